This design comes from an exercise in tuning for small area, a short achievable clock period and few clock cycles on the open sky130 flow, not from production work.
RTL that was checked went through simulation tests only; none was proved equivalent to the original.
The runs stand in the order in which they began. Some may have run side by side, so a run need not build on the results above it, and the first need not be the original design.
Not every run is shown, and edits may drop behaviour that the tests do not exercise.
Only the layout flow was run in runs 3 to 5; the RTL was not checked for function there.
No activity file was given, so power comes from the tool's default toggle rates.

[flow/design.v]
module prc_layout (
    input  wire [3:0] i,
    output reg  [2:0] width,
    output reg  [3:0] mask,
    output reg  [5:0] shift
);
    always @(*) begin
        case (i)
            4'd0:  begin width = 3'd4; mask = 4'hF; shift = 6'd0;  end
            4'd1:  begin width = 3'd4; mask = 4'hF; shift = 6'd4;  end
            4'd2:  begin width = 3'd4; mask = 4'hF; shift = 6'd8;  end
            4'd3:  begin width = 3'd4; mask = 4'hF; shift = 6'd12; end
            4'd4:  begin width = 3'd4; mask = 4'hF; shift = 6'd16; end
            4'd5:  begin width = 3'd4; mask = 4'hF; shift = 6'd20; end
            4'd6:  begin width = 3'd4; mask = 4'hF; shift = 6'd24; end
            4'd7:  begin width = 3'd4; mask = 4'hF; shift = 6'd28; end
            4'd8:  begin width = 3'd3; mask = 4'h7; shift = 6'd32; end
            4'd9:  begin width = 3'd3; mask = 4'h7; shift = 6'd35; end
            4'd10: begin width = 3'd3; mask = 4'h7; shift = 6'd38; end
            4'd11: begin width = 3'd3; mask = 4'h7; shift = 6'd41; end
            4'd12: begin width = 3'd2; mask = 4'h3; shift = 6'd44; end
            4'd13: begin width = 3'd2; mask = 4'h3; shift = 6'd46; end
            4'd14: begin width = 3'd1; mask = 4'h1; shift = 6'd48; end
            default: begin width = 3'd0; mask = 4'h0; shift = 6'd49; end
        endcase
    end
endmodule
module prc_field (
    input  wire [63:0] h,
    input  wire [3:0]  i,
    output wire [3:0]  f
);
    wire [2:0] width;
    wire [3:0] mask;
    wire [5:0] shift;
    prc_layout u_lay (.i(i), .width(width), .mask(mask), .shift(shift));
    wire [63:0] sh = h >> shift;
    assign f = sh[3:0] & mask;
endmodule
module prc_nth_unused (
    input  wire [15:0] used,
    input  wire [7:0]  n,
    output reg  [3:0]  pos,
    output reg         ok
);
    integer p;
    reg [4:0] zeros_below;
    always @(*) begin
        pos = 4'd0;
        ok = 1'b0;
        zeros_below = 5'd0;
        for (p = 0; p < 16; p = p + 1) begin
            if (!used[p]) begin
                if ({3'b000, zeros_below} == n) begin
                    pos = p[3:0];
                    ok = 1'b1;
                end
                zeros_below = zeros_below + 5'd1;
            end
        end
    end
endmodule
module prc_count_below (
    input  wire [15:0] used,
    input  wire [7:0]  v,
    output reg  [4:0]  count
);
    integer p;
    always @(*) begin
        count = 5'd0;
        for (p = 0; p < 16; p = p + 1)
            if (p < v && used[p])
                count = count + 5'd1;
    end
endmodule
module prc_lowest_unused (
    input  wire [15:0] used,
    output reg  [4:0]  lo
);
    integer p;
    always @(*) begin
        lo = 5'd16;
        for (p = 15; p >= 0; p = p - 1)
            if (!used[p])
                lo = p[4:0];
    end
endmodule
module prc (
    input  wire         clk,
    input  wire         rst,
    input  wire         req_valid,
    output wire         req_ready,
    input  wire [1:0]   req_op,
    input  wire [2:0]   req_reg,
    input  wire [127:0] req_wdata,
    output reg          rsp_valid,
    output reg  [127:0] rsp_rdata
);
    localparam OP_RD  = 2'd0;
    localparam OP_WR  = 2'd1;
    localparam OP_CMD = 2'd2;
    localparam R_HASH = 3'd0;
    localparam R_ARR  = 3'd1;
    localparam R_USED = 3'd2;
    localparam R_VAL  = 3'd3;
    localparam R_STAT = 3'd4;
    localparam C_INVPERM = 4'd1;
    localparam C_INVHASH = 4'd2;
    localparam C_SELECT  = 4'd3;
    localparam C_OPRANGE = 4'd4;
    localparam C_ILLEGAL = 4'd5;
    reg [63:0]  hash_r;
    reg [127:0] arr_r;
    reg [15:0]  used_r;
    reg [7:0]   val_r;
    reg         st_err, st_ovf;
    reg [3:0]   st_cause, st_pos;
    wire [31:0] status = {20'd0, st_pos, st_cause, 2'b00, st_ovf, st_err};
    localparam S_IDLE = 2'd0;
    localparam S_DEC  = 2'd1;
    localparam S_ENC  = 2'd2;
    reg [1:0]   state;
    reg [3:0]   step;
    reg [15:0]  pass_used;
    reg [119:0] pass_arr;
    reg [63:0]  pass_hash;
    reg         pass_ovf;
    assign req_ready = (state == S_IDLE);
    wire fire = req_valid && req_ready;
    wire [7:0] cmd = req_wdata[7:0];
    wire [3:0] cmd_op = cmd[7:4];
    wire [3:0] cmd_idx = cmd[3:0];
    wire       idx0 = (cmd_idx == 4'd0);
    wire [2:0] lay_width;
    wire [3:0] lay_mask;
    wire [5:0] lay_shift;
    prc_layout u_lay_cmd (.i(cmd_idx), .width(lay_width), .mask(lay_mask), .shift(lay_shift));
    wire [3:0] unpack_f;
    prc_field u_field_cmd (.h(hash_r), .i(cmd_idx), .f(unpack_f));
    wire [63:0] pack_hash = hash_r | ({56'd0, val_r} << lay_shift);
    wire        pack_ovf = (val_r > {4'd0, lay_mask});
    wire [4:0] cub_count;
    prc_count_below u_cub (.used(used_r), .v(val_r), .count(cub_count));
    wire [3:0] nthu_pos;
    wire       nthu_ok;
    prc_nth_unused u_nthu (.used(used_r), .n(val_r), .pos(nthu_pos), .ok(nthu_ok));
    wire [3:0] dec_f;
    prc_field u_field_dec (.h(hash_r), .i(step), .f(dec_f));
    wire [3:0] dec_code;
    wire       dec_ok;
    prc_nth_unused u_dec_sel (.used(pass_used), .n({4'd0, dec_f}), .pos(dec_code), .ok(dec_ok));
    wire [7:0] enc_e = arr_r[8*step +: 8];
    wire       enc_bad = (enc_e[7:4] != 4'd0) || pass_used[enc_e[3:0]];
    wire [4:0] enc_lo;
    prc_lowest_unused u_lo (.used(pass_used), .lo(enc_lo));
    wire [3:0] enc_rank = enc_e[3:0] - enc_lo[3:0];
    wire [2:0] step_width;
    wire [3:0] step_mask;
    wire [5:0] step_shift;
    prc_layout u_lay_step (.i(step), .width(step_width), .mask(step_mask), .shift(step_shift));
    wire [63:0] enc_hash = pass_hash | ({60'd0, enc_rank} << step_shift);
    wire        enc_ovf = pass_ovf || (enc_rank > step_mask);
    reg [127:0] rd_data;
    always @(*) begin
        case (req_reg)
            R_HASH:  rd_data = {64'd0, hash_r};
            R_ARR:   rd_data = arr_r;
            R_USED:  rd_data = {112'd0, used_r};
            R_VAL:   rd_data = {120'd0, val_r};
            R_STAT:  rd_data = {96'd0, status};
            default: rd_data = 128'd0;
        endcase
    end
    always @(posedge clk) begin
        if (rst) begin
            hash_r    <= 64'd0;
            arr_r     <= 128'd0;
            used_r    <= 16'd0;
            val_r     <= 8'd0;
            st_err    <= 1'b0;
            st_ovf    <= 1'b0;
            st_cause  <= 4'd0;
            st_pos    <= 4'd0;
            state     <= S_IDLE;
            step      <= 4'd0;
            pass_used <= 16'd0;
            pass_arr  <= 120'd0;
            pass_hash <= 64'd0;
            pass_ovf  <= 1'b0;
            rsp_valid <= 1'b0;
            rsp_rdata <= 128'd0;
        end else begin
            rsp_valid <= 1'b0;
            case (state)
                S_IDLE: begin
                    if (fire) begin
                        rsp_rdata <= 128'd0;
                        case (req_op)
                            OP_RD: begin
                                rsp_rdata <= rd_data;
                                rsp_valid <= 1'b1;
                            end
                            OP_WR: begin
                                case (req_reg)
                                    R_HASH: hash_r <= req_wdata[63:0];
                                    R_ARR:  arr_r  <= req_wdata;
                                    R_USED: used_r <= req_wdata[15:0];
                                    R_VAL:  val_r  <= req_wdata[7:0];
                                    default: ;
                                endcase
                                rsp_valid <= 1'b1;
                            end
                            default: begin
                                st_err   <= 1'b0;
                                st_ovf   <= 1'b0;
                                st_cause <= 4'd0;
                                st_pos   <= 4'd0;
                                rsp_valid <= 1'b1;
                                case (cmd_op)
                                    4'h1: val_r <= {5'd0, lay_width};
                                    4'h2: val_r <= {2'd0, lay_shift};
                                    4'h3: val_r <= {4'd0, lay_mask};
                                    4'h4: val_r <= {4'd0, unpack_f};
                                    4'h5: begin
                                        hash_r <= pack_hash;
                                        st_ovf <= pack_ovf;
                                    end
                                    4'h6: if (idx0) used_r <= 16'd0;
                                    4'h7: if (idx0) begin
                                        if (val_r > 8'd15) begin
                                            st_err   <= 1'b1;
                                            st_cause <= C_OPRANGE;
                                        end else begin
                                            used_r <= used_r | (16'd1 << val_r[3:0]);
                                        end
                                    end
                                    4'h8: if (idx0) val_r <= {3'd0, cub_count};
                                    4'h9: if (idx0) begin
                                        if (!nthu_ok) begin
                                            st_err   <= 1'b1;
                                            st_cause <= C_SELECT;
                                        end else begin
                                            val_r <= {4'd0, nthu_pos};
                                        end
                                    end
                                    4'hA: if (idx0) begin
                                        state     <= S_DEC;
                                        rsp_valid <= 1'b0;
                                    end
                                    4'hB: if (idx0) begin
                                        state     <= S_ENC;
                                        rsp_valid <= 1'b0;
                                    end
                                    default: ;
                                endcase
                                if (cmd_op == 4'h0 || cmd_op >= 4'hC ||
                                    (cmd_op >= 4'h6 && !idx0)) begin
                                    st_err   <= 1'b1;
                                    st_cause <= C_ILLEGAL;
                                end
                                step      <= 4'd0;
                                pass_used <= 16'd0;
                                pass_hash <= 64'd0;
                                pass_ovf  <= 1'b0;
                            end
                        endcase
                    end
                end
                S_DEC: begin
                    if (!dec_ok) begin
                        st_err    <= 1'b1;
                        st_cause  <= C_INVHASH;
                        st_pos    <= step;
                        state     <= S_IDLE;
                        rsp_valid <= 1'b1;
                    end else begin
                        if (step != 4'd15) pass_arr[8*step +: 8] <= {4'd0, dec_code};
                        pass_used <= pass_used | (16'd1 << dec_code);
                        step <= step + 4'd1;
                        if (step == 4'd15) begin
                            arr_r     <= {4'd0, dec_code, pass_arr[119:0]};
                            state     <= S_IDLE;
                            rsp_valid <= 1'b1;
                        end
                    end
                end
                S_ENC: begin
                    if (enc_bad) begin
                        st_err    <= 1'b1;
                        st_cause  <= C_INVPERM;
                        st_pos    <= step;
                        state     <= S_IDLE;
                        rsp_valid <= 1'b1;
                    end else begin
                        pass_hash <= enc_hash;
                        pass_ovf  <= enc_ovf;
                        pass_used <= pass_used | (16'd1 << enc_e[3:0]);
                        step <= step + 4'd1;
                        if (step == 4'd15) begin
                            hash_r    <= enc_hash;
                            st_ovf    <= enc_ovf;
                            state     <= S_IDLE;
                            rsp_valid <= 1'b1;
                        end
                    end
                end
                default: state <= S_IDLE;
            endcase
        end
    end
endmodule
[flow/run.sh]
#!/bin/bash
# synth_recipe.tcl (not shown) runs the flow's synth.tcl, then flattens the netlist and writes it again
# the make line also repeats each setting of config.mk as NAME=value (left out here)
make -C /OpenROAD-flow-scripts/flow DESIGN_CONFIG=/design/flow/config.mk WORK_HOME=/design/flow/orfs CLKGATE_MAP_FILE= SYNTH_SCRIPT=/design/flow/synth_recipe.tcl finish
[flow/config.mk]
export PLATFORM = sky130hd
export DESIGN_NAME = prc
export DESIGN_NICKNAME = prc
export VERILOG_FILES = /design/flow/design.v
export SDC_FILE = /design/flow/constraint.sdc
export NUM_CORES = 4
export LEC_CHECK = 0
export CAP_MARGIN = 20
export CORE_MARGIN = 2
export CORE_UTILIZATION = 40
export SLEW_MARGIN = 20
[flow/constraint.sdc]
create_clock -name core_clock -period 12.0 [get_ports {clk}]
set_input_delay 2.4000 -clock core_clock [delete_from_list [all_inputs] [get_ports {clk}]]
set_output_delay 2.4000 -clock core_clock [all_outputs]
set_load 0.01 [all_outputs]
==> results of run 1 <==
[cells in the final DEF, fill, tap and decap left out, drive strengths merged, types with 72 or more instances in the layout]
| cell type | netlist | final |
|---|---|---|
| o211ai | 77 | 77 |
| o21ai | 198 | 198 |
| nand2 | 343 | 343 |
| buf | 88 | 104 |
| dfxtp | 571 | 571 |
| xnor2 | 153 | 153 |
| a21oi | 300 | 300 |
| mux4 | 97 | 97 |
| mux2i | 261 | 261 |
| ha | 72 | 72 |
| a22oi | 159 | 159 |
| inv | 88 | 88 |
| nor3 | 95 | 95 |
| nor2 | 676 | 676 |
| clkdlybuf4s50 | 0 | 264 |
| clkbuf | 290 | 84 |
| a211oi | 199 | 199 |
| nand3 | 82 | 82 |
[worst paths after layout]
check | startpoint | end | slack (ns)
setup / recovery | pass_used[0] | u_field_dec.shift[0] | 0.69
hold / removal | st_cause[0] | st_cause[0] | 0.46
setup reg to reg | pass_used[0] | u_field_dec.shift[0] | 0.69
hold reg to reg | st_cause[0] | st_cause[0] | 0.46
[cell type report]
| type | instances | area [sq um] |
|---|---|---|
| Fill cell | 8988 | 48800 |
| Tap cell | 1243 | 1560 |
| Multi-Input combinational cell | 3469 | 24100 |
| Inverter | 89 | 338 |
| Antenna cell | 5 | 12.5 |
| Clock inverter | 30 | 477 |
| Timing Repair Buffer | 368 | 3550 |
| Sequential cell | 571 | 11400 |
| Clock buffer | 84 | 1800 |
[through the flow]
stage,hold WS [ns],utilization
after floorplan,0.415,-
after global placement,0.436,0.443
after detailed placement,0.443,0.443
after CTS,0.457,0.468
after global routing,0.473,0.470
final,0.457,0.470
[tightest hold or removal path, cell delays in order (launching register included)]
cell	delay, ns
sky130_fd_sc_hd__dfxtp_1	0.31
sky130_fd_sc_hd__nand2_1	0.05
sky130_fd_sc_hd__a21oi_1	0.05
[flip-flops by register name, summed over array words and instances, names as in the netlist, 2 cells and up]
signal / flops
arr_r: 128
rsp_rdata: 128
pass_arr: 120
hash_r: 64
pass_hash: 64
pass_used: 16
used_r: 16
val_r: 8
u_field_dec.shift: 6
st_pos: 4
step: 4
u_field_dec.mask: 4
st_cause: 3
state: 2
[cell families (layout without fill, tap and decap cells)]
| family | count (synthesis) | after routing | synth area share |
|---|---|---|---|
| simple gates | 1536 | 1537 | 0.189 |
| compound gates | 1239 | 1239 | 0.223 |
| flops | 571 | 571 | 0.307 |
| buf+inv | 467 | 571 | 0.0514 |
| mux | 390 | 390 | 0.138 |
| xor+xnor | 229 | 229 | 0.0662 |
| fa+ha+maj | 74 | 74 | 0.0250 |
| other cells | 0 | 5 | 0 |
[repair_timing]
item | in CTS | in global routing
setup endpoints to repair | 0 | 289
hold endpoints to repair | 0 | 0
setup buffers | 0 | 11
gates resized for setup | 0 | 10
[per-layer routing]
metal | track usage | share of wire
met1 | 0.402 | 0.42
met2 | 0.444 | 0.43
met3 | 0.0624 | 0.098
met4 | 0.125 | 0.047
met5 | 0 | 0.00057
==> metrics list, run 1 <==
- Sum of negative setup slack: 0 ns
- Max-cap violations in this run came to 0.
- The first routing iteration left 3,958 violations.
- Of the synthesized area, sequential elements account for 0.307.
* Highest cell delay on the worst timing path: 0.46 ns
* Warnings from Yosys: 5
- The net count of the finished layout is 4,769.
* Data arrival, critical path: 11.84 ns
* Via Count: 35,847
* Endpoints failing hold: 0
- Ranked by total cell area, the synthesized netlist is headed by sky130_fd_sc_hd__dfxtp_1 (31%), sky130_fd_sc_hd__mux2i_1 (7.0%), sky130_fd_sc_hd__nor2_1 (6.8%).
- DRC errors left: 0
- Number of clock sinks: 571
- Number of iterations in the first detailed-routing pass: 7
- TritonCTS built the clock tree.
- In this run, synthesis produced a sequential element count of 571.
- Among all flip-flop cells after synthesis, the most frequent one is sky130_fd_sc_hd__dfxtp_1.
* Most used standard cell by instance count after synthesis: sky130_fd_sc_hd__nor2_1
* Global-route wire length before repair: 215,000 um
- Share of layout cells above drive strength 1: 0.0982
* Hold Path Cell Cnt: 2
- Cell area after layout: 43,300 sq um
- Setup violations remaining at the end of the flow were counted as 0.
- During I/O placement, the number of pins put on the boundary was 266.
- The finished layout holds 5,859 standard cells, fillers aside.
- Top cell type by total area after synthesis: sky130_fd_sc_hd__dfxtp_1
* Pin count of the biggest net entering global routing: 117
* Setup slack after placement: 0.218 ns
* Cell area after technology mapping: 37,300 sq um
- Half-perimeter wire length of the detailed placement result: 104,000 um
- Static timing analysis puts the maximum clock frequency at 88.5 MHz.
- Grouping stages by cell kind, the critical path spends the most delay in adder cells.
- Crit Path Category: register to register
- Each instance of the synthesized netlist takes up on average 8.27 sq um.
* Max transition margin: 0.0663
- Routability congestion estimate: 0.955
* Critical Path End Type: register
- The via count of the first global-routing pass came to 32,909.
- Final Max Slew Viols: 0
- Number of buffers on the longest clock path: 3
- Gate count of the mapped netlist: 4,506
- The number of antenna violations at the first check in global routing is 9.
- Clock Tree Root: sky130_fd_sc_hd__clkbuf_16
* Share of async-settable or async-resettable flops after synthesis: 0
* Final wirelength: 145,000 um
* Number of enable flip-flop cells after synthesis: 0
* Port-buffer cells: 265
- Number of buffer and inverter instances along the worst setup path: 5
- The worst path in the final design needs a cycle of 11.31 ns, including I/O delays and setup.
- Tightest Hold Check Type: register to register
* Number of placed instances, taps included: 5,727
- Number of hold buffers added after CTS: 0
- Of all nets on the critical path, the largest fanout is 10.
- In this run the horizontal extent of the chip is 309 um.
* Worst EP required: 12.53 ns
- Worst clock skew: 0.0467 ns
* Status: timing/DRC/antenna clean
* Worst-case reg-to-reg path depth: 49
- Vias per cell: 6.12
- Max stage delay cell, worst path: sky130_fd_sc_hd__dfxtp_1
- At the later pin of the worst-skew pair, clock insertion delay measures 0.66 ns.
* Routed wire length per instance: 24.8 um
* GRT Util Overall: 0.293
* Yosys top cell area share: 0.307
- Core Area: 92,100 sq um
* Depth of the critical timing path with buffers and inverters included: 49
- Total global routing overflow: 0
- The die covers 95,700 sq um.
- The worst setup path is launched from a register.
* Total CTS buffers: 61
* Smallest setup slack after layout: 0.695 ns
- In the finished design, the share of the clock period the worst path needs comes to 0.942.
- The die is 309 um tall.
- Reg clk slew, reported paths: 0.06 ns
- Number of nets still failing antenna checks after routing: 0
* Leading cell types by count after synthesis: sky130_fd_sc_hd__nor2_1 (673), sky130_fd_sc_hd__dfxtp_1 (571), sky130_fd_sc_hd__nand2_1 (342)
- In this run the cell area measured after placement is 40,800 sq um.
* Number of distinct library cells after synthesis: 114
- H-tree depth reported by CTS: 2
- Relative to the synthesized area, the layout overhead comes to 16.1%.
- For the pin with the worst max-slew slack, the measured transition is 1.39 ns.
- Standard-cell rows: 111
- Setup repair after global routing could not meet its margin everywhere.
- Most Frequent Cell on Critical Path: sky130_fd_sc_hd__ha_1
- Initial cell density of the core: 0.405
Testbench counts, summed over its fixed seeds: cycles 56,689.
Power of run 1 is left out: the tool's default activity adds up to more than one toggle a clock period on the data nets, which glitch-free logic cannot reach.
==> run 2: changes to the inputs <==
==> flow/design.v (replaced) <==
module prc_pc4 (input wire [3:0] x, output wire [2:0] n);
    assign n = {2'b0, x[0]} + {2'b0, x[1]} + {2'b0, x[2]} + {2'b0, x[3]};
endmodule
module prc_cub (
    input  wire [15:0] used,
    input  wire [7:0]  v,
    output wire [4:0]  count
);
    wire [15:0] m;
    genvar g;
    generate
        for (g = 0; g < 16; g = g + 1) begin : g_m
            assign m[g] = used[g] && ((v[7:4] != 4'd0) || (v[3:0] > g));
        end
    endgenerate
    wire [2:0] c0, c1, c2, c3;
    prc_pc4 u0 (.x(m[3:0]),   .n(c0));
    prc_pc4 u1 (.x(m[7:4]),   .n(c1));
    prc_pc4 u2 (.x(m[11:8]),  .n(c2));
    prc_pc4 u3 (.x(m[15:12]), .n(c3));
    assign count = ({2'b0, c0} + {2'b0, c1}) + ({2'b0, c2} + {2'b0, c3});
endmodule
module prc_nthu (
    input  wire [15:0] used,
    input  wire [7:0]  n,
    output wire [3:0]  pos,
    output wire        ok
);
    wire [15:0] z = ~used;
    wire [1:0] b [0:7];
    genvar g;
    generate
        for (g = 0; g < 8; g = g + 1) begin : g_b
            assign b[g] = {1'b0, z[2*g]} + {1'b0, z[2*g+1]};
        end
    endgenerate
    wire [2:0] q0 = b[0] + b[1];
    wire [2:0] q1 = b[2] + b[3];
    wire [2:0] q2 = b[4] + b[5];
    wire [2:0] q3 = b[6] + b[7];
    wire [3:0] h0 = q0 + q1;
    wire [3:0] h1 = q2 + q3;
    wire [4:0] s [0:8];
    assign s[0] = 5'd0;
    assign s[1] = {3'd0, b[0]};
    assign s[2] = {2'd0, q0};
    assign s[3] = {2'd0, q0} + {3'd0, b[2]};
    assign s[4] = {1'd0, h0};
    assign s[5] = {1'd0, h0} + {3'd0, b[4]};
    assign s[6] = {1'd0, h0} + {2'd0, q2};
    assign s[7] = {1'd0, h0} + {2'd0, q2} + {3'd0, b[6]};
    assign s[8] = {1'd0, h0} + {1'd0, h1};
    wire [4:0] nn = n[4:0];
    assign ok = (n[7:5] == 3'd0) && (nn < s[8]);
    wire [7:0] ge;
    generate
        for (g = 1; g < 8; g = g + 1) begin : g_ge
            assign ge[g] = (nn >= s[g]);
        end
    endgenerate
    assign ge[0] = 1'b1;
    reg [2:0] blk;
    integer k;
    always @(*) begin
        blk = 3'd0;
        for (k = 1; k < 8; k = k + 1)
            if (ge[k]) blk = k;
    end
    wire [4:0] sb = s[blk];
    wire       zlo = z[{blk, 1'b0}];
    assign pos = {blk, !(zlo && (nn == sb))};
endmodule
module prc_dec1 (
    input  wire [31:0] h,         
    output reg  [31:0] codes,     
    output reg  [31:0] list       
);
    reg [3:0] l [0:15];
    reg [3:0] d, c;
    integer i, k;
    always @(*) begin
        for (k = 0; k < 16; k = k + 1) l[k] = k;
        for (i = 0; i < 8; i = i + 1) begin
            d = h[4*i +: 4];
            c = 4'd0;
            for (k = 0; k < 16 - i; k = k + 1)
                c = c | (l[k] & {4{d == k}});
            codes[4*i +: 4] = c;
            for (k = 0; k < 15 - i; k = k + 1)
                l[k] = (d > k) ? l[k] : l[k+1];
        end
        for (k = 0; k < 8; k = k + 1) list[4*k +: 4] = l[k];
    end
endmodule
module prc_dec2 (
    input  wire [31:0] list_in,
    input  wire [16:0] h,         
    output reg  [31:0] codes      
);
    reg [3:0] l [0:7];
    reg [2:0] d;
    reg [3:0] c;
    integer i, k;
    always @(*) begin
        for (k = 0; k < 8; k = k + 1) l[k] = list_in[4*k +: 4];
        for (i = 8; i < 16; i = i + 1) begin
            case (i)
                8:  d = h[2:0];
                9:  d = h[5:3];
                10: d = h[8:6];
                11: d = h[11:9];
                12: d = {1'b0, h[13:12]};
                13: d = {1'b0, h[15:14]};
                14: d = {2'b0, h[16]};
                default: d = 3'd0;
            endcase
            c = 4'd0;
            for (k = 0; k < 16 - i; k = k + 1)
                c = c | (l[k] & {4{d == k}});
            codes[4*(i-8) +: 4] = c;
            for (k = 0; k < 15 - i; k = k + 1)
                l[k] = (d > k) ? l[k] : l[k+1];
        end
    end
endmodule
module prc_dec_chk (
    input  wire [48:0] h,
    output wire        err,
    output reg  [3:0]  pos
);
    wire [15:0] bad;
    assign bad[0] = 1'b0;
    genvar g;
    generate
        for (g = 1; g < 8; g = g + 1) begin : g_lo
            assign bad[g] = (h[4*g +: 4] >= 16 - g);
        end
    endgenerate
    assign bad[8]  = 1'b0;                  
    assign bad[9]  = (h[37:35] >= 3'd7);
    assign bad[10] = (h[40:38] >= 3'd6);
    assign bad[11] = (h[43:41] >= 3'd5);
    assign bad[12] = 1'b0;                  
    assign bad[13] = (h[47:46] >= 2'd3);
    assign bad[14] = (h[48] >= 1'b1) && 1'b0;  
    assign bad[15] = 1'b0;
    assign err = |bad;
    integer i;
    always @(*) begin
        pos = 4'd0;
        for (i = 15; i >= 0; i = i - 1)
            if (bad[i]) pos = i;
    end
endmodule
module prc_enc (
    input  wire [127:0] a,
    output reg  [51:0]  hash,
    output reg          ovf,
    output wire         err,
    output reg  [3:0]   pos
);
    function [5:0] f_shift(input [3:0] i);
        case (i)
            4'd0:  f_shift = 6'd0;   4'd1:  f_shift = 6'd4;
            4'd2:  f_shift = 6'd8;   4'd3:  f_shift = 6'd12;
            4'd4:  f_shift = 6'd16;  4'd5:  f_shift = 6'd20;
            4'd6:  f_shift = 6'd24;  4'd7:  f_shift = 6'd28;
            4'd8:  f_shift = 6'd32;  4'd9:  f_shift = 6'd35;
            4'd10: f_shift = 6'd38;  4'd11: f_shift = 6'd41;
            4'd12: f_shift = 6'd44;  4'd13: f_shift = 6'd46;
            4'd14: f_shift = 6'd48;  default: f_shift = 6'd49;
        endcase
    endfunction
    function [3:0] f_mask(input [3:0] i);
        if (i < 4'd8)       f_mask = 4'hF;
        else if (i < 4'd12) f_mask = 4'h7;
        else if (i < 4'd14) f_mask = 4'h3;
        else if (i < 4'd15) f_mask = 4'h1;
        else                f_mask = 4'h0;
    endfunction
    reg [15:0] u, oh, t;
    reg [15:0] bad;
    reg [3:0]  v, lo, rank;
    integer i, k;
    always @(*) begin
        u = 16'd0;
        hash = 52'd0;
        ovf = 1'b0;
        for (i = 0; i < 16; i = i + 1) begin
            v = a[8*i +: 4];
            for (k = 0; k < 16; k = k + 1) oh[k] = (v == k);
            bad[i] = (a[8*i+4 +: 4] != 4'd0) || |(u & oh);
            t[0] = u[0];
            for (k = 1; k < 16; k = k + 1) t[k] = t[k-1] & u[k];
            lo[3] = t[7];
            lo[2] = (t[3] & !t[7]) | t[11];
            lo[1] = (t[1] & !t[3]) | (t[5] & !t[7]) | (t[9] & !t[11]) | t[13];
            lo[0] = (t[0] & !t[1]) | (t[2] & !t[3]) | (t[4] & !t[5]) | (t[6] & !t[7])
                  | (t[8] & !t[9]) | (t[10] & !t[11]) | (t[12] & !t[13]) | (t[14] & !t[15]);
            rank = v - lo;
            if (i < 15) begin
                if (rank > f_mask(i)) ovf = 1'b1;
                hash = hash | ({48'd0, rank} << f_shift(i));
            end
            u = u | oh;
        end
        pos = 4'd0;
        for (i = 15; i >= 0; i = i - 1)
            if (bad[i]) pos = i;
    end
    assign err = |bad;
endmodule
module prc_pack (
    input  wire [63:0] h,
    input  wire [7:0]  v,
    input  wire [3:0]  idx,
    output reg  [63:0] hn
);
    always @(*) begin
        case (idx)
            4'd0:  hn = h | ({56'd0, v} << 0);
            4'd1:  hn = h | ({56'd0, v} << 4);
            4'd2:  hn = h | ({56'd0, v} << 8);
            4'd3:  hn = h | ({56'd0, v} << 12);
            4'd4:  hn = h | ({56'd0, v} << 16);
            4'd5:  hn = h | ({56'd0, v} << 20);
            4'd6:  hn = h | ({56'd0, v} << 24);
            4'd7:  hn = h | ({56'd0, v} << 28);
            4'd8:  hn = h | ({56'd0, v} << 32);
            4'd9:  hn = h | ({56'd0, v} << 35);
            4'd10: hn = h | ({56'd0, v} << 38);
            4'd11: hn = h | ({56'd0, v} << 41);
            4'd12: hn = h | ({56'd0, v} << 44);
            4'd13: hn = h | ({56'd0, v} << 46);
            4'd14: hn = h | ({56'd0, v} << 48);
            default: hn = h | ({56'd0, v} << 49);
        endcase
    end
endmodule
module prc (
    input  wire         clk,
    input  wire         rst,
    input  wire         req_valid,
    output wire         req_ready,
    input  wire [1:0]   req_op,
    input  wire [2:0]   req_reg,
    input  wire [127:0] req_wdata,
    output reg          rsp_valid,
    output wire [127:0] rsp_rdata
);
    reg [63:0]  hash_r;
    reg [127:0] arr_r;
    reg [15:0]  used_r;
    reg [7:0]   val_r;
    reg         st_err, st_ovf;
    reg [2:0]   st_cause;
    reg [3:0]   st_pos;
    reg         dec_pend;
    reg [31:0]  dec_list;
    reg         enc_hold;
    reg         rs_hash, rs_arr, rs_used, rs_val, rs_stat;
    assign req_ready = !enc_hold;
    wire fire = req_valid && !enc_hold;
    wire is_wr  = (req_op == 2'd1);
    wire is_cmd = (req_op == 2'd2);
    wire [3:0] cmd_op  = req_wdata[7:4];
    wire [3:0] cmd_idx = req_wdata[3:0];
    wire       idx0    = (cmd_idx == 4'd0);
    wire c_lwidth = (cmd_op == 4'h1);
    wire c_lshift = (cmd_op == 4'h2);
    wire c_lmask  = (cmd_op == 4'h3);
    wire c_unpack = (cmd_op == 4'h4);
    wire c_pack   = (cmd_op == 4'h5);
    wire c_clru   = (cmd_op == 4'h6) && idx0;
    wire c_mark   = (cmd_op == 4'h7) && idx0;
    wire c_cub    = (cmd_op == 4'h8) && idx0;
    wire c_nthu   = (cmd_op == 4'h9) && idx0;
    wire c_dec    = (cmd_op == 4'hA) && idx0;
    wire c_enc    = (cmd_op == 4'hB) && idx0;
    wire c_ill    = !(c_lwidth | c_lshift | c_lmask | c_unpack | c_pack |
                      c_clru | c_mark | c_cub | c_nthu | c_dec | c_enc);
    reg [2:0] lay_width;
    reg [3:0] lay_mask;
    reg [5:0] lay_shift;
    always @(*) begin
        case (cmd_idx)
            4'd0:  begin lay_width = 3'd4; lay_mask = 4'hF; lay_shift = 6'd0;  end
            4'd1:  begin lay_width = 3'd4; lay_mask = 4'hF; lay_shift = 6'd4;  end
            4'd2:  begin lay_width = 3'd4; lay_mask = 4'hF; lay_shift = 6'd8;  end
            4'd3:  begin lay_width = 3'd4; lay_mask = 4'hF; lay_shift = 6'd12; end
            4'd4:  begin lay_width = 3'd4; lay_mask = 4'hF; lay_shift = 6'd16; end
            4'd5:  begin lay_width = 3'd4; lay_mask = 4'hF; lay_shift = 6'd20; end
            4'd6:  begin lay_width = 3'd4; lay_mask = 4'hF; lay_shift = 6'd24; end
            4'd7:  begin lay_width = 3'd4; lay_mask = 4'hF; lay_shift = 6'd28; end
            4'd8:  begin lay_width = 3'd3; lay_mask = 4'h7; lay_shift = 6'd32; end
            4'd9:  begin lay_width = 3'd3; lay_mask = 4'h7; lay_shift = 6'd35; end
            4'd10: begin lay_width = 3'd3; lay_mask = 4'h7; lay_shift = 6'd38; end
            4'd11: begin lay_width = 3'd3; lay_mask = 4'h7; lay_shift = 6'd41; end
            4'd12: begin lay_width = 3'd2; lay_mask = 4'h3; lay_shift = 6'd44; end
            4'd13: begin lay_width = 3'd2; lay_mask = 4'h3; lay_shift = 6'd46; end
            4'd14: begin lay_width = 3'd1; lay_mask = 4'h1; lay_shift = 6'd48; end
            default: begin lay_width = 3'd0; lay_mask = 4'h0; lay_shift = 6'd49; end
        endcase
    end
    reg [3:0] unpack_f;
    always @(*) begin
        case (cmd_idx)
            4'd0:  unpack_f = hash_r[3:0];
            4'd1:  unpack_f = hash_r[7:4];
            4'd2:  unpack_f = hash_r[11:8];
            4'd3:  unpack_f = hash_r[15:12];
            4'd4:  unpack_f = hash_r[19:16];
            4'd5:  unpack_f = hash_r[23:20];
            4'd6:  unpack_f = hash_r[27:24];
            4'd7:  unpack_f = hash_r[31:28];
            4'd8:  unpack_f = {1'b0, hash_r[34:32]};
            4'd9:  unpack_f = {1'b0, hash_r[37:35]};
            4'd10: unpack_f = {1'b0, hash_r[40:38]};
            4'd11: unpack_f = {1'b0, hash_r[43:41]};
            4'd12: unpack_f = {2'b0, hash_r[45:44]};
            4'd13: unpack_f = {2'b0, hash_r[47:46]};
            4'd14: unpack_f = {3'b0, hash_r[48]};
            default: unpack_f = 4'd0;
        endcase
    end
    wire [63:0] pack_hash;
    prc_pack u_pack (.h(hash_r), .v(val_r), .idx(cmd_idx), .hn(pack_hash));
    wire pack_ovf = (val_r > {4'd0, lay_mask});
    wire [4:0] cub_count;
    prc_cub u_cub (.used(used_r), .v(val_r), .count(cub_count));
    wire [3:0] nthu_pos;
    wire       nthu_ok;
    prc_nthu u_nthu (.used(used_r), .n(val_r), .pos(nthu_pos), .ok(nthu_ok));
    wire        dec_err;
    wire [3:0]  dec_epos;
    prc_dec_chk u_dchk (.h(hash_r[48:0]), .err(dec_err), .pos(dec_epos));
    wire [31:0] dec_lo, dec_list_n, dec_hi;
    prc_dec1 u_dec1 (.h(hash_r[31:0]), .codes(dec_lo), .list(dec_list_n));
    prc_dec2 u_dec2 (.list_in(dec_list), .h(hash_r[48:32]), .codes(dec_hi));
    wire [51:0] enc_hash;
    wire        enc_ovf, enc_err;
    wire [3:0]  enc_epos;
    prc_enc u_enc (.a(arr_r), .hash(enc_hash), .ovf(enc_ovf), .err(enc_err), .pos(enc_epos));
    wire [31:0] status = {20'd0, st_pos, 1'b0, st_cause, 2'b00, st_ovf, st_err};
    assign rsp_rdata = ({128{rs_hash}} & {64'd0, hash_r})
                     | ({128{rs_arr}}  & arr_r)
                     | ({128{rs_used}} & {112'd0, used_r})
                     | ({128{rs_val}}  & {120'd0, val_r})
                     | ({128{rs_stat}} & {96'd0, status});
    wire do_cmd = fire && is_cmd;
    wire do_enc = (do_cmd && c_enc && !dec_pend) || enc_hold;
    function [63:0] spread(input [31:0] c);
        integer j;
        for (j = 0; j < 8; j = j + 1) spread[8*j +: 8] = {4'd0, c[4*j +: 4]};
    endfunction
    always @(posedge clk) begin
        dec_list <= dec_list_n;
        rs_hash <= (req_reg == 3'd0);
        rs_arr  <= (req_reg == 3'd1);
        rs_used <= (req_reg == 3'd2);
        rs_val  <= (req_reg == 3'd3);
        rs_stat <= (req_reg == 3'd4);
        if (rst) begin
            hash_r    <= 64'd0;
            arr_r     <= 128'd0;
            used_r    <= 16'd0;
            val_r     <= 8'd0;
            st_err    <= 1'b0;
            st_ovf    <= 1'b0;
            st_cause  <= 3'd0;
            st_pos    <= 4'd0;
            dec_pend  <= 1'b0;
            enc_hold  <= 1'b0;
            rsp_valid <= 1'b0;
        end else begin
            rsp_valid <= fire;
            enc_hold  <= do_cmd && c_enc && dec_pend;
            dec_pend  <= 1'b0;
            if (dec_pend)
                arr_r[127:64] <= spread(dec_hi);
            if (do_enc) begin
                if (enc_err) begin
                    st_err   <= 1'b1;
                    st_ovf   <= 1'b0;
                    st_cause <= 3'd1;
                    st_pos   <= enc_epos;
                end else begin
                    hash_r   <= {12'd0, enc_hash};
                    st_err   <= 1'b0;
                    st_ovf   <= enc_ovf;
                    st_cause <= 3'd0;
                    st_pos   <= 4'd0;
                end
            end
            if (fire && is_wr) begin
                case (req_reg)
                    3'd0: hash_r <= req_wdata[63:0];
                    3'd1: arr_r  <= req_wdata;
                    3'd2: used_r <= req_wdata[15:0];
                    3'd3: val_r  <= req_wdata[7:0];
                    default: ;
                endcase
            end
            if (do_cmd && !c_enc) begin
                st_err   <= 1'b0;
                st_ovf   <= 1'b0;
                st_cause <= 3'd0;
                st_pos   <= 4'd0;
                if (c_lwidth) val_r <= {5'd0, lay_width};
                if (c_lshift) val_r <= {2'd0, lay_shift};
                if (c_lmask)  val_r <= {4'd0, lay_mask};
                if (c_unpack) val_r <= {4'd0, unpack_f};
                if (c_pack) begin
                    hash_r <= pack_hash;
                    st_ovf <= pack_ovf;
                end
                if (c_clru) used_r <= 16'd0;
                if (c_mark) begin
                    if (val_r[7:4] != 4'd0) begin
                        st_err   <= 1'b1;
                        st_cause <= 3'd4;
                    end else begin
                        used_r <= used_r | (16'd1 << val_r[3:0]);
                    end
                end
                if (c_cub) val_r <= {3'd0, cub_count};
                if (c_nthu) begin
                    if (!nthu_ok) begin
                        st_err   <= 1'b1;
                        st_cause <= 3'd3;
                    end else begin
                        val_r <= {4'd0, nthu_pos};
                    end
                end
                if (c_dec) begin
                    if (dec_err) begin
                        st_err   <= 1'b1;
                        st_cause <= 3'd2;
                        st_pos   <= dec_epos;
                    end else begin
                        arr_r[63:0] <= spread(dec_lo);
                        dec_pend    <= 1'b1;
                    end
                end
                if (c_ill) begin
                    st_err   <= 1'b1;
                    st_cause <= 3'd5;
                end
            end
        end
    end
endmodule
--- a/flow/config.mk
+++ b/flow/config.mk
@@ -5,6 +5,7 @@
 export SDC_FILE = /design/flow/constraint.sdc
 export NUM_CORES = 4
 export LEC_CHECK = 0
+export ABC_CLOCK_PERIOD_IN_PS = 4000
 export CAP_MARGIN = 20
 export CORE_MARGIN = 2
 export CORE_UTILIZATION = 40
==> metrics list, run 2 <==
- TritonCTS clock tree: built
- Most Frequent Cell on Critical Path: sky130_fd_sc_hd__inv_1
- The tree is rooted in a sky130_fd_sc_hd__clkbuf_16.
- The placement-stage cell area was 39,100 sq um (-4.2%).
- The fraction of registers with async set/reset came to 0 (unchanged).
- Hold Startpoint: hash_r[62]
- Number of distinct library cells after synthesis: 111 (-2.6%)
- Dividing total power by cell area gives a power density of 69.9 nW/um^2.
- The overall die area was 91,000 sq um (-4.9%).
* Total global routing overflow: 0 (unchanged)
- The average footprint of a synthesized cell is 6.96 sq um (-16%).
* Vias per cell: 6.96 (+14%)
* Top cells by area, synth: sky130_fd_sc_hd__dfxtp_1 (15%), sky130_fd_sc_hd__mux2i_1 (7.4%), sky130_fd_sc_hd__a21oi_1 (6.4%)
- Number of hold buffers added after CTS: 0 (unchanged)
* Highest cell delay on the worst timing path: 0.72 ns (+0.26 ns)
* Commonest cells after routing, fill and taps aside: sky130_fd_sc_hd__nand2_1 (577), sky130_fd_sc_hd__nor2_1 (483), sky130_fd_sc_hd__a21oi_1 (455), sky130_fd_sc_hd__o21ai_0 (292), sky130_fd_sc_hd__clkdlybuf4s50_1 (264)
* Number of primary I/O pins: 266 (unchanged)
- Yosys top cell area share: 0.150 (-0.157)
* Gate count of the mapped netlist: 5,093 (+13%)
* Port-buffer cells: 265 (unchanged)
* Global-route layer with the greatest usage: met2
* Cell area after technology mapping: 35,400 sq um (-5.0%)
* Most flop-heavy register: arr_r
- Compared with the post-synthesis result, the final layout area differs by 14.2%.
- Leading cell types by count after synthesis: sky130_fd_sc_hd__nand2_1 (577), sky130_fd_sc_hd__nor2_1 (484), sky130_fd_sc_hd__a21oi_1 (455)
* Die Width: 302 um (-2.5%)
- The global-route total usage across every layer was 0.431 (+0.139).
- Number of clock sinks: 265 (-54%)
- VDD sags by at most 108 uV.
- The worst setup path is of the register to register kind.
- Post-CTS setup buffer count: 0 (unchanged)
- The estimated wirelength of the detail-placed design was 159,000 um (+53%).
* Registers with the highest flip-flop counts: arr_r: 128 flops, hash_r: 64 flops, dec_list: 32 flops
- Top cell type by total area after synthesis: sky130_fd_sc_hd__dfxtp_1
* Max Fclk: 134 MHz (+52%)
- The required time reported for the critical path endpoint came to 12.53 ns (about the same).
- Most common library cell in the layout ignoring fill and taps: sky130_fd_sc_hd__nand2_1
- Fraction of met3 tracks used by global routing: 0.151 (+0.0888)
- DRC errors left: 0 (unchanged)
- Core Area: 88,100 sq um (-4.3%)
* Data arrival, critical path: 7.99 ns (-3.85 ns)
* Sum of negative setup slack: 0 ns (unchanged)
- The clock insertion delay at the later pin of the skew report was 0.63 ns (-0.03 ns).
- Number of nets still failing antenna checks after routing: 0 (unchanged)
- Number of iterations in the first detailed-routing pass: 10 (+3)
* Final wirelength: 205,000 um (+41%)
- The setup-violating endpoint count in the final report came to 0 (unchanged).
* Endpoints failing hold: 0 (unchanged)
* Highest fanout seen on the critical path: 13 (+3)
- The register with the most flip-flops in the layout has 128 of them.
- Global-route wire length before repair: 291,000 um (+35%)
- The worst hold slack across all endpoints is 0.468 ns (+0.0104 ns).
- Standard-cell rows: 109 (-1.8%)
* Met2 track utilization from global routing: 0.610 (+0.166)
- The maximum buffer depth of the clock tree is 3 (unchanged).
* Pin count of the biggest net entering global routing: 94 (-20%)
- Part of the Yosys area used for sequential elements: 0.150 (-0.157)
* Total CTS buffers: 37 (-39%)
* Number of cells upsized or downsized after cts: 0 (unchanged)
* Tcrit/Tclk final: 0.621 (-0.321)
* Warnings from Yosys: 9 (+4)
- Reg2reg start: used_r[0]
* Core occupancy in the finished layout: 0.459 (-0.0110)
* Net count reported at finish: 5,423 (+14%)
* Most used standard cell by instance count after synthesis: sky130_fd_sc_hd__nand2_1
* Die Ht: 302 um (-2.5%)
- Status: timing/DRC/antenna clean
* Element type at the critical path start: register
- The worst setup path is captured at a register.
* Final Max Slew Viols: 0 (unchanged)
* Initial antenna violation count: 12 (+3)
- Tightest Hold Check Type: register to register
- The detailed-route wire length per cell came to 32.4 um (+30%).
* Final min period: 7.46 ns (-3.85 ns)
- Drt initial violations: 7,627 (+93%)
* Max stage delay cell, worst path: sky130_fd_sc_hd__or4b_2
* Initial cell density of the core: 0.402 (-0.00281)
- The clock-pin transition on the worst setup and hold timing paths was 0.06 ns (about the same).
- Overall power: 2.83 mW
- Leakage power: 15.4 nW
- Synthesis-stage register bit count: 265 (-54%)
- The number of max-capacitance violations reported was 0 (unchanged).
- The proportion of layout cells with a drive suffix above 1 is 0.0787 (-0.0196).
* Worst setup path startpoint: used_r[0]
* H-tree depth reported by CTS: 2 (unchanged)
- The clock skew came to 0.0624 ns (+0.0157 ns).
* Via Count: 44,050 (+23%)
- Cell area after layout: 40,400 sq um (-6.6%)
- The via count of the first global-routing pass was 39,891 (+21%).
* Unrepaired setup endpoints after global routing: no
- Met1 demand-to-capacity share in global routing: 0.600 (+0.198)
- In the synthesized netlist the dominant register cell turns out to be sky130_fd_sc_hd__dfxtp_1.
- Number of enable flip-flop cells after synthesis: 0 (unchanged)
- Worst slew pin tran: 1.27 ns (-0.118 ns)
- Routability congestion estimate: 1.04 (+9.3%)
- The headroom to the max-slew limit is 0.148 (+0.0817).
==> run 2: cell count changes after synthesis, moves of 54 or more <==
cell,previous run,this run
sky130_fd_sc_hd__dfxtp_1,571,265
sky130_fd_sc_hd__nand2_1,342,577
sky130_fd_sc_hd__nor2_1,673,484
sky130_fd_sc_hd__a21oi_1,298,455
sky130_fd_sc_hd__a211oi_1,196,66
sky130_fd_sc_hd__xnor2_1,143,28
sky130_fd_sc_hd__o21ai_0,192,292
sky130_fd_sc_hd__mux4_2,97,13
sky130_fd_sc_hd__nand3_1,81,150
sky130_fd_sc_hd__inv_1,79,147
sky130_fd_sc_hd__a22oi_1,159,92
sky130_fd_sc_hd__and2_1,59,113
==> run 2: routing by layer <==
metal / share of wire / vias to the layer above
li1: - / 19160
met1: 0.41 / 21164
met2: 0.40 / 3224
met3: 0.15 / 498
met4: 0.041 / 4
met5: 0.00017 / -
==> run 2: report_power, final <==
group	switching, mW	internal (mW)	leakage (nW)
clock	0.518	0.716	0.641
combinational	0.435	0.235	12.6
sequential	0.0289	0.895	2.14
==> run 2: cells by family after synthesis <==
| logic type | Yosys count | share of synthesized area |
|---|---|---|
| and+or+nand+nor | 2076 | 0.306 |
| AOI/OAI and AO/OA | 1606 | 0.300 |
| adders and majority gates | 157 | 0.0626 |
| muxes | 329 | 0.0995 |
| xor gates and xnor gates | 55 | 0.0136 |
| DFF | 265 | 0.150 |
| buffers and inverters | 604 | 0.0689 |
| other | 1 | 0.000106 |
==> run 2: final timing paths <==
| path | to | slack (ns) | cells past startpoint |
|---|---|---|---|
| setup / recovery | val_r[0] | 4.54 | 25 |
| hold / removal | hash_r[62] | 0.47 | 2 |
| setup reg to reg | val_r[0] | 4.54 | 25 |
| hold reg to reg | hash_r[62] | 0.47 | 2 |
==> run 2: worst max-delay path, delay by kind of cell, from the launching register on <==
family	cells	cell delay (ns)
adders and majority gates	8	3.52
and+or+nand+nor	3	1.41
xor gates and xnor gates	2	0.37
buffers and inverters	6	0.53
DFF	1	0.39
AOI/OAI and AO/OA	6	1.15
==> run 2: final cells by class <==
| class | count | area [sq um] |
|---|---|---|
| Fill cell | 9153 | 47700 |
| Multi-Input combinational cell | 4228 | 27800 |
| Sequential cell | 265 | 5310 |
| Timing Repair Buffer | 437 | 3940 |
| Tap cell | 1165 | 1460 |
| Clock buffer | 49 | 1050 |
| Inverter | 162 | 608 |
| Clock inverter | 19 | 277 |
| Antenna cell | 5 | 12.5 |
==> run 2: per-stage QoR <==
stage	std cells	setup slack, ns
2_1_floorplan	5097	5.65
3_3_place_gp	6255	4.72
3_5_place_dp	6257	4.71
4_1_cts	6325	4.67
5_1_grt	6325	4.14
6_report	6330	4.54
Testbench counts for the RTL of run 2, summed over its fixed seeds: cycles 13,690.
==> run 3: changes to the inputs <==
==> flow/design.v (replaced) <==
module prc_pc4 (input wire [3:0] x, output wire [2:0] n);
    assign n = {2'b0, x[0]} + {2'b0, x[1]} + {2'b0, x[2]} + {2'b0, x[3]};
endmodule
module prc_cub (
    input  wire [15:0] used,
    input  wire [7:0]  v,
    output wire [4:0]  count
);
    wire [15:0] m;
    genvar g;
    generate
        for (g = 0; g < 16; g = g + 1) begin : g_m
            assign m[g] = used[g] && ((v[7:4] != 4'd0) || (v[3:0] > g));
        end
    endgenerate
    wire [2:0] c0, c1, c2, c3;
    prc_pc4 u0 (.x(m[3:0]),   .n(c0));
    prc_pc4 u1 (.x(m[7:4]),   .n(c1));
    prc_pc4 u2 (.x(m[11:8]),  .n(c2));
    prc_pc4 u3 (.x(m[15:12]), .n(c3));
    assign count = ({2'b0, c0} + {2'b0, c1}) + ({2'b0, c2} + {2'b0, c3});
endmodule
module prc_nthu_blk (
    input  wire [3:0] z,
    input  wire [3:0] n,
    output wire       hit,
    output reg  [1:0] pos,
    output wire [3:0] rest
);
    reg [2:0] c;
    always @(*) begin
        case (z)
            4'h0: c = 3'd0; 4'h1: c = 3'd1; 4'h2: c = 3'd1; 4'h3: c = 3'd2;
            4'h4: c = 3'd1; 4'h5: c = 3'd2; 4'h6: c = 3'd2; 4'h7: c = 3'd3;
            4'h8: c = 3'd1; 4'h9: c = 3'd2; 4'hA: c = 3'd2; 4'hB: c = 3'd3;
            4'hC: c = 3'd2; 4'hD: c = 3'd3; 4'hE: c = 3'd3; default: c = 3'd4;
        endcase
    end
    assign hit  = (n[3:2] == 2'd0) && ({1'b0, n[1:0]} < c);
    assign rest = n - {1'b0, c};
    always @(*) begin
        case ({z, n[1:0]})
            6'h00: pos = 2'd0;
            6'h01: pos = 2'd0;
            6'h02: pos = 2'd0;
            6'h03: pos = 2'd0;
            6'h04: pos = 2'd0;
            6'h05: pos = 2'd0;
            6'h06: pos = 2'd0;
            6'h07: pos = 2'd0;
            6'h08: pos = 2'd1;
            6'h09: pos = 2'd0;
            6'h0a: pos = 2'd0;
            6'h0b: pos = 2'd0;
            6'h0c: pos = 2'd0;
            6'h0d: pos = 2'd1;
            6'h0e: pos = 2'd0;
            6'h0f: pos = 2'd0;
            6'h10: pos = 2'd2;
            6'h11: pos = 2'd0;
            6'h12: pos = 2'd0;
            6'h13: pos = 2'd0;
            6'h14: pos = 2'd0;
            6'h15: pos = 2'd2;
            6'h16: pos = 2'd0;
            6'h17: pos = 2'd0;
            6'h18: pos = 2'd1;
            6'h19: pos = 2'd2;
            6'h1a: pos = 2'd0;
            6'h1b: pos = 2'd0;
            6'h1c: pos = 2'd0;
            6'h1d: pos = 2'd1;
            6'h1e: pos = 2'd2;
            6'h1f: pos = 2'd0;
            6'h20: pos = 2'd3;
            6'h21: pos = 2'd0;
            6'h22: pos = 2'd0;
            6'h23: pos = 2'd0;
            6'h24: pos = 2'd0;
            6'h25: pos = 2'd3;
            6'h26: pos = 2'd0;
            6'h27: pos = 2'd0;
            6'h28: pos = 2'd1;
            6'h29: pos = 2'd3;
            6'h2a: pos = 2'd0;
            6'h2b: pos = 2'd0;
            6'h2c: pos = 2'd0;
            6'h2d: pos = 2'd1;
            6'h2e: pos = 2'd3;
            6'h2f: pos = 2'd0;
            6'h30: pos = 2'd2;
            6'h31: pos = 2'd3;
            6'h32: pos = 2'd0;
            6'h33: pos = 2'd0;
            6'h34: pos = 2'd0;
            6'h35: pos = 2'd2;
            6'h36: pos = 2'd3;
            6'h37: pos = 2'd0;
            6'h38: pos = 2'd1;
            6'h39: pos = 2'd2;
            6'h3a: pos = 2'd3;
            6'h3b: pos = 2'd0;
            6'h3c: pos = 2'd0;
            6'h3d: pos = 2'd1;
            6'h3e: pos = 2'd2;
            6'h3f: pos = 2'd3;
            default: pos = 2'd0;
        endcase
    end
endmodule
module prc_dec1 (
    input  wire [31:0] h,         
    output reg  [31:0] codes,     
    output reg  [31:0] list       
);
    reg [3:0] l [0:15];
    reg [3:0] d, c;
    integer i, k;
    always @(*) begin
        for (k = 0; k < 16; k = k + 1) l[k] = k;
        for (i = 0; i < 8; i = i + 1) begin
            d = h[4*i +: 4];
            c = 4'd0;
            for (k = 0; k < 16 - i; k = k + 1)
                c = c | (l[k] & {4{d == k}});
            codes[4*i +: 4] = c;
            for (k = 0; k < 15 - i; k = k + 1)
                l[k] = (d > k) ? l[k] : l[k+1];
        end
        for (k = 0; k < 8; k = k + 1) list[4*k +: 4] = l[k];
    end
endmodule
module prc_dec2 (
    input  wire [31:0] list_in,
    input  wire [16:0] h,         
    output reg  [31:0] codes      
);
    reg [3:0] l [0:7];
    reg [2:0] d;
    reg [3:0] c;
    integer i, k;
    always @(*) begin
        for (k = 0; k < 8; k = k + 1) l[k] = list_in[4*k +: 4];
        for (i = 8; i < 16; i = i + 1) begin
            case (i)
                8:  d = h[2:0];
                9:  d = h[5:3];
                10: d = h[8:6];
                11: d = h[11:9];
                12: d = {1'b0, h[13:12]};
                13: d = {1'b0, h[15:14]};
                14: d = {2'b0, h[16]};
                default: d = 3'd0;
            endcase
            c = 4'd0;
            for (k = 0; k < 16 - i; k = k + 1)
                c = c | (l[k] & {4{d == k}});
            codes[4*(i-8) +: 4] = c;
            for (k = 0; k < 15 - i; k = k + 1)
                l[k] = (d > k) ? l[k] : l[k+1];
        end
    end
endmodule
module prc_dec_chk (
    input  wire [48:0] h,
    output wire        err,
    output reg  [3:0]  pos
);
    wire [15:0] bad;
    assign bad[0] = 1'b0;
    genvar g;
    generate
        for (g = 1; g < 8; g = g + 1) begin : g_lo
            assign bad[g] = (h[4*g +: 4] >= 16 - g);
        end
    endgenerate
    assign bad[8]  = 1'b0;                  
    assign bad[9]  = (h[37:35] >= 3'd7);
    assign bad[10] = (h[40:38] >= 3'd6);
    assign bad[11] = (h[43:41] >= 3'd5);
    assign bad[12] = 1'b0;                  
    assign bad[13] = (h[47:46] >= 2'd3);
    assign bad[14] = (h[48] >= 1'b1) && 1'b0;  
    assign bad[15] = 1'b0;
    assign err = |bad;
    integer i;
    always @(*) begin
        pos = 4'd0;
        for (i = 15; i >= 0; i = i - 1)
            if (bad[i]) pos = i;
    end
endmodule
module prc_enc1 (
    input  wire [63:0] a,
    output reg  [31:0] hash,
    output wire        bad_any,
    output reg  [2:0]  pos,
    output reg  [15:0] used
);
    reg [15:0] u, oh, t;
    reg [7:0]  bad;
    reg [3:0]  v, lo;
    integer i, k;
    always @(*) begin
        u = 16'd0;
        for (i = 0; i < 8; i = i + 1) begin
            v = a[8*i +: 4];
            for (k = 0; k < 16; k = k + 1) oh[k] = (v == k);
            bad[i] = (a[8*i+4 +: 4] != 4'd0) || |(u & oh);
            t[0] = u[0];
            for (k = 1; k < 16; k = k + 1) t[k] = t[k-1] & u[k];
            lo[3] = t[7];
            lo[2] = (t[3] & !t[7]) | t[11];
            lo[1] = (t[1] & !t[3]) | (t[5] & !t[7]) | (t[9] & !t[11]) | t[13];
            lo[0] = (t[0] & !t[1]) | (t[2] & !t[3]) | (t[4] & !t[5]) | (t[6] & !t[7])
                  | (t[8] & !t[9]) | (t[10] & !t[11]) | (t[12] & !t[13]) | (t[14] & !t[15]);
            hash[4*i +: 4] = v - lo;
            u = u | oh;
        end
        used = u;
        pos = 3'd0;
        for (i = 7; i >= 0; i = i - 1)
            if (bad[i]) pos = i;
    end
    assign bad_any = |bad;
endmodule
module prc_enc2 (
    input  wire [63:0] a,         
    input  wire [15:0] used,
    output reg  [19:0] hash,
    output reg         ovf,
    output wire        bad_any,
    output reg  [2:0]  pos
);
    reg [15:0] u, oh, t;
    reg [7:0]  bad;
    reg [3:0]  v, lo, rank;
    integer i, k;
    always @(*) begin
        u = used;
        hash = 20'd0;
        ovf = 1'b0;
        for (i = 0; i < 8; i = i + 1) begin
            v = a[8*i +: 4];
            for (k = 0; k < 16; k = k + 1) oh[k] = (v == k);
            bad[i] = (a[8*i+4 +: 4] != 4'd0) || |(u & oh);
            t[0] = u[0];
            for (k = 1; k < 16; k = k + 1) t[k] = t[k-1] & u[k];
            lo[3] = t[7];
            lo[2] = (t[3] & !t[7]) | t[11];
            lo[1] = (t[1] & !t[3]) | (t[5] & !t[7]) | (t[9] & !t[11]) | t[13];
            lo[0] = (t[0] & !t[1]) | (t[2] & !t[3]) | (t[4] & !t[5]) | (t[6] & !t[7])
                  | (t[8] & !t[9]) | (t[10] & !t[11]) | (t[12] & !t[13]) | (t[14] & !t[15]);
            rank = v - lo;
            case (i)
                0: begin hash = hash | {16'd0, rank};        ovf = ovf | rank[3];             end
                1: begin hash = hash | ({16'd0, rank} << 3);  ovf = ovf | rank[3];             end
                2: begin hash = hash | ({16'd0, rank} << 6);  ovf = ovf | rank[3];             end
                3: begin hash = hash | ({16'd0, rank} << 9);  ovf = ovf | rank[3];             end
                4: begin hash = hash | ({16'd0, rank} << 12); ovf = ovf | (rank[3:2] != 2'd0); end
                5: begin hash = hash | ({16'd0, rank} << 14); ovf = ovf | (rank[3:2] != 2'd0); end
                6: begin hash = hash | ({16'd0, rank} << 16); ovf = ovf | (rank[3:1] != 3'd0); end
                default: ;   
            endcase
            u = u | oh;
        end
        pos = 3'd0;
        for (i = 7; i >= 0; i = i - 1)
            if (bad[i]) pos = i;
    end
    assign bad_any = |bad;
endmodule
module prc_pack (
    input  wire [63:0] h,
    input  wire [7:0]  v,
    input  wire [3:0]  idx,
    output reg  [63:0] hn
);
    always @(*) begin
        case (idx)
            4'd0:  hn = h | ({56'd0, v} << 0);
            4'd1:  hn = h | ({56'd0, v} << 4);
            4'd2:  hn = h | ({56'd0, v} << 8);
            4'd3:  hn = h | ({56'd0, v} << 12);
            4'd4:  hn = h | ({56'd0, v} << 16);
            4'd5:  hn = h | ({56'd0, v} << 20);
            4'd6:  hn = h | ({56'd0, v} << 24);
            4'd7:  hn = h | ({56'd0, v} << 28);
            4'd8:  hn = h | ({56'd0, v} << 32);
            4'd9:  hn = h | ({56'd0, v} << 35);
            4'd10: hn = h | ({56'd0, v} << 38);
            4'd11: hn = h | ({56'd0, v} << 41);
            4'd12: hn = h | ({56'd0, v} << 44);
            4'd13: hn = h | ({56'd0, v} << 46);
            4'd14: hn = h | ({56'd0, v} << 48);
            default: hn = h | ({56'd0, v} << 49);
        endcase
    end
endmodule
module prc (
    input  wire         clk,
    input  wire         rst,
    input  wire         req_valid,
    output wire         req_ready,
    input  wire [1:0]   req_op,
    input  wire [2:0]   req_reg,
    input  wire [127:0] req_wdata,
    output reg          rsp_valid,
    output wire [127:0] rsp_rdata
);
    reg [63:0]  hash_r;
    reg [127:0] arr_r;
    reg         arr_z;       
    reg [15:0]  used_r;
    reg [7:0]   val_r;
    reg         st_err, st_ovf;
    reg [2:0]   st_cause;
    reg [3:0]   st_pos;
    reg [7:0]   cmd_q;
    reg         cmd_v;
    reg         wrote_hash, wrote_arr;    
    reg         nt_busy;
    reg [1:0]   nt_blk;
    reg [3:0]   nt_n;
    reg [31:0]  dec_list;
    reg [15:0]  enc_used;
    reg         rs_hash, rs_arr, rs_used, rs_val, rs_stat;
    wire [3:0] q_op  = cmd_q[7:4];
    wire [3:0] q_idx = cmd_q[3:0];
    wire       idx0  = (q_idx == 4'd0);
    wire q_lwidth = (q_op == 4'h1);
    wire q_lshift = (q_op == 4'h2);
    wire q_lmask  = (q_op == 4'h3);
    wire q_unpack = (q_op == 4'h4);
    wire q_pack   = (q_op == 4'h5);
    wire q_clru   = (q_op == 4'h6) && idx0;
    wire q_mark   = (q_op == 4'h7) && idx0;
    wire q_cub    = (q_op == 4'h8) && idx0;
    wire q_nthu   = (q_op == 4'h9) && idx0;
    wire q_dec    = (q_op == 4'hA) && idx0;
    wire q_enc    = (q_op == 4'hB) && idx0;
    wire q_ill    = !(q_lwidth | q_lshift | q_lmask | q_unpack | q_pack |
                      q_clru | q_mark | q_cub | q_nthu | q_dec | q_enc);
    wire haz  = (q_dec && wrote_hash) || (q_enc && wrote_arr);
    wire exec = cmd_v && !haz;
    assign req_ready = !(cmd_v && (haz || q_nthu)) && !nt_busy;
    wire fire   = req_valid && req_ready;
    wire is_wr  = (req_op == 2'd1);
    wire is_cmd = (req_op == 2'd2);
    reg [2:0] lay_width;
    reg [3:0] lay_mask;
    reg [5:0] lay_shift;
    always @(*) begin
        case (q_idx)
            4'd0:  begin lay_width = 3'd4; lay_mask = 4'hF; lay_shift = 6'd0;  end
            4'd1:  begin lay_width = 3'd4; lay_mask = 4'hF; lay_shift = 6'd4;  end
            4'd2:  begin lay_width = 3'd4; lay_mask = 4'hF; lay_shift = 6'd8;  end
            4'd3:  begin lay_width = 3'd4; lay_mask = 4'hF; lay_shift = 6'd12; end
            4'd4:  begin lay_width = 3'd4; lay_mask = 4'hF; lay_shift = 6'd16; end
            4'd5:  begin lay_width = 3'd4; lay_mask = 4'hF; lay_shift = 6'd20; end
            4'd6:  begin lay_width = 3'd4; lay_mask = 4'hF; lay_shift = 6'd24; end
            4'd7:  begin lay_width = 3'd4; lay_mask = 4'hF; lay_shift = 6'd28; end
            4'd8:  begin lay_width = 3'd3; lay_mask = 4'h7; lay_shift = 6'd32; end
            4'd9:  begin lay_width = 3'd3; lay_mask = 4'h7; lay_shift = 6'd35; end
            4'd10: begin lay_width = 3'd3; lay_mask = 4'h7; lay_shift = 6'd38; end
            4'd11: begin lay_width = 3'd3; lay_mask = 4'h7; lay_shift = 6'd41; end
            4'd12: begin lay_width = 3'd2; lay_mask = 4'h3; lay_shift = 6'd44; end
            4'd13: begin lay_width = 3'd2; lay_mask = 4'h3; lay_shift = 6'd46; end
            4'd14: begin lay_width = 3'd1; lay_mask = 4'h1; lay_shift = 6'd48; end
            default: begin lay_width = 3'd0; lay_mask = 4'h0; lay_shift = 6'd49; end
        endcase
    end
    reg [3:0] unpack_f;
    always @(*) begin
        case (q_idx)
            4'd0:  unpack_f = hash_r[3:0];
            4'd1:  unpack_f = hash_r[7:4];
            4'd2:  unpack_f = hash_r[11:8];
            4'd3:  unpack_f = hash_r[15:12];
            4'd4:  unpack_f = hash_r[19:16];
            4'd5:  unpack_f = hash_r[23:20];
            4'd6:  unpack_f = hash_r[27:24];
            4'd7:  unpack_f = hash_r[31:28];
            4'd8:  unpack_f = {1'b0, hash_r[34:32]};
            4'd9:  unpack_f = {1'b0, hash_r[37:35]};
            4'd10: unpack_f = {1'b0, hash_r[40:38]};
            4'd11: unpack_f = {1'b0, hash_r[43:41]};
            4'd12: unpack_f = {2'b0, hash_r[45:44]};
            4'd13: unpack_f = {2'b0, hash_r[47:46]};
            4'd14: unpack_f = {3'b0, hash_r[48]};
            default: unpack_f = 4'd0;
        endcase
    end
    wire [63:0] pack_hash;
    prc_pack u_pack (.h(hash_r), .v(val_r), .idx(q_idx), .hn(pack_hash));
    wire pack_ovf = (val_r > {4'd0, lay_mask});
    wire [4:0] cub_count;
    prc_cub u_cub (.used(used_r), .v(val_r), .count(cub_count));
    wire [1:0] nb_blk = nt_busy ? nt_blk : 2'd0;
    wire [3:0] nb_n   = nt_busy ? nt_n : val_r[3:0];
    reg  [3:0] nb_used;
    always @(*) begin
        case (nb_blk)
            2'd0: nb_used = used_r[3:0];
            2'd1: nb_used = used_r[7:4];
            2'd2: nb_used = used_r[11:8];
            default: nb_used = used_r[15:12];
        endcase
    end
    wire       nb_hit;
    wire [1:0] nb_pos;
    wire [3:0] nb_rest;
    prc_nthu_blk u_nthu (.z(~nb_used), .n(nb_n), .hit(nb_hit), .pos(nb_pos), .rest(nb_rest));
    wire        dec_err;
    wire [3:0]  dec_epos;
    prc_dec_chk u_dchk (.h(hash_r[48:0]), .err(dec_err), .pos(dec_epos));
    wire [31:0] dec_lo, dec_list_n, dec_hi;
    prc_dec1 u_dec1 (.h(hash_r[31:0]), .codes(dec_lo), .list(dec_list_n));
    prc_dec2 u_dec2 (.list_in(dec_list), .h(hash_r[48:32]), .codes(dec_hi));
    wire [31:0] enc_lo;
    wire        enc_bad_lo, enc_bad_hi, enc_ovf;
    wire [2:0]  enc_pos_lo, enc_pos_hi;
    wire [15:0] enc_used_n;
    wire [19:0] enc_hi;
    prc_enc1 u_enc1 (.a(arr_r[63:0]), .hash(enc_lo), .bad_any(enc_bad_lo),
                     .pos(enc_pos_lo), .used(enc_used_n));
    prc_enc2 u_enc2 (.a(arr_r[127:64]), .used(enc_used), .hash(enc_hi), .ovf(enc_ovf),
                     .bad_any(enc_bad_hi), .pos(enc_pos_hi));
    wire       enc_err  = arr_z || enc_bad_lo || enc_bad_hi;
    wire [3:0] enc_epos = arr_z ? 4'd1 : enc_bad_lo ? {1'b0, enc_pos_lo} : {1'b1, enc_pos_hi};
    wire [31:0] status = {20'd0, st_pos, 1'b0, st_cause, 2'b00, st_ovf, st_err};
    assign rsp_rdata = ({128{rs_hash}} & {64'd0, hash_r})
                     | ({128{rs_arr}}  & arr_r)
                     | ({128{rs_used}} & {112'd0, used_r})
                     | ({128{rs_val}}  & {120'd0, val_r})
                     | ({128{rs_stat}} & {96'd0, status});
    wire arr_z_n = rst ? 1'b1 :
                   ((fire && is_wr && req_reg == 3'd1) || (exec && q_dec && !dec_err)) ? 1'b0 :
                   arr_z;
    function [63:0] spread(input [31:0] c);
        integer j;
        for (j = 0; j < 8; j = j + 1) spread[8*j +: 8] = {4'd0, c[4*j +: 4]};
    endfunction
    always @(posedge clk) begin
        dec_list <= dec_list_n;
        enc_used <= enc_used_n;
        rs_hash  <= (req_reg == 3'd0);
        rs_arr   <= (req_reg == 3'd1) && !arr_z_n;
        rs_used  <= (req_reg == 3'd2);
        rs_val   <= (req_reg == 3'd3);
        rs_stat  <= (req_reg == 3'd4);
        if (req_ready) cmd_q <= req_wdata[7:0];
        if (rst) begin
            hash_r     <= 64'd0;
            arr_z      <= 1'b1;
            used_r     <= 16'd0;
            val_r      <= 8'd0;
            st_err     <= 1'b0;
            st_ovf     <= 1'b0;
            st_cause   <= 3'd0;
            st_pos     <= 4'd0;
            cmd_v      <= 1'b0;
            wrote_hash <= 1'b0;
            wrote_arr  <= 1'b0;
            nt_busy    <= 1'b0;
            nt_blk     <= 2'd0;
            nt_n       <= 4'd0;
            rsp_valid  <= 1'b0;
        end else begin
            rsp_valid  <= fire;
            cmd_v      <= (fire && is_cmd) || (cmd_v && haz);
            wrote_hash <= exec && (q_pack || q_enc);
            wrote_arr  <= exec && q_dec;
            if (nt_busy) begin
                if (nb_hit) begin
                    val_r   <= {4'd0, nb_blk, nb_pos};
                    nt_busy <= 1'b0;
                end else if (nb_blk == 2'd3) begin
                    st_err   <= 1'b1;
                    st_cause <= 3'd3;
                    nt_busy  <= 1'b0;
                end
                nt_blk <= nb_blk + 2'd1;
                nt_n   <= nb_rest;
            end
            if (exec) begin
                st_err   <= 1'b0;
                st_ovf   <= 1'b0;
                st_cause <= 3'd0;
                st_pos   <= 4'd0;
                if (q_lwidth) val_r <= {5'd0, lay_width};
                if (q_lshift) val_r <= {2'd0, lay_shift};
                if (q_lmask)  val_r <= {4'd0, lay_mask};
                if (q_unpack) val_r <= {4'd0, unpack_f};
                if (q_pack) begin
                    hash_r <= pack_hash;
                    st_ovf <= pack_ovf;
                end
                if (q_clru) used_r <= 16'd0;
                if (q_mark) begin
                    if (val_r[7:4] != 4'd0) begin
                        st_err   <= 1'b1;
                        st_cause <= 3'd4;
                    end else begin
                        used_r <= used_r | (16'd1 << val_r[3:0]);
                    end
                end
                if (q_cub) val_r <= {3'd0, cub_count};
                if (q_nthu) begin
                    if (val_r[7:4] != 4'd0) begin
                        st_err   <= 1'b1;
                        st_cause <= 3'd3;
                    end else if (nb_hit) begin
                        val_r <= {4'd0, nb_blk, nb_pos};
                    end else begin
                        nt_busy <= 1'b1;
                        nt_blk  <= 2'd1;
                        nt_n    <= nb_rest;
                    end
                end
                if (q_dec) begin
                    if (dec_err) begin
                        st_err   <= 1'b1;
                        st_cause <= 3'd2;
                        st_pos   <= dec_epos;
                    end else begin
                        arr_r <= {spread(dec_hi), spread(dec_lo)};
                        arr_z <= 1'b0;
                    end
                end
                if (q_enc) begin
                    if (enc_err) begin
                        st_err   <= 1'b1;
                        st_cause <= 3'd1;
                        st_pos   <= enc_epos;
                    end else begin
                        hash_r <= {12'd0, enc_hi, enc_lo};
                        st_ovf <= enc_ovf;
                    end
                end
                if (q_ill) begin
                    st_err   <= 1'b1;
                    st_cause <= 3'd5;
                end
            end
            if (fire && is_wr) begin
                case (req_reg)
                    3'd0: hash_r <= req_wdata[63:0];
                    3'd1: begin arr_r <= req_wdata; arr_z <= 1'b0; end
                    3'd2: used_r <= req_wdata[15:0];
                    3'd3: val_r  <= req_wdata[7:0];
                    default: ;
                endcase
            end
        end
    end
endmodule
==> flow/flow/run.sh (new file) <==
#!/bin/bash
# The standard layout flow (standard.sh, unchanged synthesis), with
# repair_timing asked to keep extra setup slack so that it works on paths
# well below the 12 ns clock. Each step's full log is under orfs/logs/.
set -euo pipefail
export SETUP_SLACK_MARGIN=7.5
bash standard.sh > standard.log 2>&1
==> flow/standard.sh (new file) <==
#!/bin/bash
# synth_recipe.tcl (not shown) runs the flow's synth.tcl, then flattens the netlist and writes it again
# the make line also repeats each setting of config.mk as NAME=value (left out here)
make -C /OpenROAD-flow-scripts/flow DESIGN_CONFIG=/design/flow/config.mk WORK_HOME=/design/flow/orfs CLKGATE_MAP_FILE= SYNTH_SCRIPT=/design/flow/synth_recipe.tcl "${@:-finish}"
removed: flow/run.sh
==> metrics list, run 3 <==
- Half-perimeter wire length of the detailed placement result: 121,000 um (-24%)
* Number of distinct library cells after synthesis: 115 (+3.6%)
- Worst vdd ir: 88.3 uV (-19%)
* Hold Slack: 0.468 ns (+0.000285 ns)
* Drt initial violations: 6,601 (-13%)
- The path class of the tightest hold or removal check is register to register.
- Routability congestion estimate: 1.03 (-1.4%)
* Number of hold buffers added after CTS: 0 (unchanged)
- Average size of a mapped cell: 7.44 sq um (+6.9%)
- The maximum net fanout on the critical path came to 22 (+9).
- The post-detailed-route count of antenna-violating nets is 0 (unchanged).
* Final non-filler cell total: 6,017 (-4.9%)
* Share of async-settable or async-resettable flops after synthesis: 0 (unchanged)
- The final hold violation count is 0 (unchanged).
* Number of placed instances, taps included: 5,725 (-8.5%)
* Area of the multi-input gates: 26,200 sq um (-5.8%)
* Reg power frac: 0.350 (+0.023)
* Number of enable flip-flop cells after synthesis: 136 (+136)
- Most used standard cell by instance count after synthesis: sky130_fd_sc_hd__nand2_1
- The number of flip-flops under the largest register name is 128 (unchanged).
- The number of clock buffers inserted by TritonCTS came to 40 (+8.1%).
- Cell area after technology mapping: 34,300 sq um (-3.1%)
- Worst slew pin tran: 1.22 ns (-0.0438 ns)
- Number of primary I/O pins: 266 (unchanged)
- The overall routed net length came to 170,000 um (-17%).
- Most Frequent Cell on Critical Path: sky130_fd_sc_hd__a21oi_1
* Clock Tree Root: sky130_fd_sc_hd__clkbuf_16
- Setup repair after global routing could not meet its margin everywhere.
- Synth-to-Final Area Change: 23.5%
- The top cell types in the final layout, fill and taps aside, are sky130_fd_sc_hd__nand2_1 (474), sky130_fd_sc_hd__nor2_1 (453), sky130_fd_sc_hd__a21oi_1 (331), sky130_fd_sc_hd__o21ai_0 (328), sky130_fd_sc_hd__buf_4 (249).
* Most flop-heavy register: arr_r
- The register bit total from synthesis came to 310 (+17%).
* Number of iterations in the first detailed-routing pass: 10 (unchanged)
- Combinational cell fraction of total power: 0.306 (+0.069)
- Via Count: 41,172 (-6.5%)
* Yosys top cell area share: 0.119 (-0.0307)
- The critical path is of the register to register type.
- The maximum number of pins on one net before global-route repair is 99 (+5.3%).
* Tcrit/Tclk final: 0.388 (-0.233)
* Max Fclk: 215 MHz (+60%)
- The first-pass GRT wire length came to 247,000 um (-15%).
* Number of clock sinks: 310 (+17%)
* Reg clk slew, reported paths: 0.06 ns (about the same)
- DRC errors left: 0 (unchanged)
- Leakage power: 16.9 nW (+9.5%)
- Max-capacitance violation count: 0 (unchanged)
* Status: timing/DRC/antenna clean
* Worst clock skew: 0.0428 ns (-0.0196 ns)
* Number of buffers on the longest clock path: 3 (unchanged)
- The starting density of the core came to 0.403 (+0.000877).
* Vias per cell: 6.84 (-1.7%)
- H-tree depth reported by CTS: 2 (unchanged)
- For this run, the leading register cell type out of synthesis is sky130_fd_sc_hd__dfxtp_1.
- The sum of internal, switching and leakage power is 3.54 mW (+25%).
- Highest cell delay on the worst timing path: 0.54 ns (-0.18 ns)
* Storage element area: 7600 sq um (+43%)
- Most common library cell in the layout ignoring fill and taps: sky130_fd_sc_hd__nand2_1
- Critical path's top delay family: compound AO/OA/AOI/OAI gates
- Data arrival, critical path: 5.11 ns (-2.88 ns)
* Registers with the highest flip-flop counts: arr_r: 128 flops, hash_r: 64 flops, dec_list: 32 flops
- The overall die area is 88,100 sq um (-3.1%).
* Routed wire length per instance: 28.2 um (-13%)
* Power per Cell Area: 83.6 nW/um^2 (+20%)
* Max transition margin: 0.177 (+0.0287)
* Gate count of the mapped netlist: 4,613 (-9.4%)
* Worst EP required: 12.45 ns (-0.08 ns)
- Port-buffer cells: 265 (unchanged)
- Part of the Yosys area used for sequential elements: 0.221 (+0.0708)
- The post-route minimum period is 4.66 ns (-2.80 ns).
* Cell internal pwr: 2.29 mW (+24%)
- Max stage delay cell, worst path: sky130_fd_sc_hd__nor4bb_4
- The number of inserted filler cells in the final layout is 8,451 (-7.7%).
* Clock insertion delay at the later pin of the skew report: 0.59 ns (-0.04 ns)
- The number of cell rows came to 107 (-1.8%).
- Element type at the critical path start: register
- The setup-violating endpoint count in the final report is 0 (unchanged).
- The sum of negative setup slack came to 0 ns (unchanged).
- Final Max Slew Viols: 0 (unchanged)
- Die Width: 297 um (-1.6%)
- The count of nets after finishing came to 5,075 (-6.4%).
- After synthesis, the most frequently instantiated cells are sky130_fd_sc_hd__nand2_1 (480), sky130_fd_sc_hd__nor2_1 (463), sky130_fd_sc_hd__a21oi_1 (334).
- The placeable core region is 85,100 sq um (-3.4%).
* TritonCTS clock tree: built
- Clock share of power: 0.345 (-0.092)
- Top cells by area, synth: sky130_fd_sc_hd__edfxtp_1 (12%), sky130_fd_sc_hd__dfxtp_1 (10%), sky130_fd_sc_hd__mux2i_1 (6.4%)
- STA classifies the critical path endpoint as a register.
- Number of global-route vias before repair: 37,102 (-7.0%)
- Initial antenna violation count: 12 (unchanged)
* Net Sw Frac: 0.355 (+0.00766)
- Critical Path, Cell by Cell: buf_4, nor4bb_4, nor4_4, buf_4, and2_1, o21ai_0, a31oi_1, o31ai_1, and3_1, inv_1, ha_1, a21o_1, a21oi_1, xor2_1, xnor2_1, nand4_1, a21oi_1, a21oi_1
- Total global routing overflow: 0 (unchanged)
- The total number of yosys warnings came to 10 (+1).
- The biggest area contributor in the post-synthesis netlist is sky130_fd_sc_hd__edfxtp_1.
- Die Ht: 297 um (-1.6%)
- The number of buffers and inverters on the critical path was 3 (-3).
- Share of layout cells above drive strength 1: 0.148 (+0.0694)
* Switching power of the nets: 1.26 mW (+28%)
- The global-route total usage across every layer is 0.362 (-0.0690).
## run 3: changes by cell type in the layout (fill, tap and decap cells not counted), moves of 30 or more
cell,change
sky130_fd_sc_hd__dlygate4sd2_1,+87
sky130_fd_sc_hd__a22o_1,+50
sky130_fd_sc_hd__a21oi_1,-124
sky130_fd_sc_hd__dfxtp_1,-105
sky130_fd_sc_hd__inv_1,-34
sky130_fd_sc_hd__nor4_1,-34
sky130_fd_sc_hd__nand2_1,-103
sky130_fd_sc_hd__nor2_1,-30
sky130_fd_sc_hd__ha_1,-48
sky130_fd_sc_hd__clkdlybuf4s50_1,-111
sky130_fd_sc_hd__buf_4,+79
sky130_fd_sc_hd__mux2i_1,-44
sky130_fd_sc_hd__o21ai_0,+36
sky130_fd_sc_hd__edfxtp_1,+136
## run 3: power by group through the flow
stage | logic, mW | registers [mW] | clock network (mW)
finish | 1.08 | 1.24 | 1.22
global route | 1.13 | 1.25 | 1.27
CTS | 0.980 | 1.24 | 1.23
detailed placement | 0.850 | 1.29 | 0
global placement | 0.853 | 1.29 | 0
floorplan | 0.584 | 1.22 | 0
## run 3: worst reg2reg max path: cells and delay by family, from the launching register on
family                   cells  cell delay [ns]
XOR/XNOR                     2             0.41
AND/OR/NAND/NOR              5             1.46
flip-flops                   1             0.33
AO/OA/AOI/OAI                7             1.47
adder cells (fa/ha/maj)      1             0.26
buffers and inverters        3             0.61
## run 3: worst paths after layout
check | to | slack (ns) | startpoint | cells after the start
setup / recovery | st_ovf | 7.34 | arr_r[67] | 18
hold / removal | hash_r[60] | 0.47 | hash_r[60] | 2
setup reg to reg | st_ovf | 7.34 | arr_r[67] | 18
hold reg to reg | hash_r[60] | 0.47 | hash_r[60] | 2
## run 3: kinds of logic (layout without fill, tap and decap cells)
| logic type | Yosys count | count (layout) | share of synthesized area |
|---|---|---|---|
| buf+inv | 515 | 761 | 0.0593 |
| xor+xnor | 47 | 47 | 0.0120 |
| flops | 310 | 310 | 0.221 |
| other cells | 1 | 10 | 0.000109 |
| mux | 287 | 287 | 0.0922 |
| compound gates | 1524 | 1524 | 0.299 |
| fa+ha+maj | 105 | 105 | 0.0429 |
| simple gates | 1824 | 1829 | 0.274 |
## run 3: routing by layer
layer | GRT usage | part of all wire | up-vias
met5 | 0 | 0.00051 | -
met4 | 0.132 | 0.048 | 12
met3 | 0.123 | 0.15 | 541
met2 | 0.523 | 0.41 | 3124
met1 | 0.498 | 0.40 | 19498
li1 | - | - | 17997
## run 3: cell type report
| class | instances | area share |
|---|---|---|
| diodes | 5 | 0.000295 |
| clock buffers | 58 | 0.0279 |
| clock inverters | 15 | 0.00283 |
| inverters | 119 | 0.0107 |
| multi-input cells | 3797 | 0.618 |
| flip-flops and latches | 310 | 0.179 |
| well taps | 1144 | 0.0338 |
| repair buffers | 569 | 0.128 |
## run 3: what timing repair did
item                                    CTS  global route
setup buffers                           153            49
gates resized for setup                 259           158
pin swaps                                35            56
endpoints found under the setup margin  321           188
cloned                                   10             2
## run 3: metrics by stage
stage	instance area (sq um)	setup slack, ns	util
6_report	42400	7.34	0.498
3_5_place_dp	37600	6.45	0.442
5_1_grt	42400	7.34	0.498
3_3_place_gp	37600	6.41	0.442
4_1_cts	41200	7.34	0.484
2_1_floorplan	34400	7.49	-
==> run 4: changes to the inputs <==
==> flow/flow/run.sh (replaced) <==
#!/bin/bash
# The standard layout flow (standard.sh, unchanged synthesis), with
# two placement/repair settings changed:
#  - every port still gets a buffer, but a plain buf_1 that repair can size,
#    instead of the default slow delay cell;
#  - repair_timing is asked to keep extra setup slack so that it works on
#    paths well below the 12 ns clock.
# Each ORFS step's full log is under orfs/logs/; standard.sh's own output is
# in standard.log.
set -euo pipefail
export BUFFER_PORTS_ARGS="-buffer_cell sky130_fd_sc_hd__buf_1"
export SETUP_SLACK_MARGIN=7.5
bash standard.sh > standard.log 2>&1
--- a/flow/config.mk
+++ b/flow/config.mk
@@ -5,7 +5,6 @@
 export SDC_FILE = /design/flow/constraint.sdc
 export NUM_CORES = 4
 export LEC_CHECK = 0
-export ABC_CLOCK_PERIOD_IN_PS = 4000
 export CAP_MARGIN = 20
 export CORE_MARGIN = 2
 export CORE_UTILIZATION = 40
==> metrics list, run 4 <==
* Worst EP required: 12.47 ns (+0.02 ns)
- The sum of negative setup slack came to 0 ns (unchanged).
* Critical Path, Cell by Cell: buf_4, nor4b_2, nor3_4, buf_4, nor2_1, nand3_1, nor4_2, nor2_1, ha_1, a21o_1, a21oi_1, xnor2_1, xnor2_1, nor4b_1, nand4_1, a21oi_1, a21oi_1
* Top cell type by total area after synthesis: sky130_fd_sc_hd__edfxtp_1
- The headroom to the max-slew limit is 0.223 (+0.0467).
- Number of clock sinks: 310 (unchanged)
- The data arrival time of the critical path was 5.16 ns (+0.05 ns).
- Yosys instantiated no cell more often than sky130_fd_sc_hd__nand2_1.
- Smallest setup slack after layout: 7.31 ns (-0.0343 ns)
- Registers with the highest flip-flop counts: arr_r: 128 flops, hash_r: 64 flops, dec_list: 32 flops
- The clock-pin transition on the worst setup and hold timing paths was 0.06 ns (about the same).
* H-tree depth reported by CTS: 2 (unchanged)
- The slew at the pin closest to its max-slew limit is 1.16 ns (-0.0677 ns).
- Number of distinct library cells after synthesis: 115 (unchanged)
- The post-detailed-route DRC marker count is 0 (unchanged).
- Leading cell types by count after synthesis: sky130_fd_sc_hd__nand2_1 (480), sky130_fd_sc_hd__nor2_1 (463), sky130_fd_sc_hd__a21oi_1 (334)
* Tightest Hold Check Type: register to register
- The netlist area before placement came to 34,300 sq um (unchanged).
- The sum of overflow across all layers after global routing is 0 (unchanged).
- Yosys attributes the largest share of cell area to sky130_fd_sc_hd__edfxtp_1 (12%), sky130_fd_sc_hd__dfxtp_1 (10%), sky130_fd_sc_hd__mux2i_1 (6.4%).
- Flip-flop count of the largest register, all copies and words added: 128 (unchanged)
* Clock share of power: 0.357 (+0.012)
* Part of the Yosys area used for sequential elements: 0.221 (unchanged)
- Worst-case reg-to-reg path depth: 17 (-1)
- Critical Path End Type: register
- The portion of total power attributed to sequential cells came to 0.349 (about the same).
- The boundary pin count came to 266 (unchanged).
- The overall die area came to 88,100 sq um (unchanged).
- Tcrit/Tclk final: 0.391 (+0.00286)
- Switching power of the nets: 1.30 mW (+3.5%)
* Total of endpoints with negative setup slack in the final report: 0 (unchanged)
- The worst hold slack across all endpoints was 0.480 ns (+0.0123 ns).
* Number of global-route vias before repair: 36,877 (-0.61%)
- The maximum buffer depth of the clock tree is 3 (unchanged).
- The number of DRC markers after the initial detailed-route iteration is 6,630 (+0.44%).
* Clock insertion delay at the later pin of the skew report: 0.61 ns (+0.02 ns)
* Max stage delay cell, worst path: sky130_fd_sc_hd__nor4b_2
- Core Area: 85,100 sq um (unchanged)
* Overall power: 3.58 mW (+0.95%)
* Most flop-heavy register: arr_r
- The detailed-route wire length per cell was 28.6 um (+1.2%).
- Number of iterations in the first detailed-routing pass: 10 (unchanged)
- Worst clock skew: 0.0302 ns (-0.0126 ns)
- Leaving out fill and tap cells, the most frequent cell in the layout is sky130_fd_sc_hd__nand2_1.
* Warnings from Yosys: 10 (unchanged)
- The register bit total from synthesis was 310 (unchanged).
* Vias per cell: 6.86 (+0.32%)
- Element type at the critical path start: register
- Half-perimeter wire length of the detailed placement result: 125,000 um (+3.6%)
* Die Ht: 297 um (unchanged)
- The cell area after layout was 40,400 sq um (-4.6%).
- Initial cell density of the core: 0.403 (unchanged)
- The number of antenna violations at the first check in global routing came to 8 (-4).
- The final max-slew violation count is 0 (unchanged).
- Number of enable flip-flop cells after synthesis: 136 (unchanged)
- The combinational cell fraction of total power was 0.294 (-0.012).
- Number of fill cells: 8,622 (+2.0%)
- Worst vdd ir: 95.9 uV (+8.6%)
* Number of hold buffers added after CTS: 0 (unchanged)
* Share of async-settable or async-resettable flops after synthesis: 0 (unchanged)
- The switching portion of total power is 0.364 (+0.00909).
* Critical path's top delay family: simple AND/OR/NAND/NOR gates
* Net count reported at finish: 5,102 (+0.53%)
* Yosys top cell area share: 0.119 (unchanged)
* Standard-cell rows: 107 (unchanged)
- Crit Path Category: register to register
- Worst reg2reg path endpoint: st_ovf
* Number of nets still failing antenna checks after routing: 0 (unchanged)
- The instance count of the mapped netlist is 4,613 (unchanged).
* Hold Path Cell Cnt: 2 (unchanged)
* Synth-to-Final Area Change: 17.9%
- The number of max-capacitance violations reported was 0 (unchanged).
- Pin count of the biggest net entering global routing: 84 (-15%)
* Final wirelength: 173,000 um (+1.7%)
* Unrepaired setup endpoints after global routing: yes
- The delay of the slowest cell on the worst path is 0.54 ns (about the same).
- The final hold violation count was 0 (unchanged).
- The maximum net fanout on the critical path came to 6 (-73%).
- The placement-stage cell area came to 36,000 sq um (-4.3%).
* Die Width: 297 um (unchanged)
- The average footprint of a synthesized cell came to 7.44 sq um (unchanged).
- The global-route total usage across every layer is 0.367 (+0.00479).
- The proportion of layout cells with a drive suffix above 1 was 0.145 (-0.00274).
- Among the stages of the critical path, the cell type that occurs most often is sky130_fd_sc_hd__a21oi_1.
- The post-route minimum period came to 4.69 ns (+0.0343 ns).
- The startpoint identified for the worst register-to-register timing path is arr_r[64].
- Routability congestion estimate: 1.03 (+0.45%)
- The post-place setup slack is 6.50 ns (+0.0544 ns).
- The run finished with no timing, DRC or antenna violations.
- The startpoint identified for the worst hold timing path is hash_r[59].
- For this run, the leading register cell type out of synthesis is sky130_fd_sc_hd__dfxtp_1.
- Max Fclk: 213 MHz (-0.73%)
* Global-route wire length before repair: 249,000 um (+0.56%)
* Via Count: 41,518 (+0.84%)
- Total CTS buffers: 42 (+5.0%)
- Number of buffer and inverter instances along the worst setup path: 2 (-1)
- The areal power density over the cells is 88.5 nW/um^2 (+5.8%).
- The register-to-register setup slack was 7.31 ns (-0.03 ns).
- The leakage power came to 15.3 nW (-9.4%).
- TritonCTS built the clock tree.
* End point of the worst hold path: hash_r[59]
* Cell internal pwr: 2.28 mW (-0.48%)
- CTS placed an instance of sky130_fd_sc_hd__clkbuf_16 at the clock tree root.
- In the layout the commonest cells are sky130_fd_sc_hd__nand2_1 (477), sky130_fd_sc_hd__nor2_1 (455), sky130_fd_sc_hd__a21oi_1 (330), sky130_fd_sc_hd__o21ai_0 (327), sky130_fd_sc_hd__buf_4 (283).
- The number of buffers added on ports is 265 (unchanged).
-- run 4: cell type report --
type,count,area [sq um],area share
diodes,6,15.0,0.000371
clock buffers,55,1220,0.0303
clock inverters,23,163,0.00402
inverters,119,452,0.0112
multi-input cells,3797,25800,0.637
flip-flops and latches,310,7580,0.188
well taps,1144,1430,0.0354
repair buffers,594,3810,0.0942
-- run 4: worst max path at each step --
stage / from / to / slack, ns / cells after the start
global placement: arr_r[66] / hash_r[48] / 6.35 / 11
floorplan: nt_busy / val_r[2] / 7.49 / 21
global route: arr_r[66] / st_ovf / 7.23 / 23
CTS: cmd_q[3] / req_ready / 7.40 / 7
detailed placement: arr_r[64] / hash_r[48] / 6.50 / 11
finish: arr_r[64] / st_ovf / 7.31 / 17
-- run 4: kinds of logic (layout without fill, tap and decap cells) --
kind of cell    after synthesis  after routing  synth area share
simple gates               1824           1829             0.274
compound gates             1524           1524             0.299
buf+inv                     515            791            0.0593
flops                       310            310             0.221
mux                         287            287            0.0922
fa+ha+maj                   105            105            0.0429
xor+xnor                     47             47            0.0120
other cells                   1             11          0.000109
-- run 4: per-layer routing --
layer / up-vias / wire (um) / GRT usage
met1: 19852 / 70000 / 0.518
met4: 2 / 8350 / 0.142
met2: 3116 / 69900 / 0.519
met3: 519 / 24600 / 0.111
li1: 18029 / - / -
met5: - / 13 / 0
-- run 4: power by group through the flow --
stage,clock [mW],combinational [mW],sequential [mW]
after global placement,0,0.832,1.30
after CTS,1.28,0.938,1.25
after detailed placement,0,0.824,1.30
final,1.28,1.05,1.25
after floorplan,0,0.584,1.22
after global routing,1.32,1.10,1.25
-- run 4: worst min-delay path, cell delays in order, from the launching register on --
cell and delay (ns):
sky130_fd_sc_hd__dfxtp_1 0.31, sky130_fd_sc_hd__nand3_1 0.06, sky130_fd_sc_hd__a21oi_1 0.06
-- run 4: per-stage QoR --
step / cells / util
after CTS: 5950 / 0.460
after global routing: 6046 / 0.475
after detailed placement: 5727 / 0.423
after floorplan: 4617 / -
after global placement: 5727 / 0.423
final: 6048 / 0.475
-- run 4: timing repair --
item / in CTS / in global routing
setup endpoints to repair: 240 / 146
setup buffers: 141 / 89
gates cloned: 4 / 3
resized for setup: 106 / 99
pin swaps: 28 / 28
==> run 5: changes to the inputs <==
--- a/flow/design.v
+++ b/flow/design.v
@@ -191,19 +191,22 @@
     end
 endmodule
 module prc_enc1 (
-    input  wire [63:0] a,
-    output reg  [31:0] hash,
+    input  wire [79:0] a,
+    output reg  [38:0] hash,
+    output reg         ovf,
     output wire        bad_any,
-    output reg  [2:0]  pos,
+    output reg  [3:0]  pos,
     output reg  [15:0] used
 );
     reg [15:0] u, oh, t;
-    reg [7:0]  bad;
-    reg [3:0]  v, lo;
+    reg [9:0]  bad;
+    reg [3:0]  v, lo, rank;
     integer i, k;
     always @(*) begin
         u = 16'd0;
-        for (i = 0; i < 8; i = i + 1) begin
+        hash = 39'd0;
+        ovf = 1'b0;
+        for (i = 0; i < 10; i = i + 1) begin
             v = a[8*i +: 4];
             for (k = 0; k < 16; k = k + 1) oh[k] = (v == k);
             bad[i] = (a[8*i+4 +: 4] != 4'd0) || |(u & oh);
@@ -214,33 +217,36 @@
             lo[1] = (t[1] & !t[3]) | (t[5] & !t[7]) | (t[9] & !t[11]) | t[13];
             lo[0] = (t[0] & !t[1]) | (t[2] & !t[3]) | (t[4] & !t[5]) | (t[6] & !t[7])
                   | (t[8] & !t[9]) | (t[10] & !t[11]) | (t[12] & !t[13]) | (t[14] & !t[15]);
-            hash[4*i +: 4] = v - lo;
+            rank = v - lo;
+            if (i < 8) hash[4*i +: 4] = rank;
+            else if (i == 8) begin hash = hash | ({35'd0, rank} << 32); ovf = ovf | rank[3]; end
+            else             begin hash = hash | ({35'd0, rank} << 35); ovf = ovf | rank[3]; end
             u = u | oh;
         end
         used = u;
-        pos = 3'd0;
-        for (i = 7; i >= 0; i = i - 1)
+        pos = 4'd0;
+        for (i = 9; i >= 0; i = i - 1)
             if (bad[i]) pos = i;
     end
     assign bad_any = |bad;
 endmodule
 module prc_enc2 (
-    input  wire [63:0] a,         
+    input  wire [47:0] a,         
     input  wire [15:0] used,
-    output reg  [19:0] hash,
+    output reg  [13:0] hash,
     output reg         ovf,
     output wire        bad_any,
     output reg  [2:0]  pos
 );
     reg [15:0] u, oh, t;
-    reg [7:0]  bad;
+    reg [5:0]  bad;
     reg [3:0]  v, lo, rank;
     integer i, k;
     always @(*) begin
         u = used;
-        hash = 20'd0;
+        hash = 14'd0;
         ovf = 1'b0;
-        for (i = 0; i < 8; i = i + 1) begin
+        for (i = 0; i < 6; i = i + 1) begin
             v = a[8*i +: 4];
             for (k = 0; k < 16; k = k + 1) oh[k] = (v == k);
             bad[i] = (a[8*i+4 +: 4] != 4'd0) || |(u & oh);
@@ -253,19 +259,17 @@
                   | (t[8] & !t[9]) | (t[10] & !t[11]) | (t[12] & !t[13]) | (t[14] & !t[15]);
             rank = v - lo;
             case (i)
-                0: begin hash = hash | {16'd0, rank};        ovf = ovf | rank[3];             end
-                1: begin hash = hash | ({16'd0, rank} << 3);  ovf = ovf | rank[3];             end
-                2: begin hash = hash | ({16'd0, rank} << 6);  ovf = ovf | rank[3];             end
-                3: begin hash = hash | ({16'd0, rank} << 9);  ovf = ovf | rank[3];             end
-                4: begin hash = hash | ({16'd0, rank} << 12); ovf = ovf | (rank[3:2] != 2'd0); end
-                5: begin hash = hash | ({16'd0, rank} << 14); ovf = ovf | (rank[3:2] != 2'd0); end
-                6: begin hash = hash | ({16'd0, rank} << 16); ovf = ovf | (rank[3:1] != 3'd0); end
+                0: begin hash = hash | {10'd0, rank};        ovf = ovf | rank[3];             end
+                1: begin hash = hash | ({10'd0, rank} << 3);  ovf = ovf | rank[3];             end
+                2: begin hash = hash | ({10'd0, rank} << 6);  ovf = ovf | (rank[3:2] != 2'd0); end
+                3: begin hash = hash | ({10'd0, rank} << 8);  ovf = ovf | (rank[3:2] != 2'd0); end
+                4: begin hash = hash | ({10'd0, rank} << 10); ovf = ovf | (rank[3:1] != 3'd0); end
                 default: ;   
             endcase
             u = u | oh;
         end
         pos = 3'd0;
-        for (i = 7; i >= 0; i = i - 1)
+        for (i = 5; i >= 0; i = i - 1)
             if (bad[i]) pos = i;
     end
     assign bad_any = |bad;
@@ -323,7 +327,10 @@
     reg [1:0]   nt_blk;
     reg [3:0]   nt_n;
     reg [31:0]  dec_list;
-    reg [15:0]  enc_used;
+    reg [15:0]  enc_used;        
+    reg [38:0]  enc_lo;          
+    reg         enc_ovf_lo, enc_bad_lo;
+    reg [3:0]   enc_pos_lo;
     reg         rs_hash, rs_arr, rs_used, rs_val, rs_stat;
     wire [3:0] q_op  = cmd_q[7:4];
     wire [3:0] q_idx = cmd_q[3:0];
@@ -417,17 +424,20 @@
     wire [31:0] dec_lo, dec_list_n, dec_hi;
     prc_dec1 u_dec1 (.h(hash_r[31:0]), .codes(dec_lo), .list(dec_list_n));
     prc_dec2 u_dec2 (.list_in(dec_list), .h(hash_r[48:32]), .codes(dec_hi));
-    wire [31:0] enc_lo;
-    wire        enc_bad_lo, enc_bad_hi, enc_ovf;
-    wire [2:0]  enc_pos_lo, enc_pos_hi;
+    wire [38:0] enc_lo_n;
+    wire        enc_ovf_lo_n, enc_bad_lo_n, enc_bad_hi, enc_ovf_hi;
+    wire [3:0]  enc_pos_lo_n;
+    wire [2:0]  enc_pos_hi;
     wire [15:0] enc_used_n;
-    wire [19:0] enc_hi;
-    prc_enc1 u_enc1 (.a(arr_r[63:0]), .hash(enc_lo), .bad_any(enc_bad_lo),
-                     .pos(enc_pos_lo), .used(enc_used_n));
-    prc_enc2 u_enc2 (.a(arr_r[127:64]), .used(enc_used), .hash(enc_hi), .ovf(enc_ovf),
+    wire [13:0] enc_hi;
+    prc_enc1 u_enc1 (.a(arr_r[79:0]), .hash(enc_lo_n), .ovf(enc_ovf_lo_n), .bad_any(enc_bad_lo_n),
+                     .pos(enc_pos_lo_n), .used(enc_used_n));
+    prc_enc2 u_enc2 (.a(arr_r[127:80]), .used(enc_used), .hash(enc_hi), .ovf(enc_ovf_hi),
                      .bad_any(enc_bad_hi), .pos(enc_pos_hi));
     wire       enc_err  = arr_z || enc_bad_lo || enc_bad_hi;
-    wire [3:0] enc_epos = arr_z ? 4'd1 : enc_bad_lo ? {1'b0, enc_pos_lo} : {1'b1, enc_pos_hi};
+    wire [3:0] enc_epos = arr_z ? 4'd1 : enc_bad_lo ? enc_pos_lo : (4'd10 + {1'b0, enc_pos_hi});
+    wire       enc_ovf  = enc_ovf_lo || enc_ovf_hi;
+    wire [63:0] enc_hash = {12'd0, enc_hi, 38'd0} | {25'd0, enc_lo};
     wire [31:0] status = {20'd0, st_pos, 1'b0, st_cause, 2'b00, st_ovf, st_err};
     assign rsp_rdata = ({128{rs_hash}} & {64'd0, hash_r})
                      | ({128{rs_arr}}  & arr_r)
@@ -443,7 +453,11 @@
     endfunction
     always @(posedge clk) begin
         dec_list <= dec_list_n;
-        enc_used <= enc_used_n;
+        enc_used   <= enc_used_n;
+        enc_lo     <= enc_lo_n;
+        enc_ovf_lo <= enc_ovf_lo_n;
+        enc_bad_lo <= enc_bad_lo_n;
+        enc_pos_lo <= enc_pos_lo_n;
         rs_hash  <= (req_reg == 3'd0);
         rs_arr   <= (req_reg == 3'd1) && !arr_z_n;
         rs_used  <= (req_reg == 3'd2);
@@ -534,7 +548,7 @@
                         st_cause <= 3'd1;
                         st_pos   <= enc_epos;
                     end else begin
-                        hash_r <= {12'd0, enc_hi, enc_lo};
+                        hash_r <= enc_hash;
                         st_ovf <= enc_ovf;
                     end
                 end
==> metrics list, run 5 <==
- Clock insertion delay at the later pin of the skew report: 0.63 ns (+0.02 ns)
- The worst hold path belongs to the class register to register.
- Combinational cell fraction of total power: 0.227 (-0.067)
- Number of nets still failing antenna checks after routing: 0 (unchanged)
- The instance count of the mapped netlist came to 4,731 (+2.6%).
- Number of iterations in the first detailed-routing pass: 7 (-3)
- The overall die area came to 90,300 sq um (+2.5%).
- Data arrival, critical path: 2.39 ns (-2.77 ns)
* Cell internal pwr: 2.41 mW (+6.1%)
- Share of async-settable or async-resettable flops after synthesis: 0 (unchanged)
- The placeable core region is 87,000 sq um (+2.2%).
* Crit Path Category: register to output port
* Area of the multi-input gates: 25,100 sq um (-2.5%)
* Worst EP required: 9.60 ns (-2.87 ns)
* Reg clk slew, reported paths: 0.06 ns (about the same)
- The number of cells on the worst reg-to-reg path is 12 (-5).
* Number of primary I/O pins: 266 (unchanged)
- Setup slack after placement: 6.83 ns (+0.322 ns)
- Routed wire length per instance: 28.9 um (+1.0%)
- Leaving out fill and tap cells, the most frequent cell in the layout is sky130_fd_sc_hd__nor2_1.
- In the final layout, the registers with the most flip-flops are arr_r: 128 flops, hash_r: 64 flops, enc_lo: 39 flops.
- Hold Path Cell Cnt: 2 (unchanged)
* Main synth FF type: sky130_fd_sc_hd__dfxtp_1
* Max Fclk: 209 MHz (-2.0%)
- The number of inserted filler cells in the final layout came to 8,978 (+4.1%).
- The areal power density over the cells was 92.1 nW/um^2 (+4.1%).
- Reg power frac: 0.393 (+0.044)
- The sequential fraction of the synthesis area is 0.241 (+0.0202).
- The first-pass GRT wire length came to 252,000 um (+1.3%).
* DRC errors left: 0 (unchanged)
- The clock skew was 0.0449 ns (+0.0147 ns).
* Highest fanout seen on the critical path: 4 (-2)
- The headroom to the max-slew limit was 0.217 (-0.00601).
- Net count reported at finish: 5,103 (+0.020%)
* Total global routing overflow: 0 (unchanged)
- Initial cell density of the core: 0.404 (+0.00124)
- The register bit total from synthesis was 355 (+15%).
- The count of flip-flops with a built-in enable after synthesis was 136 (unchanged).
- Number of distinct library cells after synthesis: 113 (-1.7%)
- In this design, the largest share of critical-path delay is due to simple AND/OR/NAND/NOR gates.
* Cell area after technology mapping: 35,200 sq um (+2.5%)
* Smallest setup slack after layout: 7.21 ns (-0.0974 ns)
- Most flop-heavy register: arr_r
- Yosys instantiated no cell more often than sky130_fd_sc_hd__nor2_1.
* Top cell type by total area after synthesis: sky130_fd_sc_hd__dfxtp_1
* Storage element area: 8490 sq um (+12%)
- Average size of a mapped cell: 7.44 sq um (about the same)
* Net Sw Frac: 0.340 (-0.0236)
- H-tree depth reported by CTS: 2 (unchanged)
- Endpoints failing hold: 0 (unchanged)
* Number of buffers on the longest clock path: 3 (unchanged)
- Sum of negative setup slack: 0 ns (unchanged)
- Clock Tree Root: sky130_fd_sc_hd__clkbuf_16
* Pin count of the biggest net entering global routing: 84 (unchanged)
- Leaving out fill and tap cells, the most frequent cells in the layout are sky130_fd_sc_hd__nor2_1 (502), sky130_fd_sc_hd__nand2_1 (497), sky130_fd_sc_hd__a21oi_1 (367), sky130_fd_sc_hd__o21ai_0 (320), sky130_fd_sc_hd__buf_1 (263).
- Die Ht: 301 um (+1.2%)
- The fraction of post-synthesis cell area in the top cell type by area is 0.125 (+0.00561).
* Final min period: 4.79 ns (+0.0974 ns)
- The clock network power share is 0.380 (+0.023).
- The proportion of layout cells with a drive suffix above 1 is 0.102 (-0.0431).
- The count of vias placed by the detailed router was 41,073 (-1.1%).
* Highest cell delay on the worst timing path: 0.44 ns (-0.10 ns)
* Total of endpoints with negative setup slack in the final report: 0 (unchanged)
- The cell area after layout came to 39,700 sq um (-1.7%).
* Initial antenna violation count: 6 (-2)
- Number of global-route vias before repair: 36,739 (-0.37%)
* Leading cell types by count after synthesis: sky130_fd_sc_hd__nor2_1 (506), sky130_fd_sc_hd__nand2_1 (501), sky130_fd_sc_hd__a21oi_1 (372)
- Among all stages on the critical path, the largest delay is contributed by sky130_fd_sc_hd__edfxtp_1.
- Tcrit/Tclk final: 0.399 (+0.00812)
* Post-detailed-placement cell area: 36,900 sq um (+2.4%)
- Compared with the post-synthesis result, the final layout area differs by 13.0%.
- Drt initial violations: 6,321 (-4.7%)
- Core occupancy in the finished layout: 0.457 (-0.0183)
- Top cells by area, synth: sky130_fd_sc_hd__dfxtp_1 (12%), sky130_fd_sc_hd__edfxtp_1 (12%), sky130_fd_sc_hd__nor2_1 (5.4%)
- The number of buffers and inverters on the critical path came to 1 (-1).
* Half-perimeter wire length of the detailed placement result: 129,000 um (+3.0%)
* TritonCTS clock tree: built
- The switching power total is 1.25 mW (-4.3%).
- The run finished with no timing, DRC or antenna violations.
* Leakage power: 15.1 nW (-1.1%)
- Vias per cell: 6.78 (-1.2%)
- Final wirelength: 175,000 um (+1.1%)
- The number of buffers added on ports was 265 (unchanged).
- Final Max Slew Viols: 0 (unchanged)
- The number of flip-flops under the largest register name is 128 (unchanged).
- Max-capacitance violation count: 0 (unchanged)
- Total CTS buffers: 43 (+2.4%)
- Die Width: 301 um (+1.2%)
- The critical path goes through or2_4, or3_4, nor3b_4, a31oi_4, buf_2.
- The worst voltage drop across the vdd grid was 96.6 uV (+0.63%).
- The number of cell rows was 108 (+0.93%).
- The weighted congestion reported at the end of routability-driven placement came to 1.03 (-0.81%).
- Overall power: 3.66 mW (+2.3%)
- GRT Util Overall: 0.367 (about the same)
- The instance count on the critical path came to 5 (-12).
* Number of clock sinks: 355 (+15%)
- Element type at the critical path start: register
* Worst slew pin tran: 1.16 ns (-0.000355 ns)
- Setup repair after global routing could not meet its margin everywhere.
* Critical Path End Type: output port
- The total number of yosys warnings came to 10 (unchanged).
## run 5: cell count changes after synthesis, moves of 24 or more
cell,delta
sky130_fd_sc_hd__mux2i_1,-47
sky130_fd_sc_hd__o31ai_1,-24
sky130_fd_sc_hd__a21oi_1,+38
sky130_fd_sc_hd__dfxtp_1,+45
sky130_fd_sc_hd__nor2_1,+43
sky130_fd_sc_hd__nor3_1,+26
## run 5: path summary, 6_finish.rpt
kind         slack (ns)    endpoint  startpoint
max                7.21   req_ready    cmd_q[2]
min                0.47  hash_r[59]  hash_r[59]
max reg2reg        7.51   arr_r[40]    cmd_q[2]
min reg2reg        0.47  hash_r[59]  hash_r[59]
## run 5: cell type report
type / count / area share
inverters: 128 / 0.0125
clock inverters: 22 / 0.00551
flip-flops and latches: 355 / 0.214
clock buffers: 57 / 0.0311
repair buffers: 472 / 0.0685
well taps: 1155 / 0.0364
diodes: 2 / 0.000126
multi-input cells: 3863 / 0.632
## run 5: per-stage QoR
| stage | hold slack [ns] | std cells |
|---|---|---|
| 6_report | 0.473 | 6054 |
| 5_1_grt | 0.500 | 6052 |
| 4_1_cts | 0.470 | 5977 |
| 3_5_place_dp | 0.462 | 5865 |
| 3_3_place_gp | 0.454 | 5865 |
| 2_1_floorplan | 0.346 | 4735 |
## run 5: tightest hold or removal path: cells and delay by family, from the launching register on
kind               cells  cell delay (ns)
DFF                    1             0.31
AOI/OAI and AO/OA      1             0.06
and+or+nand+nor        1             0.06
## run 5: power groups by stage
stage | logic [mW] | clock network [mW] | registers [mW]
global route | 0.880 | 1.44 | 1.44
CTS | 0.753 | 1.40 | 1.45
finish | 0.831 | 1.39 | 1.44
floorplan | 0.504 | 0 | 1.39
detailed placement | 0.725 | 0 | 1.48
global placement | 0.729 | 0 | 1.49
## run 5: cell families after synthesis
logic type | after synthesis | share of synthesized area
flip-flops | 355 | 0.241
other | 1 | 0.000107
buffers and inverters | 517 | 0.0584
multiplexers | 225 | 0.0716
XOR/XNOR | 48 | 0.0120
AND/OR/NAND/NOR | 1879 | 0.269
adder cells (fa/ha/maj) | 106 | 0.0423
AO/OA/AOI/OAI | 1600 | 0.306
## run 5: what timing repair did
action,CTS,global route
setup buffers,32,74
gates cloned,1,0
hold buffers,0,0
resized for setup,50,58
endpoints found under the setup margin,279,139
pin swaps,7,12
## run 5: routing by layer
metal | wire length (um) | GRT usage
met2 | 76000 | 0.566
met1 | 69400 | 0.493
met3 | 19700 | 0.0738
met5 | 63 | 0
met4 | 9630 | 0.168
==> run 6: changes to the inputs <==
--- a/flow/design.v
+++ b/flow/design.v
@@ -350,10 +350,22 @@
                       q_clru | q_mark | q_cub | q_nthu | q_dec | q_enc);
     wire haz  = (q_dec && wrote_hash) || (q_enc && wrote_arr);
     wire exec = cmd_v && !haz;
-    assign req_ready = !(cmd_v && (haz || q_nthu)) && !nt_busy;
+    reg  ready_r;
+    assign req_ready = ready_r;
     wire fire   = req_valid && req_ready;
     wire is_wr  = (req_op == 2'd1);
     wire is_cmd = (req_op == 2'd2);
+    wire [7:0] cmd_q_n  = req_ready ? req_wdata[7:0] : cmd_q;
+    wire       cmd_v_n  = (fire && is_cmd) || (cmd_v && haz);
+    wire       wr_hash_n = exec && (q_pack || q_enc);
+    wire       wr_arr_n  = exec && q_dec;
+    wire       qn_idx0  = (cmd_q_n[3:0] == 4'd0);
+    wire       qn_nthu  = (cmd_q_n[7:4] == 4'h9) && qn_idx0;
+    wire       qn_dec   = (cmd_q_n[7:4] == 4'hA) && qn_idx0;
+    wire       qn_enc   = (cmd_q_n[7:4] == 4'hB) && qn_idx0;
+    wire       haz_n    = (qn_dec && wr_hash_n) || (qn_enc && wr_arr_n);
+    wire       nt_busy_n;
+    wire       ready_n  = !(cmd_v_n && (haz_n || qn_nthu)) && !nt_busy_n;
     reg [2:0] lay_width;
     reg [3:0] lay_mask;
     reg [5:0] lay_shift;
@@ -418,6 +430,8 @@
     wire [1:0] nb_pos;
     wire [3:0] nb_rest;
     prc_nthu_blk u_nthu (.z(~nb_used), .n(nb_n), .hit(nb_hit), .pos(nb_pos), .rest(nb_rest));
+    assign nt_busy_n = nt_busy ? !(nb_hit || nb_blk == 2'd3)
+                               : (exec && q_nthu && val_r[7:4] == 4'd0 && !nb_hit);
     wire        dec_err;
     wire [3:0]  dec_epos;
     prc_dec_chk u_dchk (.h(hash_r[48:0]), .err(dec_err), .pos(dec_epos));
@@ -463,7 +477,8 @@
         rs_used  <= (req_reg == 3'd2);
         rs_val   <= (req_reg == 3'd3);
         rs_stat  <= (req_reg == 3'd4);
-        if (req_ready) cmd_q <= req_wdata[7:0];
+        cmd_q    <= cmd_q_n;
+        ready_r  <= rst ? 1'b1 : ready_n;
         if (rst) begin
             hash_r     <= 64'd0;
             arr_z      <= 1'b1;
==> metrics list, run 6 <==
- The leakage power came to 15.5 nW (+2.7%).
* Main synth FF type: sky130_fd_sc_hd__dfxtp_1
* Share of async-settable or async-resettable flops after synthesis: 0 (unchanged)
- Share of layout cells above drive strength 1: 0.112 (+0.00939)
* Number of distinct library cells after synthesis: 101 (-11%)
* Total global routing overflow: 0 (unchanged)
- The commonest cells after synthesis are sky130_fd_sc_hd__nand2_1 (593), sky130_fd_sc_hd__nor2_1 (423), sky130_fd_sc_hd__a21oi_1 (346).
- Flip-flop count of the largest register, all copies and words added: 128 (unchanged)
* Max-capacitance violation count: 0 (unchanged)
- The sequential fraction of the synthesis area is 0.232 (-0.00884).
* Final min period: 4.49 ns (-0.303 ns)
- Most flop-heavy register: arr_r
* Worst clock skew: 0.0276 ns (-0.0173 ns)
* Max stage delay cell, worst path: sky130_fd_sc_hd__edfxtp_1
* Number of iterations in the first detailed-routing pass: 10 (+3)
- Antenna cell count: 0 (-2)
- Crit Path Category: register to output port
* Worst reg2reg path endpoint: arr_r[57]
- Registers with the highest flip-flop counts: arr_r: 128 flops, hash_r: 64 flops, enc_lo: 39 flops
* Die Ht: 305 um (+1.4%)
- Number of hold buffers added after CTS: 0 (unchanged)
* Total CTS buffers: 47 (+9.3%)
- Highest fanout seen on the critical path: 16 (+12)
- The delay of the slowest cell on the worst path was 0.88 ns (+0.44 ns).
- Worst slew pin tran: 1.18 ns (+0.0277 ns)
- Top cells by area, synth: sky130_fd_sc_hd__dfxtp_1 (13%), sky130_fd_sc_hd__edfxtp_1 (11%), sky130_fd_sc_hd__nand2_1 (6.2%)
- Clock Tree Root: sky130_fd_sc_hd__clkbuf_16
- Routability congestion estimate: 1.04 (+1.5%)
- Yosys top cell area share: 0.126 (+0.000996)
- The number of inserted filler cells in the final layout was 9,158 (+2.0%).
- The register-to-register setup slack was 7.56 ns (+0.05 ns).
- The number of cells on the worst reg-to-reg path is 10 (-2).
- The count of flip-flops with a built-in enable after synthesis is 128 (-5.9%).
* Top cell type by total area after synthesis: sky130_fd_sc_hd__dfxtp_1
* Data arrival, critical path: 2.09 ns (-0.30 ns)
- Commonest cells after routing, fill and taps aside: sky130_fd_sc_hd__nand2_1 (590), sky130_fd_sc_hd__nor2_1 (413), sky130_fd_sc_hd__a21oi_1 (342), sky130_fd_sc_hd__o21ai_0 (310), sky130_fd_sc_hd__buf_1 (264)
* Clock insertion delay at the later pin of the skew report: 0.64 ns (about the same)
* Synth-to-Final Area Change: 14.3%
* Status: timing/DRC/antenna clean
- The maximum number of pins on one net before global-route repair was 84 (unchanged).
- The register bit total from synthesis came to 355 (unchanged).
- TritonCTS built the clock tree.
* Most used standard cell by instance count after synthesis: sky130_fd_sc_hd__nand2_1
- The most critical setup path has its endpoint at rsp_rdata[58].
- Total of endpoints with negative setup slack in the final report: 0 (unchanged)
- The overall routed net length was 187,000 um (+6.9%).
- Reg2reg start: hash_r[2]
- The number of buffers and inverters on the critical path was 1 (unchanged).
- Vias per cell: 6.91 (+1.9%)
- The starting density of the core is 0.402 (-0.00174).
- The fmax was 223 MHz (+6.8%).
- The min-delay analysis places its worst path in the category register to register.
* Gate count of the mapped netlist: 4,916 (+3.9%)
- Routed wire length per instance: 29.8 um (+3.1%)
- The boundary pin count was 266 (unchanged).
* Global-route wire length before repair: 270,000 um (+7.4%)
* Core Area: 89,900 sq um (+3.3%)
* Number of clock sinks: 355 (unchanged)
- Critical path's top delay family: flip-flops
- Leaving out fill and tap cells, the most frequent cell in the layout is sky130_fd_sc_hd__nand2_1.
* Overall power: 3.78 mW (+3.2%)
- The post-detailed-route DRC marker count was 0 (unchanged).
- The worst setup path is launched from a register.
- Critical Path End Type: output port
* Depth of the critical timing path with buffers and inverters included: 2 (-3)
- The worst hold slack across all endpoints came to 0.479 ns (+0.00570 ns).
* Max transition margin: 0.201 (-0.0163)
* Die Width: 305 um (+1.4%)
- The sum of negative setup slack was 0 ns (unchanged).
- The count of nets after finishing came to 5,305 (+4.0%).
* Drt initial violations: 6,842 (+8.2%)
- Initial antenna violation count: 11 (+5)
- The count of vias placed by the detailed router came to 43,393 (+5.6%).
* Area of the die: 92,800 sq um (+2.8%)
* Port-buffer cells: 265 (unchanged)
- Walking the worst path, the cells encountered are a22o_1, buf_1.
- The via count of the first global-routing pass came to 39,421 (+7.3%).
* Reg clk slew, reported paths: 0.06 ns (about the same)
- Endpoints failing hold: 0 (unchanged)
* Number of nets still failing antenna checks after routing: 0 (unchanged)
* H-tree depth reported by CTS: 2 (unchanged)
* Worst setup path startpoint: arr_r[58]
* Average size of a mapped cell: 7.36 sq um (-1.0%)
- Setup repair after global routing could not meet its margin everywhere.
- Worst EP required: 9.60 ns (about the same)
- Cell area after technology mapping: 36,200 sq um (+2.8%)
- The global-route total usage across every layer is 0.383 (+0.0162).
- The number of cell rows came to 110 (+1.9%).
- Tcrit/Tclk final: 0.374 (-0.0253)
- Power per Cell Area: 91.3 nW/um^2 (-0.84%)
- Number of buffers on the longest clock path: 3 (unchanged)
* Worst vdd ir: 102 uV (+5.2%)
- Warnings from Yosys: 10 (unchanged)
- Final Max Slew Viols: 0 (unchanged)
- The estimated wirelength of the detail-placed design is 134,000 um (+4.0%).
## run 6: timing repair
action | 4_1_cts | 5_1_grt
hold endpoints to repair | 0 | 0
setup buffers | 107 | 19
resized for setup | 68 | 63
pin swaps | 7 | 15
cloned | 2 | 0
setup endpoints to repair | 194 | 84
## run 6: area by class of cell
type / instances / area (sq um) / share of cell area
well taps: 1176 / 1470 / 0.0356
multi-input cells: 4010 / 26300 / 0.636
clock buffers: 57 / 1290 / 0.0311
flip-flops and latches: 355 / 8410 / 0.204
repair buffers: 504 / 3020 / 0.0730
clock inverters: 31 / 287 / 0.00693
inverters: 146 / 559 / 0.0135
## run 6: how the worst min path moves through the flow
stage / startpoint / to / cells past startpoint
after floorplan: arr_r[0] / enc_lo[0] / 0
after global placement: st_cause[1] / st_cause[1] / 2
after detailed placement: st_cause[1] / st_cause[1] / 2
after CTS: st_cause[1] / st_cause[1] / 2
after global routing: st_err / st_err / 2
final: st_cause[1] / st_cause[1] / 2
## run 6: through the flow
step | std cells | worst slack, ns | util | instance area (sq um)
finish | 6279 | 7.51 | 0.460 | 41300
global route | 6279 | 7.41 | 0.460 | 41300
CTS | 6260 | 7.50 | 0.455 | 40900
detailed placement | 6063 | 6.40 | 0.423 | 38000
global placement | 6063 | 6.49 | 0.423 | 38000
floorplan | 4920 | 7.51 | - | 36200
## run 6: cells by family after synthesis
group / synth area share
mux: 0.0793
simple gates: 0.278
flops: 0.232
xor+xnor: 0.0126
other cells: 0.000104
fa+ha+maj: 0.0414
compound gates: 0.297
buf+inv: 0.0595
## run 6: per-layer routing
layer  wire [um]  GRT usage  vias to the layer above  share of wire
met4       11600      0.193                       14          0.062
li1            -          -                    18916              -
met5         137    0.00568                        -        0.00073
met3       23400     0.0994                      633           0.13
met2       79100      0.580                     3155           0.42
met1       72600      0.503                    20675           0.39
## run 6: worst reg2reg max path, delay by kind of cell (launching register included)
| family | cells | cell delay, ns |
|---|---|---|
| AOI/OAI and AO/OA | 8 | 2.87 |
| buffers and inverters | 1 | 0.40 |
| DFF | 1 | 0.71 |
| and+or+nand+nor | 1 | 0.19 |
## run 6: report_power, final
group          internal [mW]  switching (mW)
clock network          0.823           0.654
registers               1.32           0.105
logic                  0.299           0.571
total                   2.45            1.33
Testbench counts for the RTL of run 6, summed over its fixed seeds: cycles 13,797.
==> run 7: changes to the inputs <==
--- a/flow/config.mk
+++ b/flow/config.mk
@@ -7,5 +7,5 @@
 export LEC_CHECK = 0
 export CAP_MARGIN = 20
 export CORE_MARGIN = 2
-export CORE_UTILIZATION = 40
+export CORE_UTILIZATION = 50
 export SLEW_MARGIN = 20
==> metrics list, run 7 <==
* Final wirelength: 180,000 um (-3.8%)
- Number of enable flip-flop cells after synthesis: 128 (unchanged)
- Share of synthesized area spent on multiplexers: 0.0793 (unchanged)
- In this run the clock root is driven by a sky130_fd_sc_hd__clkbuf_16.
* Net count reported at finish: 5,273 (-0.60%)
* Status: timing/DRC/antenna clean
* Final min period: 4.53 ns (+0.0442 ns)
- Sorting the synthesized cells by how often they occur yields sky130_fd_sc_hd__nand2_1 (593), sky130_fd_sc_hd__nor2_1 (423), sky130_fd_sc_hd__a21oi_1 (346).
- The first-pass GRT wire length came to 260,000 um (-4.0%).
- The clock sink count came to 355 (unchanged).
- The number of standard cells in the layout, taps in and fillers out came to 6,019 (-4.1%).
* Share of async-settable or async-resettable flops after synthesis: 0 (unchanged)
* Worst-case reg-to-reg path depth: 11 (+1)
- Share of layout cells above drive strength 1: 0.104 (-0.00811)
- Most used standard cell by instance count after synthesis: sky130_fd_sc_hd__nand2_1
- Number of global-route vias before repair: 38,847 (-1.5%)
- Top cells by area, synth: sky130_fd_sc_hd__dfxtp_1 (13%), sky130_fd_sc_hd__edfxtp_1 (11%), sky130_fd_sc_hd__nand2_1 (6.2%)
* Number of primary I/O pins: 266 (unchanged)
- The cell count of the worst hold path was 2 (unchanged).
* Average size of a mapped cell: 7.36 sq um (unchanged)
* Standard-cell rows: 98 (-11%)
* Worst slew pin tran: 1.27 ns (+0.0848 ns)
* Endpoints failing hold: 0 (unchanged)
- Via Count: 43,336 (-0.13%)
- The clock skew was 0.0442 ns (+0.0166 ns).
* Core Area: 71,600 sq um (-20%)
* Gate count of the mapped netlist: 4,916 (unchanged)
* Die Width: 273 um (-10%)
- Largest family of logic cells by synthesized area: compound AO/OA/AOI/OAI gates
- Clock insertion delay at the later pin of the skew report: 0.61 ns (-0.03 ns)
- Simple-gate portion of the synthesized area: 0.278 (unchanged)
- Max transition margin: 0.144 (-0.0572)
- The number of max-capacitance violations reported is 0 (unchanged).
- The critical path is of the register to register type.
- The global-route total usage across every layer was 0.458 (+0.0747).
- Post-synthesis compound-gate area fraction: 0.297 (unchanged)
- The count of hold-fix buffers inserted at cts was 0 (unchanged).
* Number of fill cells: 6,937 (-24%)
* Main synth FF type: sky130_fd_sc_hd__dfxtp_1
- Max Fclk: 221 MHz (-0.97%)
- The number of flip-flops under the largest register name was 128 (unchanged).
- Unrepaired setup endpoints after global routing: yes
- Final Max Slew Viols: 0 (unchanged)
* Worst vdd ir: 115 uV (+13%)
* Sum of negative setup slack: 0 ns (unchanged)
- Area of the die: 74,500 sq um (-20%)
- The number of buffers added on ports is 265 (unchanged).
- The weighted congestion reported at the end of routability-driven placement came to 1.06 (+1.6%).
- The die height was 273 um (-10%).
- Initial cell density of the core: 0.505 (+0.103)
- The post-detailed-route count of antenna-violating nets was 0 (unchanged).
* Area of the multi-input gates: 26,300 sq um (-0.20%)
- The clock-pin transition on the worst setup and hold timing paths was 0.06 ns (about the same).
- Commonest cells after routing, fill and taps aside: sky130_fd_sc_hd__nand2_1 (590), sky130_fd_sc_hd__nor2_1 (415), sky130_fd_sc_hd__a21oi_1 (342), sky130_fd_sc_hd__o21ai_0 (311), sky130_fd_sc_hd__buf_1 (264)
- The sum of overflow across all layers after global routing was 0 (unchanged).
- The post-synthesis cell type count is 101 (unchanged).
- Routed wire length per instance: 29.9 um (+0.35%)
- The maximum number of pins on one net before global-route repair is 70 (-17%).
* Tcrit/Tclk final: 0.378 (+0.00368)
- Warnings from Yosys: 10 (unchanged)
- The maximum net fanout on the critical path was 37 (+21).
* Total CTS buffers: 44 (-6.4%)
* Drt initial violations: 7,444 (+8.8%)
- The first-pass iteration count of the detailed router is 9 (-1).
- The leakage power was 15.4 nW (-1.2%).
- Synthesis-stage register bit count: 355 (unchanged)
* Registers with the highest flip-flop counts: arr_r: 128 flops, hash_r: 64 flops, enc_lo: 39 flops
- The setup-violating endpoint count in the final report came to 0 (unchanged).
* Yosys top cell area share: 0.126 (unchanged)
- Adder and majority gate portion of the synthesized area: 0.0414 (unchanged)
- The data arrival time of the critical path is 4.85 ns (+2.76 ns).
* Half-perimeter wire length of the detailed placement result: 130,000 um (-2.9%)
* Fraction of synthesized cell area in xor and xnor cells: 0.0126 (unchanged)
- The worst setup path is launched from a register.
* Most flop-heavy register: arr_r
- STA classifies the critical path endpoint as a register.
- The required time reported for the critical path endpoint came to 12.32 ns (+2.72 ns).
* Number of buffers on the longest clock path: 3 (unchanged)
- Part of the Yosys area used for sequential elements: 0.232 (unchanged)
- Leaving out fill and tap cells, the most frequent cell in the layout is sky130_fd_sc_hd__nand2_1.
- Top cell type by total area after synthesis: sky130_fd_sc_hd__dfxtp_1
* TritonCTS clock tree: built
* DRC errors left: 0 (unchanged)
- From synthesis to final layout, the design area changed by 12.6%.
- The areal power density over the cells is 89.9 nW/um^2 (-1.6%).
* H-tree depth reported by CTS: 2 (unchanged)
- The placed cell count came to 5,830 (-3.8%).
- The sequential standard cell area is 8410 sq um (about the same).
- The tightest min-delay check is of the register to register type.
- The number of antenna violations at the first check in global routing was 9 (-2).
* Vias per cell: 7.20 (+4.2%)
- The netlist area before placement is 36,200 sq um (unchanged).
## run 7: cell counts after synthesis
Identical to the previous run, type by type.
## run 7: where the power goes
part	internal, mW	switching (mW)	leakage [nW]
clock	0.795	0.591	0.720
combinational	0.292	0.559	11.5
sequential	1.32	0.0975	3.12
total	2.41	1.25	15.4
## run 7: worst paths after layout
| path | endpoint | from | slack [ns] |
|---|---|---|---|
| worst min-delay path | st_err | st_err | 0.48 |
| worst max-delay path | arr_r[32] | hash_r[29] | 7.47 |
| worst min register to register | st_err | st_err | 0.48 |
| worst max register to register | arr_r[32] | hash_r[29] | 7.47 |
## run 7: final cells by class
cell class,instances,area share
Clock buffer,65,0.0328
Clock inverter,17,0.00344
Timing Repair Buffer,476,0.0694
Sequential cell,355,0.207
Multi-Input combinational cell,4009,0.645
Tap cell,950,0.0292
Inverter,146,0.0137
Antenna cell,1,0.0000615
## run 7: per-stage QoR
| step | cell area [sq um] | setup WS, ns | power (mW) | hold slack, ns | util |
|---|---|---|---|---|---|
| 2_1_floorplan | 36200 | 7.51 | 1.89 | 0.405 | - |
| 3_3_place_gp | 37600 | 6.52 | 2.20 | 0.460 | 0.526 |
| 3_5_place_dp | 37600 | 6.44 | 2.19 | 0.465 | 0.526 |
| 4_1_cts | 40000 | 7.50 | 3.59 | 0.477 | 0.559 |
| 5_1_grt | 40700 | 7.41 | 3.75 | 0.490 | 0.569 |
| 6_report | 40700 | 7.47 | 3.66 | 0.483 | 0.569 |
## run 7: timing repair
action,in CTS,in global routing
pin swaps,10,11
endpoints found under the setup margin,209,85
gates resized for setup,65,62
setup buffers,65,37
gates cloned,1,1
## run 7: worst max-delay path: stages (launching register included)
cell,delay [ns]
sky130_fd_sc_hd__dfxtp_1,0.49
sky130_fd_sc_hd__o31ai_1,0.55
sky130_fd_sc_hd__o2111ai_1,0.48
sky130_fd_sc_hd__nor4_2,0.62
sky130_fd_sc_hd__nor2b_4,0.23
sky130_fd_sc_hd__buf_4,0.36
sky130_fd_sc_hd__buf_6,0.42
sky130_fd_sc_hd__o41ai_1,0.17
sky130_fd_sc_hd__a31oi_1,0.17
sky130_fd_sc_hd__o2111ai_1,0.16
sky130_fd_sc_hd__a221oi_2,0.42
sky130_fd_sc_hd__o21ai_0,0.16
## run 7: cells by family after synthesis
group | count (synthesis)
AOI/OAI and AO/OA | 1584
xor gates and xnor gates | 52
adders and majority gates | 107
buffers and inverters | 557
DFF | 355
muxes | 251
other | 1
and+or+nand+nor | 2009
## run 7: layer usage
metal  track usage  wire length, um  vias up
met5             0              243        -
met4         0.257            13200       18
met3         0.102            22500      770
met2         0.693            75400     3328
met1         0.602            68400    20370
li1              -                -    18850
==> run 8: changes to the inputs <==
--- a/flow/config.mk
+++ b/flow/config.mk
@@ -5,7 +5,8 @@
 export SDC_FILE = /design/flow/constraint.sdc
 export NUM_CORES = 4
 export LEC_CHECK = 0
+export ABC_AREA = 1
 export CAP_MARGIN = 20
 export CORE_MARGIN = 2
-export CORE_UTILIZATION = 50
+export CORE_UTILIZATION = 40
 export SLEW_MARGIN = 20
==> metrics list, run 8 <==
* Status: timing/DRC/antenna clean
- Final Max Slew Viols: 0 (unchanged)
* Routed wire length per instance: 23.5 um (-21%)
* Total global routing overflow: 0 (unchanged)
* Most used standard cell by instance count after synthesis: sky130_fd_sc_hd__nand2_1
- Most flop-heavy register: arr_r
- Part of the Yosys area used for sequential elements: 0.246 (+0.0145)
- Number of global-route vias before repair: 38,319 (-1.4%)
- Top cell type by total area after synthesis: sky130_fd_sc_hd__nand2_1
- Number of distinct library cells after synthesis: 69 (-32%)
* H-tree depth reported by CTS: 2 (unchanged)
* Via Count: 42,067 (-2.9%)
- The netlist area before placement was 34,000 sq um (-5.9%).
* Number of enable flip-flop cells after synthesis: 128 (unchanged)
* Warnings from Yosys: 10 (unchanged)
* DRC errors left: 0 (unchanged)
- The slew at the pin closest to its max-slew limit came to 1.10 ns (-0.171 ns).
- The number of max-capacitance violations reported is 0 (unchanged).
- Max stage delay cell, worst path: sky130_fd_sc_hd__dfxtp_1
* Number of nets still failing antenna checks after routing: 0 (unchanged)
- Gate count of the mapped netlist: 5,715 (+16%)
* Endpoints failing hold: 0 (unchanged)
- The placement-stage cell area came to 35,900 sq um (-4.6%).
- The post-route minimum period came to 4.53 ns (-0.00559 ns).
* Highest cell delay on the worst timing path: 0.61 ns (about the same)
- Share of layout cells above drive strength 1: 0.0739 (-0.0297)
* Total CTS buffers: 46 (+4.5%)
* Worst vdd ir: 129 uV (+12%)
- The final critical-path share of the clock period was 0.377 (-0.000466).
- Initial antenna violation count: 5 (-4)
- The boundary pin count came to 266 (unchanged).
- Number of hold buffers added after CTS: 0 (unchanged)
* Reg clk slew, reported paths: 0.06 ns (about the same)
- Flip-flop count of the largest register, all copies and words added: 128 (unchanged)
- Critical Path, Cell by Cell: inv_1, o221ai_1, buf_1
- Critical path's top delay family: flip-flops
- Yosys attributes the largest share of cell area to sky130_fd_sc_hd__nand2_1 (16%), sky130_fd_sc_hd__dfxtp_1 (13%), sky130_fd_sc_hd__edfxtp_1 (11%).
- Synthesis-stage register bit count: 355 (unchanged)
* Number of placed instances, taps included: 6,948 (+19%)
* Final non-filler cell total: 7,104 (+18%)
- Number of iterations in the first detailed-routing pass: 9 (unchanged)
- The maximum number of pins on one net before global-route repair was 102 (+46%).
- The worst hold slack across all endpoints is 0.484 ns (+0.00163 ns).
- The number of cell rows came to 106 (+8.2%).
- Area of the die: 87,500 sq um (+17%)
* Initial cell density of the core: 0.406 (-0.0995)
- Core Area: 84,000 sq um (+17%)
* Element type at the critical path start: register
* Data arrival, critical path: 2.13 ns (-2.72 ns)
- The die height was 296 um (+8.3%).
- Tightest Hold Check Type: register to register
- Unrepaired setup endpoints after global routing: yes
- Critical Path End Type: output port
- From synthesis to final layout, the design area changed by 13.9%.
- Leakage power: 16.8 nW (+9.3%)
- The count of nets after finishing is 6,170 (+17%).
- The first-pass GRT wire length is 243,000 um (-6.3%).
- Worst clock skew: 0.0674 ns (+0.0233 ns)
- Routability congestion estimate: 1.05 (-0.99%)
- Vias per cell: 5.92 (-18%)
* Leading cell types by count after synthesis: sky130_fd_sc_hd__nand2_1 (1,432), sky130_fd_sc_hd__inv_1 (764), sky130_fd_sc_hd__nor2_1 (667)
* Port-buffer cells: 265 (unchanged)
- The fmax is 221 MHz (+0.12%).
- Number of clock sinks: 355 (unchanged)
* Highest fanout seen on the critical path: 8 (-78%)
* Sum of negative setup slack: 0 ns (unchanged)
* Worst EP required: 9.60 ns (-2.72 ns)
- GRT Util Overall: 0.368 (-0.0904)
* Clock Tree Root: sky130_fd_sc_hd__clkbuf_16
* Die Width: 296 um (+8.3%)
- The estimated wirelength of the detail-placed design is 127,000 um (-2.8%).
* Most common library cell in the layout ignoring fill and taps: sky130_fd_sc_hd__nand2_1
* Total of endpoints with negative setup slack in the final report: 0 (unchanged)
- The cell area after layout was 38,800 sq um (-4.8%).
* Number of buffer and inverter instances along the worst setup path: 2 (unchanged)
- The number of DRC markers after the initial detailed-route iteration is 5,439 (-27%).
- The number of inserted filler cells in the final layout came to 9,155 (+32%).
- Share of async-settable or async-resettable flops after synthesis: 0 (unchanged)
* Average size of a mapped cell: 5.96 sq um (-19%)
* Power per Cell Area: 95.5 nW/um^2 (+6.3%)
- Number of buffers on the longest clock path: 3 (unchanged)
- Registers with the highest flip-flop counts: arr_r: 128 flops, hash_r: 64 flops, enc_lo: 39 flops
- The headroom to the max-slew limit was 0.266 (+0.122).
* Crit Path Category: register to output port
* TritonCTS clock tree: built
- Clock insertion delay at the later pin of the skew report: 0.63 ns (+0.02 ns)
- The fraction of post-synthesis cell area in the top cell type by area came to 0.158 (+0.0322).
- Final wirelength: 167,000 um (-7.1%)
* Commonest cells after routing, fill and taps aside: sky130_fd_sc_hd__nand2_1 (1,422), sky130_fd_sc_hd__inv_1 (753), sky130_fd_sc_hd__nor2_1 (633), sky130_fd_sc_hd__o21ai_0 (567), sky130_fd_sc_hd__a21oi_1 (390)
- Main synth FF type: sky130_fd_sc_hd__dfxtp_1
-- run 8: final timing paths --
path	from	to	slack [ns]	cells after the start
setup / recovery	hash_r[5]	rsp_rdata[5]	7.47	3
hold / removal	hash_r[63]	hash_r[63]	0.48	2
setup reg to reg	arr_r[88]	st_ovf	7.49	27
hold reg to reg	hash_r[63]	hash_r[63]	0.48	2
-- run 8: repair_timing --
item,CTS,global route
gates resized for setup,81,105
setup buffers,34,29
endpoints found under the setup margin,207,121
pin swaps,17,18
cloned,3,1
-- run 8: metal layers --
metal / track usage / routed length, um
met2: 0.569 / 72000
met5: 0 / 44
met4: 0.147 / 7510
met3: 0.0697 / 19400
met1: 0.501 / 67900
-- run 8: logic make-up after synthesis --
family | count (synthesis) | synth area share
xor gates and xnor gates | 41 | 0.0105
buffers and inverters | 1023 | 0.116
DFF | 355 | 0.246
and+or+nand+nor | 2758 | 0.342
muxes | 6 | 0.00176
other | 1 | 0.000110
AOI/OAI and AO/OA | 1426 | 0.239
adders and majority gates | 105 | 0.0434
-- run 8: final cells by class --
class                      instances  area, sq um  area share
antenna                            3         7.51    0.000194
clock buffer                      67         1380      0.0355
clock inverter                    19          178     0.00458
inverter                         816         3130      0.0808
multi-input combinational       4341        22300       0.574
sequential                       355         8420       0.217
tap                             1134         1420      0.0366
timing repair buffer             369         1980      0.0512
-- run 8: power breakdown --
part / internal (mW) / switching (mW) / total (mW)
Sequential: 1.33 / 0.0705 / 1.40
Combinational: 0.256 / 0.610 / 0.866
Clock: 0.812 / 0.622 / 1.43
Total: 2.40 / 1.30 / 3.70
-- run 8: metrics by stage --
| stage | setup slack, ns | total power, mW | util |
|---|---|---|---|
| 2_1_floorplan | 7.61 | 1.91 | - |
| 3_3_place_gp | 6.05 | 2.22 | 0.428 |
| 3_5_place_dp | 5.96 | 2.22 | 0.428 |
| 4_1_cts | 7.43 | 3.66 | 0.454 |
| 5_1_grt | 7.30 | 3.84 | 0.462 |
| 6_report | 7.47 | 3.70 | 0.462 |
-- run 8: tightest hold or removal path, delay by kind of cell (launching register included) --
family	cells	cell delay [ns]
flip-flops	1	0.31
AND/OR/NAND/NOR	1	0.07
AO/OA/AOI/OAI	1	0.06
==> run 9: changes to the inputs <==
--- a/flow/config.mk
+++ b/flow/config.mk
@@ -10,3 +10,4 @@
 export CORE_MARGIN = 2
 export CORE_UTILIZATION = 40
 export SLEW_MARGIN = 20
+export TNS_END_PERCENT = 30
==> metrics list, run 9 <==
- Highest cell delay on the worst timing path: 0.42 ns (-0.19 ns)
* Drt initial violations: 5,443 (+0.074%)
- The number of standard cells in the layout, taps in and fillers out came to 7,098 (-0.084%).
- Core occupancy in the finished layout: 0.459 (-0.00252)
* Total global routing overflow: 0 (unchanged)
* Routed wire length per instance: 23.4 um (-0.47%)
- The count of nets after finishing was 6,164 (-0.097%).
- Crit Path Category: register to output port
* Most used standard cell by instance count after synthesis: sky130_fd_sc_hd__nand2_1
- Post-detailed-placement cell area: 35,900 sq um (unchanged)
- The critical path goes through buf_6, inv_2, buf_12, o22ai_1, buf_1.
- STA classifies the critical path endpoint as an output port.
* H-tree depth reported by CTS: 2 (unchanged)
- The count of flip-flops with a built-in enable after synthesis is 128 (unchanged).
* Endpoints failing hold: 0 (unchanged)
* Cell area after technology mapping: 34,000 sq um (unchanged)
* Tightest Hold Check Type: register to register
- Power per Cell Area: 96.2 nW/um^2 (+0.71%)
* Critical path's top delay family: buffers and inverters
- The largest individual stage delay along the critical path comes from the cell sky130_fd_sc_hd__o22ai_1.
- Routability congestion estimate: 1.05 (unchanged)
* Max Fclk: 214 MHz (-3.2%)
- The clock insertion delay at the later pin of the skew report came to 0.64 ns (about the same).
- DRC errors left: 0 (unchanged)
- Worst slew pin tran: 1.11 ns (+0.0140 ns)
* GRT Util Overall: 0.365 (-0.00206)
- Worst EP required: 9.60 ns (about the same)
* Number of buffer and inverter instances along the worst setup path: 4 (+2)
* Initial cell density of the core: 0.406 (unchanged)
- Setup repair after global routing could not meet its margin everywhere.
- After synthesis, the most frequently instantiated cells are sky130_fd_sc_hd__nand2_1 (1,432), sky130_fd_sc_hd__inv_1 (764), sky130_fd_sc_hd__nor2_1 (667).
- Vias per cell: 5.92 (about the same)
- Leakage power: 16.7 nW (-0.51%)
- The maximum buffer depth of the clock tree came to 3 (unchanged).
- Max-capacitance violation count: 0 (unchanged)
* Cell area after layout: 38,600 sq um (-0.55%)
- The number of clock buffers inserted by TritonCTS came to 46 (unchanged).
- Number of placed instances, taps included: 6,948 (unchanged)
- Top cells by area, synth: sky130_fd_sc_hd__nand2_1 (16%), sky130_fd_sc_hd__dfxtp_1 (13%), sky130_fd_sc_hd__edfxtp_1 (11%)
* Flip-flop count of the largest register, all copies and words added: 128 (unchanged)
* Standard-cell rows: 106 (unchanged)
- TritonCTS clock tree: built
- The number of cells on the worst reg-to-reg path came to 22 (-19%).
- The headroom to the max-slew limit came to 0.257 (-0.00934).
- Final wirelength: 166,000 um (-0.55%)
* Most common library cell in the layout ignoring fill and taps: sky130_fd_sc_hd__nand2_1
- Endpoint of the most critical setup path: rsp_rdata[35]
* Highest fanout seen on the critical path: 38 (+30)
* Synthesis-stage register bit count: 355 (unchanged)
- Hold Slack: 0.483 ns (-0.00178 ns)
* Core Area: 84,000 sq um (unchanged)
- The sequential fraction of the synthesis area is 0.246 (unchanged).
- The worst voltage drop across the vdd grid was 129 uV (+0.32%).
- Port-buffer cells: 265 (unchanged)
* Die Ht: 296 um (unchanged)
- The synthesized design spends more area on one cell type than any other, namely sky130_fd_sc_hd__nand2_1.
- The number of antenna violations at the first check in global routing is 5 (unchanged).
* Reg clk slew, reported paths: 0.06 ns (about the same)
* Registers with the highest flip-flop counts: arr_r: 128 flops, hash_r: 64 flops, enc_lo: 39 flops
* Number of global-route vias before repair: 38,227 (-0.24%)
- Worst setup path startpoint: rs_hash
- Gate count of the mapped netlist: 5,715 (unchanged)
- The first-pass GRT wire length is 242,000 um (-0.48%).
- Die Width: 296 um (unchanged)
* Via Count: 42,013 (-0.13%)
- The sum of negative setup slack is 0 ns (unchanged).
* Tcrit/Tclk final: 0.390 (+0.0126)
* Number of clock sinks: 355 (unchanged)
- Reg2reg start: arr_r[81]
- The setup-violating endpoint count in the final report came to 0 (unchanged).
* Area of the die: 87,500 sq um (unchanged)
- Half-perimeter wire length of the detailed placement result: 127,000 um (unchanged)
- Warnings from Yosys: 10 (unchanged)
- The post-synthesis cell type count was 69 (unchanged).
* Number of primary I/O pins: 266 (unchanged)
- The post-detailed-route count of antenna-violating nets came to 0 (unchanged).
- The fraction of registers with async set/reset came to 0 (unchanged).
- The first-pass iteration count of the detailed router is 7 (-2).
- Element type at the critical path start: register
- Final min period: 4.68 ns (+0.151 ns)
- Worst clock skew: 0.0720 ns (+0.00456 ns)
* Status: timing/DRC/antenna clean
- Among all flip-flop cells after synthesis, the most frequent one is sky130_fd_sc_hd__dfxtp_1.
* Yosys top cell area share: 0.158 (unchanged)
- More flip-flops sit in one register than any other, and that register is arr_r.
- The area growth from synthesis to layout is 13.3%.
- Pin count of the biggest net entering global routing: 102 (unchanged)
- Clock Tree Root: sky130_fd_sc_hd__clkbuf_16
- Commonest cells after routing, fill and taps aside: sky130_fd_sc_hd__nand2_1 (1,413), sky130_fd_sc_hd__inv_1 (752), sky130_fd_sc_hd__nor2_1 (634), sky130_fd_sc_hd__o21ai_0 (573), sky130_fd_sc_hd__a21oi_1 (390)
- Average size of a mapped cell: 5.96 sq um (unchanged)
* Data arrival, critical path: 2.28 ns (+0.15 ns)
- In this run the critical register-to-register path is captured at hash_r[35].
- Setup slack on the worst flop-to-flop path: 7.54 ns (+0.05 ns)
- The final max-slew violation count was 0 (unchanged).
- The proportion of layout cells with a drive suffix above 1 was 0.0695 (-0.00446).
- Depth of the critical timing path with buffers and inverters included: 5 (+2)
-- run 9: changes by cell type in the layout (fill, tap and decap cells not counted), moves of 5 or more --
| cell | delta |
|---|---|
| sky130_fd_sc_hd__dfxtp_1 | +6 |
| sky130_fd_sc_hd__dfxtp_2 | -6 |
| sky130_fd_sc_hd__inv_2 | +5 |
| sky130_fd_sc_hd__nand2_1 | -9 |
| sky130_fd_sc_hd__nand2_2 | +6 |
| sky130_fd_sc_hd__nor2_2 | -5 |
| sky130_fd_sc_hd__o21ai_0 | +6 |
| sky130_fd_sc_hd__o21ai_1 | -6 |
| sky130_fd_sc_hd__o22ai_1 | +23 |
| sky130_fd_sc_hd__o22ai_2 | -22 |
-- run 9: area by class of cell --
class	count	area (sq um)
inverter	816	3120
clock inverter	19	178
tap	1134	1420
multi-input combinational	4341	22200
fill	9190	45400
sequential	355	8410
antenna	3	7.51
timing repair buffer	363	1880
clock buffer	67	1380
-- run 9: worst min-delay path by stage --
stage                      from     endpoint  slack, ns  depth (start not counted)
floorplan              arr_r[3]    enc_lo[3]       0.41                          0
global placement    st_cause[1]  st_cause[1]       0.46                          2
detailed placement     arr_r[3]    enc_lo[3]       0.46                          0
CTS                 st_cause[2]  st_cause[2]       0.48                          2
global route         hash_r[63]   hash_r[63]       0.50                          2
finish               hash_r[63]   hash_r[63]       0.48                          2
-- run 9: metal layers --
layer | share of wire | global-route usage | up-vias
met5 | 0.00030 | 0 | -
met4 | 0.045 | 0.145 | 6
met3 | 0.11 | 0.0672 | 414
met2 | 0.43 | 0.567 | 2506
met1 | 0.41 | 0.500 | 19557
li1 | - | - | 19530
-- run 9: what timing repair did --
item                                    CTS  global route
cloned                                    2             0
gates resized for setup                  58           100
pin swaps                                17            30
endpoints found under the setup margin  207           197
hold buffers                              0             0
setup buffers                            34            25
-- run 9: tightest hold or removal path, stage by stage (launching register included) --
cell,delay [ns]
sky130_fd_sc_hd__dfxtp_1,0.31
sky130_fd_sc_hd__nand3_1,0.07
sky130_fd_sc_hd__a21oi_1,0.06
-- run 9: cell families (layout without fill, tap and decap cells) --
| group | count (synthesis) | in the layout | share of synthesized area |
|---|---|---|---|
| compound gates | 1426 | 1426 | 0.239 |
| xor+xnor | 41 | 41 | 0.0105 |
| fa+ha+maj | 105 | 105 | 0.0434 |
| buf+inv | 1023 | 1265 | 0.116 |
| flops | 355 | 355 | 0.246 |
| mux | 6 | 6 | 0.00176 |
| other cells | 1 | 8 | 0.000110 |
| simple gates | 2758 | 2758 | 0.342 |
-- run 9: where the power goes --
part	total [mW]	internal, mW	switching, mW
Combinational	0.868	0.257	0.610
Sequential	1.40	1.33	0.0703
Clock	1.44	0.812	0.627
Total	3.71	2.40	1.31
-- run 9: through the flow --
stage	worst slack (ns)	power (mW)
2_1_floorplan	7.61	1.91
3_3_place_gp	6.05	2.22
4_1_cts	7.14	3.66
5_1_grt	7.36	3.84
3_5_place_dp	5.96	2.22
6_report	7.32	3.71
==> run 10: changes to the inputs <==
--- a/flow/flow/run.sh
+++ b/flow/flow/run.sh
@@ -9,5 +9,5 @@
 # in standard.log.
 set -euo pipefail
 export BUFFER_PORTS_ARGS="-buffer_cell sky130_fd_sc_hd__buf_1"
-export SETUP_SLACK_MARGIN=7.5
+export SETUP_SLACK_MARGIN=7.7
 bash standard.sh > standard.log 2>&1
--- a/flow/config.mk
+++ b/flow/config.mk
@@ -10,4 +10,3 @@
 export CORE_MARGIN = 2
 export CORE_UTILIZATION = 40
 export SLEW_MARGIN = 20
-export TNS_END_PERCENT = 30
==> metrics list, run 10 <==
- The clock network power share was 0.390 (+0.002).
- The first-pass iteration count of the detailed router is 9 (+2).
* Main synth FF type: sky130_fd_sc_hd__dfxtp_1
* Depth of the critical timing path with buffers and inverters included: 28 (+23)
- Critical path's top delay family: simple AND/OR/NAND/NOR gates
- The clock sink count came to 355 (unchanged).
* Unrepaired setup endpoints after global routing: yes
- The largest registers in the layout are arr_r: 128 flops, hash_r: 64 flops, enc_lo: 39 flops.
- Data arrival, critical path: 4.84 ns (+2.56 ns)
* Number of buffers on the longest clock path: 3 (unchanged)
* Area of the multi-input gates: 22,300 sq um (+0.73%)
- The post-route minimum period came to 4.36 ns (-0.316 ns).
- The required time reported for the critical path endpoint was 12.48 ns (+2.88 ns).
- The combinational cell fraction of total power was 0.238 (+0.004).
- Flip-flop count of the largest register, all copies and words added: 128 (unchanged)
- The headroom to the max-slew limit came to 0.277 (+0.0205).
* Net count reported at finish: 6,210 (+0.75%)
* Number of nets still failing antenna checks after routing: 0 (unchanged)
- The clock skew was 0.0241 ns (-0.0479 ns).
- The worst setup path is of the register to register kind.
* Total of endpoints with negative setup slack in the final report: 0 (unchanged)
- Area of the die: 87,500 sq um (unchanged)
* Worst reg2reg path endpoint: st_ovf
* Commonest cells after routing, fill and taps aside: sky130_fd_sc_hd__nand2_1 (1,416), sky130_fd_sc_hd__inv_1 (746), sky130_fd_sc_hd__nor2_1 (633), sky130_fd_sc_hd__o21ai_0 (556), sky130_fd_sc_hd__a21oi_1 (388)
- TritonCTS built the clock tree.
- Element type at the critical path start: register
* Endpoints failing hold: 0 (unchanged)
- The arithmetic-cell share of the synthesized area counting full adders, half adders and majority gates came to 0.0434 (unchanged).
* Half-perimeter wire length of the detailed placement result: 127,000 um (about the same)
- The number of buffers and inverters on the critical path was 7 (+3).
* Fraction of synthesized cell area in xor and xnor cells: 0.0105 (unchanged)
- Leading cell types by count after synthesis: sky130_fd_sc_hd__nand2_1 (1,432), sky130_fd_sc_hd__inv_1 (764), sky130_fd_sc_hd__nor2_1 (667)
- Status: timing/DRC/antenna clean
* GRT Util Overall: 0.364 (-0.00102)
- The count of flip-flops with a built-in enable after synthesis is 128 (unchanged).
- Via Count: 41,984 (-0.069%)
- The worst hold path begins at st_cause[2].
- DRC errors left: 0 (unchanged)
* Max-capacitance violation count: 0 (unchanged)
- Tcrit/Tclk final: 0.363 (-0.0263)
* Worst vdd ir: 95.6 uV (-26%)
- The boundary pin count was 266 (unchanged).
- Post-synthesis compound-gate area fraction: 0.239 (unchanged)
* Share of async-settable or async-resettable flops after synthesis: 0 (unchanged)
- Global-route wire length before repair: 241,000 um (-0.36%)
- The internal power contribution came to 2.47 mW (+2.8%).
- Critical Path End Type: register
- Warnings from Yosys: 10 (unchanged)
* Total CTS buffers: 46 (unchanged)
- The placeable core region is 84,000 sq um (unchanged).
- Most common library cell in the layout ignoring fill and taps: sky130_fd_sc_hd__nand2_1
- The length of routed wiring on met1 came to 68,900 um (+1.8%).
- Highest cell delay on the worst timing path: 0.53 ns (+0.11 ns)
- Reg power frac: 0.372 (-0.006)
- Amount of wire on met3 after detailed routing: 17,700 um (-6.4%)
* Net Sw Frac: 0.345 (-0.00718)
- The number of cell rows was 106 (unchanged).
- Number of distinct library cells after synthesis: 69 (unchanged)
- Gate count of the mapped netlist: 5,715 (unchanged)
- The via count of the first global-routing pass came to 38,065 (-0.42%).
- The fmax was 229 MHz (+7.2%).
- The fraction of post-synthesis cell area in the top cell type by area came to 0.158 (unchanged).
- Initial antenna violation count: 6 (+1)
* Drt initial violations: 5,579 (+2.5%)
* Total global routing overflow: 0 (unchanged)
* Reg2reg start: arr_r[81]
* Synthesis-stage register bit count: 355 (unchanged)
* Simple-gate portion of the synthesized area: 0.342 (unchanged)
* Most used standard cell by instance count after synthesis: sky130_fd_sc_hd__nand2_1
* Vias per cell: 5.88 (-0.70%)
- Tightest Hold Check Type: register to register
- Reg clk slew, reported paths: 0.06 ns (about the same)
* Final wirelength: 166,000 um (+0.27%)
- Clock tree synthesis selected as its root buffer the cell sky130_fd_sc_hd__clkbuf_16.
- The number of inserted filler cells in the final layout came to 9,217 (+0.29%).
- The number of cells on the worst reg-to-reg path was 28 (+27%).
- Initial cell density of the core: 0.406 (unchanged)
- Setup slack after placement: 6.70 ns (+0.741 ns)
- Share of synthesized area spent on multiplexers: 0.00176 (unchanged)
- The switching power total was 1.30 mW (-0.44%).
* Hold Path Cell Cnt: 2 (unchanged)
- In this run the top signal layer used is met5.
- Routed wire length per instance: 23.3 um (-0.36%)
- Power per Cell Area: 95.9 nW/um^2 (-0.29%)
- The maximum number of pins on one net before global-route repair came to 170 (+67%).
* Leakage power: 17.0 nW (+1.9%)
- Most flop-heavy register: arr_r
- Final Max Slew Viols: 0 (unchanged)
* Port-buffer cells: 265 (unchanged)
- The proportion of layout cells with a drive suffix above 1 came to 0.0861 (+0.0166).
- Die Width: 296 um (unchanged)
* Part of the Yosys area used for sequential elements: 0.246 (unchanged)
- The maximum net fanout on the critical path is 6 (-84%).
- H-tree depth reported by CTS: 2 (unchanged)
- From synthesis to final layout, the design area changed by 15.4%.
- By area, the combinational part of the netlist is dominated by simple AND/OR/NAND/NOR gates.
* End point of the worst hold path: st_cause[2]
* Met2 wirelength from detailed routing: 72,200 um (+0.33%)
* Max stage delay cell, worst path: sky130_fd_sc_hd__edfxtp_1
* Smallest setup slack after layout: 7.64 ns (+0.316 ns)
- Sum of negative setup slack: 0 ns (unchanged)
- Average size of a mapped cell: 5.96 sq um (unchanged)
- Summed over all instances, the cell type with the most area after synthesis is sky130_fd_sc_hd__nand2_1.
* Cell area after technology mapping: 34,000 sq um (unchanged)
- Core occupancy in the finished layout: 0.468 (+0.00884)
* Clock insertion delay at the later pin of the skew report: 0.61 ns (-0.03 ns)
* Setup slack on the worst flop-to-flop path: 7.64 ns (+0.10 ns)
- The sequential standard cell area was 8460 sq um (+0.57%).
- The die height came to 296 um (unchanged).
* Routability congestion estimate: 1.03 (-1.4%)
* Top cells by area, synth: sky130_fd_sc_hd__nand2_1 (16%), sky130_fd_sc_hd__dfxtp_1 (13%), sky130_fd_sc_hd__edfxtp_1 (11%)
- The slew at the pin closest to its max-slew limit came to 1.06 ns (-0.0539 ns).
==> run 10: cell counts after synthesis <==
No cell type changed its count.
==> run 10: how the worst max path moves through the flow <==
stage,from,end
after floorplan,val_r[7],val_r[2]
after CTS,cmd_q[3],used_r[4]
after global placement,rst,hash_r[31]
after global routing,arr_r[81],st_ovf
after detailed placement,rst,hash_r[31]
final,arr_r[81],st_ovf
==> run 10: through the flow <==
| step | hold WS [ns] | total power, mW | area [sq um] | std cells |
|---|---|---|---|---|
| after floorplan | 0.414 | 1.91 | 34100 | 5719 |
| final | 0.477 | 3.77 | 39300 | 7143 |
| after detailed placement | 0.438 | 2.22 | 35900 | 6945 |
| after CTS | 0.476 | 3.71 | 38400 | 7090 |
| after global placement | 0.457 | 2.22 | 35900 | 6945 |
| after global routing | 0.502 | 3.90 | 39300 | 7141 |
==> run 10: layout make-up <==
type                       count  share of cell area
tap                         1134              0.0361
clock inverter                23             0.00605
timing repair inverter         1            0.000191
inverter                     816              0.0809
clock buffer                  63              0.0343
timing repair buffer         408              0.0589
sequential                   355               0.215
antenna                        2            0.000127
multi-input combinational   4341               0.568
==> run 10: kinds of logic after synthesis <==
kind of cell    count (synthesis)
compound gates               1426
xor+xnor                       41
fa+ha+maj                     105
buf+inv                      1023
flops                         355
mux                             6
other cells                     1
simple gates                 2758
==> run 10: routing by layer <==
layer | vias up | global-route usage
met5 | - | 0
met4 | 6 | 0.140
met3 | 418 | 0.0602
met2 | 2426 | 0.570
met1 | 19508 | 0.501
li1 | 19626 | -
==> run 10: power by group through the flow <==
stage	Combinational (mW)	Sequential, mW	Clock [mW]
CTS	0.831	1.40	1.48
global route	0.970	1.41	1.52
finish	0.897	1.40	1.47
detailed placement	0.787	1.43	0
floorplan	0.521	1.39	0
global placement	0.789	1.43	0
==> run 10: worst min-delay path, cell delays in order (launching register included) <==
cell and delay [ns]:
sky130_fd_sc_hd__dfxtp_1 0.31, sky130_fd_sc_hd__nand2_1 0.06, sky130_fd_sc_hd__a21oi_1 0.06
==> run 10: repair_timing <==
item	4_1_cts	5_1_grt
hold buffers	0	0
setup buffers	58	50
gates resized for setup	147	133
setup endpoints to repair	271	176
gates cloned	1	1
pin swaps	26	29

## separate check: timing with driven ports
In the flow no input, the clock included, has a driving cell. The finished layouts below were timed again as built, in two steps.
Step 1, drivers: a clkbuf_16 drives clk and a buf_2 each remaining input, both assumed.
Step 2, shift: input delay + t, output delay - t, t = (earliest + latest rising clock arrival at the registers) / 2. This alone moves slack from input paths to output paths.
Slacks: no drivers / after step 1 / after step 2; pairs: no drivers / after step 1.
run | shift t [ns] | slack for setup (ns) | worst setup path after step 2
run 1 | 0.706 | 0.695 / 0.695 / 0.695 | register to register
run 2 | 0.653 | 4.545 / 4.545 / 4.545 | register to register
run 3 | 0.653 | 7.341 / 7.295 / 6.938 | input to register
run 4 | 0.665 | 7.307 / 7.307 / 6.970 | input to register
run 5 | 0.669 | 7.209 / 7.143 / 7.027 | input to register
run 6 | 0.698 | 7.513 / 7.441 / 6.925 | input to register
run 7 | 0.663 | 7.469 / 7.414 / 6.994 | input to register
run 8 | 0.666 | 7.474 / 7.409 / 7.090 | input to register
run 9 | 0.668 | 7.323 / 7.258 / 7.095 | input to register
run 10 | 0.667 | 7.639 / 7.621 / 7.302 | input to register
After both steps setup and hold are still met in every run listed. The setup slack of run 6, which loses most, moves by -0.072 ns with the drivers and by -0.588 ns with both steps.
